This is an optimization exercise on Yosys and OpenROAD, whose aim is small area, a short achievable clock period and few clock cycles, not a production implementation. Where RTL was checked, it was by simulation tests only, not by an equivalence proof against the original. Order is by start time. A run may have started before the one above it ended, and the first run may already hold edits. Not every run is shown, and edits may drop behaviour that the tests do not exercise. No functional check of the RTL was part of runs 2 to 5, 13, 15 to 17, 20, 22 and 23. Power figures rest on the tool's default switching activity, not on a simulated workload.

File: design/flow/config.mk
export PLATFORM = sky130hd
export DESIGN_NAME = resolve_core
export DESIGN_NICKNAME = resolve_core
export VERILOG_FILES = /design/flow/design.v
export SDC_FILE = /design/flow/constraint.sdc
export NUM_CORES = 4
export LEC_CHECK = 0
export CAP_MARGIN = 20
export CORE_MARGIN = 2
export CORE_UTILIZATION = 40
export SLEW_MARGIN = 20
File: design/flow/run.sh
#!/bin/bash
# synth_recipe.tcl (not shown) runs the flow's synth.tcl, then flattens the netlist and writes it again
# the make line also repeats each setting of config.mk as NAME=value (left out here)
make -C /OpenROAD-flow-scripts/flow DESIGN_CONFIG=/design/flow/config.mk WORK_HOME=/design/flow/orfs CLKGATE_MAP_FILE= SYNTH_SCRIPT=/design/flow/synth_recipe.tcl finish
File: design/flow/design.v
module resolve_core (
    input  wire        clk,
    input  wire        rst,             
    input  wire        start,
    input  wire [9:0]  cand_lag,
    input  wire [9:0]  lag_min,
    input  wire [9:0]  max_dist,
    input  wire [7:0]  subthr_pct,
    output reg         busy,
    output reg  [9:0]  dt_addr,
    input  wire [9:0]  dt_data,
    output reg         done,
    output reg         err,
    output reg  [9:0]  corr_lag,
    output reg  [9:0]  divisor
);
    localparam S_IDLE   = 3'd0;
    localparam S_DIV    = 3'd1;     
    localparam S_NEXTD  = 3'd2;     
    localparam S_IDX    = 3'd3;     
    localparam S_READ   = 3'd4;     
    localparam S_TEST   = 3'd5;     
    localparam S_FINAL  = 3'd6;     
    localparam D_MAXDIV = 2'd0;
    localparam D_IDX    = 2'd1;
    localparam D_CORR   = 2'd2;
    reg [2:0]  state;
    reg [1:0]  dkind;
    reg [9:0]  c_r;
    reg [9:0]  lmin_r;
    reg [17:0] thr;                 
    reg [9:0]  d;                   
    reg [9:0]  k;
    reg [21:0] dv_num;              
    reg [21:0] dv_q;
    reg [11:0] dv_rem;
    reg [10:0] dv_den;
    reg [4:0]  dv_cnt;
    wire [11:0] rem_sh  = {dv_rem[10:0], dv_num[21]};
    wire        rem_ge  = rem_sh >= {1'b0, dv_den};
    wire [11:0] rem_nxt = rem_ge ? rem_sh - {1'b0, dv_den} : rem_sh;
    wire [21:0] q_nxt   = {dv_q[20:0], rem_ge};
    task start_div;
        input [21:0] num;
        input [10:0] den;
        input [1:0]  kind;
        begin
            dv_num <= num;
            dv_den <= den;
            dv_q   <= 22'd0;
            dv_rem <= 12'd0;
            dv_cnt <= 5'd21;
            dkind  <= kind;
            state  <= S_DIV;
        end
    endtask
    wire [19:0] kc      = k * c_r;
    wire [21:0] idx_num = {1'b0, kc, 1'b0} + {12'd0, d};
    wire [10:0] two_d   = {d, 1'b0};
    wire [16:0] hundred_dt = dt_data * 7'd100;
    wire        is_weak       = {1'b0, hundred_dt} > thr;
    always @(posedge clk) begin
        if (rst) begin
            state    <= S_IDLE;
            dkind    <= D_MAXDIV;
            busy     <= 1'b0;
            done     <= 1'b0;
            err      <= 1'b0;
            corr_lag <= 10'd0;
            divisor  <= 10'd0;
            dt_addr  <= 10'd0;
            c_r      <= 10'd0;
            lmin_r   <= 10'd0;
            thr      <= 18'd0;
            d        <= 10'd0;
            k        <= 10'd0;
            dv_num   <= 22'd0;
            dv_q     <= 22'd0;
            dv_rem   <= 12'd0;
            dv_den   <= 11'd0;
            dv_cnt   <= 5'd0;
        end else begin
            done <= 1'b0;
            case (state)
                S_IDLE: begin
                    if (start) begin
                        if (lag_min == 10'd0) begin
                            done <= 1'b1;
                            err  <= 1'b1;
                        end else begin
                            busy   <= 1'b1;
                            err    <= 1'b0;
                            c_r    <= cand_lag;
                            lmin_r <= lag_min;
                            thr    <= subthr_pct * max_dist;
                            start_div({12'd0, cand_lag}, {1'b0, lag_min}, D_MAXDIV);
                        end
                    end
                end
                S_DIV: begin
                    dv_rem <= rem_nxt;
                    dv_q   <= q_nxt;
                    dv_num <= {dv_num[20:0], 1'b0};
                    if (dv_cnt != 5'd0) begin
                        dv_cnt <= dv_cnt - 5'd1;
                    end else begin
                        case (dkind)
                            D_MAXDIV: begin
                                d     <= q_nxt[9:0];
                                state <= S_NEXTD;
                            end
                            D_IDX: begin
                                dt_addr <= q_nxt[9:0];
                                state   <= S_READ;
                            end
                            default: begin
                                corr_lag <= q_nxt[9:0];
                                busy     <= 1'b0;
                                done     <= 1'b1;
                                state    <= S_IDLE;
                            end
                        endcase
                    end
                end
                S_NEXTD: begin
                    if (d <= 10'd1) begin
                        d     <= 10'd1;
                        state <= S_FINAL;
                    end else begin
                        k     <= 10'd1;
                        state <= S_IDX;
                    end
                end
                S_IDX: begin
                    if (k == d) begin
                        state <= S_FINAL;
                    end else begin
                        start_div(idx_num, two_d, D_IDX);
                    end
                end
                S_READ: begin
                    state <= S_TEST;
                end
                S_TEST: begin
                    if (is_weak) begin
                        d     <= d - 10'd1;
                        state <= S_NEXTD;
                    end else begin
                        k     <= k + 10'd1;
                        state <= S_IDX;
                    end
                end
                S_FINAL: begin
                    divisor <= d;
                    start_div({11'd0, c_r, 1'b0} + {12'd0, d}, two_d, D_CORR);
                end
                default: state <= S_IDLE;
            endcase
        end
    end
endmodule
File: design/flow/constraint.sdc
create_clock -name core_clock -period 10.0 [get_ports {clk}]
set_input_delay 2.0000 -clock core_clock [delete_from_list [all_inputs] [get_ports {clk}]]
set_output_delay 2.0000 -clock core_clock [all_outputs]
set_load 0.01 [all_outputs]
==> results.txt, run 1 <==
status complete, no violations; starting density of the core between 40 and 50%; synth unique cells 76; maxcap violations 0; fin crit period between 7 and 8 ns; diode count 0; Post-Syn Instances 1,833; final hold viol count 0; Setup TNS Final 0 ns; Worst setup EP type flip-flop; RSZ-0062 raised after global routing no; Clk Latency, worst-skew pair 0.43 ns; Setup Fix Bufs, Post-CTS 0; fin cells 2,330; Worst slew margin a little under a third; worst-case clock buffer depth 2; post-placement cell area 16,000 sq um; cts repair resizes 0; Top FF cell, synth dfxtp_1; Syn Area/Cell 8.13 sq um; Core Region ~37,000 sq um; worst-path fanout max 20; WS Path Type primary input to flip-flop; detailed-route via count ~13,000; Die Y ~200 um; Routed WL slightly below 40,000 um; Max IR drop VDD approximately 0.00015 V; clock tree from TritonCTS done; Post-DP HPWL between 20,000 and 30,000 um; CTS buffer count 17; Filler Cell Count about 3,700; Post-synth EDFFs 0; fin util a little under half; number of clock sinks ~140; DRC Markers 0; post-synth net total between 2,000 and 2,500; Setup violations, final 0; FP Rows 70; Yosys reg bits 144; Reg clk slew, reported paths roughly 0.060 ns; share of cells above drive strength 1 approximately 3.7%; placed cells about 2,300; Final Cycle Share around three quarters; worst-margin pin slew slightly above 1 ns; Hold WC Path Type flip-flop to flip-flop; Lkg Pwr between 7 and 8 nW; Synth warnings 1; R2R Path Start k[3]; DIE AREA 38,800 sq um; fmax around 0.14 GHz; initial antenna violation count 1; port bufs between 80 and 90; Iteration-0 DRC Markers about 730; drt wl/cell ~17 um; nets ~2,200; antenna-violating nets left 0; final worst setup slack ~2.6 ns; PD cells roughly 200 nW/um^2; Die X roughly 200 um; worst path required time between 10 and 15 ns; final instance area 16,700 sq um; startpoint types primary input; Worst Hold Launch corr_lag[2]; Slew Viols, Final 0; GRT Total Usage 20.7%; layout overhead on the synthesized area 11.8%; skew final 0.0179 ns; Via density between 5 and 6; grt ovf 0; async set-reset flop share out of synthesis 0%; IO Pins 84; setup slack after placement 2.25 ns; largest net degree at the start of global routing 71; hold_buf cts 0; crit path DAT between 7 and 8 ns; vias in the first global route about 13,000; mapped cell area roughly 15,000 sq um; global-route wire length before repair roughly 65,000 um; H-tree Lvls 4; clock root buffer clkbuf_16; crit path launch dt_data[2]; routability cong. a little under 0.9; register area share after synthesis 19.4%; Initial DRT Pass Iterations 5
[final timing paths]
| kind | slack [ns] | cells past startpoint | to |
|---|---|---|---|
| max | 2.62 | 27 | d[0] |
| min | 0.45 | 2 | corr_lag[2] |
| max reg2reg | 3.28 | 22 | dv_num[16] |
| min reg2reg | 0.45 | 2 | corr_lag[2] |
[state kept, by name, indices dropped and copies added, names as in the netlist]
| signal | count |
|---|---|
| busy | 1 |
| c_r | 10 |
| corr_lag | 10 |
| d | 10 |
| divisor | 10 |
| dkind | 2 |
| done | 1 |
| dt_addr | 10 |
| dv_cnt | 5 |
| dv_den | 11 |
| dv_num | 22 |
| dv_q | 9 |
| dv_rem | 11 |
| err | 1 |
| k | 10 |
| state | 3 |
| thr | 18 |
[cell families (layout without fill, tap and decap cells)]
family	count (synthesis)	in the layout	share of synthesized area (%)
mux	18	18	1.23
fa+ha+maj	295	295	30.7
buf+inv	295	324	7.56
compound gates	346	346	15.5
flops	144	144	19.4
xor+xnor	84	84	4.99
simple gates	651	651	20.7
[worst max-delay path, stage by stage]
cell and delay, ns:
clkdlybuf4s50_1 0.47, ha_1 0.33, ha_1 0.28, inv_1 0.05, fa_1 0.50, inv_1 0.04
ha_1 0.32, nor2b_1 0.14, o21ai_0 0.19, a21boi_0 0.15, o21ai_0 0.22, a21boi_0 0.14
o21ai_0 0.22, a21boi_0 0.17, nor4_1 0.21, a311oi_1 0.10, ha_1 0.32, nand3_1 0.09
nor3_1 0.22, a21oi_1 0.13, nor2_1 0.10, nor2_1 0.05, o21ai_1 0.42, a21oi_1 0.08
buf_4 0.24, mux2_2 0.28, a311oi_1 0.25
[cells in the final DEF (no fill, tap or decap), drive strengths merged, types with 6 or more instances in the layout]
master           n
and2           111
nor3            34
xnor2           56
or2              6
a21oi          120
mux2i           16
dfxtp          144
a21o            23
nor4             7
nor2           148
nor2b           16
fa             118
o22ai            6
clkbuf          21
xor2            28
nand2b           7
a21boi           6
o31ai            7
a31oi           10
clkdlybuf4s50   82
buf             14
nand3           25
nand4           17
ha             177
or3              9
and3            14
a211oi          22
o21a             7
nand3b           6
o21ai           57
nand2          241
a22oi           17
a221oi           8
a311oi          16
inv            198
[layer usage]
metal / share of wire [%] / global-route usage [%] / vias to the layer above
li1: - / - / 6192
met1: 47 / 27.7 / 6028
met2: 46 / 34.9 / 294
met3: 4.4 / 2.82 / 39
met4: 1.8 / 5.85 / 0
met5: 0 / 0 / -
[cell usage after synthesis (5+ instances only)]
cell        n  share of area [%]
nand2_1   241                6.1
inv_1     197                5.0
ha_1      177                 15
nor2_1    148                3.7
dfxtp_1   144                 19
a21oi_1   118                4.0
fa_1      118                 16
and2_1    111                4.7
clkbuf_1   77                1.9
xnor2_1    56                3.3
o21ai_0    54                1.8
nor3_1     34                1.1
xor2_1     27                1.6
nand3_1    25               0.84
a21o_1     23                1.2
a211oi_1   20                1.0
a22oi_1    17               0.86
nand4_1    17               0.71
a311oi_1   16               0.94
mux2i_1    16                1.1
nor2b_1    15               0.63
and3_1     14               0.59
buf_2      12               0.40
a31oi_1    10               0.42
or3_1       9               0.38
a221oi_1    7               0.41
buf_1       7               0.18
nand2b_1    7               0.29
o21a_1      7               0.35
a21boi_0    6               0.30
nand3b_1    6               0.30
o22ai_1     6               0.25
o31ai_1     6               0.30
a32o_1      5               0.34
nor4_1      5               0.21
or2_2       5               0.21
[layout make-up]
class	instances	area, sq um	area share [%]
repair buffers	96	926	5.56
clock inverters	9	158	0.947
well taps	468	586	3.52
flip-flops and latches	144	2880	17.3
inverters	198	743	4.46
multi-input cells	1394	10900	65.4
clock buffers	21	460	2.76
[metrics by stage]
stage / power [W] / hold slack [ns]
after floorplan: 0.00215 / 0.425
after global placement: 0.00257 / 0.442
after detailed placement: 0.00260 / 0.447
after CTS: 0.00329 / 0.455
after global routing: 0.00357 / 0.471
final: 0.00329 / 0.452
[report_power, final]
group	total, W	internal (W)	switching, W
Combinational	0.00176	0.000731	0.00102
Sequential	0.000844	0.000688	0.000155
Clock	0.000686	0.000429	0.000257
Total	0.00329	0.00185	0.00144
Testbench counts, summed over its fixed seeds: cycles 127,119.
==> inputs of run 2 (changes only) <==
==> design/flow/design.v (replaced) <==
module resolve_core (
    input  wire        clk,
    input  wire        rst,             
    input  wire        start,
    input  wire [9:0]  cand_lag,
    input  wire [9:0]  lag_min,
    input  wire [9:0]  max_dist,
    input  wire [7:0]  subthr_pct,
    output reg         busy,
    output reg  [9:0]  dt_addr,
    input  wire [9:0]  dt_data,
    output reg         done,
    output reg         err,
    output reg  [9:0]  corr_lag,
    output reg  [9:0]  divisor
);
    localparam PH_IDLE = 2'd0;
    localparam PH_DIVD = 2'd1;      
    localparam PH_DIVT = 2'd2;      
    localparam PH_RUN  = 2'd3;
    localparam T_NONE = 2'd0;
    localparam T_K1   = 2'd1;       
    localparam T_KW   = 2'd2;       
    reg [1:0]  ph;
    reg        kmode;               
    reg [9:0]  c_r;
    reg [7:0]  pct_r;
    reg [9:0]  maxd_r;
    reg [17:0] thr;
    reg [2:0]  mcnt;
    reg [9:0]  wd;
    reg [9:0]  wi;
    reg [10:0] wr;
    reg [11:0] ux;
    reg [10:0] uden;
    reg [1:0]  ul;
    reg        ucont;
    reg [8:0]  uq;
    reg [1:0]  ta_kind, tb_kind;
    reg        ta_last, tb_last;
    reg [9:0]  tb_d, tb_i;
    reg [10:0] tb_r;
    reg [9:0]  kidx;
    reg [10:0] krem;
    reg [9:0]  kn;
    wire [11:0] x_walk   = {1'b0, wr} + {1'b0, wi, 1'b0} - 12'd1;
    wire [9:0]  wdm1     = wd - 10'd1;
    wire [10:0] den_walk = {wdm1, 1'b0};
    wire [11:0] xin      = ucont ? ux   : x_walk;
    wire [10:0] denin    = ucont ? uden : den_walk;
    reg  [20:0] dens;
    always @* begin
        case (ul)
            2'd0: dens = {10'd0, denin};
            2'd1: dens = {7'd0, denin, 3'd0};
            2'd2: dens = {4'd0, denin, 6'd0};
            default: dens = {1'b0, denin, 9'd0};
        endcase
    end
    wire        big  = |dens[20:12];
    wire [11:0] d12  = dens[11:0];
    wire [15:0] xe   = {4'd0, xin};
    wire [15:0] m1   = {4'd0, d12};
    wire [15:0] m2   = {3'd0, d12, 1'b0};
    wire [15:0] m4   = {2'd0, d12, 2'b0};
    wire [15:0] m8   = {1'd0, d12, 3'b0};
    wire [15:0] m3   = m2 + m1;
    wire [15:0] m5   = m4 + m1;
    wire [15:0] m6   = m4 + m2;
    wire [15:0] m7   = m8 - m1;
    wire [16:0] df1  = {1'b0, xe} - {1'b0, m1};
    wire [16:0] df2  = {1'b0, xe} - {1'b0, m2};
    wire [16:0] df3  = {1'b0, xe} - {1'b0, m3};
    wire [16:0] df4  = {1'b0, xe} - {1'b0, m4};
    wire [16:0] df5  = {1'b0, xe} - {1'b0, m5};
    wire [16:0] df6  = {1'b0, xe} - {1'b0, m6};
    wire [16:0] df7  = {1'b0, xe} - {1'b0, m7};
    wire [16:0] df8  = {1'b0, xe} - {1'b0, m8};
    wire g1 = !big && !df1[16];
    wire g2 = !big && !df2[16];
    wire g3 = !big && !df3[16];
    wire g4 = !big && !df4[16];
    wire g5 = !big && !df5[16];
    wire g6 = !big && !df6[16];
    wire g7 = !big && !df7[16];
    wire ovf = !big && !df8[16] && (ul == 2'd0);
    reg [2:0]  dig;
    reg [11:0] urem;
    always @* begin
        if (g7)      begin dig = 3'd7; urem = df7[11:0]; end
        else if (g6) begin dig = 3'd6; urem = df6[11:0]; end
        else if (g5) begin dig = 3'd5; urem = df5[11:0]; end
        else if (g4) begin dig = 3'd4; urem = df4[11:0]; end
        else if (g3) begin dig = 3'd3; urem = df3[11:0]; end
        else if (g2) begin dig = 3'd2; urem = df2[11:0]; end
        else if (g1) begin dig = 3'd1; urem = df1[11:0]; end
        else         begin dig = 3'd0; urem = xin;       end
    end
    wire [21:0] xw  = {10'd0, xin};
    wire        ge9 = xw >= {2'd0, denin, 9'd0};
    wire        ge6 = xw >= {5'd0, denin, 6'd0};
    wire [1:0]  lvl = ge9 ? 2'd3 : (ge6 ? 2'd2 : 2'd1);
    wire        u_done = (ul == 2'd0) && !ovf;
    wire [11:0] u_q    = {uq, dig};
    wire [9:0]  i_next = wi + u_q[9:0];
    wire [12:0] ks    = {2'b0, krem} + {2'b0, wr} - {3'b0, wd};
    wire [12:0] ks2   = ks - {2'b0, wd, 1'b0};
    wire        kneg  = ks[12];
    wire        kge   = !ks2[12];
    wire [9:0]  kadd  = kneg ? wi - 10'd1 : (kge ? wi + 10'd1 : wi);
    wire [9:0]  kidx_n = kidx + kadd;
    wire [10:0] krem_n = kneg ? (ks[10:0] + {wd, 1'b0}) : (kge ? ks2[10:0] : ks[10:0]);
    wire [16:0] hundred_dt = {1'b0, dt_data, 6'd0} + {2'b0, dt_data, 5'd0} + {5'b0, dt_data, 2'd0};
    wire        is_weak       = {1'b0, hundred_dt} > thr;
    wire b_k1     = (tb_kind == T_K1);
    wire b_kw     = (tb_kind == T_KW);
    wire b_d2     = (tb_d == 10'd2);
    wire flush_k1 = b_k1 && !is_weak && !b_d2;
    wire fail_kw  = b_kw && is_weak;
    wire end_k1   = b_k1 && b_d2;
    wire end_kw   = b_kw && !is_weak && tb_last;
    wire end_run  = (ph == PH_RUN) && (end_k1 || end_kw);
    wire w_ge3    = (wd >= 10'd3);
    wire in_run     = (ph == PH_RUN);
    wire flow_go    = in_run && !kmode && w_ge3 && !flush_k1 && !end_run;
    wire kfail_go   = in_run && kmode && fail_kw;
    wire unit_run   = flow_go || kfail_go;
    wire issue_k1   = unit_run && u_done;
    wire issue_kw   = in_run && kmode && !fail_kw && !end_kw && (kn != 10'd0);
    wire thr_ok     = (mcnt >= 3'd2);
    always @(posedge clk) begin
        if (rst) begin
            ph <= PH_IDLE; kmode <= 1'b0;
            busy <= 1'b0; done <= 1'b0; err <= 1'b0;
            corr_lag <= 10'd0; divisor <= 10'd0; dt_addr <= 10'd0;
            c_r <= 10'd0; pct_r <= 8'd0; maxd_r <= 10'd0; thr <= 18'd0; mcnt <= 3'd0;
            wd <= 10'd0; wi <= 10'd0; wr <= 11'd0;
            ux <= 12'd0; uden <= 11'd0; ul <= 2'd0; ucont <= 1'b0; uq <= 9'd0;
            ta_kind <= T_NONE; tb_kind <= T_NONE; ta_last <= 1'b0; tb_last <= 1'b0;
            tb_d <= 10'd0; tb_i <= 10'd0; tb_r <= 11'd0;
            kidx <= 10'd0; krem <= 11'd0; kn <= 10'd0;
        end else begin
            done <= 1'b0;
            if (mcnt != 3'd4) begin
                thr   <= {thr[15:0], 2'b00}
                       + (pct_r[7] ? {7'd0, maxd_r, 1'b0} : 18'd0)
                       + (pct_r[6] ? {8'd0, maxd_r} : 18'd0);
                pct_r <= {pct_r[5:0], 2'b00};
                mcnt  <= mcnt + 3'd1;
            end
            tb_kind <= (flush_k1 || fail_kw || end_run) ? T_NONE : ta_kind;
            tb_last <= ta_last;
            tb_d    <= wd;
            tb_i    <= wi;
            tb_r    <= wr;
            ta_kind <= T_NONE;
            ta_last <= 1'b0;
            case (ph)
                PH_IDLE: begin
                    if (start) begin
                        if (lag_min == 10'd0) begin
                            done <= 1'b1;
                            err  <= 1'b1;
                        end else begin
                            busy   <= 1'b1;
                            err    <= 1'b0;
                            c_r    <= cand_lag;
                            pct_r  <= subthr_pct;
                            maxd_r <= max_dist;
                            thr    <= 18'd0;
                            mcnt   <= 3'd0;
                            wi     <= lag_min;
                            ux     <= {2'b0, cand_lag};
                            uden   <= {1'b0, lag_min};
                            ul     <= 2'd0;
                            uq     <= 9'd0;
                            ucont  <= 1'b1;
                            kmode  <= 1'b0;
                            ph     <= PH_DIVD;
                        end
                    end
                end
                PH_DIVD, PH_DIVT: begin
                    if (ovf) begin
                        ul <= lvl;
                    end else if (ul != 2'd0) begin
                        ux <= urem;
                        uq <= {uq[5:0], dig};
                        ul <= ul - 2'd1;
                    end else if (ph == PH_DIVD) begin
                        if (u_q < 12'd2) begin
                            divisor  <= 10'd1;
                            corr_lag <= c_r;
                            busy     <= 1'b0;
                            done     <= 1'b1;
                            ucont    <= 1'b0;
                            ph       <= PH_IDLE;
                        end else begin
                            wd   <= u_q[9:0];
                            ux   <= {urem[10:0], 1'b0} + u_q;
                            uden <= {u_q[9:0], 1'b0};
                            uq   <= 9'd0;
                            ph   <= PH_DIVT;
                        end
                    end else if (thr_ok) begin
                        wi       <= i_next;
                        wr       <= urem[10:0];
                        dt_addr  <= i_next;
                        ta_kind  <= T_K1;
                        ucont    <= 1'b0;
                        uq       <= 9'd0;
                        ph       <= PH_RUN;
                    end
                end
                default: begin  
                    if (end_run) begin
                        if (end_k1) begin
                            divisor  <= is_weak ? 10'd1 : 10'd2;
                            corr_lag <= is_weak ? c_r : tb_i;
                        end else begin
                            divisor  <= wd;
                            corr_lag <= wi;
                        end
                        busy  <= 1'b0;
                        done  <= 1'b1;
                        kmode <= 1'b0;
                        ucont <= 1'b0;
                        ul    <= 2'd0;
                        ph    <= PH_IDLE;
                    end else if (flush_k1) begin
                        wd    <= tb_d;
                        wi    <= tb_i;
                        wr    <= tb_r;
                        kidx  <= tb_i;
                        krem  <= tb_r;
                        kn    <= tb_d - 10'd2;
                        kmode <= 1'b1;
                        ucont <= 1'b0;
                        ul    <= 2'd0;
                        uq    <= 9'd0;
                    end else begin
                        if (kfail_go)
                            kmode <= 1'b0;
                        if (unit_run) begin
                            if (ovf) begin
                                ux    <= xin;
                                uden  <= denin;
                                ul    <= lvl;
                                uq    <= 9'd0;
                                ucont <= 1'b1;
                            end else if (ul != 2'd0) begin
                                ux <= urem;
                                uq <= {uq[5:0], dig};
                                ul <= ul - 2'd1;
                            end else begin
                                wd      <= wdm1;
                                wi      <= i_next;
                                wr      <= urem[10:0];
                                dt_addr <= i_next;
                                ta_kind <= T_K1;
                                ucont   <= 1'b0;
                                uq      <= 9'd0;
                            end
                        end
                        if (issue_kw) begin
                            kidx    <= kidx_n;
                            krem    <= krem_n;
                            kn      <= kn - 10'd1;
                            dt_addr <= kidx_n;
                            ta_kind <= T_KW;
                            ta_last <= (kn == 10'd1);
                        end
                    end
                end
            endcase
        end
    end
endmodule
==> run 2 against run 1 <==
Compared with the run above: critical path depth is 10 higher; via count is 78% higher; hold slack lost 0.018 ns; final cell count rose by 59%; non-clock buffer count grew 54; final area rose by 49%; worst setup slack got worse by 2.0 ns; die area increased by 48%; count of clock-buffer cells in the layout is 14 higher; sequential cell count increased by 75; wire length grew 120%; first-iteration DRC count grew to 2.9 times the previous value; highest routed layer unchanged.
==> results.txt, run 2 <==
worst-margin pin slew ~1.2 ns; most frequent cell after synthesis nand2_1; largest net degree at the start of global routing 100; Largest regs thr x18, ux x12; GRT Total Usage between 20 and 30%; most common cell after layout, fill and taps aside nand2_1; hold_buf cts 0; Reg clk slew, reported paths 0.07 ns; routability cong. ~1.0; Yosys reg bits between 200 and 250; IO Pins 84; synth unique cells 98; Setup violations, final 0; DIE AREA 57,400 sq um; most frequent CP cell a21oi_1; async set-reset flop share out of synthesis 0%; worst-case clock buffer depth 3; Top FF cell, synth dfxtp_1; crit path DAT just under 10 ns; Slew Viols, Final 0; FP Rows 86; Critical-path top delay cell or4_1; most frequent cells in the layout nand2_1 (318), nor2_1 (260), a21oi_1 (251); maxcap violations 0; hold depth 1; nets ~3,300; Die X 240 um; fmax about 0.11 GHz; Synth warnings 1; Die Y roughly 240 um; Yosys top cell by area dfxtp_1; top post-synthesis cells by area dfxtp_1 (20%), ha_1 (14%), fa_1 (5.8%); Crit path depth 37; fin util 45.2%; Post-synth EDFFs 0; worst path required time between 10 and 15 ns; fin crit period 9.33 ns; Hold WC Path Type flip-flop to flip-flop; max reg flops 18; share of cells above drive strength 1 6.34%; worst-path fanout max 12; clock root buffer clkbuf_16; Filler Cell Count 5,579; CTS buffer count 26; final hold viol count 0; status complete, no violations; WS Path Type flip-flop to flip-flop; Core Region ~55,000 sq um; top-area cell type share of the netlist area ~20%; skew final 0.0450 ns; Clk Latency, worst-skew pair 0.58 ns; Post-DP HPWL 65,300 um; Setup TNS Final 0 ns; global-route wire length before repair 130,000 um; layout overhead on the synthesized area 12.0%; Syn Area/Cell 7.67 sq um; number of clock sinks between 200 and 250; register area share after synthesis about a fifth; CP max stage delay roughly 0.54 ns; Iteration-0 DRC Markers 2,134; Routed WL 85,600 um; post-synth net total around 3,300; startpoint types flip-flop; detailed-route via count approximately 22,000; clock tree from TritonCTS done; drt wl/cell 23.1 um; Initial DRT Pass Iterations 6; antenna-violating nets left 0; Post-Syn Instances 2,897; Post-synth top cells nand2_1 (318), nor2_1 (262), a21oi_1 (252); H-tree Lvls 1; Worst slew margin 15.7%; WP buf/inv 6; Via density 6.03; mapped cell area between 20,000 and 25,000 sq um; Final Cycle Share ~93%; port bufs 83; grt ovf 0; DRC Markers 0; initial antenna violation count 1; R2R depth 37; starting density of the core about two fifths; delay-heaviest family, CP compound AO/OA/AOI/OAI gates; vias in the first global route 21,500; RSZ-0062 raised after global routing no; Biggest register thr; Worst setup EP type flip-flop
==> run 2: path summary, 6_finish.rpt <==
| check | startpoint | endpoint | slack, ns |
|---|---|---|---|
| hold reg to reg | ta_kind[0] | tb_kind[0] | 0.43 |
| hold / removal | ta_kind[0] | tb_kind[0] | 0.43 |
| setup / recovery | wi[0] | ux[11] | 0.67 |
| setup reg to reg | wi[0] | ux[11] | 0.67 |
==> run 2: repair_timing <==
action	CTS	global route
setup buffers	0	4
setup endpoints to repair	0	1
resized for setup	0	1
==> run 2: stage by stage <==
stage,cells,area (sq um),setup slack [ns],hold WS [ns]
CTS,3707,24800,0.694,0.431
global placement,3660,24000,0.480,0.432
detailed placement,3661,24000,0.368,0.422
floorplan,2897,22200,1.41,0.406
global route,3711,24900,0.0790,0.443
finish,3712,24900,0.670,0.435
==> run 2: cell families (layout without fill, tap and decap cells) <==
logic type	count (synthesis)	count (layout)	synth area share [%]
muxes	56	56	2.56
and+or+nand+nor	890	890	18.4
xor gates and xnor gates	155	155	6.11
other	0	1	0
buffers and inverters	363	429	6.40
adders and majority gates	312	312	19.7
AOI/OAI and AO/OA	902	902	27.1
DFF	219	219	19.7
==> run 2: cell type report <==
type                       count  area (sq um)  share of cell area, %
clock inverter                11           141                  0.568
multi-input combinational   2315         16500                   66.2
sequential                   219          4380                   17.6
timing repair buffer         150          1340                   5.37
tap                          748           936                   3.76
clock buffer                  35           734                   2.95
inverter                     233           878                   3.53
antenna                        1          2.50                 0.0101
==> run 2: worst reg2reg max path, delay by kind of cell (launching register included) <==
kind,cells,cell delay (ns)
AO/OA/AOI/OAI,14,2.84
XOR/XNOR,2,0.41
adder cells (fa/ha/maj),7,2.48
buffers and inverters,6,0.97
flip-flops,1,0.41
multiplexers,2,0.55
AND/OR/NAND/NOR,6,1.55
==> run 2: routing by layer <==
layer	up-vias	wire (um)	GRT usage, %	share of wire [%]
li1	10500	-	-	-
met1	10600	36100	38.6	42
met2	1024	38400	47.7	45
met3	225	6810	3.65	8.0
met4	0	4360	13.6	5.1
met5	-	0	0	0
Power of run 2 is not shown: default switching activity piles up to over one toggle a cycle in this logic, so the estimate is an artifact.
==> inputs of run 3 (changes only) <==
--- a/design/flow/config.mk
+++ b/design/flow/config.mk
@@ -7,5 +7,7 @@
 export LEC_CHECK = 0
+export ABC_CLOCK_PERIOD_IN_PS = 5000
 export CAP_MARGIN = 20
 export CORE_MARGIN = 2
-export CORE_UTILIZATION = 40
+export CORE_UTILIZATION = 60
+export SETUP_SLACK_MARGIN = 3
 export SLEW_MARGIN = 20
==> run 3 against run 2 <==
Compared with the run above: sequential cell count stayed put; first-iteration DRC count grew 64%; still clean; sequential share of layout area down 2.1 points; core utilization is 33 points higher; highest routed layer is now met5; die area fell by 33%.
==> results.txt, run 3 <==
CP max stage delay between 0.5 and 0.6 ns; starting density of the core about three fifths; mapped cell area around 22,000 sq um; CTS buffer count 26; Clk Latency, worst-skew pair ~0.58 ns; Die X about 200 um; Worst setup EP type flip-flop; crit path launch wi[1]; most frequent CP cell buf_4; drt wl/cell 25.0 um; setup slack after placement about 0.94 ns; layout overhead on the synthesized area 28.3%; sequential cell area around 4400 sq um; post-synth net total 3,255; Hold WC Path Type flip-flop to flip-flop; Largest regs thr x18, ux x12; Iteration-0 DRC Markers approximately 3,500; Routed WL a little over 90,000 um; Die Y 196 um; Slew Viols, Final 0; delay-heaviest family, CP buffers and inverters; synth unique cells 98; Top FF cell, synth dfxtp_1; most frequent cell after synthesis nand2_1; Crit path depth 43; final hold viol count 0; multi-input logic area ~18,000 sq um; R2R Path Start wi[1]; Via density roughly 7; clock tree from TritonCTS done; register area share after synthesis approximately 20%; IO Pins between 80 and 90; global-route wire length before repair between 100,000 and 150,000 um; vias in the first global route about 24,000; worst-case clock buffer depth 3; hold_buf cts 0; antenna-violating nets left 0; Reg clk slew, reported paths around 0.06 ns; Post-synth top cells nand2_1 (318), nor2_1 (262), a21oi_1 (252); FP Rows 70; worst-path fanout max 4; port bufs 83; worst-margin pin slew roughly 1.1 ns; status complete, no violations; DRC Markers 0; fmax roughly 0.13 GHz; H-tree Lvls 1; skew final about 0.043 ns; largest net degree at the start of global routing between 80 and 90; Biggest register thr; number of clock sinks around 220; Post-DP HPWL just over 60,000 um; Synth warnings 1; Yosys reg bits around 220; Yosys top cell by area dfxtp_1; Critical-path top delay cell fa_1; flop2flop setup slack around 2.1 ns; initial antenna violation count 3; detailed-route via count 25,100; reg2reg end ux[11]; maxcap violations 0; grt ovf 0; DIE AREA 38,600 sq um; RSZ-0062 raised after global routing yes; final worst setup slack ~2.1 ns; Post-Syn Instances just under 3,000; Syn Area/Cell roughly 7.7 sq um; most frequent cells in the layout nand2_1 (311), nor2_1 (248), buf_4 (239); fin crit period slightly below 8 ns; max reg flops 18; share of cells above drive strength 1 between 20 and 25%; top post-synthesis cells by area dfxtp_1 (20%), ha_1 (14%), fa_1 (5.8%); Filler Cell Count 2,566; startpoint types flip-flop; final instance area roughly 29,000 sq um; top-area cell type share of the netlist area between 15 and 20%; GRT Total Usage ~45%; Worst slew margin between 20% and 30%; worst path required time between 10 and 15 ns; Final Cycle Share between 70% and 80%; fin util just under 80%; crit path DAT ~8.4 ns; clock root buffer clkbuf_16; async set-reset flop share out of synthesis 0%; routability cong. about 1.1; R2R depth 43; Initial DRT Pass Iterations 8; WS Path Type flip-flop to flip-flop; post-placement cell area between 20,000 and 25,000 sq um; Setup TNS Final 0 ns; Post-synth EDFFs 0; nets about 3,500; Core Region approximately 37,000 sq um; most common cell after layout, fill and taps aside nand2_1; Setup violations, final 0; Worst Setup EP ux[11]; WP buf/inv 22
-- run 3: worst min path at each step --
stage	cells after the start	startpoint	slack, ns	to
CTS	1	ta_kind[0]	0.44	tb_kind[0]
finish	1	ta_last	0.44	tb_last
floorplan	1	ta_kind[0]	0.41	tb_kind[0]
global placement	1	ta_last	0.42	tb_last
detailed placement	1	ta_kind[0]	0.42	tb_kind[0]
global route	1	ta_last	0.46	tb_last
-- run 3: layout make-up --
cell class / instances / share of cell area [%]
diodes: 1 / 0.00878
clock buffers: 30 / 2.48
clock inverters: 17 / 0.807
inverters: 233 / 3.33
multi-input cells: 2318 / 64.7
flip-flops and latches: 219 / 15.5
well taps: 468 / 2.05
repair buffers: 362 / 11.1
-- run 3: worst reg2reg max path, delay by kind of cell, from the launching register on --
family / cells / cell delay (ns)
adder cells (fa/ha/maj): 4 / 1.55
flip-flops: 1 / 0.36
buffers and inverters: 22 / 2.85
AND/OR/NAND/NOR: 5 / 0.87
XOR/XNOR: 1 / 0.11
AO/OA/AOI/OAI: 9 / 1.75
multiplexers: 2 / 0.28
-- run 3: cells by family after synthesis --
family	Yosys count	share of synthesized area, %
compound gates	902	27.1
simple gates	890	18.4
buf+inv	363	6.40
fa+ha+maj	312	19.7
flops	219	19.7
xor+xnor	155	6.11
mux	56	2.56
-- run 3: metrics by stage --
stage	cells	hold WS, ns
finish	3648	0.439
detailed placement	3363	0.424
global placement	3363	0.418
global route	3647	0.458
CTS	3579	0.439
floorplan	2897	0.406
-- run 3: what timing repair did --
item,4_1_cts,5_1_grt
endpoints found under the setup margin,131,95
cloned,4,2
resized for setup,239,141
pin swaps,102,113
setup buffers,165,66
-- run 3: metal layers --
| layer | vias to the layer above | part of all wire [%] | global-route usage [%] |
|---|---|---|---|
| met5 | - | 0.076 | 0 |
| met4 | 6 | 8.4 | 28.1 |
| met3 | 617 | 13 | 11.8 |
| met2 | 1864 | 42 | 68.8 |
| met1 | 11700 | 37 | 56.0 |
| li1 | 10900 | - | - |
Power of run 3 is left out for the same reason.
==> inputs of run 4 (changes only) <==
--- a/design/flow/config.mk
+++ b/design/flow/config.mk
@@ -7,3 +7,3 @@
 export LEC_CHECK = 0
-export ABC_CLOCK_PERIOD_IN_PS = 5000
+export ABC_AREA = 1
 export CAP_MARGIN = 20
@@ -11,3 +11,2 @@
 export CORE_UTILIZATION = 60
-export SETUP_SLACK_MARGIN = 3
 export SLEW_MARGIN = 20
==> run 4 against run 3 <==
Compared with the run above: still clean; hold slack worse by 0.060 ns; worst setup slack got worse by 0.95 ns; wire length decreased by 17%; core utilization is 12 points lower; critical path depth up 3.
==> results.txt, run 4 <==
status complete, no violations; antenna-violating nets left 0; CTS buffer count 26; worst-path fanout max 21; share of cells above drive strength 1 ~5.5%; IO Pins 84; most common cell after layout, fill and taps aside nand2_1; detailed-route via count ~23,000; Setup violations, final 0; DRC Markers 0; Via density about 6.1; port bufs slightly above 80; routability cong. about 1.0; fin crit period a little under 9 ns; Die Y about 200 um; DIE AREA slightly below 40,000 sq um; grt ovf 0; synth unique cells 69; Yosys top cell by area dfxtp_1; Iteration-0 DRC Markers roughly 2,400; top-area cell type share of the netlist area approximately 20%; Critical-path top delay cell fa_1; skew final approximately 0.033 ns; Post-synth EDFFs 0; Initial DRT Pass Iterations 8; initial antenna violation count 3; global-route wire length before repair between 100,000 and 150,000 um; Worst setup EP type flip-flop; post-synth net total 3,694; setup slack after placement 1.52 ns; Worst slew margin between 10% and 20%; maxcap violations 0; largest net degree at the start of global routing 96; most frequent cell after synthesis nand2_1; RSZ-0062 raised after global routing no; clock root buffer clkbuf_16; Filler Cell Count between 3,000 and 4,000; starting density of the core 60.9%; Reg clk slew, reported paths 0.06 ns; Post-DP HPWL roughly 58,000 um; mapped cell area about 22,000 sq um; crit path DAT between 9 and 10 ns; Syn Area/Cell around 6.7 sq um; Core Region approximately 37,000 sq um; Synth warnings 1; delay-heaviest family, CP adder cells; Biggest register thr; cts repair resizes 0; Slew Viols, Final 0; most frequent CP cell nand2_1; number of clock sinks approximately 220; Hold WC Path Type flip-flop to flip-flop; worst-case clock buffer depth 3; H-tree Lvls 1; Post-Syn Instances 3,336; hold_buf cts 0; final hold viol count 0; drt wl/cell a little under 20 um; Top FF cell, synth dfxtp_1; worst-margin pin slew ~1.3 ns; Die X 197 um; Clk Latency, worst-skew pair between 0.5 and 0.6 ns; final instance area 24,300 sq um; Final Cycle Share approximately 88%; Setup Fix Bufs, Post-CTS 0; WS Path Type flip-flop to flip-flop; Post-synth top cells nand2_1 (657), inv_1 (481), nor2_1 (305); clock tree from TritonCTS done; async set-reset flop share out of synthesis 0%; Routed WL 76,000 um; post-placement cell area 23,500 sq um; Largest regs thr x18, ux x12; vias in the first global route about 22,000; register area share after synthesis between 10% and 20%; nets between 3,000 and 4,000; FP Rows 70; GRT Total Usage roughly two fifths; max reg flops 18; WP buf/inv 6; layout overhead on the synthesized area 9.12%; CP max stage delay 0.54 ns; most frequent cells in the layout nand2_1 (656), inv_1 (479), nor2_1 (304); Setup TNS Final 0 ns; final worst setup slack 1.17 ns; Yosys reg bits 219; worst path required time about 10 ns; fmax ~0.11 GHz; startpoint types flip-flop; top post-synthesis cells by area dfxtp_1 (20%), ha_1 (14%), nand2_1 (11%)
-- run 4: final cells by class --
type                       instances  area (sq um)  area share, %
antenna                            1          2.50         0.0103
clock buffer                      35           724           2.98
clock inverter                    12           133          0.545
inverter                         502          1890           7.78
multi-input combinational       2507         15600           63.9
sequential                       219          4380           18.0
tap                              468           586           2.41
timing repair buffer             115          1070           4.38
-- run 4: cell families (layout without fill, tap and decap cells) --
kind of cell,after synthesis,in the layout,share of synthesized area (%)
AOI/OAI and AO/OA,766,766,19.8
xor gates and xnor gates,131,131,5.18
adders and majority gates,307,307,19.4
buffers and inverters,610,664,10.7
DFF,219,219,19.7
muxes,1,1,0.0449
other,0,1,0
and+or+nand+nor,1302,1302,25.3
-- run 4: final timing paths --
check	start	endpoint	slack [ns]	depth (start not counted)
max	wi[6]	ux[11]	1.17	46
min	ta_last	tb_last	0.38	2
max reg2reg	wi[6]	ux[11]	1.17	46
min reg2reg	ta_last	tb_last	0.38	2
-- run 4: worst register-to-register path: cells and delay by family, from the launching register on --
| family | cells | cell delay (ns) |
|---|---|---|
| AOI/OAI and AO/OA | 11 | 1.96 |
| buffers and inverters | 6 | 1.52 |
| and+or+nand+nor | 22 | 2.19 |
| DFF | 1 | 0.44 |
| adders and majority gates | 6 | 2.39 |
| xor gates and xnor gates | 1 | 0.21 |
-- run 4: routing by layer --
layer / vias to the layer above / track usage [%] / wire [um]
met2: 1263 / 61.3 / 32800
met3: 218 / 9.21 / 8580
li1: 11100 / - / -
met1: 10800 / 51.8 / 31800
met5: - / 0 / 23
met4: 4 / 14.7 / 2810
-- run 4: per-stage QoR --
stage,cells,hold slack [ns],util (%)
floorplan,3336,0.388,-
global placement,3811,0.390,64.1
detailed placement,3811,0.394,64.1
CTS,3858,0.377,66.5
global route,3858,0.414,66.5
finish,3859,0.379,66.5
Power of run 4 is left out for the same reason.
==> inputs of run 5 (changes only) <==
==> design/flow/design.v (replaced) <==
module resolve_core (
    input  wire        clk,
    input  wire        rst,             
    input  wire        start,
    input  wire [9:0]  cand_lag,
    input  wire [9:0]  lag_min,
    input  wire [9:0]  max_dist,
    input  wire [7:0]  subthr_pct,
    output reg         busy,
    output reg  [9:0]  dt_addr,
    input  wire [9:0]  dt_data,
    output reg         done,
    output reg         err,
    output reg  [9:0]  corr_lag,
    output reg  [9:0]  divisor
);
    localparam PH_IDLE = 2'd0;
    localparam PH_DIVD = 2'd1;      
    localparam PH_DIVT = 2'd2;      
    localparam PH_RUN  = 2'd3;
    localparam T_NONE = 2'd0;
    localparam T_K1   = 2'd1;       
    localparam T_KW   = 2'd2;       
    reg [1:0]  ph;
    reg        kmode;               
    reg [9:0]  c_r;
    reg [11:0] th_t;
    reg [6:0]  th_r;
    reg [2:0]  mcnt;
    reg [9:0]  wdm1;
    reg [9:0]  wim1;
    reg [11:0] wr;
    reg [2:0]  ul;                  
    reg        ucont;               
    reg [2:0]  lp;                  
    reg [1:0]  ta_kind, tb_kind;
    reg        ta_last, tb_last;
    reg [9:0]  tb_dm1, tb_im1;
    reg [10:0] tb_r;
    reg [9:0]  kidx;
    reg [10:0] krem;
    reg [9:0]  kn;
    wire        divt  = (ph == PH_DIVT);
    wire [11:0] op_b  = ucont ? 12'd0 : (divt ? {2'b0, kn} : {1'b0, wim1, 1'b1});
    wire [10:0] den   = {wdm1, 1'b0};
    reg  [18:0] dens;
    always @* begin
        case (ul)
            3'd0:    dens = {8'd0, den};
            3'd1:    dens = {6'd0, den, 2'd0};
            3'd2:    dens = {4'd0, den, 4'd0};
            3'd3:    dens = {2'd0, den, 6'd0};
            default: dens = {den, 8'd0};
        endcase
    end
    wire        big = |dens[18:12];
    wire [14:0] d1  = {3'd0, dens[11:0]};
    wire [14:0] d2  = {2'd0, dens[11:0], 1'b0};
    wire [14:0] d4  = {1'd0, dens[11:0], 2'b0};
    wire [14:0] xa  = {3'd0, wr};
    wire [14:0] xb  = {3'd0, op_b};
    wire [14:0] s0 = xa + xb;
    wire [14:0] s1 = xa + xb - d1;
    wire [14:0] s2 = xa + xb - d2;
    wire [14:0] s3 = xa + xb - d2 - d1;
    wire [14:0] s4 = xa + xb - d4;
    wire g1  = !big && !s1[14];
    wire g2  = !big && !s2[14];
    wire g3  = !big && !s3[14];
    wire ovf = !big && !s4[14];
    wire [1:0]  dig  = {g2, (g1 && !g2) || g3};
    wire [11:0] urem = ({12{g3}}        & s3[11:0])
                     | ({12{g2 && !g3}} & s2[11:0])
                     | ({12{g1 && !g2}} & s1[11:0])
                     | ({12{!g1}}       & s0[11:0]);
    wire [7:0]  kq    = ucont ? kn[7:0] : 8'd0;
    wire [9:0]  u_q   = {kq, dig};
    wire [9:0]  basem1  = wim1 + {kq, 2'b00};
    wire [7:0]  b_hi1   = basem1[9:2] + 8'd1;
    wire [2:0]  lo_a    = {1'b0, basem1[1:0]} + {1'b0, dig};
    wire [2:0]  lo_b    = {1'b0, basem1[1:0]} + {1'b0, dig} + 3'd1;
    wire [9:0]  im1_nx  = {lo_a[2] ? b_hi1 : basem1[9:2], lo_a[1:0]};
    wire [9:0]  i_nx    = {lo_b[2] ? b_hi1 : basem1[9:2], lo_b[1:0]};
    wire [2:0]  lq = (|u_q[9:8]) ? 3'd4 : (|u_q[7:6]) ? 3'd3 : (|u_q[5:4]) ? 3'd2 :
                     (|u_q[3:2]) ? 3'd1 : 3'd0;
    wire [12:0] ks     = {2'b0, krem} + {1'b0, wr} - {3'b0, wdm1} - 13'd1;
    wire [12:0] ks2    = {2'b0, krem} + {1'b0, wr} - {3'b0, wdm1} - {2'b0, wdm1, 1'b0} - 13'd3;
    wire [12:0] ks0    = {2'b0, krem} + {1'b0, wr} + {3'b0, wdm1} + 13'd1;
    wire        kneg   = ks[12];
    wire        kge    = !ks2[12];
    wire [9:0]  ksum0  = kidx + wim1;            
    wire [9:0]  ksum1  = kidx + wim1 + 10'd1;
    wire [9:0]  ksum2  = kidx + wim1 + 10'd2;
    wire [9:0]  kidx_n = kneg ? ksum0 : (kge ? ksum2 : ksum1);
    wire [10:0] krem_n = kneg ? ks0[10:0] : (kge ? ks2[10:0] : ks[10:0]);
    wire [3:0] md_a = (krem[9:0] >= 10'd100) + (krem[9:0] >= 10'd200) + (krem[9:0] >= 10'd300)
                    + (krem[9:0] >= 10'd400) + (krem[9:0] >= 10'd500) + (krem[9:0] >= 10'd600)
                    + (krem[9:0] >= 10'd700) + (krem[9:0] >= 10'd800) + (krem[9:0] >= 10'd900)
                    + (krem[9:0] >= 10'd1000);
    wire [9:0] md_b = krem[9:0] - md_a * 7'd100;
    wire [1:0] tg   = kidx[7:6];
    wire [6:0] tb_b = krem[6:0];
    wire [3:0] ta_a = krem[10:7];
    wire [9:0] tp   = {1'b0, th_r, 2'b00} + (tg[1] ? {2'b0, tb_b, 1'b0} : 10'd0)
                                         + (tg[0] ? {3'b0, tb_b} : 10'd0);
    wire [2:0] tk   = (tp >= 10'd100) + (tp >= 10'd200) + (tp >= 10'd300)
                    + (tp >= 10'd400) + (tp >= 10'd500) + (tp >= 10'd600);
    wire [9:0] tr_n = tp - tk * 7'd100;
    wire [11:0] tt_n = {th_t[9:0], 2'b00} + (tg[1] ? {7'd0, ta_a, 1'b0} : 12'd0)
                                        + (tg[0] ? {8'd0, ta_a} : 12'd0) + {9'd0, tk};
    wire is_weak = (th_t[11:10] == 2'b00) && (dt_data > th_t[9:0]);
    wire b_k1     = (tb_kind == T_K1);
    wire b_kw     = (tb_kind == T_KW);
    wire b_d2     = (tb_dm1 == 10'd1);
    wire in_run   = (ph == PH_RUN);
    wire flush_k1 = in_run && b_k1 && !is_weak && !b_d2;
    wire fail_kw  = in_run && b_kw && is_weak;
    wire end_k1   = b_k1 && b_d2;
    wire end_kw   = b_kw && !is_weak && tb_last;
    wire end_run  = in_run && (end_k1 || end_kw);
    wire w_ge3    = (wdm1 >= 10'd2);
    wire flow_go  = in_run && !kmode && w_ge3 && !flush_k1 && !end_run;
    wire kfail_go = kmode && fail_kw;
    wire unit_run = flow_go || kfail_go;
    wire issue_kw = in_run && kmode && !fail_kw && !end_kw && (kn != 10'd0);
    wire thr_ok   = (mcnt >= 3'd3);
    wire [2:0] lvl0 = (lag_min[9:2] == 8'd0 && cand_lag >= {lag_min[1:0], 8'd0}) ? 3'd4 :
                      (lag_min[9:4] == 6'd0 && cand_lag >= {lag_min[3:0], 6'd0}) ? 3'd3 :
                      (lag_min[9:6] == 4'd0 && cand_lag >= {lag_min[5:0], 4'd0}) ? 3'd2 :
                      (lag_min[9:8] == 2'd0 && cand_lag >= {lag_min[7:0], 2'd0}) ? 3'd1 : 3'd0;
    always @(posedge clk) begin
        if (rst) begin
            ph <= PH_IDLE; kmode <= 1'b0;
            busy <= 1'b0; done <= 1'b0; err <= 1'b0;
            corr_lag <= 10'd0; divisor <= 10'd0; dt_addr <= 10'd0;
            c_r <= 10'd0; th_t <= 12'd0; th_r <= 7'd0; mcnt <= 3'd7;
            wdm1 <= 10'd0; wim1 <= 10'd0; wr <= 12'd0;
            ul <= 3'd0; ucont <= 1'b0; lp <= 3'd0;
            ta_kind <= T_NONE; tb_kind <= T_NONE; ta_last <= 1'b0; tb_last <= 1'b0;
            tb_dm1 <= 10'd0; tb_im1 <= 10'd0; tb_r <= 11'd0;
            kidx <= 10'd0; krem <= 11'd0; kn <= 10'd0;
        end else begin
            done <= 1'b0;
            if (mcnt == 3'd0) begin
                krem <= {md_a, md_b[6:0]};
                mcnt <= 3'd1;
            end else if (mcnt <= 3'd4) begin
                th_t <= tt_n;
                th_r <= tr_n[6:0];
                kidx <= {kidx[7:0], 2'b00};
                mcnt <= mcnt + 3'd1;
            end
            tb_kind <= (flush_k1 || fail_kw || end_run) ? T_NONE : ta_kind;
            tb_last <= ta_last;
            tb_dm1  <= wdm1;
            tb_im1  <= wim1;
            tb_r    <= wr[10:0];
            ta_kind <= T_NONE;
            ta_last <= 1'b0;
            case (ph)
                PH_IDLE: begin
                    if (start) begin
                        if (lag_min == 10'd0) begin
                            done <= 1'b1;
                            err  <= 1'b1;
                        end else begin
                            busy  <= 1'b1;
                            err   <= 1'b0;
                            c_r   <= cand_lag;
                            kidx  <= {2'b0, subthr_pct};
                            krem  <= {1'b0, max_dist};
                            th_t  <= 12'd0;
                            th_r  <= 7'd0;
                            mcnt  <= 3'd0;
                            wdm1  <= lag_min;
                            wim1  <= lag_min - 10'd1;
                            wr    <= {1'b0, cand_lag, 1'b0};
                            ul    <= lvl0;
                            kn    <= 10'd0;
                            ucont <= 1'b1;
                            kmode <= 1'b0;
                            lp    <= 3'd0;
                            ph    <= PH_DIVD;
                        end
                    end
                end
                PH_DIVD: begin
                    if (ovf) begin
                        ul <= ul + 3'd1;
                    end else if (ul != 3'd0) begin
                        wr <= urem;
                        kn <= {kq, dig};
                        ul <= ul - 3'd1;
                    end else if (u_q < 10'd2) begin
                        divisor  <= 10'd1;
                        corr_lag <= c_r;
                        busy     <= 1'b0;
                        done     <= 1'b1;
                        ucont    <= 1'b0;
                        ph       <= PH_IDLE;
                    end else begin
                        wdm1  <= u_q;
                        wr    <= urem;
                        kn    <= u_q;
                        ucont <= 1'b0;
                        ph    <= PH_DIVT;
                    end
                end
                PH_DIVT: begin
                    if (ovf) begin
                        if (!ucont) begin
                            wr <= s0[11:0];
                            kn <= 10'd0;
                        end
                        ul    <= ul + 3'd1;
                        ucont <= 1'b1;
                    end else if (ul != 3'd0) begin
                        wr    <= urem;
                        kn    <= {kq, dig};
                        ul    <= ul - 3'd1;
                        ucont <= 1'b1;
                    end else if (thr_ok) begin
                        wdm1    <= wdm1 - 10'd1;
                        wim1    <= im1_nx;
                        wr      <= urem;
                        dt_addr <= i_nx;
                        ta_kind <= T_K1;
                        ucont   <= 1'b0;
                        lp      <= lq;
                        ul      <= lq;
                        ph      <= PH_RUN;
                    end
                end
                default: begin  
                    if (end_run) begin
                        if (end_k1) begin
                            divisor  <= is_weak ? 10'd1 : 10'd2;
                            corr_lag <= is_weak ? c_r : tb_im1 + 10'd1;
                        end else begin
                            divisor  <= wdm1 + 10'd1;
                            corr_lag <= wim1 + 10'd1;
                        end
                        busy  <= 1'b0;
                        done  <= 1'b1;
                        kmode <= 1'b0;
                        ucont <= 1'b0;
                        ph    <= PH_IDLE;
                    end else if (flush_k1) begin
                        wdm1  <= tb_dm1;
                        wim1  <= tb_im1;
                        wr    <= {1'b0, tb_r};
                        kidx  <= tb_im1 + 10'd1;
                        krem  <= tb_r;
                        kn    <= tb_dm1 - 10'd1;
                        kmode <= 1'b1;
                        ucont <= 1'b0;
                        ul    <= lp;
                    end else begin
                        if (kfail_go)
                            kmode <= 1'b0;
                        if (unit_run) begin
                            if (ovf) begin
                                if (!ucont) begin
                                    wr <= s0[11:0];
                                    kn <= 10'd0;
                                end
                                ul    <= ul + 3'd1;
                                ucont <= 1'b1;
                            end else if (ul != 3'd0) begin
                                wr    <= urem;
                                kn    <= {kq, dig};
                                ul    <= ul - 3'd1;
                                ucont <= 1'b1;
                            end else begin
                                wdm1    <= wdm1 - 10'd1;
                                wim1    <= im1_nx;
                                wr      <= urem;
                                dt_addr <= i_nx;
                                ta_kind <= T_K1;
                                ucont   <= 1'b0;
                                lp      <= lq;
                                ul      <= lq;
                            end
                        end
                        if (issue_kw) begin
                            kidx    <= kidx_n;
                            krem    <= krem_n;
                            kn      <= kn - 10'd1;
                            dt_addr <= kidx_n;
                            ta_kind <= T_KW;
                            ta_last <= (kn == 10'd1);
                        end
                    end
                end
            endcase
        end
    end
endmodule
==> run 5 against run 4 <==
Compared with the run above: final area fell by 7.1%; die area fell by 5.6%; fmax rose by 6.7%; sequential share of layout area fell by 2.5 points; synthesized area fell by 5.8%; worst setup slack improved by 0.55 ns; sequential cell count fell by 44; clock skew fell by 0.012 ns.
==> results.txt, run 5 <==
final hold viol count 0; R2R depth 38; fmax 0.121 GHz; clock tree from TritonCTS done; largest net degree at the start of global routing 76; Worst slew margin 20.3%; worst-path fanout max 13; Setup Fix Bufs, Post-CTS 0; DIE AREA around 37,000 sq um; number of clock sinks between 150 and 200; Synth warnings 1; IO Pins between 80 and 90; port bufs 83; fin crit period 8.28 ns; R2R Path Start ph[0]; vias in the first global route about 22,000; maxcap violations 0; CTS buffer count 17; async set-reset flop share out of synthesis 0%; status complete, no violations; Die X between 150 and 200 um; mux contribution to synthesized area 0%; Iteration-0 DRC Markers about 3,000; grt ovf 0; Clk Latency, worst-skew pair about 0.47 ns; Worst setup EP type flip-flop; Setup violations, final 0; initial antenna violation count 4; Yosys top cell by area dfxtp_1; synth unique cells 68; detailed-route via count about 24,000; Reg clk slew, reported paths 0.09 ns; compound-gate portion of the synthesized area 18.2%; Critical-path top delay cell fa_1; xor/xnor cell area share of the yosys netlist roughly 6.0%; Fin Hold WS 0.412 ns; Post-synth top cells nand2_1 (796), inv_1 (479), nor2_1 (339); final worst setup slack ~1.7 ns; DRC Markers 0; Routed WL roughly 81,000 um; setup slack after placement roughly 1.9 ns; Post-synth EDFFs 0; nets between 3,000 and 4,000; hold depth 2; Final Cycle Share between 80 and 90%; layout overhead on the synthesized area 7.61%; Yosys reg bits roughly 180; worst path required time approximately 10 ns; flop2flop setup slack about 1.7 ns; CP max stage delay approximately 0.53 ns; GRT Total Usage 43.3%; routability cong. between 1 and 1.5; clock root buffer clkbuf_16; Core Region around 35,000 sq um; most common cell after layout, fill and taps aside nand2_1; WS Path Type flip-flop to flip-flop; worst-margin pin slew between 1 and 1.5 ns; global-route wire length before repair about 120,000 um; register area share after synthesis between 10% and 20%; worst-case clock buffer depth 2; H-tree Lvls 4; hold_buf cts 0; antenna-violating nets left 0; Slew Viols, Final 0; starting density of the core about three fifths; top-area cell type share of the netlist area between 10% and 20%; crit path launch ph[0]; top post-synthesis cells by area dfxtp_1 (17%), nand2_1 (14%), ha_1 (13%); FP Rows 68; Post-DP HPWL 63,400 um; Initial DRT Pass Iterations 6; Syn Area/Cell approximately 6.2 sq um; Top FF cell, synth dfxtp_1; Die Y ~190 um; crit path DAT between 8 and 9 ns; WHS Endpoint tb_last; cts repair resizes 0; most frequent cell after synthesis nand2_1; Worst Hold Launch ta_last; RSZ-0062 raised after global routing no; drt wl/cell 20.9 um; reg2reg end dt_addr[7]; share of cells above drive strength 1 4.89%; Hold WC Path Type flip-flop to flip-flop; most frequent cells in the layout nand2_1 (796), inv_1 (478), nor2_1 (339); Largest regs th_t x12, wr x12; adder-cell share of the synthesized area about 16%; Via density 6.21; Setup TNS Final 0 ns; largest family of logic cells by synthesized area simple AND/OR/NAND/NOR gates; post-synth net total roughly 3,700; skew final ~0.022 ns; mapped cell area about 21,000 sq um; post-synthesis simple-gate area fraction between 30% and 40%; startpoint types flip-flop; Post-Syn Instances between 3,000 and 4,000
run 5: cell families after synthesis:
logic type / Yosys count
xor+xnor: 143
compound gates: 645
flops: 175
simple gates: 1546
buf+inv: 613
fa+ha+maj: 246
run 5: critical path, delay by kind of cell, from the launching register on:
kind | cells | cell delay, ns
flip-flops | 1 | 0.36
adder cells (fa/ha/maj) | 7 | 2.61
AO/OA/AOI/OAI | 4 | 0.82
AND/OR/NAND/NOR | 16 | 2.24
XOR/XNOR | 3 | 1.11
buffers and inverters | 8 | 1.07
run 5: how the worst max path moves through the flow:
stage	endpoint	slack (ns)	cells after the start
6_report	dt_addr[7]	1.72	38
5_1_grt	dt_addr[7]	1.06	39
4_1_cts	dt_addr[7]	1.87	38
3_5_place_dp	dt_addr[7]	1.90	38
3_3_place_gp	dt_addr[7]	2.29	39
2_1_floorplan	dt_addr[7]	3.00	40
run 5: cell type report:
type                       count  area (sq um)
sequential                   175          3500
antenna                        1          2.50
fill                        3188         11900
clock inverter                15           149
clock buffer                  17           425
multi-input combinational   2580         15100
tap                          455           569
inverter                     506          1910
timing repair buffer         103           976
run 5: per-layer routing:
layer  part of all wire [%]  wire (um)  track usage, %
met4                    6.0       4870            23.2
met5                  0.035         28               0
met3                     13      10600            11.5
met1                     39      31800            56.1
met2                     41      33400            65.6
run 5: metrics by stage:
step / utilization (%) / cells / instance area (sq um)
after detailed placement: 63.8 / 3819 / 22000
after floorplan: - / 3368 / 21000
after CTS: 65.5 / 3851 / 22600
final: 65.5 / 3852 / 22600
after global routing: 65.5 / 3851 / 22600
after global placement: 63.8 / 3819 / 22000
Power of run 5 is left out for the same reason.
==> inputs of run 6 (changes only) <==
==> design/flow/design.v (replaced) <==
module resolve_core (
    input  wire        clk,
    input  wire        rst,             
    input  wire        start,
    input  wire [9:0]  cand_lag,
    input  wire [9:0]  lag_min,
    input  wire [9:0]  max_dist,
    input  wire [7:0]  subthr_pct,
    output reg         busy,
    output reg  [9:0]  dt_addr,
    input  wire [9:0]  dt_data,
    output reg         done,
    output reg         err,
    output reg  [9:0]  corr_lag,
    output reg  [9:0]  divisor
);
    localparam PH_IDLE = 2'd0;
    localparam PH_DIVD = 2'd1;
    localparam PH_DIVT = 2'd2;
    localparam PH_RUN  = 2'd3;
    localparam T_NONE = 2'd0;
    localparam T_K1   = 2'd1;       
    localparam T_KW   = 2'd2;       
    reg [1:0]  ph;
    reg        kmode;               
    reg [9:0]  c_r;
    reg [11:0] th_t;
    reg [6:0]  th_r;
    reg [2:0]  mcnt;
    reg [9:0]  wdm1;
    reg [9:0]  wim1;
    reg [11:0] wr;
    reg [11:0] wb;                  
    reg [2:0]  ul;                  
    reg [12:0] ds;                  
    reg        ucont;               
    reg [2:0]  lp;                  
    reg [1:0]  ta_kind, tb_kind;
    reg        ta_last, tb_last;
    reg [9:0]  tb_dm1, tb_im1;
    reg [10:0] tb_r;
    reg [9:0]  kn;                  
    function ge_c10;                
        input [9:0] x;
        input [9:0] k;
        integer j;
        reg r;
        begin
            r = 1'b1;
            for (j = 0; j < 10; j = j + 1)
                r = k[j] ? (x[j] & r) : (x[j] | r);
            ge_c10 = r;
        end
    endfunction
    function [12:0] den_sh;
        input [9:0] dm1;
        input [2:0] l;
        reg [18:0] v;
        begin
            case (l)
                3'd0:    v = {8'd0, dm1, 1'b0};
                3'd1:    v = {6'd0, dm1, 3'd0};
                3'd2:    v = {4'd0, dm1, 5'd0};
                3'd3:    v = {2'd0, dm1, 7'd0};
                default: v = {dm1, 9'd0};
            endcase
            den_sh = {|v[18:12], v[11:0]};
        end
    endfunction
    wire        big = ds[12];
    wire [14:0] d1  = {3'd0, ds[11:0]};
    wire [14:0] d2  = {2'd0, ds[11:0], 1'b0};
    wire [14:0] d4  = {1'd0, ds[11:0], 2'b0};
    wire [14:0] xa  = {3'd0, wr};
    wire [14:0] xb  = {3'd0, wb};
    wire [14:0] s0 = xa + xb;
    wire [14:0] s1 = xa + xb - d1;
    wire [14:0] s2 = xa + xb - d2;
    wire [14:0] s3 = xa + xb - d2 - d1;
    wire [14:0] s4 = xa + xb - d4;
    wire g1  = !big && !s1[14];
    wire g2  = !big && !s2[14];
    wire g3  = !big && !s3[14];
    wire ovf = !big && !s4[14];
    wire [1:0]  dig  = {g2, (g1 && !g2) || g3};
    wire [11:0] urem = ({12{g3}}        & s3[11:0])
                     | ({12{g2 && !g3}} & s2[11:0])
                     | ({12{g1 && !g2}} & s1[11:0])
                     | ({12{!g1}}       & s0[11:0]);
    wire [7:0]  kq     = ucont ? kn[7:0] : 8'd0;
    wire [9:0]  u_q    = {kq, dig};
    wire [9:0]  addb    = kmode ? tb_im1 : {kq, 2'b00};
    wire [9:0]  bm0     = wim1 + addb;
    wire [7:0]  bh1     = bm0[9:2] + 8'd1;
    reg  [2:0]  lo_a, lo_b;         
    always @* begin
        case ({bm0[1:0], dig})
            4'b0000: begin lo_a = 3'd0; lo_b = 3'd1; end
            4'b0001: begin lo_a = 3'd1; lo_b = 3'd2; end
            4'b0010: begin lo_a = 3'd2; lo_b = 3'd3; end
            4'b0011: begin lo_a = 3'd3; lo_b = 3'd4; end
            4'b0100: begin lo_a = 3'd1; lo_b = 3'd2; end
            4'b0101: begin lo_a = 3'd2; lo_b = 3'd3; end
            4'b0110: begin lo_a = 3'd3; lo_b = 3'd4; end
            4'b0111: begin lo_a = 3'd4; lo_b = 3'd5; end
            4'b1000: begin lo_a = 3'd2; lo_b = 3'd3; end
            4'b1001: begin lo_a = 3'd3; lo_b = 3'd4; end
            4'b1010: begin lo_a = 3'd4; lo_b = 3'd5; end
            4'b1011: begin lo_a = 3'd5; lo_b = 3'd6; end
            4'b1100: begin lo_a = 3'd3; lo_b = 3'd4; end
            4'b1101: begin lo_a = 3'd4; lo_b = 3'd5; end
            4'b1110: begin lo_a = 3'd5; lo_b = 3'd6; end
            default: begin lo_a = 3'd6; lo_b = 3'd7; end
        endcase
    end
    wire [9:0]  im1_nx  = {lo_a[2] ? bh1 : bm0[9:2], lo_a[1:0]};
    wire [9:0]  i_nx    = {lo_b[2] ? bh1 : bm0[9:2], lo_b[1:0]};
    wire [2:0]  lq = (|u_q[9:8]) ? 3'd4 : (|u_q[7:6]) ? 3'd3 : (|u_q[5:4]) ? 3'd2 :
                     (|u_q[3:2]) ? 3'd1 : 3'd0;
    wire [9:0] md   = tb_r[9:0];
    wire [10:1] mg;
    genvar gi;
    generate
        for (gi = 1; gi <= 10; gi = gi + 1) begin : g_md
            assign mg[gi] = ge_c10(md, gi * 100);
        end
    endgenerate
    wire [3:0] md_a = mg[10] ? 4'd10 : mg[9] ? 4'd9 : mg[8] ? 4'd8 : mg[7] ? 4'd7 :
                      mg[6] ? 4'd6 : mg[5] ? 4'd5 : mg[4] ? 4'd4 : mg[3] ? 4'd3 :
                      mg[2] ? 4'd2 : mg[1] ? 4'd1 : 4'd0;
    reg  [9:0] md_h;
    always @* begin
        case (md_a)
            4'd0: md_h = 10'd0;    4'd1: md_h = 10'd100;  4'd2: md_h = 10'd200;
            4'd3: md_h = 10'd300;  4'd4: md_h = 10'd400;  4'd5: md_h = 10'd500;
            4'd6: md_h = 10'd600;  4'd7: md_h = 10'd700;  4'd8: md_h = 10'd800;
            4'd9: md_h = 10'd900;  default: md_h = 10'd1000;
        endcase
    end
    wire [9:0] md_b = md - md_h;
    wire [1:0] tg   = tb_im1[7:6];
    wire [6:0] t_b  = tb_r[6:0];
    wire [3:0] t_a  = tb_r[10:7];
    wire [9:0] tp   = {1'b0, th_r, 2'b00} + (tg[1] ? {2'b0, t_b, 1'b0} : 10'd0)
                                         + (tg[0] ? {3'b0, t_b} : 10'd0);
    wire [6:1] tgk;
    generate
        for (gi = 1; gi <= 6; gi = gi + 1) begin : g_tk
            assign tgk[gi] = ge_c10(tp, gi * 100);
        end
    endgenerate
    wire [2:0] tk   = {tgk[4], (tgk[2] && !tgk[4]) || tgk[6],
                       (tgk[1] && !tgk[2]) || (tgk[3] && !tgk[4]) || (tgk[5] && !tgk[6])};
    reg  [9:0] tk_h;
    always @* begin
        case (tk)
            3'd0: tk_h = 10'd0;    3'd1: tk_h = 10'd100;  3'd2: tk_h = 10'd200;
            3'd3: tk_h = 10'd300;  3'd4: tk_h = 10'd400;  3'd5: tk_h = 10'd500;
            default: tk_h = 10'd600;
        endcase
    end
    wire [9:0]  tr_n = tp - tk_h;
    wire [11:0] tt_n = {th_t[9:0], 2'b00} + (tg[1] ? {7'd0, t_a, 1'b0} : 12'd0)
                                        + (tg[0] ? {8'd0, t_a} : 12'd0) + {9'd0, tk};
    wire is_weak = (th_t[11:10] == 2'b00) && (dt_data > th_t[9:0]);
    wire b_k1     = (tb_kind == T_K1);
    wire b_kw     = (tb_kind == T_KW);
    wire b_d2     = (tb_dm1 == 10'd1);
    wire in_run   = (ph == PH_RUN);
    wire flush_k1 = in_run && b_k1 && !is_weak && !b_d2;
    wire fail_kw  = in_run && b_kw && is_weak;
    wire end_k1   = b_k1 && b_d2;
    wire end_kw   = b_kw && !is_weak && tb_last;
    wire end_run  = in_run && (end_k1 || end_kw);
    wire w_ge3    = |wdm1[9:1];
    wire flow_go  = in_run && !kmode && w_ge3 && !flush_k1 && !end_run;
    wire issue_kw = in_run && kmode && !fail_kw && !end_kw && (kn != 10'd0);
    wire tb_upd   = in_run && !kmode && !flush_k1;
    wire thr_ok   = (mcnt >= 3'd3);
    always @(posedge clk) begin
        if (rst) begin
            ph <= PH_IDLE; kmode <= 1'b0;
            busy <= 1'b0; done <= 1'b0; err <= 1'b0;
            corr_lag <= 10'd0; divisor <= 10'd0; dt_addr <= 10'd0;
            c_r <= 10'd0; th_t <= 12'd0; th_r <= 7'd0; mcnt <= 3'd7;
            wdm1 <= 10'd0; wim1 <= 10'd0; wr <= 12'd0; wb <= 12'd0;
            ul <= 3'd0; ucont <= 1'b0; lp <= 3'd0; ds <= 13'd0;
            ta_kind <= T_NONE; tb_kind <= T_NONE; ta_last <= 1'b0; tb_last <= 1'b0;
            tb_dm1 <= 10'd0; tb_im1 <= 10'd0; tb_r <= 11'd0;
            kn <= 10'd0;
        end else begin
            done <= 1'b0;
            if (mcnt == 3'd0) begin
                tb_r <= {md_a, md_b[6:0]};
                mcnt <= 3'd1;
            end else if (mcnt <= 3'd4) begin
                th_t   <= tt_n;
                th_r   <= tr_n[6:0];
                tb_im1 <= {tb_im1[7:0], 2'b00};
                mcnt   <= mcnt + 3'd1;
            end
            tb_kind <= (flush_k1 || fail_kw || end_run) ? T_NONE : ta_kind;
            tb_last <= ta_last;
            if (tb_upd) begin
                tb_dm1 <= wdm1;
                tb_im1 <= wim1;
                tb_r   <= wr[10:0];
            end
            ta_kind <= T_NONE;
            ta_last <= 1'b0;
            case (ph)
                PH_IDLE: begin
                    if (start) begin
                        if (lag_min == 10'd0) begin
                            done <= 1'b1;
                            err  <= 1'b1;
                        end else begin
                            busy   <= 1'b1;
                            err    <= 1'b0;
                            c_r    <= cand_lag;
                            tb_im1 <= {2'b0, subthr_pct};
                            tb_r   <= {1'b0, max_dist};
                            th_t   <= 12'd0;
                            th_r   <= 7'd0;
                            mcnt   <= 3'd0;
                            wdm1   <= lag_min;
                            wim1   <= lag_min - 10'd1;
                            wr     <= {1'b0, cand_lag, 1'b0};
                            wb     <= 12'd0;
                            ul     <= 3'd2;
                            ds     <= den_sh(lag_min, 3'd2);
                            kn     <= 10'd0;
                            ucont  <= 1'b1;
                            kmode  <= 1'b0;
                            lp     <= 3'd0;
                            ph     <= PH_DIVD;
                        end
                    end
                end
                PH_DIVD: begin
                    if (ovf) begin
                        ul <= ul + 3'd1;
                        ds <= den_sh(wdm1, ul + 3'd1);
                    end else if (ul != 3'd0) begin
                        wr <= urem;
                        kn <= {kq, dig};
                        ul <= ul - 3'd1;
                        ds <= den_sh(wdm1, ul - 3'd1);
                    end else if (!(|u_q[9:1])) begin
                        divisor  <= 10'd1;
                        corr_lag <= c_r;
                        busy     <= 1'b0;
                        done     <= 1'b1;
                        ucont    <= 1'b0;
                        ph       <= PH_IDLE;
                    end else begin
                        wdm1  <= u_q;
                        ds    <= den_sh(u_q, 3'd0);
                        wr    <= urem;
                        wb    <= {2'b0, u_q};
                        ucont <= 1'b0;
                        ph    <= PH_DIVT;
                    end
                end
                PH_DIVT, PH_RUN: begin
                    if (end_run) begin
                        if (end_k1) begin
                            divisor  <= is_weak ? 10'd1 : 10'd2;
                            corr_lag <= is_weak ? c_r : tb_im1 + 10'd1;
                        end else begin
                            divisor  <= tb_dm1 + 10'd1;
                            corr_lag <= tb_im1 + 10'd1;
                        end
                        busy  <= 1'b0;
                        done  <= 1'b1;
                        kmode <= 1'b0;
                        ucont <= 1'b0;
                        ph    <= PH_IDLE;
                    end else if (flush_k1) begin
                        wdm1  <= tb_dm1 + 10'd1;
                        ds    <= den_sh(tb_dm1 + 10'd1, 3'd0);
                        wim1  <= tb_im1;
                        wr    <= {1'b0, tb_r};
                        wb    <= {1'b0, tb_r} + {2'b0, tb_dm1} + 12'd1;
                        kn    <= tb_dm1 - 10'd1;
                        kmode <= 1'b1;
                        ucont <= 1'b0;
                        ul    <= 3'd0;
                    end else if (fail_kw) begin
                        wdm1  <= tb_dm1;
                        wim1  <= tb_im1;
                        wr    <= {1'b0, tb_r};
                        wb    <= {1'b0, tb_im1, 1'b1};
                        kmode <= 1'b0;
                        ucont <= 1'b0;
                        ul    <= lp;
                        ds    <= den_sh(tb_dm1, lp);
                    end else if (issue_kw) begin
                        wr      <= urem;
                        wim1    <= im1_nx;
                        dt_addr <= i_nx;
                        kn      <= kn - 10'd1;
                        ta_kind <= T_KW;
                        ta_last <= (kn == 10'd1);
                    end else if (flow_go || ph == PH_DIVT) begin
                        if (ovf) begin
                            if (!ucont) begin
                                wr <= s0[11:0];
                                wb <= 12'd0;
                                kn <= 10'd0;
                            end
                            ul    <= ul + 3'd1;
                            ds    <= den_sh(wdm1, ul + 3'd1);
                            ucont <= 1'b1;
                        end else if (ul != 3'd0) begin
                            wr    <= urem;
                            wb    <= 12'd0;
                            kn    <= {kq, dig};
                            ul    <= ul - 3'd1;
                            ds    <= den_sh(wdm1, ul - 3'd1);
                            ucont <= 1'b1;
                        end else if (ph == PH_RUN || thr_ok) begin
                            wdm1    <= wdm1 - 10'd1;
                            wim1    <= im1_nx;
                            wr      <= urem;
                            wb      <= {1'b0, im1_nx, 1'b1};
                            dt_addr <= i_nx;
                            ta_kind <= T_K1;
                            ucont   <= 1'b0;
                            lp      <= lq;
                            ul      <= lq;
                            ds      <= den_sh(wdm1 - 10'd1, lq);
                            ph      <= PH_RUN;
                        end
                    end
                end
                default: ;
            endcase
        end
    end
endmodule
--- a/design/flow/config.mk
+++ b/design/flow/config.mk
@@ -7,6 +7,5 @@
 export LEC_CHECK = 0
-export ABC_AREA = 1
 export CAP_MARGIN = 20
 export CORE_MARGIN = 2
-export CORE_UTILIZATION = 60
+export CORE_UTILIZATION = 40
 export SLEW_MARGIN = 20
==> run 6 against run 5 <==
Compared with the run above: core utilization is 21 points lower; count of clock-buffer cells in the layout up 3; register-to-register slack improved by 1.1 ns.
==> results.txt, run 6 <==
mux contribution to synthesized area under 10%; Setup violations, final 0; fin crit period between 7 and 8 ns; fin cells ~3,000; Post-synth EDFFs 0; Hold WC Path Type flip-flop to flip-flop; Initial DRT Pass Iterations 9; Worst slew margin 23.4%; xor/xnor cell area share of the yosys netlist under 10%; Worst setup EP type flip-flop; Synth warnings 1; CTS buffer count 17; placed cells approximately 2,900; worst-path fanout max 15; startpoint types flip-flop; vias in the first global route between 15,000 and 20,000; top-area cell type share of the netlist area between 20% and 30%; port bufs 83; clock root buffer clkbuf_16; Clk Latency, worst-skew pair 0.47 ns; busiest grt layer met2; diode count 0; met1 Usage GRT 41.2%; largest family of logic cells by synthesized area compound AO/OA/AOI/OAI gates; adder-cell share of the synthesized area 11.7%; mapped cell area 17,300 sq um; Fin Hold WS 0.429 ns; Critical-path top delay cell a41oi_1; CP max stage delay ~0.61 ns; antenna-violating nets left 0; Setup TNS Final 0 ns; H-tree Lvls 4; sequential cell area ~3600 sq um; clock tree from TritonCTS done; routability cong. 0.976; Final Cycle Share just over 70%; grt ovf 0; Worst Hold Launch ta_kind[1]; most frequent cells in the layout nand2_1 (284), nor2_1 (218), a21oi_1 (208); synth unique cells between 90 and 100; compound-gate portion of the synthesized area between 30% and 40%; Filler Cell Count approximately 4,400; R2R Path Start wr[2]; Post-Syn Instances between 2,000 and 2,500; multi-input logic area 12,700 sq um; delay-heaviest family, CP compound AO/OA/AOI/OAI gates; starting density of the core just over 40%; Setup Fix Bufs, Post-CTS 0; register area share after synthesis between 20% and 30%; Reg clk slew, reported paths around 0.070 ns; status complete, no violations; share of cells above drive strength 1 between 5 and 6%; Die Y roughly 210 um; async set-reset flop share out of synthesis 0%; global-route wire length before repair between 100,000 and 150,000 um; detailed-route via count roughly 19,000; initial antenna violation count 0; top post-synthesis cells by area dfxtp_1 (21%), ha_1 (9.5%), nand2_1 (6.1%); Routed WL 71,800 um; GRT Total Usage approximately a third; WP buf/inv 2; DRC Markers 0; final hold viol count 0; most frequent CP cell a21oi_1; worst path required time a little over 10 ns; cts repair resizes 0; met3 Use GR approximately 4.9%; post-synth net total roughly 2,600; worst-case clock buffer depth 2; skew final roughly 0.017 ns; Post-DP HPWL 53,500 um; Iteration-0 DRC Markers between 2,000 and 2,500; Die X between 200 and 250 um; Top FF cell, synth dfxtp_1; post-synthesis simple-gate area fraction around a fifth; hold_buf cts 0; Core Region 42,900 sq um; number of clock sinks approximately 180; most common cell after layout, fill and taps aside nand2_1; most frequent cell after synthesis nand2_1; drt wl/cell 24.4 um; Syn Area/Cell roughly 7.3 sq um; WS Path Type flip-flop to flip-flop; GR Util met2 about 50%; Via density between 6 and 7; Post-synth top cells nand2_1 (284), nor2_1 (220), a21oi_1 (209); worst-margin pin slew around 1.1 ns; largest net degree at the start of global routing between 60 and 70; maxcap violations 0; final worst setup slack roughly 2.8 ns; IO Pins 84; Yosys reg bits approximately 180; FP Rows 76; RSZ-0062 raised after global routing no; Slew Viols, Final 0; crit path DAT around 7.6 ns; layout overhead on the synthesized area 10.4%; crit path launch wr[2]; DIE AREA around 45,000 sq um; setup slack after placement 2.94 ns; nets 2,548; fmax ~0.14 GHz; Yosys top cell by area dfxtp_1
[run 6: changes by cell type after synthesis, moves of 82 or more]
cell      change
inv_1       -369
clkbuf_1     +86
nand3_1     -147
ha_1         -82
nand2_1     -512
nor2_1      -119
[run 6: layout make-up]
| cell class | count | area share [%] |
|---|---|---|
| clock inverters | 12 | 0.608 |
| multi-input cells | 1913 | 66.4 |
| flip-flops and latches | 178 | 18.6 |
| repair buffers | 125 | 5.98 |
| inverters | 112 | 2.20 |
| well taps | 585 | 3.82 |
| clock buffers | 20 | 2.39 |
[run 6: final timing paths]
path / end / slack [ns] / cells after the start
min: tb_kind[1] / 0.43 / 1
min reg2reg: tb_kind[1] / 0.43 / 1
max: wb[4] / 2.80 / 27
max reg2reg: wb[4] / 2.80 / 27
[run 6: stage by stage]
stage	utilization [%]	area, sq um
4_1_cts	44.6	19100
2_1_floorplan	-	17300
5_1_grt	44.6	19100
3_3_place_gp	43.3	18600
6_report	44.6	19100
3_5_place_dp	43.3	18600
[run 6: kinds of logic (layout without fill, tap and decap cells)]
logic type	count (synthesis)	in the layout
and+or+nand+nor	803	803
muxes	32	32
AOI/OAI and AO/OA	813	813
adders and majority gates	150	150
DFF	178	178
buffers and inverters	289	269
xor gates and xnor gates	115	115
[run 6: worst register-to-register path, delay by kind of cell (launching register included)]
kind / cells / cell delay [ns]
DFF: 1 / 0.34
AOI/OAI and AO/OA: 13 / 3.50
and+or+nand+nor: 7 / 1.06
adders and majority gates: 3 / 0.99
buffers and inverters: 2 / 0.68
muxes: 1 / 0.20
xor gates and xnor gates: 1 / 0.36
[run 6: per-layer routing]
layer  vias up  share of wire (%)
met5         -                  0
met4         0                5.1
met3       212                8.6
met2       990                 45
met1      8956                 42
li1       8690                  -
Testbench counts for the RTL of run 6, summed over its fixed seeds: cycles 9,493.
Power of run 6 is not shown: the default activity estimate is doubtful for this run.
==> inputs of run 7 (changes only) <==
--- a/design/flow/config.mk
+++ b/design/flow/config.mk
@@ -9,3 +9,3 @@
 export CORE_MARGIN = 2
-export CORE_UTILIZATION = 40
+export CORE_UTILIZATION = 60
 export SLEW_MARGIN = 20
==> run 7 against run 6 <==
Compared with the run above: via count rose by 3.5%; global-route usage rose by 12 points; first-iteration DRC count rose by 16%; wire length fell by 5.3%; synthesized area did not move; synthesized cell count did not move; worst setup slack got worse by 0.48 ns; final area fell by 1.5%.
==> results.txt, run 7 <==
status complete, no violations; starting density of the core between 60% and 70%; fin crit period about 7.7 ns; Worst Hold Launch ta_kind[0]; initial antenna violation count 2; Yosys top cell by area dfxtp_1; Top FF cell, synth dfxtp_1; worst path required time roughly 10 ns; worst-case clock buffer depth 2; crit path DAT 8.01 ns; largest net degree at the start of global routing 83; top-area cell type share of the netlist area between 20% and 30%; skew final 0.0181 ns; routability cong. ~1.1; most common cell after layout, fill and taps aside nand2_1; Routed WL about 68,000 um; Syn Area/Cell between 7 and 8 sq um; Hold WC Path Type flip-flop to flip-flop; final hold viol count 0; most frequent cell after synthesis nand2_1; Die Y roughly 170 um; xor/xnor cell area share of the yosys netlist around 5.8%; Setup Fix Bufs, Post-CTS 0; compound-gate portion of the synthesized area between 30% and 40%; hold_buf cts 0; DIE AREA between 30,000 and 40,000 sq um; CTS buffer count 17; Post-synth top cells nand2_1 (284), nor2_1 (220), a21oi_1 (209); port bufs 83; post-synth net total roughly 2,600; Post-synth EDFFs 0; GRT Total Usage around 44%; detailed-route via count just under 20,000; mux contribution to synthesized area under 10%; Reg clk slew, reported paths ~0.090 ns; layout overhead on the synthesized area 8.81%; synth unique cells 94; Core Region between 20,000 and 30,000 sq um; diode count 0; Worst slew margin 21.7%; IO Pins 84; Iteration-0 DRC Markers ~2,800; H-tree Lvls 4; worst-path fanout max 8; global-route wire length before repair 103,000 um; share of cells above drive strength 1 under 10%; Post-Syn Instances roughly 2,400; startpoint types flip-flop; Via density between 7 and 8; nets 2,547; Slew Viols, Final 0; largest family of logic cells by synthesized area compound AO/OA/AOI/OAI gates; top post-synthesis cells by area dfxtp_1 (21%), ha_1 (9.5%), nand2_1 (6.1%); fmax 0.130 GHz; Synth warnings 1; drt wl/cell between 20 and 25 um; post-synthesis simple-gate area fraction roughly a fifth; clock root buffer clkbuf_16; crit path launch wr[0]; mapped cell area between 15,000 and 20,000 sq um; final worst setup slack approximately 2.3 ns; Worst setup EP type flip-flop; Post-DP HPWL 49,800 um; WS Path Type flip-flop to flip-flop; vias in the first global route between 15,000 and 20,000; clock tree from TritonCTS done; Setup TNS Final 0 ns; maxcap violations 0; grt ovf 0; worst-margin pin slew 1.16 ns; flop2flop setup slack roughly 2.3 ns; DRC Markers 0; post-placement cell area ~18,000 sq um; R2R Path Start wr[0]; setup slack after placement 2.60 ns; final instance area 18,900 sq um; Clk Latency, worst-skew pair approximately 0.49 ns; RSZ-0062 raised after global routing no; Initial DRT Pass Iterations 8; number of clock sinks about 180; Final Cycle Share between 70 and 80%; most frequent cells in the layout nand2_1 (284), nor2_1 (218), a21oi_1 (208); register area share after synthesis between 20 and 25%; placed cells 2,711; async set-reset flop share out of synthesis 0%; FP Rows between 60 and 70; cts repair resizes 0; adder-cell share of the synthesized area 11.7%; antenna-violating nets left 0; Setup violations, final 0; Die X ~170 um; fin cells 2,743; Yosys reg bits ~180
run 7: cell counts after synthesis:
Identical to the previous run, type by type.
run 7: layout make-up:
type                    count  area [sq um]
flip-flops and latches    178          3560
clock inverters            14           136
inverters                 112           420
clock buffers              18           439
repair buffers            124          1140
fillers                  2596          9690
well taps                 384           480
multi-input cells        1913         12700
run 7: kinds of logic (layout without fill, tap and decap cells):
| group | after synthesis | in the layout |
|---|---|---|
| AOI/OAI and AO/OA | 813 | 813 |
| DFF | 178 | 178 |
| xor gates and xnor gates | 115 | 115 |
| buffers and inverters | 289 | 268 |
| adders and majority gates | 150 | 150 |
| muxes | 32 | 32 |
| and+or+nand+nor | 803 | 803 |
run 7: worst paths after layout:
check,end,cells after the start
worst max register to register,wb[9],27
worst max-delay path,wb[9],27
worst min-delay path,tb_kind[0],1
worst min register to register,tb_kind[0],1
run 7: through the flow:
| stage | util [%] | hold WS [ns] |
|---|---|---|
| 2_1_floorplan | - | 0.406 |
| 3_3_place_gp | 64.0 | 0.411 |
| 3_5_place_dp | 64.0 | 0.415 |
| 4_1_cts | 66.0 | 0.434 |
| 5_1_grt | 66.1 | 0.461 |
| 6_report | 66.1 | 0.439 |
run 7: per-layer routing:
metal / share of wire, % / GRT usage [%]
met5: 0.034 / 0
met4: 7.1 / 25.4
met1: 38 / 56.2
met3: 13 / 12.0
met2: 42 / 65.5
run 7: worst max-delay path, stage by stage (launching register included):
cell,delay [ns]
dfxtp_1,0.38
ha_1,0.17
inv_1,0.05
fa_1,0.40
xor2_1,0.50
ha_1,0.28
inv_1,0.06
fa_1,0.45
a211oi_1,0.28
o21ai_1,0.18
a21o_1,0.20
a21oi_1,0.17
xnor2_1,0.18
ha_1,0.34
a21o_1,0.19
a221o_1,0.44
o21ai_1,0.58
nand2_1,0.23
ha_1,0.27
nand2_1,0.07
nor2_1,0.04
a21o_1,0.18
a41oi_1,0.86
a2111oi_0,0.28
xnor2_1,0.29
nor3_1,0.07
a211oi_1,0.23
o22ai_1,0.12
Power of run 7 is not shown: the default activity estimate is doubtful for this run.
==> inputs of run 8 (changes only) <==
--- a/design/flow/config.mk
+++ b/design/flow/config.mk
@@ -7,5 +7,7 @@
 export LEC_CHECK = 0
+export ABC_CLOCK_PERIOD_IN_PS = 5000
 export CAP_MARGIN = 20
 export CORE_MARGIN = 2
-export CORE_UTILIZATION = 60
+export CORE_UTILIZATION = 40
+export SETUP_SLACK_MARGIN = 4.5
 export SLEW_MARGIN = 20
==> run 8 against run 7 <==
Compared with the run above: core utilization shrank 18 points; via count up 0.41%; count of clock-buffer cells in the layout up 3; fmax up 31%; wire length rose by 12%; register-to-register slack improved by 1.8 ns; sequential cell count unchanged; synthesized cell count unchanged; die area rose by 49%; first-iteration DRC count shrank 23%; critical path depth is 3 higher; hold slack worse by 0.024 ns; critical path type unchanged; largest cell class unchanged.
==> results.txt, run 8 <==
detailed-route via count about 20,000; compound-gate portion of the synthesized area between 30% and 40%; drt wl/cell around 25 um; CP max stage delay approximately 0.4 ns; worst-margin pin slew roughly 0.99 ns; layout overhead on the synthesized area 18.4%; port bufs between 80 and 90; final instance area between 20,000 and 25,000 sq um; global-route wire length before repair around 110,000 um; GRT Total Usage between 30% and 40%; nets ~2,600; clock tree from TritonCTS done; largest net degree at the start of global routing 73; Hold WC Path Type flip-flop to flip-flop; Post-Syn Instances 2,380; most common cell after layout, fill and taps aside nand2_1; DRC Markers 0; status complete, no violations; Post-synth top cells nand2_1 (284), nor2_1 (220), a21oi_1 (209); Slew Viols, Final 0; synth unique cells 94; xor/xnor cell area share of the yosys netlist under 10%; WS Path Type flip-flop to flip-flop; worst-case clock buffer depth 2; most frequent CP cell ha_4; top post-synthesis cells by area dfxtp_1 (21%), ha_1 (9.5%), nand2_1 (6.1%); CTS buffer count 17; most frequent cells in the layout nand2_1 (280), nor2_1 (214), a21oi_1 (199); Yosys reg bits 178; worst-path fanout max 7; grt ovf 0; skew final around 0.011 ns; Final Cycle Share 58.8%; busiest grt layer met2; starting density of the core between 40% and 50%; Syn Area/Cell about 7.3 sq um; Via density roughly 6.5; final hold viol count 0; Clk Latency, worst-skew pair between 0.5 and 0.6 ns; Post-synth EDFFs 0; routability cong. just over 1; maxcap violations 0; RSZ-0062 raised after global routing yes; H-tree Lvls 4; initial antenna violation count 3; Worst setup EP type flip-flop; Setup violations, final 0; Iteration-0 DRC Markers approximately 2,100; Critical-path top delay cell a221o_2; met1 Usage GRT around 42%; fmax 0.170 GHz; mux contribution to synthesized area between 1.5 and 2%; Initial DRT Pass Iterations 9; number of clock sinks around 180; Routed WL 76,300 um; GR Util met2 about 53%; Core Region about 43,000 sq um; clock root buffer clkbuf_16; top-area cell type share of the netlist area 20.6%; adder-cell share of the synthesized area 11.7%; Post-DP HPWL approximately 55,000 um; fin util between 40% and 50%; met3 Use GR around 6.5%; post-synthesis simple-gate area fraction between 20% and 30%; Die Y 212 um; Fin Hold WS slightly above 0.4 ns; post-synth net total ~2,600; Die X approximately 210 um; register area share after synthesis about a fifth; async set-reset flop share out of synthesis 0%; Top FF cell, synth dfxtp_1; startpoint types flip-flop; Reg clk slew, reported paths about 0.080 ns; FP Rows 76; mapped cell area ~17,000 sq um; antenna-violating nets left 0; Setup TNS Final 0 ns; Synth warnings 1; fin crit period between 5 and 6 ns; IO Pins 84; DIE AREA 45,000 sq um; largest family of logic cells by synthesized area compound AO/OA/AOI/OAI gates; most frequent cell after synthesis nand2_1; post-placement cell area around 19,000 sq um; crit path DAT about 6.3 ns; worst path required time between 10 and 15 ns; Yosys top cell by area dfxtp_1; Worst slew margin 33.6%; vias in the first global route approximately 18,000; share of cells above drive strength 1 between 10% and 20%
## run 8: cell types whose count changed in the layout (fill, tap and decap cells not counted), moves of 9 or more
cell     delta
dfxtp_1    -11
o21ai_0    -16
a21oi_1     -9
buf_4      +64
ha_4       +14
ha_1       -15
## run 8: layer usage
layer	vias to the layer above	wire length, um
met5	-	28
met4	4	4650
met3	291	6730
met2	1121	34100
met1	9324	30800
li1	8842	-
## run 8: path summary, 6_finish.rpt
| path | from | endpoint | slack, ns | cells past startpoint |
|---|---|---|---|---|
| hold reg to reg | ta_kind[0] | tb_kind[0] | 0.41 | 1 |
| hold / removal | ta_kind[0] | tb_kind[0] | 0.41 | 1 |
| setup reg to reg | wb[0] | wb[10] | 4.12 | 30 |
| setup / recovery | wb[0] | wb[10] | 4.12 | 30 |
## run 8: what timing repair did
action,4_1_cts,5_1_grt
pin swaps,56,42
endpoints found under the setup margin,102,95
hold buffers,0,0
resized for setup,102,68
setup buffers,43,25
cloned,0,1
## run 8: cell type report
cell class,count,area (sq um)
inverters,112,429
clock inverters,11,105
well taps,585,732
flip-flops and latches,178,3590
clock buffers,21,450
diodes,1,2.50
fillers,4291,22400
repair buffers,197,1730
multi-input cells,1914,13500
## run 8: metrics by stage
step           cells  worst slack, ns
5_1_grt         3018             3.95
6_report        3019             4.12
4_1_cts         2991             4.35
3_5_place_dp    2916             3.46
2_1_floorplan   2380             4.46
3_3_place_gp    2916             3.58
## run 8: kinds of logic (layout without fill, tap and decap cells)
family,Yosys count,in the layout
XOR/XNOR,115,115
AND/OR/NAND/NOR,803,803
flip-flops,178,178
adder cells (fa/ha/maj),150,150
buffers and inverters,289,341
other,0,1
multiplexers,32,32
AO/OA/AOI/OAI,813,814
## run 8: worst max-delay path: cells and delay by family, from the launching register on
| kind | cells | cell delay, ns |
|---|---|---|
| fa+ha+maj | 5 | 1.16 |
| compound gates | 11 | 2.53 |
| buf+inv | 5 | 0.59 |
| xor+xnor | 1 | 0.08 |
| flops | 1 | 0.34 |
| simple gates | 8 | 1.06 |
Power of run 8 is not shown: the default activity estimate is doubtful for this run.
==> inputs of run 9 (changes only) <==
--- a/design/flow/config.mk
+++ b/design/flow/config.mk
@@ -7,7 +7,7 @@
 export LEC_CHECK = 0
-export ABC_CLOCK_PERIOD_IN_PS = 5000
+export ABC_CLOCK_PERIOD_IN_PS = 6000
 export CAP_MARGIN = 20
 export CORE_MARGIN = 2
-export CORE_UTILIZATION = 40
-export SETUP_SLACK_MARGIN = 4.5
+export CORE_UTILIZATION = 55
+export SETUP_SLACK_MARGIN = 3
 export SLEW_MARGIN = 20
==> run 9 against run 8 <==
Compared with the run above: via count is 1.6% lower; die area is 27% lower; critical path type unchanged; clock skew is 0.0075 ns higher; largest cell class unchanged; fmax is 13% lower; highest routed layer unchanged; non-clock buffer count is 68 lower; final area is 7.2% lower; worst setup slack worse by 0.84 ns; synthesized area stayed put; hold slack better by 0.017 ns; critical endpoint is now wb[9]; synthesized cell count stayed put.
==> results.txt, run 9 <==
largest net degree at the start of global routing 67; mapped cell area approximately 17,000 sq um; antenna-violating nets left 0; busiest grt layer met2; skew final 0.0189 ns; final hold viol count 0; Post-DP HPWL between 50,000 and 60,000 um; Syn Area/Cell 7.28 sq um; setup slack after placement approximately 2.7 ns; Yosys reg bits 178; RSZ-0062 raised after global routing yes; async set-reset flop share out of synthesis 0%; GR Util met2 63.3%; Hold WC Path Type flip-flop to flip-flop; startpoint types flip-flop; worst-path fanout max 9; most frequent cell after synthesis nand2_1; fin crit period approximately 6.7 ns; crit path DAT 7.02 ns; Die X 182 um; DIE AREA ~33,000 sq um; Initial DRT Pass Iterations 7; Core Region around 31,000 sq um; Worst slew margin 18.3%; nets ~2,600; worst-margin pin slew about 1.2 ns; Reg clk slew, reported paths ~0.080 ns; DRC Markers 0; Clk Latency, worst-skew pair around 0.47 ns; global-route wire length before repair roughly 110,000 um; WS Path Type flip-flop to flip-flop; routability cong. about 1.0; met1 Usage GRT 54.0%; most frequent cells in the layout nand2_1 (284), nor2_1 (218), a21oi_1 (206); register area share after synthesis 20.6%; fin util about three fifths; Post-synth EDFFs 0; port bufs 83; GRT Total Usage about two fifths; maxcap violations 0; Top FF cell, synth dfxtp_1; CTS buffer count 17; Setup TNS Final 0 ns; status complete, no violations; layout overhead on the synthesized area 9.88%; FP Rows 65; worst-case clock buffer depth 2; clock tree from TritonCTS done; hold_buf cts 0; Post-Syn Instances around 2,400; drt wl/cell ~25 um; number of clock sinks 178; H-tree Lvls 4; IO Pins 84; Synth warnings 1; Die Y 182 um; Routed WL between 60,000 and 70,000 um; most common cell after layout, fill and taps aside nand2_1; Iteration-0 DRC Markers approximately 2,400; vias in the first global route about 18,000; fmax 0.149 GHz; grt ovf 0; Setup violations, final 0; Slew Viols, Final 0; worst path required time 10.31 ns; starting density of the core between 50% and 60%; clock root buffer clkbuf_16; Post-synth top cells nand2_1 (284), nor2_1 (220), a21oi_1 (209); Final Cycle Share between 60% and 70%; Via density just under 7; final worst setup slack 3.29 ns; Yosys top cell by area dfxtp_1; top-area cell type share of the netlist area approximately a fifth; synth unique cells 94; top post-synthesis cells by area dfxtp_1 (21%), ha_1 (9.5%), nand2_1 (6.1%); detailed-route via count slightly below 20,000; met3 Use GR between 10% and 20%; post-synth net total ~2,600; Worst setup EP type flip-flop; initial antenna violation count 3; share of cells above drive strength 1 5.80%
run 9: cell counts after synthesis:
No cell type changed its count.
run 9: cell type report:
cell class | count | area, sq um
Tap cell | 402 | 503
Sequential cell | 178 | 3560
Clock inverter | 12 | 144
Fill cell | 2979 | 12300
Clock buffer | 20 | 467
Multi-Input combinational cell | 1913 | 12800
Antenna cell | 1 | 2.50
Inverter | 112 | 420
Timing Repair Buffer | 129 | 1190
run 9: final timing paths:
path,startpoint,endpoint,slack (ns),cells after the start
worst min-delay path,ta_kind[1],tb_kind[1],0.43,1
worst min register to register,ta_kind[1],tb_kind[1],0.43,1
worst max register to register,wr[2],wb[9],3.29,26
worst max-delay path,wr[2],wb[9],3.29,26
run 9: metrics by stage:
| step | hold WS (ns) | std cells | cell area, sq um |
|---|---|---|---|
| 2_1_floorplan | 0.406 | 2380 | 17300 |
| 4_1_cts | 0.431 | 2765 | 19000 |
| 6_report | 0.431 | 2767 | 19000 |
| 3_5_place_dp | 0.413 | 2733 | 18300 |
| 3_3_place_gp | 0.411 | 2733 | 18300 |
| 5_1_grt | 0.463 | 2767 | 19000 |
run 9: logic make-up after synthesis:
| group | after synthesis | share of synthesized area [%] |
|---|---|---|
| flip-flops | 178 | 20.6 |
| buffers and inverters | 289 | 6.43 |
| XOR/XNOR | 115 | 5.81 |
| adder cells (fa/ha/maj) | 150 | 11.7 |
| multiplexers | 32 | 1.93 |
| AND/OR/NAND/NOR | 803 | 21.4 |
| AO/OA/AOI/OAI | 813 | 32.2 |
run 9: timing repair:
action                     in CTS  in global routing
setup buffers                   0                  1
setup endpoints to repair      16                 23
resized for setup               2                  8
run 9: critical path, stage by stage (launching register included):
cell       delay, ns
dfxtp_1         0.34
ha_1            0.38
and3_1          0.21
o21ai_0         0.29
a21oi_1         0.20
a21o_1          0.21
a2111oi_0       0.41
nor3_1          0.16
xor2_2          0.33
ha_1            0.37
a21oi_1         0.15
o21ai_0         0.17
a31o_2          0.35
a21o_1          0.27
a311o_1         0.51
nand2_1         0.20
inv_1           0.06
ha_1            0.21
mux2i_1         0.16
a21o_1          0.18
a41oi_4         0.05
buf_12          0.20
a2111oi_1       0.48
xnor2_1         0.21
nor3_1          0.07
a211oi_1        0.28
o22ai_1         0.12
run 9: layer usage:
layer | up-vias | wire length, um
met3 | 274 | 8480
met2 | 1290 | 29400
li1 | 8704 | -
met1 | 8994 | 27600
met5 | - | 32
met4 | 4 | 3920
Power of run 9 is not shown: the default activity estimate is doubtful for this run.
==> inputs of run 10 (changes only) <==
--- a/design/flow/design.v
+++ b/design/flow/design.v
@@ -80,6 +80,43 @@
     wire [14:0] s4 = xa + xb - d4;
-    wire g1  = !big && !s1[14];
-    wire g2  = !big && !s2[14];
-    wire g3  = !big && !s3[14];
-    wire ovf = !big && !s4[14];
+    function sgn3;                  
+        input [15:0] a, b, c;
+        input cin;
+        reg [15:0] s, cy;
+        reg [14:0] g, p, g2, p2;
+        integer i, k;
+        begin
+            s  = a ^ b ^ c;
+            cy = {((a[14:0] & b[14:0]) | (a[14:0] & c[14:0]) | (b[14:0] & c[14:0])), 1'b0};
+            g  = s[14:0] & cy[14:0];
+            p  = s[14:0] | cy[14:0];
+            g[0] = g[0] | (p[0] & cin);
+            for (k = 1; k < 15; k = k * 2) begin
+                g2 = g; p2 = p;
+                for (i = k; i < 15; i = i + 1) begin
+                    g2[i] = g[i] | (p[i] & g[i-k]);
+                    p2[i] = p[i] & p[i-k];
+                end
+                g = g2; p = p2;
+            end
+            sgn3 = s[15] ^ cy[15] ^ g[14];
+        end
+    endfunction
+    function sgn4;                  
+        input [15:0] a, b, c, d;
+        reg [15:0] s1, c1;
+        begin
+            s1 = a ^ b ^ c;
+            c1 = {((a[14:0] & b[14:0]) | (a[14:0] & c[14:0]) | (b[14:0] & c[14:0])), 1'b1};
+            sgn4 = sgn3(s1, c1, d, 1'b1);
+        end
+    endfunction
+    wire [15:0] fa_ = {4'd0, wr};
+    wire [15:0] fb_ = {4'd0, wb};
+    wire [15:0] n1  = ~{4'd0, ds[11:0]};
+    wire [15:0] n2  = ~{3'd0, ds[11:0], 1'b0};
+    wire [15:0] n4  = ~{2'd0, ds[11:0], 2'b0};
+    wire g1  = !big && !sgn3(fa_, fb_, n1, 1'b1);
+    wire g2  = !big && !sgn3(fa_, fb_, n2, 1'b1);
+    wire g3  = !big && !sgn4(fa_, fb_, n1, n2);
+    wire ovf = !big && !sgn3(fa_, fb_, n4, 1'b1);
     wire [1:0]  dig  = {g2, (g1 && !g2) || g3};
--- a/design/flow/config.mk
+++ b/design/flow/config.mk
@@ -7,7 +7,7 @@
 export LEC_CHECK = 0
-export ABC_CLOCK_PERIOD_IN_PS = 6000
+export ABC_CLOCK_PERIOD_IN_PS = 4000
 export CAP_MARGIN = 20
 export CORE_MARGIN = 2
-export CORE_UTILIZATION = 55
-export SETUP_SLACK_MARGIN = 3
+export CORE_UTILIZATION = 40
+export SETUP_SLACK_MARGIN = 5
 export SLEW_MARGIN = 20
==> run 10 against run 9 <==
Compared with the run above: final cell count increased by 14%; global-route usage decreased by 10 points; critical endpoint is now th_t[11]; synthesized cell count increased by 4.6%; wire length increased by 9.9%; clock skew decreased by 0.0012 ns; sequential cell count unchanged; die area increased by 47%; largest cell class unchanged.
==> results.txt, run 10 <==
status complete, no violations; starting density of the core roughly two fifths; delay-heaviest family, CP adder cells; detailed-route via count just under 20,000; grt ovf 0; routability cong. between 0.9 and 1; most frequent CP cell inv_2; Post-Syn Instances about 2,500; GRT Total Usage a little under a third; DIE AREA 48,300 sq um; R2R Path Start tb_im1[7]; crit path launch tb_im1[7]; initial antenna violation count 0; fin cells 3,158; post-synth net total about 2,700; adder-cell share of the synthesized area 16.5%; Via density roughly 6.3; WP buf/inv 4; worst-margin pin slew approximately 0.9 ns; R2R depth 27; Worst slew margin about 40%; xor/xnor cell area share of the yosys netlist about 6%; top post-synthesis cells by area dfxtp_1 (19%), ha_1 (9.7%), a21oi_1 (6.8%); startpoint types flip-flop; port bufs a little over 80; Hold WC Path Type flip-flop to flip-flop; Worst setup EP type flip-flop; Top FF cell, synth dfxtp_1; diode count 0; RSZ-0062 raised after global routing yes; Iteration-0 DRC Markers 2,420; CTS buffer count 17; mux contribution to synthesized area 1.51%; Core Region ~46,000 sq um; post-placement cell area ~20,000 sq um; clock root buffer clkbuf_16; clock tree from TritonCTS done; Post-DP HPWL between 50,000 and 60,000 um; IO Pins between 80 and 90; flop2flop setup slack 4.84 ns; FP Rows 79; hold_buf cts 0; Synth warnings 1; Filler Cell Count between 4,000 and 5,000; Die Y ~220 um; fin crit period between 5 and 6 ns; Setup violations, final 0; most common cell after layout, fill and taps aside nand2_1; H-tree Lvls 4; worst-path fanout max 5; Crit path depth 27; Yosys top cell by area dfxtp_1; compound-gate portion of the synthesized area between 20% and 30%; CP max stage delay 0.44 ns; skew final approximately 0.018 ns; async set-reset flop share out of synthesis 0%; Die X 220 um; number of clock sinks between 150 and 200; layout overhead on the synthesized area 17.3%; vias in the first global route 19,100; crit path DAT about 5.5 ns; worst-case clock buffer depth 2; drt wl/cell roughly 24 um; Fin Hold WS roughly 0.43 ns; register area share after synthesis a little under a fifth; Initial DRT Pass Iterations 9; global-route wire length before repair 114,000 um; Post-synth top cells nand2_1 (255), a21oi_1 (252), nor2_1 (217); final instance area ~22,000 sq um; nets 2,793; fmax between 0.15 and 0.2 GHz; largest family of logic cells by synthesized area compound AO/OA/AOI/OAI gates; largest net degree at the start of global routing 72; post-synthesis simple-gate area fraction between 10% and 20%; Worst Setup EP th_t[11]; Post-synth EDFFs 0; Setup TNS Final 0 ns; most frequent cell after synthesis nand2_1; synth unique cells 102; placed cells a little over 3,000; reg2reg end th_t[11]; antenna-violating nets left 0; top-area cell type share of the netlist area between 10% and 20%; WS Path Type flip-flop to flip-flop; Critical-path top delay cell fa_1; DRC Markers 0; worst path required time roughly 10 ns; Yosys reg bits 178; mapped cell area 18,600 sq um; Slew Viols, Final 0; maxcap violations 0; Routed WL roughly 76,000 um; Syn Area/Cell between 7 and 8 sq um; Final Cycle Share 51.6%; Reg clk slew, reported paths 0.08 ns; Clk Latency, worst-skew pair 0.47 ns; most frequent cells in the layout nand2_1 (252), a21oi_1 (239), nor2_1 (214); share of cells above drive strength 1 approximately an eighth; final hold viol count 0
[run 10: worst min-delay path by stage]
stage                          start    endpoint  slack, ns  cells past startpoint
after floorplan           ta_kind[0]  tb_kind[0]       0.41                      1
after global placement    ta_kind[1]  tb_kind[1]       0.41                      1
after detailed placement  ta_kind[1]  tb_kind[1]       0.41                      1
after CTS                 ta_kind[1]  tb_kind[1]       0.43                      1
after global routing      ta_kind[0]  tb_kind[0]       0.45                      1
final                     ta_kind[1]  tb_kind[1]       0.43                      1
[run 10: logic make-up (layout without fill, tap and decap cells)]
family,count (synthesis),after routing
compound gates,826,827
simple gates,794,795
buf+inv,329,388
fa+ha+maj,211,211
flops,178,178
xor+xnor,126,126
mux,26,26
[run 10: through the flow]
step | setup WS [ns] | utilization (%)
after global routing | 4.58 | 47.2
after detailed placement | 3.66 | 43.1
after CTS | 4.87 | 45.8
final | 4.84 | 47.2
after global placement | 3.79 | 43.1
after floorplan | 4.86 | -
[run 10: cell type report]
class | count | area, sq um | share of cell area (%)
Inverter | 158 | 601 | 2.75
Timing Repair Buffer | 198 | 1890 | 8.64
Clock buffer | 19 | 453 | 2.07
Sequential cell | 178 | 3600 | 16.5
Tap cell | 607 | 759 | 3.48
Multi-Input combinational cell | 1985 | 14400 | 66.0
Clock inverter | 13 | 118 | 0.538
[run 10: routing by layer]
layer  routed length (um)  GRT usage, %  up-vias
met3                 6840          5.60      257
met2                34400          50.3     1057
met5                    0             0        -
li1                     -             -     9057
met4                 4370          14.8        0
met1                30700          39.3     9512
[run 10: repair_timing]
item / 4_1_cts / 5_1_grt
cloned: 2 / 3
setup buffers: 37 / 33
pin swaps: 22 / 27
gates resized for setup: 83 / 65
endpoints found under the setup margin: 112 / 85
Testbench counts for the RTL of run 10, summed over its fixed seeds: cycles 9,493.
Power of run 10 is not shown: the default activity estimate is doubtful for this run.
==> inputs of run 11 (changes only) <==
--- a/design/flow/config.mk
+++ b/design/flow/config.mk
@@ -10,4 +10,5 @@
 export CORE_MARGIN = 2
-export CORE_UTILIZATION = 40
+export CORE_UTILIZATION = 50
 export SETUP_SLACK_MARGIN = 5
 export SLEW_MARGIN = 20
+export TNS_END_PERCENT = 100
==> run 11 against run 10 <==
Compared with the run above: non-clock buffer count decreased by 2; first-iteration DRC count increased by 2.5%; worst setup slack improved by 0.087 ns; die area decreased by 20%; sequential cell count unchanged; core utilization increased by 12 points; fmax increased by 1.7%; final area decreased by 0.63%; critical endpoint unchanged; largest cell class unchanged; highest routed layer unchanged.
==> results.txt, run 11 <==
nets around 2,800; status complete, no violations; Die Y between 150 and 200 um; H-tree Lvls 4; FP Rows 70; initial antenna violation count 0; DIE AREA slightly below 40,000 sq um; top post-synthesis cells by area dfxtp_1 (19%), ha_1 (9.7%), a21oi_1 (6.8%); routability cong. between 1 and 1.5; worst path required time roughly 10 ns; Post-synth top cells nand2_1 (255), a21oi_1 (252), nor2_1 (217); fin crit period approximately 5.1 ns; placed cells between 2,000 and 3,000; hold_buf cts 0; worst-margin pin slew around 0.90 ns; DRC Markers 0; post-synth net total 2,745; RSZ-0062 raised after global routing yes; most common cell after layout, fill and taps aside nand2_1; starting density of the core between 50% and 60%; Top FF cell, synth dfxtp_1; detailed-route via count 20,000; Clk Latency, worst-skew pair 0.48 ns; Filler Cell Count around 3,400; async set-reset flop share out of synthesis 0%; vias in the first global route about 19,000; final hold viol count 0; multi-input logic area around 14,000 sq um; worst-case clock buffer depth 2; Worst slew margin approximately 40%; top-area cell type share of the netlist area 19.1%; Setup TNS Final 0 ns; clock tree from TritonCTS done; worst-path fanout max 6; Slew Viols, Final 0; Reg clk slew, reported paths 0.08 ns; Routed WL 76,800 um; synth unique cells between 100 and 150; Iteration-0 DRC Markers 2,481; number of clock sinks about 180; Worst setup EP type flip-flop; GRT Total Usage approximately two fifths; fin util between 50% and 60%; mapped cell area roughly 19,000 sq um; Syn Area/Cell approximately 7.5 sq um; share of cells above drive strength 1 approximately 13%; diode count 0; maxcap violations 0; WS Path Type flip-flop to flip-flop; Setup violations, final 0; port bufs a little over 80; largest net degree at the start of global routing 76; IO Pins 84; fin cells between 3,000 and 4,000; Post-Syn Instances 2,490; most frequent cell after synthesis nand2_1; register area share after synthesis a little under a fifth; layout overhead on the synthesized area 16.6%; Initial DRT Pass Iterations 9; Core Region 36,600 sq um; fmax between 0.15 and 0.2 GHz; sequential cell area between 3000 and 4000 sq um; clock root buffer clkbuf_16; Synth warnings 1; Yosys reg bits 178; grt ovf 0; Via density approximately 6.6; Final Cycle Share about half; Hold WC Path Type flip-flop to flip-flop; CTS buffer count 17; most frequent cells in the layout nand2_1 (250), a21oi_1 (239), nor2_1 (214); drt wl/cell between 20 and 30 um; global-route wire length before repair approximately 110,000 um; Post-DP HPWL ~55,000 um; startpoint types flip-flop; Yosys top cell by area dfxtp_1; antenna-violating nets left 0; Post-synth EDFFs 0; Die X about 200 um; skew final between 0.015 and 0.02 ns; crit path DAT around 5.5 ns
-- run 11: cell counts after synthesis --
No cell type changed its count.
-- run 11: cell families after synthesis --
family	Yosys count	synth area share, %
XOR/XNOR	126	6.12
buffers and inverters	329	6.98
multiplexers	26	1.51
AO/OA/AOI/OAI	826	29.8
flip-flops	178	19.1
AND/OR/NAND/NOR	794	20.0
adder cells (fa/ha/maj)	211	16.5
-- run 11: metrics by stage --
stage / hold WS (ns) / setup WS (ns) / instance area [sq um]
finish: 0.442 / 4.92 / 21700
global route: 0.471 / 4.67 / 21700
CTS: 0.439 / 4.85 / 21000
detailed placement: 0.424 / 3.52 / 19800
global placement: 0.421 / 3.65 / 19800
floorplan: 0.406 / 4.86 / 18700
-- run 11: worst paths after layout --
path,startpoint,to,slack [ns],depth (start not counted)
max reg2reg,tb_im1[6],th_t[11],4.92,27
min,ta_kind[0],tb_kind[0],0.44,1
max,tb_im1[6],th_t[11],4.92,27
min reg2reg,ta_kind[0],tb_kind[0],0.44,1
-- run 11: layer usage --
layer | vias to the layer above | track usage (%) | share of wire [%]
met5 | - | 0 | 0
met2 | 1219 | 60.8 | 44
met3 | 296 | 7.79 | 10
li1 | 9068 | - | -
met1 | 9443 | 50.5 | 40
met4 | 0 | 18.3 | 5.9
-- run 11: worst max-delay path, cell delays in order, from the launching register on --
cell and delay [ns]:
dfxtp_4 0.38, buf_6 0.12, nand2_2 0.06, fa_1 0.51
inv_2 0.05, ha_1 0.29, a21o_1 0.17, a21oi_2 0.21
o211ai_1 0.17, xor2_2 0.22, o311a_1 0.18, or2_4 0.25
a21boi_4 0.17, inv_2 0.05, fa_2 0.34, inv_2 0.07
fa_1 0.42, inv_2 0.08, ha_4 0.13, a21o_1 0.12
a21oi_2 0.07, nor2b_2 0.14, o21ai_1 0.07, nand2_1 0.10
and3_4 0.21, nand3_1 0.09, xnor2_1 0.14, a211oi_1 0.19
-- run 11: cell type report --
class / instances / area share [%]
clock buffer: 17 / 1.96
tap: 468 / 2.70
inverter: 158 / 2.77
multi-input combinational: 1985 / 66.6
timing repair buffer: 196 / 8.52
sequential: 178 / 16.7
clock inverter: 15 / 0.738
-- run 11: timing repair --
item,CTS,global route
pin swaps,29,30
setup endpoints to repair,110,100
endpoints found under the hold margin,0,0
setup buffers,35,34
resized for setup,82,81
gates cloned,2,3
Power of run 11 is not shown: the default activity estimate is doubtful for this run.
==> inputs of run 12 (changes only) <==
--- a/design/flow/config.mk
+++ b/design/flow/config.mk
@@ -7,3 +7,3 @@
 export LEC_CHECK = 0
-export ABC_CLOCK_PERIOD_IN_PS = 4000
+export ABC_CLOCK_PERIOD_IN_PS = 2500
 export CAP_MARGIN = 20
==> run 12 against run 11 <==
Compared with the run above: still clean; critical path depth did not move; synthesized area unchanged; wire length is the same; sequential share of layout area is the same; via count is the same; first-iteration DRC count did not move; count of clock-buffer cells in the layout did not move; final area did not move; sequential cell count did not move; non-clock buffer count unchanged; worst setup slack did not move; critical path type unchanged; largest cell class unchanged; highest routed layer unchanged.
==> results.txt, run 12 <==
status complete, no violations; R2R Path Start tb_im1[6]; global-route wire length before repair roughly 110,000 um; Core Region 36,600 sq um; Setup violations, final 0; async set-reset flop share out of synthesis 0%; number of clock sinks 178; worst-path fanout max 6; Yosys top cell by area dfxtp_1; Post-synth top cells nand2_1 (255), a21oi_1 (252), nor2_1 (217); Worst setup EP type flip-flop; Slew Viols, Final 0; skew final 0.0180 ns; mapped cell area around 19,000 sq um; Yosys reg bits 178; maxcap violations 0; Initial DRT Pass Iterations 9; setup slack after placement between 3 and 4 ns; port bufs between 80 and 90; most frequent cell after synthesis nand2_1; RSZ-0062 raised after global routing yes; most frequent cells in the layout nand2_1 (250), a21oi_1 (239), nor2_1 (214); synth unique cells 102; WS Path Type flip-flop to flip-flop; Syn Area/Cell approximately 7.5 sq um; fmax just under 0.2 GHz; diode count 0; fin crit period between 5 and 6 ns; R2R depth 27; final hold viol count 0; GRT Total Usage ~39%; flop2flop setup slack about 5 ns; hold_buf cts 0; register area share after synthesis 19.1%; CTS buffer count 17; largest net degree at the start of global routing 76; Post-DP HPWL 55,100 um; vias in the first global route ~19,000; clock tree from TritonCTS done; crit path launch tb_im1[6]; Hold WC Path Type flip-flop to flip-flop; most common cell after layout, fill and taps aside nand2_1; starting density of the core between 50% and 60%; Post-Syn Instances ~2,500; startpoint types flip-flop; Via density about 6.6; Final Cycle Share 50.8%; DRC Markers 0; Synth warnings 1; Top FF cell, synth dfxtp_1; FP Rows 70; share of cells above drive strength 1 a little over an eighth; DIE AREA 38,800 sq um; layout overhead on the synthesized area 16.6%; Die X just under 200 um; routability cong. between 1 and 1.5; Post-synth EDFFs 0; detailed-route via count approximately 20,000; worst-case clock buffer depth 2; grt ovf 0; Die Y approximately 200 um; Critical-path top delay cell fa_1; drt wl/cell ~25 um; Routed WL ~77,000 um; reg2reg end th_t[11]; post-placement cell area roughly 20,000 sq um; Filler Cell Count roughly 3,400; worst-margin pin slew about 0.90 ns; IO Pins 84; WP buf/inv 5; antenna-violating nets left 0; top-area cell type share of the netlist area 19.1%; Crit path depth 27; Setup TNS Final 0 ns; final worst setup slack between 4 and 5 ns; Reg clk slew, reported paths ~0.080 ns; crit path DAT 5.45 ns; worst path required time a little over 10 ns; top post-synthesis cells by area dfxtp_1 (19%), ha_1 (9.7%), a21oi_1 (6.8%); Iteration-0 DRC Markers 2,481; initial antenna violation count 0; Fin Hold WS 0.442 ns; clock root buffer clkbuf_16; Worst slew margin ~40%; final instance area about 22,000 sq um; nets between 2,000 and 3,000; post-synth net total 2,745; most frequent CP cell inv_2; Clk Latency, worst-skew pair 0.48 ns; H-tree Lvls 4; CP max stage delay between 0.5 and 0.6 ns; Worst Setup EP th_t[11]; delay-heaviest family, CP adder cells
run 12: layout make-up:
cell class	count	area, sq um	area share [%]
clock buffer	17	425	1.96
clock inverter	15	160	0.738
inverter	158	601	2.77
multi-input combinational	1985	14500	66.6
sequential	178	3620	16.7
tap	468	586	2.70
timing repair buffer	196	1850	8.52
run 12: cell families (layout without fill, tap and decap cells):
family | count (synthesis) | count (layout) | synth area share, %
buffers and inverters | 329 | 386 | 6.98
XOR/XNOR | 126 | 126 | 6.12
AND/OR/NAND/NOR | 794 | 795 | 20.0
flip-flops | 178 | 178 | 19.1
adder cells (fa/ha/maj) | 211 | 211 | 16.5
AO/OA/AOI/OAI | 826 | 827 | 29.8
multiplexers | 26 | 26 | 1.51
run 12: worst min path at each step:
stage	from	slack [ns]	endpoint	cells after the start
floorplan	ta_kind[0]	0.41	tb_kind[0]	1
global placement	ta_kind[0]	0.42	tb_kind[0]	1
detailed placement	ta_kind[1]	0.42	tb_kind[1]	1
CTS	ta_kind[0]	0.44	tb_kind[0]	1
global route	ta_kind[1]	0.47	tb_kind[1]	1
finish	ta_kind[0]	0.44	tb_kind[0]	1
run 12: timing repair:
action,4_1_cts,5_1_grt
setup buffers,35,34
resized for setup,82,81
cloned,2,3
endpoints found under the setup margin,110,100
pin swaps,29,30
run 12: metal layers:
layer / up-vias / share of wire [%] / wire length (um) / GRT usage [%]
met5: - / 0 / 0 / 0
met4: 0 / 5.9 / 4550 / 18.3
met3: 296 / 10 / 7880 / 7.79
met2: 1219 / 44 / 33600 / 60.8
met1: 9443 / 40 / 30700 / 50.5
li1: 9068 / - / - / -
run 12: per-stage QoR:
step / util [%] / instances
after floorplan: - / 2490
after global placement: 54.0 / 2911
after detailed placement: 54.0 / 2911
after CTS: 57.5 / 2980
after global routing: 59.3 / 3017
final: 59.3 / 3017
Power of run 12 is not shown: the default activity estimate is doubtful for this run.
==> inputs of run 13 (changes only) <==
--- a/design/flow/design.v
+++ b/design/flow/design.v
@@ -216,2 +216,6 @@
     wire thr_ok   = (mcnt >= 3'd3);
+    wire        step_done = !ovf && (ul == 3'd0);
+    wire [9:0]  sh_dm1 = fail_kw ? tb_dm1 : (step_done ? wdm1 - 10'd1 : wdm1);
+    wire [2:0]  sh_l   = fail_kw ? lp : (ovf ? ul + 3'd1 : ((ul != 3'd0) ? ul - 3'd1 : lq));
+    wire [12:0] ds_var = den_sh(sh_dm1, sh_l);
     always @(posedge clk) begin
@@ -279,3 +283,3 @@
                         ul <= ul + 3'd1;
-                        ds <= den_sh(wdm1, ul + 3'd1);
+                        ds <= ds_var;
                     end else if (ul != 3'd0) begin
@@ -284,3 +288,3 @@
                         ul <= ul - 3'd1;
-                        ds <= den_sh(wdm1, ul - 3'd1);
+                        ds <= ds_var;
                     end else if (!(|u_q[9:1])) begin
@@ -294,3 +298,3 @@
                         wdm1  <= u_q;
-                        ds    <= den_sh(u_q, 3'd0);
+                        ds    <= {2'b0, u_q, 1'b0};
                         wr    <= urem;
@@ -317,3 +321,3 @@
                         wdm1  <= tb_dm1 + 10'd1;
-                        ds    <= den_sh(tb_dm1 + 10'd1, 3'd0);
+                        ds    <= {2'b0, tb_dm1 + 10'd1, 1'b0};
                         wim1  <= tb_im1;
@@ -333,3 +337,3 @@
                         ul    <= lp;
-                        ds    <= den_sh(tb_dm1, lp);
+                        ds    <= ds_var;
                     end else if (issue_kw) begin
@@ -349,3 +353,3 @@
                             ul    <= ul + 3'd1;
-                            ds    <= den_sh(wdm1, ul + 3'd1);
+                            ds    <= ds_var;
                             ucont <= 1'b1;
@@ -356,3 +360,3 @@
                             ul    <= ul - 3'd1;
-                            ds    <= den_sh(wdm1, ul - 3'd1);
+                            ds    <= ds_var;
                             ucont <= 1'b1;
@@ -368,3 +372,3 @@
                             ul      <= lq;
-                            ds      <= den_sh(wdm1 - 10'd1, lq);
+                            ds      <= ds_var;
                             ph      <= PH_RUN;
--- a/design/flow/config.mk
+++ b/design/flow/config.mk
@@ -7,3 +7,3 @@
 export LEC_CHECK = 0
-export ABC_CLOCK_PERIOD_IN_PS = 2500
+export ABC_CLOCK_PERIOD_IN_PS = 4000
 export CAP_MARGIN = 20
==> run 13 against run 12 <==
Compared with the run above: final cell count down 2.1%; sequential cell count unchanged; critical endpoint is now th_t[8]; final area down 1.3%.
==> results.txt, run 13 <==
adder-cell share of the synthesized area approximately 17%; detailed-route via count around 19,000; hold depth 1; Yosys top cell by area dfxtp_1; number of clock sinks ~180; post-synth net total roughly 2,600; Worst setup EP type flip-flop; WS Path Type flip-flop to flip-flop; Initial DRT Pass Iterations 8; final hold viol count 0; startpoint types flip-flop; async set-reset flop share out of synthesis 0%; Hold WC Path Type flip-flop to flip-flop; Critical-path top delay cell fa_1; most common cell after layout, fill and taps aside nor2_1; compound-gate portion of the synthesized area a little over a quarter; Yosys reg bits ~180; layout overhead on the synthesized area 22.0%; skew final ~0.013 ns; Filler Cell Count about 3,200; drt wl/cell between 20 and 25 um; Post-DP HPWL 50,700 um; Reg clk slew, reported paths ~0.08 ns; Post-Syn Instances ~2,400; setup slack after placement between 3 and 4 ns; worst-path fanout max 5; xor/xnor cell area share of the yosys netlist under 10%; Slew Viols, Final 0; DRC Markers 0; DIE AREA 36,600 sq um; post-synthesis simple-gate area fraction 20.5%; Via density 6.37; vias in the first global route approximately 17,000; final worst setup slack roughly 4.6 ns; worst-case clock buffer depth 2; FP Rows 68; hold_buf cts 0; Clk Latency, worst-skew pair approximately 0.46 ns; antenna-violating nets left 0; CTS buffer count 17; nets roughly 2,700; largest family of logic cells by synthesized area compound AO/OA/AOI/OAI gates; Syn Area/Cell around 7.4 sq um; Synth warnings 1; fmax between 0.15 and 0.2 GHz; Setup TNS Final 0 ns; share of cells above drive strength 1 between 10% and 20%; clock tree from TritonCTS done; R2R depth 27; Post-synth EDFFs 0; Top FF cell, synth dfxtp_1; Die X around 190 um; Iteration-0 DRC Markers 2,214; Setup violations, final 0; GRT Total Usage between 30% and 40%; starting density of the core between 50% and 60%; most frequent cell after synthesis nor2_1; Post-synth top cells nor2_1 (301), nand2_1 (239), a21oi_1 (216); grt ovf 0; Worst slew margin between 10% and 20%; Die Y roughly 190 um; Core Region 34,500 sq um; top post-synthesis cells by area dfxtp_1 (20%), ha_1 (10%), fa_1 (6.7%); initial antenna violation count 0; port bufs 83; synth unique cells 83; worst-margin pin slew between 1 and 1.5 ns; clock root buffer clkbuf_16; largest net degree at the start of global routing 69; worst path required time 10.36 ns; Final Cycle Share a little over half; register area share after synthesis between 20 and 25%; mux contribution to synthesized area 2.52%; CP max stage delay between 0.4 and 0.5 ns; status complete, no violations; mapped cell area 17,500 sq um; crit path DAT between 5 and 6 ns; IO Pins 84; Routed WL approximately 70,000 um; H-tree Lvls 4; RSZ-0062 raised after global routing yes; maxcap violations 0; fin crit period around 5.4 ns; most frequent cells in the layout nor2_1 (289), nand2_1 (231), a21oi_1 (200); Fin Hold WS 0.433 ns; top-area cell type share of the netlist area between 20% and 30%; global-route wire length before repair 105,000 um; routability cong. roughly 1.0
==> run 13: final timing paths <==
| path | to | slack [ns] | startpoint |
|---|---|---|---|
| max | th_t[8] | 4.64 | tb_im1[7] |
| min | tb_kind[0] | 0.43 | ta_kind[0] |
| max reg2reg | th_t[8] | 4.64 | tb_im1[7] |
| min reg2reg | tb_kind[0] | 0.43 | ta_kind[0] |
==> run 13: worst max-delay path, delay by kind of cell, from the launching register on <==
family	cells	cell delay, ns
flops	1	0.33
buf+inv	4	0.37
compound gates	9	1.47
xor+xnor	2	0.31
simple gates	5	0.52
fa+ha+maj	7	2.24
==> run 13: what timing repair did <==
action                                 in CTS  in global routing
setup endpoints to repair                 146                119
gates cloned                                4                  5
resized for setup                         136                132
pin swaps                                  37                 38
setup buffers                              46                 57
endpoints found under the hold margin       0                  0
==> run 13: logic make-up (layout without fill, tap and decap cells) <==
| family | after synthesis | in the layout |
|---|---|---|
| AOI/OAI and AO/OA | 704 | 706 |
| xor gates and xnor gates | 127 | 127 |
| adders and majority gates | 204 | 204 |
| buffers and inverters | 320 | 434 |
| DFF | 178 | 178 |
| muxes | 44 | 44 |
| other | 0 | 1 |
| and+or+nand+nor | 803 | 805 |
==> run 13: stage by stage <==
step           cells  cell area (sq um)  util, %
2_1_floorplan   2380              17600        -
3_3_place_gp    2809              18700     54.2
3_5_place_dp    2809              18700     54.2
4_1_cts         2891              20300     58.7
5_1_grt         2953              21400     62.0
6_report        2954              21400     62.0
==> run 13: layout make-up <==
cell class | count | area, sq um | share of cell area (%)
clock inverter | 13 | 173 | 0.806
timing repair buffer | 226 | 2140 | 10.0
tap | 455 | 569 | 2.66
inverter | 176 | 669 | 3.13
clock buffer | 19 | 433 | 2.02
antenna | 1 | 2.50 | 0.0117
sequential | 178 | 3600 | 16.8
multi-input combinational | 1886 | 13800 | 64.6
==> run 13: routing by layer <==
layer,track usage (%),wire [um]
met5,0,0
met4,18.2,4210
met3,6.83,7010
met2,57.7,31100
met1,50.5,29400
Power of run 13 is not shown: default switching activity piles up to over one toggle a cycle in this logic, so the estimate is an artifact.
==> inputs of run 14 (changes only) <==
--- a/design/flow/design.v
+++ b/design/flow/design.v
@@ -156,3 +156,3 @@
                      (|u_q[3:2]) ? 3'd1 : 3'd0;
-    wire [9:0] md   = tb_r[9:0];
+    wire [9:0] md   = max_dist;            
     wire [10:1] mg;
@@ -216,2 +216,4 @@
     wire thr_ok   = (mcnt >= 3'd3);
+    wire d64 = (lag_min[9:4] == 6'd0) && (cand_lag >= {lag_min[3:0], 6'd0});
+    wire d16 = (lag_min[9:6] == 4'd0) && (cand_lag >= {lag_min[5:0], 4'd0});
     wire        step_done = !ovf && (ul == 3'd0);
@@ -233,6 +235,3 @@
             done <= 1'b0;
-            if (mcnt == 3'd0) begin
-                tb_r <= {md_a, md_b[6:0]};
-                mcnt <= 3'd1;
-            end else if (mcnt <= 3'd4) begin
+            if (mcnt != 3'd0 && mcnt <= 3'd4) begin
                 th_t   <= tt_n;
@@ -262,6 +261,6 @@
                             tb_im1 <= {2'b0, subthr_pct};
-                            tb_r   <= {1'b0, max_dist};
+                            tb_r   <= {md_a, md_b[6:0]};
                             th_t   <= 12'd0;
                             th_r   <= 7'd0;
-                            mcnt   <= 3'd0;
+                            mcnt   <= 3'd1;
                             wdm1   <= lag_min;
@@ -270,4 +269,4 @@
                             wb     <= 12'd0;
-                            ul     <= 3'd2;
-                            ds     <= den_sh(lag_min, 3'd2);
+                            ul     <= d64 ? 3'd3 : (d16 ? 3'd2 : 3'd1);
+                            ds     <= d64 ? den_sh(lag_min, 3'd3) : (d16 ? den_sh(lag_min, 3'd2) : den_sh(lag_min, 3'd1));
                             kn     <= 10'd0;
==> run 14 against run 13 <==
Compared with the run above: sequential share of layout area increased by 0.33 points; global-route usage is 0.25 points lower; die area rose by 1.7%; register-to-register slack gained 0.18 ns; clock skew decreased by 0.0031 ns; sequential cell count unchanged; fmax up 3.6%; non-clock buffer count is 40 lower; synthesized area increased by 1.7%; worst setup slack improved by 0.18 ns; highest routed layer is now met5.
==> results.txt, run 14 <==
status complete, no violations; Worst setup EP type flip-flop; antenna-violating nets left 0; post-synthesis simple-gate area fraction about 22%; largest net degree at the start of global routing 93; Iteration-0 DRC Markers between 2,000 and 2,500; hold depth 1; initial antenna violation count 1; delay-heaviest family, CP adder cells; Top FF cell, synth dfxtp_1; Via density 6.43; Setup violations, final 0; hold_buf cts 0; most common cell after layout, fill and taps aside nand2_1; Critical-path top delay cell fa_1; detailed-route via count ~19,000; crit path DAT approximately 5.5 ns; R2R depth 24; worst-margin pin slew approximately 1.1 ns; H-tree Lvls 4; maxcap violations 0; Worst Hold Launch ta_kind[1]; compound-gate portion of the synthesized area between 20% and 30%; CP max stage delay 0.48 ns; post-synth net total 2,678; sequential cell area around 3600 sq um; reg2reg end th_t[8]; Syn Area/Cell roughly 7.4 sq um; worst-case clock buffer depth 2; grt ovf 0; Hold WC Path Type flip-flop to flip-flop; xor/xnor cell area share of the yosys netlist 6.72%; async set-reset flop share out of synthesis 0%; Core Region approximately 35,000 sq um; startpoint types flip-flop; top post-synthesis cells by area dfxtp_1 (20%), ha_1 (11%), fa_1 (6.6%); skew final about 0.0096 ns; flop2flop setup slack 4.83 ns; Reg clk slew, reported paths roughly 0.070 ns; synth unique cells between 80 and 90; vias in the first global route 18,000; layout overhead on the synthesized area 18.6%; IO Pins 84; fin crit period between 5 and 6 ns; mapped cell area 17,900 sq um; post-placement cell area approximately 19,000 sq um; mux contribution to synthesized area 1.54%; Worst slew margin between 20% and 30%; most frequent cells in the layout nand2_1 (283), nor2_1 (236), a21oi_1 (181); Post-Syn Instances 2,417; DIE AREA approximately 37,000 sq um; Final Cycle Share around half; multi-input logic area 14,000 sq um; largest family of logic cells by synthesized area compound AO/OA/AOI/OAI gates; R2R Path Start tb_im1[7]; GRT Total Usage between 30% and 40%; starting density of the core 50.4%; RSZ-0062 raised after global routing yes; CTS buffer count 17; routability cong. roughly 1.0; WS Path Type flip-flop to flip-flop; Post-synth top cells nand2_1 (290), nor2_1 (245), a21oi_1 (205); Clk Latency, worst-skew pair 0.45 ns; clock root buffer clkbuf_16; Filler Cell Count between 3,000 and 4,000; Post-DP HPWL 50,700 um; final hold viol count 0; Post-synth EDFFs 0; register area share after synthesis 20.0%; share of cells above drive strength 1 around 14%; Setup TNS Final 0 ns; DRC Markers 0; drt wl/cell roughly 24 um; final instance area approximately 21,000 sq um; worst-path fanout max 3; port bufs 83; FP Rows 69; fmax 0.193 GHz; Initial DRT Pass Iterations 6; top-area cell type share of the netlist area between 10% and 20%; Synth warnings 1; Die Y around 190 um; number of clock sinks between 150 and 200; WP buf/inv 2; global-route wire length before repair ~110,000 um; most frequent cell after synthesis nand2_1; WHS Endpoint tb_kind[1]; nets 2,745; adder-cell share of the synthesized area 17.4%; Routed WL 70,000 um; cells along the critical path and2_4 > fa_1 > ha_2 > fa_2 > a21o_1 > a21oi_2 > o21bai_1 > a21oi_2 > xor2_2 > nor3_2 > a21oi_4 > a2bb2oi_4 > fa_2 > inv_2 > fa_1 > inv_2 > ha_4 > fa_2 > a21o_1 > a21oi_2 > nand2b_4 > a21oi_4 > xnor2_1 > a211oi_1; Yosys reg bits 178; Die X 193 um; worst path required time ~10 ns; Yosys top cell by area dfxtp_1; Slew Viols, Final 0; clock tree from TritonCTS done
[run 14: cell types whose count changed in the layout (fill, tap and decap cells not counted), moves of 11 or more]
| cell | delta |
|---|---|
| inv_1 | -11 |
| xnor2_1 | +13 |
| buf_4 | -33 |
| a311oi_1 | +13 |
| a21oi_1 | -19 |
| nand2_1 | +52 |
| nor2_1 | -53 |
| clkdlybuf4s50_1 | -12 |
| nand4_1 | +11 |
| nand3_1 | +12 |
| mux2i_1 | -17 |
[run 14: cells by family (layout without fill, tap and decap cells)]
| group | count (synthesis) | in the layout |
|---|---|---|
| and+or+nand+nor | 856 | 857 |
| AOI/OAI and AO/OA | 699 | 701 |
| buffers and inverters | 307 | 384 |
| adders and majority gates | 213 | 213 |
| DFF | 178 | 178 |
| xor gates and xnor gates | 137 | 137 |
| muxes | 27 | 27 |
| other | 0 | 1 |
[run 14: worst max-delay path by stage]
| stage | from | slack [ns] | to | cells past startpoint |
|---|---|---|---|---|
| 2_1_floorplan | tb_im1[6] | 4.76 | th_t[10] | 27 |
| 3_3_place_gp | dt_data[9] | 3.12 | wr[11] | 13 |
| 3_5_place_dp | dt_data[9] | 3.02 | wr[6] | 13 |
| 4_1_cts | tb_im1[7] | 4.79 | th_t[8] | 24 |
| 5_1_grt | tb_im1[7] | 4.60 | th_t[11] | 26 |
| 6_report | tb_im1[7] | 4.83 | th_t[8] | 24 |
[run 14: through the flow]
step | util (%) | cells | setup slack [ns] | hold slack [ns]
final | 59.8 | 2959 | 4.83 | 0.431
after floorplan | - | 2417 | 4.76 | 0.406
after detailed placement | 53.8 | 2851 | 3.02 | 0.416
after CTS | 57.9 | 2930 | 4.79 | 0.434
after global routing | 59.8 | 2958 | 4.60 | 0.451
after global placement | 53.8 | 2851 | 3.12 | 0.410
[run 14: layer usage]
layer  up-vias  share of wire [%]  global-route usage [%]
met5         -              0.019                       0
met1      8993                 43                    51.5
met2      1066                 43                    57.3
met4         2                5.1                    16.5
li1       8722                  -                       -
met3       251                9.2                    6.19
[run 14: cell type report]
type                    instances  share of cell area (%)
multi-input cells            1935                    66.4
flip-flops and latches        178                    17.1
repair buffers                186                    7.96
inverters                     166                    2.99
well taps                     461                    2.73
clock buffers                  20                    2.11
clock inverters                12                   0.703
diodes                          1                  0.0118
[run 14: timing repair]
item / CTS / global route
setup buffers: 44 / 27
pin swaps: 48 / 56
gates resized for setup: 131 / 143
endpoints found under the setup margin: 143 / 117
gates cloned: 3 / 1
Testbench counts for the RTL of run 14, summed over its fixed seeds: cycles 9,323.
Power of run 14 is not shown: the default activity estimate is doubtful for this run.
==> inputs of run 15 (changes only) <==
--- a/design/flow/design.v
+++ b/design/flow/design.v
@@ -199,4 +199,26 @@
     wire [9:0]  tr_n = tp - tk_h;
-    wire [11:0] tt_n = {th_t[9:0], 2'b00} + (tg[1] ? {7'd0, t_a, 1'b0} : 12'd0)
-                                        + (tg[0] ? {8'd0, t_a} : 12'd0) + {9'd0, tk};
+    wire [11:0] tbase  = {th_t[9:0], 2'b00} + ((tg[1] ? {7'd0, t_a, 1'b0} : 12'd0) + (tg[0] ? {8'd0, t_a} : 12'd0));
+    wire [8:0]  tbase1 = tbase[11:3] + 9'd1;
+    reg  [3:0]  tlo;
+    always @* begin
+        case ({tbase[2:0], tk})
+            6'd0: tlo = 4'd0; 6'd1: tlo = 4'd1; 6'd2: tlo = 4'd2; 6'd3: tlo = 4'd3;
+            6'd4: tlo = 4'd4; 6'd5: tlo = 4'd5; 6'd6: tlo = 4'd6; 6'd7: tlo = 4'd7;
+            6'd8: tlo = 4'd1; 6'd9: tlo = 4'd2; 6'd10: tlo = 4'd3; 6'd11: tlo = 4'd4;
+            6'd12: tlo = 4'd5; 6'd13: tlo = 4'd6; 6'd14: tlo = 4'd7; 6'd15: tlo = 4'd8;
+            6'd16: tlo = 4'd2; 6'd17: tlo = 4'd3; 6'd18: tlo = 4'd4; 6'd19: tlo = 4'd5;
+            6'd20: tlo = 4'd6; 6'd21: tlo = 4'd7; 6'd22: tlo = 4'd8; 6'd23: tlo = 4'd9;
+            6'd24: tlo = 4'd3; 6'd25: tlo = 4'd4; 6'd26: tlo = 4'd5; 6'd27: tlo = 4'd6;
+            6'd28: tlo = 4'd7; 6'd29: tlo = 4'd8; 6'd30: tlo = 4'd9; 6'd31: tlo = 4'd10;
+            6'd32: tlo = 4'd4; 6'd33: tlo = 4'd5; 6'd34: tlo = 4'd6; 6'd35: tlo = 4'd7;
+            6'd36: tlo = 4'd8; 6'd37: tlo = 4'd9; 6'd38: tlo = 4'd10; 6'd39: tlo = 4'd11;
+            6'd40: tlo = 4'd5; 6'd41: tlo = 4'd6; 6'd42: tlo = 4'd7; 6'd43: tlo = 4'd8;
+            6'd44: tlo = 4'd9; 6'd45: tlo = 4'd10; 6'd46: tlo = 4'd11; 6'd47: tlo = 4'd12;
+            6'd48: tlo = 4'd6; 6'd49: tlo = 4'd7; 6'd50: tlo = 4'd8; 6'd51: tlo = 4'd9;
+            6'd52: tlo = 4'd10; 6'd53: tlo = 4'd11; 6'd54: tlo = 4'd12; 6'd55: tlo = 4'd13;
+            6'd56: tlo = 4'd7; 6'd57: tlo = 4'd8; 6'd58: tlo = 4'd9; 6'd59: tlo = 4'd10;
+            6'd60: tlo = 4'd11; 6'd61: tlo = 4'd12; 6'd62: tlo = 4'd13; default: tlo = 4'd14;
+        endcase
+    end
+    wire [11:0] tt_n = {tlo[3] ? tbase1 : tbase[11:3], tlo[2:0]};
     wire is_weak = (th_t[11:10] == 2'b00) && (dt_data > th_t[9:0]);
==> run 15 against run 14 <==
Compared with the run above: synthesized cell count grew 3.1%; die area increased by 3.9%; via count up 4.9%; first-iteration DRC count rose by 0.70%; still clean; global-route usage increased by 1.2 points; largest cell class unchanged; final cell count rose by 2.5%; critical path depth stayed put; synthesized area rose by 4.0%; fmax is 1.6% higher.
==> results.txt, run 15 <==
DRC Markers 0; fmax about 0.20 GHz; most frequent cell after synthesis nand2_1; status complete, no violations; Hold WC Path Type flip-flop to flip-flop; placed cells approximately 3,000; detailed-route via count 20,000; starting density of the core approximately 51%; Iteration-0 DRC Markers around 2,300; DIE AREA between 30,000 and 40,000 sq um; Initial DRT Pass Iterations 9; fin cells between 3,000 and 4,000; largest net degree at the start of global routing 64; R2R depth 24; Post-DP HPWL 56,100 um; post-synth net total between 2,000 and 3,000; RSZ-0062 raised after global routing yes; Synth warnings 1; Yosys top cell by area dfxtp_1; diode count 0; Reg clk slew, reported paths roughly 0.09 ns; fin util approximately three fifths; global-route wire length before repair about 110,000 um; Worst setup EP type flip-flop; Setup TNS Final 0 ns; flop2flop setup slack 4.91 ns; Routed WL about 76,000 um; nets roughly 2,800; Die X roughly 200 um; Top FF cell, synth dfxtp_1; CTS buffer count 17; GRT Total Usage 38.5%; H-tree Lvls 4; maxcap violations 0; Die Y approximately 200 um; antenna-violating nets left 0; Worst slew margin between 30% and 40%; async set-reset flop share out of synthesis 0%; Slew Viols, Final 0; Post-Syn Instances approximately 2,500; drt wl/cell between 20 and 30 um; top-area cell type share of the netlist area 19.2%; final hold viol count 0; initial antenna violation count 0; Via density between 6 and 7; clock tree from TritonCTS done; Post-synth top cells nand2_1 (293), nor2_1 (238), inv_1 (184); top post-synthesis cells by area dfxtp_1 (19%), ha_1 (10%), fa_1 (6.1%); hold_buf cts 0; IO Pins 84; layout overhead on the synthesized area 19.0%; startpoint types flip-flop; clock root buffer clkbuf_16; worst-case clock buffer depth 2; Syn Area/Cell approximately 7.4 sq um; Core Region ~37,000 sq um; vias in the first global route roughly 19,000; Final Cycle Share approximately 51%; grt ovf 0; WS Path Type flip-flop to flip-flop; Post-synth EDFFs 0; Setup violations, final 0; number of clock sinks about 180; fin crit period just over 5 ns; worst-margin pin slew approximately 1.0 ns; most common cell after layout, fill and taps aside nand2_1; Yosys reg bits around 180; most frequent cells in the layout nand2_1 (289), nor2_1 (227), inv_1 (175); hold depth 1; port bufs between 80 and 90; routability cong. 1.04; share of cells above drive strength 1 between 10% and 20%; Clk Latency, worst-skew pair roughly 0.47 ns; mapped cell area roughly 19,000 sq um; crit path DAT between 5 and 6 ns; worst-path fanout max 8; worst path required time just over 10 ns; skew final about 0.018 ns; FP Rows 70; register area share after synthesis a little under a fifth; synth unique cells 96
run 15: cell count changes in the layout (fill, tap and decap cells not counted), sizes merged, moves of 11 or more:
cell,delta
inv,+27
a21oi,-25
o21ai,-16
nor3,+13
o311ai,+12
a311oi,+11
o31ai,+11
run 15: cell families after synthesis:
logic type,after synthesis,synth area share (%)
adders and majority gates,216,16.8
buffers and inverters,331,6.90
xor gates and xnor gates,128,6.04
and+or+nand+nor,865,21.5
AOI/OAI and AO/OA,739,27.6
muxes,36,1.99
DFF,178,19.2
run 15: final cells by class:
cell class | count | area (sq um)
Multi-Input combinational cell | 1985 | 14900
Fill cell | 3319 | 14500
Sequential cell | 178 | 3580
Timing Repair Buffer | 182 | 1760
Inverter | 187 | 708
Tap cell | 468 | 586
Clock buffer | 17 | 425
Clock inverter | 15 | 174
run 15: routing by layer:
metal  GRT usage (%)  wire length, um  vias up
met2            59.4            32800     1114
met3            7.34             7210      265
met4            20.9             4630        0
met5               0                0        -
met1            50.9            31300     9472
li1                -                -     9116
run 15: per-stage QoR:
step                instance area [sq um]  hold WS, ns  setup WS [ns]
detailed placement                  19700        0.430           3.73
global placement                    19700        0.419           3.81
floorplan                           18600        0.414           5.01
global route                        22100        0.473           4.73
CTS                                 21300        0.448           4.96
finish                              22100        0.450           4.91
run 15: final timing paths:
path                  end      start
setup / recovery  th_r[6]  tb_im1[6]
hold / removal    tb_last    ta_last
setup reg to reg  th_r[6]  tb_im1[6]
hold reg to reg   tb_last    ta_last
run 15: timing repair:
| action | in CTS | in global routing |
|---|---|---|
| gates resized for setup | 138 | 130 |
| cloned | 4 | 1 |
| pin swaps | 23 | 70 |
| setup endpoints to repair | 134 | 117 |
| setup buffers | 37 | 27 |
run 15: worst max-delay path, stage by stage (launching register included):
cell,delay [ns]
dfxtp_2,0.34
buf_12,0.13
and2_4,0.13
fa_1,0.50
ha_4,0.20
fa_2,0.40
a21o_1,0.22
a21oi_4,0.23
xnor2_4,0.10
or3_1,0.35
a32o_2,0.32
buf_6,0.13
o22ai_4,0.17
buf_6,0.15
ha_4,0.17
a21oi_4,0.07
inv_2,0.07
ha_4,0.13
inv_2,0.04
fa_2,0.36
a21o_1,0.20
a21oi_2,0.16
xnor2_2,0.13
xnor2_1,0.09
a211oi_1,0.19
Power of run 15 is not shown: the default activity estimate is doubtful for this run.
==> inputs of run 16 (changes only) <==
--- a/design/flow/design.v
+++ b/design/flow/design.v
@@ -182,19 +182,18 @@
                                          + (tg[0] ? {3'b0, t_b} : 10'd0);
-    wire [6:1] tgk;
-    generate
-        for (gi = 1; gi <= 6; gi = gi + 1) begin : g_tk
-            assign tgk[gi] = ge_c10(tp, gi * 100);
-        end
-    endgenerate
+    wire [10:0] tpd1 = {1'b0, tp} - 11'd100;
+    wire [10:0] tpd2 = {1'b0, tp} - 11'd200;
+    wire [10:0] tpd3 = {1'b0, tp} - 11'd300;
+    wire [10:0] tpd4 = {1'b0, tp} - 11'd400;
+    wire [10:0] tpd5 = {1'b0, tp} - 11'd500;
+    wire [10:0] tpd6 = {1'b0, tp} - 11'd600;
+    wire [6:1] tgk = {!tpd6[10], !tpd5[10], !tpd4[10], !tpd3[10], !tpd2[10], !tpd1[10]};
     wire [2:0] tk   = {tgk[4], (tgk[2] && !tgk[4]) || tgk[6],
                        (tgk[1] && !tgk[2]) || (tgk[3] && !tgk[4]) || (tgk[5] && !tgk[6])};
-    reg  [9:0] tk_h;
-    always @* begin
-        case (tk)
-            3'd0: tk_h = 10'd0;    3'd1: tk_h = 10'd100;  3'd2: tk_h = 10'd200;
-            3'd3: tk_h = 10'd300;  3'd4: tk_h = 10'd400;  3'd5: tk_h = 10'd500;
-            default: tk_h = 10'd600;
-        endcase
-    end
-    wire [9:0]  tr_n = tp - tk_h;
+    wire [6:0] tr_n = ({7{tgk[6]}}             & tpd6[6:0])
+                    | ({7{tgk[5] && !tgk[6]}}  & tpd5[6:0])
+                    | ({7{tgk[4] && !tgk[5]}}  & tpd4[6:0])
+                    | ({7{tgk[3] && !tgk[4]}}  & tpd3[6:0])
+                    | ({7{tgk[2] && !tgk[3]}}  & tpd2[6:0])
+                    | ({7{tgk[1] && !tgk[2]}}  & tpd1[6:0])
+                    | ({7{!tgk[1]}}            & tp[6:0]);
     wire [11:0] tbase  = {th_t[9:0], 2'b00} + ((tg[1] ? {7'd0, t_a, 1'b0} : 12'd0) + (tg[0] ? {8'd0, t_a} : 12'd0));
@@ -259,3 +258,3 @@
                 th_t   <= tt_n;
-                th_r   <= tr_n[6:0];
+                th_r   <= tr_n;
                 tb_im1 <= {tb_im1[7:0], 2'b00};
==> run 16 against run 15 <==
Compared with the run above: sequential cell count unchanged; wire length increased by 0.58%; final area rose by 3.3%; critical path type unchanged; highest routed layer unchanged.
==> results.txt, run 16 <==
status complete, no violations; Final Cycle Share about half; Yosys reg bits roughly 180; H-tree Lvls 4; WP buf/inv 3; Iteration-0 DRC Markers approximately 2,200; fmax between 0.15 and 0.2 GHz; most common cell after layout, fill and taps aside nand2_1; mapped cell area 18,900 sq um; fin crit period 5.02 ns; most frequent cells in the layout nand2_1 (310), nor2_1 (204), inv_1 (173); delay-heaviest family, CP adder cells; worst-case clock buffer depth 2; Die X approximately 200 um; IO Pins 84; share of cells above drive strength 1 15.8%; DIE AREA about 39,000 sq um; number of clock sinks roughly 180; RSZ-0062 raised after global routing yes; Post-synth EDFFs 0; Via density approximately 6.5; Slew Viols, Final 0; DRC Markers 0; layout overhead on the synthesized area 20.7%; hold_buf cts 0; worst-path fanout max 5; maxcap violations 0; Yosys top cell by area dfxtp_1; global-route wire length before repair 115,000 um; WS Path Type flip-flop to flip-flop; Worst slew margin 29.3%; nets between 2,000 and 3,000; Top FF cell, synth dfxtp_1; Hold WC Path Type flip-flop to flip-flop; most frequent CP cell inv_2; CTS buffer count 17; post-synth net total between 2,000 and 3,000; clock root buffer clkbuf_16; port bufs between 80 and 90; Die Y ~200 um; Clk Latency, worst-skew pair ~0.46 ns; Filler Cell Count 3,427; final hold viol count 0; Core Region approximately 37,000 sq um; Worst setup EP type flip-flop; initial antenna violation count 0; Synth warnings 1; cells along the critical path inv_2 > fa_2 > fa_1 > inv_2 > nor2_1 > maj3_1 > maj3_1 > a2111oi_4 > a31oi_4 > inv_2 > ha_1 > nor2_1 > a21oi_2 > a32o_2 > nand4_1 > xnor2_2 > a221oi_1 > or4_1 > o21ai_1; Setup violations, final 0; async set-reset flop share out of synthesis 0%; GRT Total Usage a little under two fifths; skew final roughly 0.017 ns; crit path DAT ~5.4 ns; Post-Syn Instances ~2,500; antenna-violating nets left 0; Post-DP HPWL 55,100 um; FP Rows 71; top-area cell type share of the netlist area roughly a fifth; clock tree from TritonCTS done; Critical-path top delay cell fa_2; vias in the first global route 19,100; most frequent cell after synthesis nand2_1; Initial DRT Pass Iterations 8; top post-synthesis cells by area dfxtp_1 (19%), ha_1 (11%), nand2_1 (6.3%); synth unique cells around 110; routability cong. around 0.95; worst-margin pin slew ~1.1 ns; worst path required time around 10 ns; Post-synth top cells nand2_1 (316), nor2_1 (211), inv_1 (186); register area share after synthesis between 10% and 20%; R2R Path Start wr[10]; drt wl/cell about 24 um; CP max stage delay just under 0.6 ns; Routed WL between 70,000 and 80,000 um; final worst setup slack 4.98 ns; grt ovf 0; startpoint types flip-flop; Setup TNS Final 0 ns; crit path launch wr[10]; multi-input logic area 15,200 sq um; setup slack after placement about 3.6 ns; Syn Area/Cell about 7.5 sq um; detailed-route via count ~20,000; Reg clk slew, reported paths about 0.080 ns; starting density of the core 50.4%; sequential cell area 3600 sq um; Worst Hold Launch ta_last; diode count 0; largest net degree at the start of global routing 56
run 16: cell types whose count changed after synthesis, moves of 23 or more:
cell      before  now
o21ai_0      111  141
a311oi_1      40   15
nand2_1      293  316
nor2_1       238  211
run 16: timing repair:
| action | 4_1_cts | 5_1_grt |
|---|---|---|
| resized for setup | 136 | 153 |
| setup buffers | 59 | 43 |
| endpoints found under the setup margin | 116 | 105 |
| gates cloned | 4 | 1 |
| pin swaps | 42 | 67 |
run 16: cell families after synthesis:
logic type | count (synthesis) | synth area share, %
flip-flops | 178 | 18.8
XOR/XNOR | 136 | 6.30
AO/OA/AOI/OAI | 753 | 27.5
buffers and inverters | 329 | 6.98
multiplexers | 38 | 2.03
AND/OR/NAND/NOR | 868 | 21.5
adder cells (fa/ha/maj) | 222 | 16.8
run 16: path summary, 6_finish.rpt:
check             cells past startpoint  slack (ns)      end
setup / recovery                     19        4.98    wb[9]
hold / removal                        1        0.44  tb_last
setup reg to reg                     19        4.98    wb[9]
hold reg to reg                       1        0.44  tb_last
run 16: layout make-up:
cell class / count / share of cell area [%]
repair buffers: 217 / 9.06
clock inverters: 15 / 0.719
well taps: 511 / 2.80
clock buffers: 17 / 1.86
flip-flops and latches: 178 / 15.8
multi-input cells: 2020 / 66.7
inverters: 186 / 3.08
run 16: stage by stage:
step,cells,hold slack [ns],area [sq um],utilization (%)
after floorplan,2524,0.414,19000,-
after global placement,3004,0.428,20100,53.6
after detailed placement,3005,0.427,20100,53.6
after CTS,3100,0.448,21900,58.5
after global routing,3144,0.471,22800,60.8
final,3144,0.445,22800,60.8
run 16: worst register-to-register path, stage by stage (launching register included):
cell and delay [ns]:
dfxtp_2 0.38, inv_2 0.11, fa_2 0.59, fa_1 0.44
inv_2 0.11, nor2_1 0.06, maj3_1 0.35, maj3_1 0.41
a2111oi_4 0.44, a31oi_4 0.12, inv_2 0.12, ha_1 0.14
nor2_1 0.05, a21oi_2 0.15, a32o_2 0.25, nand4_1 0.17
xnor2_2 0.29, a221oi_1 0.17, or4_1 0.51, o21ai_1 0.08
run 16: routing by layer:
layer | global-route usage (%) | up-vias | part of all wire, %
li1 | - | 9254 | -
met1 | 51.1 | 9804 | 42
met2 | 59.2 | 1070 | 44
met3 | 6.60 | 261 | 8.4
met4 | 20.4 | 0 | 5.8
met5 | 0 | - | 0
Power of run 16 is not shown: the default activity estimate is doubtful for this run.
==> inputs of run 17 (changes only) <==
--- a/design/flow/design.v
+++ b/design/flow/design.v
@@ -29,2 +29,4 @@
     reg [2:0]  mcnt;
+    reg [1:0]  tgp;                 
+    reg [2:0]  tkp;                 
     reg [9:0]  wdm1;
@@ -80,43 +82,6 @@
     wire [14:0] s4 = xa + xb - d4;
-    function sgn3;                  
-        input [15:0] a, b, c;
-        input cin;
-        reg [15:0] s, cy;
-        reg [14:0] g, p, g2, p2;
-        integer i, k;
-        begin
-            s  = a ^ b ^ c;
-            cy = {((a[14:0] & b[14:0]) | (a[14:0] & c[14:0]) | (b[14:0] & c[14:0])), 1'b0};
-            g  = s[14:0] & cy[14:0];
-            p  = s[14:0] | cy[14:0];
-            g[0] = g[0] | (p[0] & cin);
-            for (k = 1; k < 15; k = k * 2) begin
-                g2 = g; p2 = p;
-                for (i = k; i < 15; i = i + 1) begin
-                    g2[i] = g[i] | (p[i] & g[i-k]);
-                    p2[i] = p[i] & p[i-k];
-                end
-                g = g2; p = p2;
-            end
-            sgn3 = s[15] ^ cy[15] ^ g[14];
-        end
-    endfunction
-    function sgn4;                  
-        input [15:0] a, b, c, d;
-        reg [15:0] s1, c1;
-        begin
-            s1 = a ^ b ^ c;
-            c1 = {((a[14:0] & b[14:0]) | (a[14:0] & c[14:0]) | (b[14:0] & c[14:0])), 1'b1};
-            sgn4 = sgn3(s1, c1, d, 1'b1);
-        end
-    endfunction
-    wire [15:0] fa_ = {4'd0, wr};
-    wire [15:0] fb_ = {4'd0, wb};
-    wire [15:0] n1  = ~{4'd0, ds[11:0]};
-    wire [15:0] n2  = ~{3'd0, ds[11:0], 1'b0};
-    wire [15:0] n4  = ~{2'd0, ds[11:0], 2'b0};
-    wire g1  = !big && !sgn3(fa_, fb_, n1, 1'b1);
-    wire g2  = !big && !sgn3(fa_, fb_, n2, 1'b1);
-    wire g3  = !big && !sgn4(fa_, fb_, n1, n2);
-    wire ovf = !big && !sgn3(fa_, fb_, n4, 1'b1);
+    wire g1  = !big && !s1[14];
+    wire g2  = !big && !s2[14];
+    wire g3  = !big && !s3[14];
+    wire ovf = !big && !s4[14];
     wire [1:0]  dig  = {g2, (g1 && !g2) || g3};
@@ -182,42 +147,21 @@
                                          + (tg[0] ? {3'b0, t_b} : 10'd0);
-    wire [10:0] tpd1 = {1'b0, tp} - 11'd100;
-    wire [10:0] tpd2 = {1'b0, tp} - 11'd200;
-    wire [10:0] tpd3 = {1'b0, tp} - 11'd300;
-    wire [10:0] tpd4 = {1'b0, tp} - 11'd400;
-    wire [10:0] tpd5 = {1'b0, tp} - 11'd500;
-    wire [10:0] tpd6 = {1'b0, tp} - 11'd600;
-    wire [6:1] tgk = {!tpd6[10], !tpd5[10], !tpd4[10], !tpd3[10], !tpd2[10], !tpd1[10]};
+    wire [6:1] tgk;
+    generate
+        for (gi = 1; gi <= 6; gi = gi + 1) begin : g_tk
+            assign tgk[gi] = ge_c10(tp, gi * 100);
+        end
+    endgenerate
     wire [2:0] tk   = {tgk[4], (tgk[2] && !tgk[4]) || tgk[6],
                        (tgk[1] && !tgk[2]) || (tgk[3] && !tgk[4]) || (tgk[5] && !tgk[6])};
-    wire [6:0] tr_n = ({7{tgk[6]}}             & tpd6[6:0])
-                    | ({7{tgk[5] && !tgk[6]}}  & tpd5[6:0])
-                    | ({7{tgk[4] && !tgk[5]}}  & tpd4[6:0])
-                    | ({7{tgk[3] && !tgk[4]}}  & tpd3[6:0])
-                    | ({7{tgk[2] && !tgk[3]}}  & tpd2[6:0])
-                    | ({7{tgk[1] && !tgk[2]}}  & tpd1[6:0])
-                    | ({7{!tgk[1]}}            & tp[6:0]);
-    wire [11:0] tbase  = {th_t[9:0], 2'b00} + ((tg[1] ? {7'd0, t_a, 1'b0} : 12'd0) + (tg[0] ? {8'd0, t_a} : 12'd0));
-    wire [8:0]  tbase1 = tbase[11:3] + 9'd1;
-    reg  [3:0]  tlo;
+    reg  [9:0] tk_h;
     always @* begin
-        case ({tbase[2:0], tk})
-            6'd0: tlo = 4'd0; 6'd1: tlo = 4'd1; 6'd2: tlo = 4'd2; 6'd3: tlo = 4'd3;
-            6'd4: tlo = 4'd4; 6'd5: tlo = 4'd5; 6'd6: tlo = 4'd6; 6'd7: tlo = 4'd7;
-            6'd8: tlo = 4'd1; 6'd9: tlo = 4'd2; 6'd10: tlo = 4'd3; 6'd11: tlo = 4'd4;
-            6'd12: tlo = 4'd5; 6'd13: tlo = 4'd6; 6'd14: tlo = 4'd7; 6'd15: tlo = 4'd8;
-            6'd16: tlo = 4'd2; 6'd17: tlo = 4'd3; 6'd18: tlo = 4'd4; 6'd19: tlo = 4'd5;
-            6'd20: tlo = 4'd6; 6'd21: tlo = 4'd7; 6'd22: tlo = 4'd8; 6'd23: tlo = 4'd9;
-            6'd24: tlo = 4'd3; 6'd25: tlo = 4'd4; 6'd26: tlo = 4'd5; 6'd27: tlo = 4'd6;
-            6'd28: tlo = 4'd7; 6'd29: tlo = 4'd8; 6'd30: tlo = 4'd9; 6'd31: tlo = 4'd10;
-            6'd32: tlo = 4'd4; 6'd33: tlo = 4'd5; 6'd34: tlo = 4'd6; 6'd35: tlo = 4'd7;
-            6'd36: tlo = 4'd8; 6'd37: tlo = 4'd9; 6'd38: tlo = 4'd10; 6'd39: tlo = 4'd11;
-            6'd40: tlo = 4'd5; 6'd41: tlo = 4'd6; 6'd42: tlo = 4'd7; 6'd43: tlo = 4'd8;
-            6'd44: tlo = 4'd9; 6'd45: tlo = 4'd10; 6'd46: tlo = 4'd11; 6'd47: tlo = 4'd12;
-            6'd48: tlo = 4'd6; 6'd49: tlo = 4'd7; 6'd50: tlo = 4'd8; 6'd51: tlo = 4'd9;
-            6'd52: tlo = 4'd10; 6'd53: tlo = 4'd11; 6'd54: tlo = 4'd12; 6'd55: tlo = 4'd13;
-            6'd56: tlo = 4'd7; 6'd57: tlo = 4'd8; 6'd58: tlo = 4'd9; 6'd59: tlo = 4'd10;
-            6'd60: tlo = 4'd11; 6'd61: tlo = 4'd12; 6'd62: tlo = 4'd13; default: tlo = 4'd14;
+        case (tk)
+            3'd0: tk_h = 10'd0;    3'd1: tk_h = 10'd100;  3'd2: tk_h = 10'd200;
+            3'd3: tk_h = 10'd300;  3'd4: tk_h = 10'd400;  3'd5: tk_h = 10'd500;
+            default: tk_h = 10'd600;
         endcase
     end
-    wire [11:0] tt_n = {tlo[3] ? tbase1 : tbase[11:3], tlo[2:0]};
+    wire [9:0]  tr_n = tp - tk_h;
+    wire [11:0] tt_n = {th_t[9:0], 2'b00} + (tgp[1] ? {7'd0, t_a, 1'b0} : 12'd0)
+                                        + (tgp[0] ? {8'd0, t_a} : 12'd0) + {9'd0, tkp};
     wire is_weak = (th_t[11:10] == 2'b00) && (dt_data > th_t[9:0]);
@@ -236,3 +180,3 @@
     wire tb_upd   = in_run && !kmode && !flush_k1;
-    wire thr_ok   = (mcnt >= 3'd3);
+    wire thr_ok   = (mcnt >= 3'd4);
     wire d64 = (lag_min[9:4] == 6'd0) && (cand_lag >= {lag_min[3:0], 6'd0});
@@ -248,3 +192,3 @@
             corr_lag <= 10'd0; divisor <= 10'd0; dt_addr <= 10'd0;
-            c_r <= 10'd0; th_t <= 12'd0; th_r <= 7'd0; mcnt <= 3'd7;
+            c_r <= 10'd0; tgp <= 2'd0; tkp <= 3'd0; th_t <= 12'd0; th_r <= 7'd0; mcnt <= 3'd7;
             wdm1 <= 10'd0; wim1 <= 10'd0; wr <= 12'd0; wb <= 12'd0;
@@ -256,5 +200,7 @@
             done <= 1'b0;
-            if (mcnt != 3'd0 && mcnt <= 3'd4) begin
+            if (mcnt != 3'd0 && mcnt <= 3'd5) begin
                 th_t   <= tt_n;
-                th_r   <= tr_n;
+                th_r   <= tr_n[6:0];
+                tgp    <= tg;
+                tkp    <= tk;
                 tb_im1 <= {tb_im1[7:0], 2'b00};
@@ -284,2 +230,4 @@
                             th_t   <= 12'd0;
+                            tgp    <= 2'd0;
+                            tkp    <= 3'd0;
                             th_r   <= 7'd0;
==> run 17 against run 16 <==
Compared with the run above: die area down 11%; still clean on timing, DRC and antenna; global-route usage decreased by 0.67 points; critical endpoint unchanged; wire length is 8.3% lower.
==> results.txt, run 17 <==
largest net degree at the start of global routing between 60 and 70; Initial DRT Pass Iterations 7; DRC Markers 0; nets ~2,600; antenna-violating nets left 0; Fin Hold WS 0.436 ns; H-tree Lvls 4; Routed WL around 70,000 um; detailed-route via count 18,900; WHS Endpoint tb_kind[0]; most frequent cells in the layout nand2_1 (296), nor2_1 (226), a21oi_1 (195); number of clock sinks 183; reg2reg end wb[9]; mapped cell area about 17,000 sq um; Core Region between 30,000 and 40,000 sq um; Final Cycle Share between 50% and 60%; sequential cell area roughly 3700 sq um; Worst slew margin around a quarter; final hold viol count 0; worst-case clock buffer depth 2; Post-Syn Instances around 2,300; hold depth 1; synth unique cells 98; grt ovf 0; most frequent cell after synthesis nand2_1; IO Pins 84; Post-synth EDFFs 0; worst path required time about 10 ns; flop2flop setup slack 4.00 ns; Setup TNS Final 0 ns; starting density of the core roughly half; WS Path Type flip-flop to flip-flop; share of cells above drive strength 1 between 10% and 20%; Setup violations, final 0; layout overhead on the synthesized area 25.2%; Die Y roughly 190 um; most common cell after layout, fill and taps aside nand2_1; Yosys reg bits around 180; GRT Total Usage 37.6%; vias in the first global route between 15,000 and 20,000; diode count 0; Post-synth top cells nand2_1 (313), nor2_1 (244), a21oi_1 (224); async set-reset flop share out of synthesis 0%; worst-path fanout max 5; top-area cell type share of the netlist area between 20 and 25%; Syn Area/Cell 7.25 sq um; top post-synthesis cells by area dfxtp_1 (22%), ha_1 (10%), nand2_1 (7.0%); Filler Cell Count 3,067; FP Rows 67; startpoint types flip-flop; CTS buffer count 17; R2R Path Start wb[0]; fin crit period between 5 and 6 ns; fmax 0.167 GHz; hold_buf cts 0; Via density between 6 and 7; R2R depth 37; initial antenna violation count 1; multi-input logic area 13,600 sq um; Yosys top cell by area dfxtp_1; maxcap violations 0; routability cong. 1.01; Worst Hold Launch ta_kind[0]; DIE AREA 35,000 sq um; CP max stage delay approximately 0.38 ns; Reg clk slew, reported paths 0.08 ns; Post-DP HPWL ~49,000 um; drt wl/cell ~24 um; Metal-1 WL ~28,000 um; met3 wire len ~7100 um; Synth warnings 1; Top FF cell, synth dfxtp_1; Hold WC Path Type flip-flop to flip-flop; Critical-path top delay cell fa_2; global-route wire length before repair 102,000 um; top sig layer met4; Die X between 150 and 200 um; Clk Latency, worst-skew pair approximately 0.47 ns; post-synth net total 2,522; clock root buffer clkbuf_16; register area share after synthesis between 20 and 25%; RSZ-0062 raised after global routing yes; skew final 0.0157 ns; clock tree from TritonCTS done; DR WL met2 30,700 um; crit path DAT 6.36 ns; Slew Viols, Final 0; status complete, no violations; port bufs between 80 and 90; worst-margin pin slew ~1.1 ns; Worst setup EP type flip-flop; Iteration-0 DRC Markers ~2,400
==> run 17: critical path, delay by kind of cell, from the launching register on <==
kind                     cells  cell delay (ns)
AND/OR/NAND/NOR             10             1.34
adder cells (fa/ha/maj)      5             1.25
multiplexers                 1             0.18
XOR/XNOR                     3             0.45
flip-flops                   1             0.36
AO/OA/AOI/OAI               10             1.29
buffers and inverters        8             0.98
==> run 17: cells by family after synthesis <==
group | after synthesis | share of synthesized area (%)
AOI/OAI and AO/OA | 708 | 27.5
adders and majority gates | 157 | 12.6
muxes | 44 | 2.72
buffers and inverters | 249 | 5.85
and+or+nand+nor | 853 | 23.3
xor gates and xnor gates | 120 | 6.27
DFF | 183 | 21.8
==> run 17: layout make-up <==
| class | count | share of cell area, % |
|---|---|---|
| inverter | 114 | 2.04 |
| clock buffer | 19 | 2.16 |
| timing repair buffer | 228 | 10.2 |
| sequential | 183 | 17.5 |
| multi-input combinational | 1885 | 64.6 |
| clock inverter | 13 | 0.858 |
| tap | 448 | 2.67 |
==> run 17: timing repair <==
item	in CTS	in global routing
setup endpoints to repair	152	152
setup buffers	33	73
endpoints found under the hold margin	0	0
resized for setup	84	231
pin swaps	41	94
cloned	0	8
==> run 17: how the worst max path moves through the flow <==
stage	from	to	slack, ns	cells past startpoint
finish	wb[0]	wb[9]	4.00	37
global route	wb[0]	dt_addr[8]	3.76	39
CTS	wr[0]	wim1[7]	4.23	33
detailed placement	wr[2]	wim1[9]	3.51	33
global placement	wr[2]	wim1[9]	3.79	33
floorplan	wr[0]	wb[7]	4.52	32
==> run 17: metal layers <==
metal  vias up  track usage (%)
met1      8880             49.6
met2      1195             59.1
met4         0             19.6
met3       301             6.47
li1       8561                -
met5         -                0
==> run 17: metrics by stage <==
step / cells / setup WS [ns] / instance area (sq um) / util (%)
detailed placement: 2744 / 3.51 / 18000 / 54.1
floorplan: 2314 / 4.52 / 16900 / -
global placement: 2744 / 3.79 / 18000 / 54.1
CTS: 2809 / 4.23 / 19300 / 58.0
global route: 2890 / 3.76 / 21000 / 63.1
finish: 2890 / 4.00 / 21000 / 63.1
Power of run 17 is not shown: the default activity estimate is doubtful for this run.
==> inputs of run 18 (changes only) <==
--- a/design/flow/design.v
+++ b/design/flow/design.v
@@ -82,6 +82,43 @@
     wire [14:0] s4 = xa + xb - d4;
-    wire g1  = !big && !s1[14];
-    wire g2  = !big && !s2[14];
-    wire g3  = !big && !s3[14];
-    wire ovf = !big && !s4[14];
+    function sgn3;                  
+        input [15:0] a, b, c;
+        input cin;
+        reg [15:0] s, cy;
+        reg [14:0] g, p, g2, p2;
+        integer i, k;
+        begin
+            s  = a ^ b ^ c;
+            cy = {((a[14:0] & b[14:0]) | (a[14:0] & c[14:0]) | (b[14:0] & c[14:0])), 1'b0};
+            g  = s[14:0] & cy[14:0];
+            p  = s[14:0] | cy[14:0];
+            g[0] = g[0] | (p[0] & cin);
+            for (k = 1; k < 15; k = k * 2) begin
+                g2 = g; p2 = p;
+                for (i = k; i < 15; i = i + 1) begin
+                    g2[i] = g[i] | (p[i] & g[i-k]);
+                    p2[i] = p[i] & p[i-k];
+                end
+                g = g2; p = p2;
+            end
+            sgn3 = s[15] ^ cy[15] ^ g[14];
+        end
+    endfunction
+    function sgn4;                  
+        input [15:0] a, b, c, d;
+        reg [15:0] s1, c1;
+        begin
+            s1 = a ^ b ^ c;
+            c1 = {((a[14:0] & b[14:0]) | (a[14:0] & c[14:0]) | (b[14:0] & c[14:0])), 1'b1};
+            sgn4 = sgn3(s1, c1, d, 1'b1);
+        end
+    endfunction
+    wire [15:0] fa_ = {4'd0, wr};
+    wire [15:0] fb_ = {4'd0, wb};
+    wire [15:0] n1  = ~{4'd0, ds[11:0]};
+    wire [15:0] n2  = ~{3'd0, ds[11:0], 1'b0};
+    wire [15:0] n4  = ~{2'd0, ds[11:0], 2'b0};
+    wire g1  = !big && !sgn3(fa_, fb_, n1, 1'b1);
+    wire g2  = !big && !sgn3(fa_, fb_, n2, 1'b1);
+    wire g3  = !big && !sgn4(fa_, fb_, n1, n2);
+    wire ovf = !big && !sgn3(fa_, fb_, n4, 1'b1);
     wire [1:0]  dig  = {g2, (g1 && !g2) || g3};
==> run 18 against run 17 <==
Compared with the run above: hold slack better by 0.0016 ns; sequential cell count stayed put; sequential share of layout area is 0.14 points lower; fmax is 22% higher; core utilization is 3.4 points lower; critical endpoint is now divisor[2].
==> results.txt, run 18 <==
status complete, no violations; xor/xnor cell area share of the yosys netlist between 6 and 7%; most common cell after layout, fill and taps aside nand2_1; Worst slew margin 5.14%; mapped cell area 18,200 sq um; FP Rows 69; Iteration-0 DRC Markers slightly below 2,000; hold depth 1; most frequent CP cell a21o_1; most frequent cells in the layout nand2_1 (303), nor2_1 (239), a21oi_1 (176); detailed-route via count 18,900; WP buf/inv 4; IO Pins 84; layout overhead on the synthesized area 17.2%; CP max stage delay about 0.47 ns; async set-reset flop share out of synthesis 0%; Post-synth top cells nand2_1 (310), nor2_1 (247), a21oi_1 (193); final instance area 21,300 sq um; reg2reg end wim1[9]; final worst setup slack approximately 5.1 ns; port bufs 83; RSZ-0062 raised after global routing yes; Setup TNS Final 0 ns; Synth warnings 1; post-synthesis simple-gate area fraction a little over a fifth; Syn Area/Cell approximately 7.4 sq um; top post-synthesis cells by area dfxtp_1 (20%), ha_1 (10%), fa_1 (6.5%); Slew Viols, Final 0; most frequent cell after synthesis nand2_1; Post-DP HPWL 51,100 um; DR WL met2 approximately 32,000 um; DRC Markers 0; drt wl/cell approximately 24 um; worst path required time 10.38 ns; compound-gate portion of the synthesized area 25.6%; Post-Syn Instances approximately 2,400; initial antenna violation count 1; crit path DAT roughly 5.3 ns; Hold WC Path Type flip-flop to flip-flop; post-placement cell area 19,200 sq um; worst-margin pin slew around 1.4 ns; mux contribution to synthesized area 2.17%; global-route wire length before repair approximately 110,000 um; register area share after synthesis between 20% and 30%; WS Path Type primary input to flip-flop; Die X about 200 um; grt ovf 0; Via density between 6 and 7; Metal-1 WL 28,800 um; startpoint types primary input; Filler Cell Count ~3,300; Final Cycle Share 49.3%; clock root buffer clkbuf_16; top sig layer met4; Initial DRT Pass Iterations 10; worst-case clock buffer depth 2; delay-heaviest family, CP compound AO/OA/AOI/OAI gates; Worst Hold Launch ta_kind[1]; routability cong. between 0.9 and 1; synth unique cells roughly 90; post-synth net total about 2,700; CTS buffer count 17; cells along the critical path clkdlybuf4s50_1 > ha_2 > a21o_1 > a21oi_4 > a2111oi_4 > buf_4 > a21boi_4 > buf_12 > nor2_4 > a21o_1 > a21oi_2 > nor4b_4 > buf_6 > nand2b_4 > or3_1 > a21oi_1; Top FF cell, synth dfxtp_1; DIE AREA between 30,000 and 40,000 sq um; final hold viol count 0; Setup violations, final 0; fmax between 0.2 and 0.25 GHz; Worst setup EP type flip-flop; share of cells above drive strength 1 12.2%; Yosys reg bits ~180; largest net degree at the start of global routing 101; H-tree Lvls 4; adder-cell share of the synthesized area between 15 and 20%; nets approximately 2,700; fin crit period just under 5 ns; Reg clk slew, reported paths about 0.080 ns; starting density of the core 51.0%; GRT Total Usage between 30% and 40%; Core Region 35,700 sq um; worst-path fanout max 7; number of clock sinks 183; Fin Hold WS 0.438 ns; top-area cell type share of the netlist area 20.2%; clock tree from TritonCTS done; Yosys top cell by area dfxtp_1; met3 wire len 5820 um; antenna-violating nets left 0; Clk Latency, worst-skew pair between 0.4 and 0.5 ns; skew final 0.0121 ns; maxcap violations 0; Critical-path top delay cell clkdlybuf4s50_1; Post-synth EDFFs 0; R2R Path Start wr[6]; R2R depth 21; Die Y roughly 200 um; flop2flop setup slack 5.16 ns; WHS Endpoint tb_kind[1]; vias in the first global route between 15,000 and 20,000; Routed WL 70,900 um; setup slack after placement ~3.0 ns; largest family of logic cells by synthesized area compound AO/OA/AOI/OAI gates
run 18: cell families after synthesis:
group,count (synthesis)
AOI/OAI and AO/OA,684
adders and majority gates,212
and+or+nand+nor,863
buffers and inverters,327
xor gates and xnor gates,132
DFF,183
muxes,38
run 18: layout make-up:
type / instances / area (sq um) / area share [%]
Timing Repair Buffer: 172 / 1650 / 7.73
Inverter: 172 / 651 / 3.06
Multi-Input combinational cell: 1936 / 14100 / 66.3
Antenna cell: 1 / 2.50 / 0.0118
Clock inverter: 15 / 183 / 0.858
Tap cell: 461 / 577 / 2.71
Clock buffer: 17 / 425 / 2.00
Sequential cell: 183 / 3700 / 17.4
run 18: layer usage:
metal	vias up	GRT usage [%]
li1	8749	-
met1	8975	46.5
met2	916	58.1
met3	291	6.13
met4	0	19.9
met5	-	0
run 18: repair_timing:
action                     CTS  global route
hold endpoints to repair     0             0
setup endpoints to repair  130           116
setup buffers               19            34
pin swaps                   12            43
gates cloned                 5             6
resized for setup          110           125
hold buffers                 0             0
run 18: worst max-delay path by stage:
| stage | from | to | depth (start not counted) | slack [ns] |
|---|---|---|---|---|
| 6_report | dt_data[7] | divisor[2] | 16 | 5.07 |
| 5_1_grt | dt_data[7] | ds[12] | 14 | 4.96 |
| 4_1_cts | dt_data[8] | ds[9] | 15 | 4.87 |
| 3_5_place_dp | dt_data[9] | ds[3] | 13 | 2.99 |
| 3_3_place_gp | dt_data[9] | ds[3] | 13 | 3.25 |
| 2_1_floorplan | max_dist[5] | tb_r[6] | 19 | 5.04 |
run 18: metrics by stage:
step,std cells,util (%)
after floorplan,2439,-
after global placement,2860,53.9
after global routing,2956,59.7
final,2957,59.7
after detailed placement,2860,53.9
after CTS,2916,57.3
Testbench counts for the RTL of run 18, summed over its fixed seeds: cycles 9,435.
Power of run 18 is not shown: the default activity estimate is doubtful for this run.
==> inputs of run 19 (changes only) <==
--- a/design/flow/design.v
+++ b/design/flow/design.v
@@ -13,4 +13,4 @@
     output reg         err,
-    output reg  [9:0]  corr_lag,
-    output reg  [9:0]  divisor
+    output wire [9:0]  corr_lag,
+    output wire [9:0]  divisor
 );
@@ -44,2 +44,7 @@
     reg [9:0]  kn;                  
+    reg        res1;
+    wire [9:0] tb_d = tb_dm1 + 10'd1;
+    wire [9:0] tb_i = tb_im1 + 10'd1;
+    assign divisor  = res1 ? 10'd1 : tb_d;
+    assign corr_lag = res1 ? c_r : tb_i;
     function ge_c10;                
@@ -216,6 +221,5 @@
     wire issue_kw = in_run && kmode && !fail_kw && !end_kw && (kn != 10'd0);
-    wire tb_upd   = in_run && !kmode && !flush_k1;
+    wire tb_upd   = in_run && !kmode && !flush_k1 && !end_run;
     wire thr_ok   = (mcnt >= 3'd4);
     wire d64 = (lag_min[9:4] == 6'd0) && (cand_lag >= {lag_min[3:0], 6'd0});
-    wire d16 = (lag_min[9:6] == 4'd0) && (cand_lag >= {lag_min[5:0], 4'd0});
     wire        step_done = !ovf && (ul == 3'd0);
@@ -228,3 +232,3 @@
             busy <= 1'b0; done <= 1'b0; err <= 1'b0;
-            corr_lag <= 10'd0; divisor <= 10'd0; dt_addr <= 10'd0;
+            res1 <= 1'b0; dt_addr <= 10'd0;
             c_r <= 10'd0; tgp <= 2'd0; tkp <= 3'd0; th_t <= 12'd0; th_r <= 7'd0; mcnt <= 3'd7;
@@ -275,4 +279,4 @@
                             wb     <= 12'd0;
-                            ul     <= d64 ? 3'd3 : (d16 ? 3'd2 : 3'd1);
-                            ds     <= d64 ? den_sh(lag_min, 3'd3) : (d16 ? den_sh(lag_min, 3'd2) : den_sh(lag_min, 3'd1));
+                            ul     <= d64 ? 3'd3 : 3'd2;
+                            ds     <= d64 ? den_sh(lag_min, 3'd3) : den_sh(lag_min, 3'd2);
                             kn     <= 10'd0;
@@ -295,4 +299,3 @@
                     end else if (!(|u_q[9:1])) begin
-                        divisor  <= 10'd1;
-                        corr_lag <= c_r;
+                        res1     <= 1'b1;
                         busy     <= 1'b0;
@@ -312,9 +315,3 @@
                     if (end_run) begin
-                        if (end_k1) begin
-                            divisor  <= is_weak ? 10'd1 : 10'd2;
-                            corr_lag <= is_weak ? c_r : tb_im1 + 10'd1;
-                        end else begin
-                            divisor  <= tb_dm1 + 10'd1;
-                            corr_lag <= tb_im1 + 10'd1;
-                        end
+                        res1  <= end_k1 && is_weak;
                         busy  <= 1'b0;
@@ -325,4 +322,4 @@
                     end else if (flush_k1) begin
-                        wdm1  <= tb_dm1 + 10'd1;
-                        ds    <= {2'b0, tb_dm1 + 10'd1, 1'b0};
+                        wdm1  <= tb_d;
+                        ds    <= {2'b0, tb_d, 1'b0};
                         wim1  <= tb_im1;
==> run 19 against run 18 <==
Compared with the run above: final cell count fell by 3.1%; critical path depth decreased by 4; first-iteration DRC count up 14%; highest routed layer is now met5; count of clock-buffer cells in the layout grew 1; via count down 0.18%; final area decreased by 2.6%; global-route usage is 2.0 points higher; fmax shrank 0.84%; sequential cell count down 19.
==> results.txt, run 19 <==
status complete, no violations; clock root buffer clkbuf_16; CP max stage delay 0.62 ns; global-route wire length before repair between 100,000 and 150,000 um; R2R Path Start wr[1]; routability cong. approximately 0.99; most frequent cell after synthesis nand2_1; share of cells above drive strength 1 between 10 and 15%; Die X 191 um; async set-reset flop share out of synthesis 0%; Worst setup EP type flip-flop; crit path DAT between 5 and 6 ns; Clk Latency, worst-skew pair about 0.47 ns; Slew Viols, Final 0; Iteration-0 DRC Markers 2,204; Yosys reg bits approximately 160; Hold WC Path Type flip-flop to flip-flop; grt ovf 0; hold depth 1; RSZ-0062 raised after global routing yes; Core Region roughly 34,000 sq um; skew final 0.0137 ns; Top FF cell, synth dfxtp_1; Synth warnings 1; WS Path Type primary input to flip-flop; worst-path fanout max 5; cells along the critical path clkdlybuf4s50_1 > ha_1 > or4b_2 > o41ai_4 > a21o_1 > a21o_1 > a21oi_1 > nor2_2 > buf_4 > nor2_1 > a221oi_2 > a311oi_1; top-area cell type share of the netlist area roughly a fifth; DIE AREA between 30,000 and 40,000 sq um; diode count 0; Setup TNS Final 0 ns; reg2reg end wb[9]; WHS Endpoint tb_kind[0]; Initial DRT Pass Iterations 9; Die Y ~190 um; Worst Hold Launch ta_kind[0]; synth unique cells 88; Reg clk slew, reported paths roughly 0.07 ns; most frequent CP cell a21o_1; worst path required time between 10 and 15 ns; Routed WL just over 70,000 um; starting density of the core between 50% and 60%; Worst slew margin 24.5%; delay-heaviest family, CP compound AO/OA/AOI/OAI gates; Via density around 6.6; antenna-violating nets left 0; number of clock sinks 164; FP Rows 68; post-synth net total between 2,000 and 3,000; H-tree Lvls 4; fmax approximately 0.2 GHz; Setup violations, final 0; most common cell after layout, fill and taps aside nand2_1; CTS buffer count 17; largest net degree at the start of global routing 68; clock tree from TritonCTS done; top post-synthesis cells by area dfxtp_1 (19%), ha_1 (11%), fa_1 (6.8%); Final Cycle Share 49.7%; detailed-route via count about 19,000; drt wl/cell 25.0 um; maxcap violations 0; WP buf/inv 2; Syn Area/Cell 7.48 sq um; Yosys top cell by area dfxtp_1; GRT Total Usage between 30% and 40%; Post-synth EDFFs 0; flop2flop setup slack 5.09 ns; final hold viol count 0; nets 2,653; register area share after synthesis a little under a fifth; most frequent cells in the layout nand2_1 (253), nor2_1 (215), inv_1 (150); fin crit period 4.97 ns; startpoint types primary input; Post-Syn Instances between 2,000 and 2,500; Critical-path top delay cell or4b_2; Post-synth top cells nand2_1 (258), nor2_1 (225), dfxtp_1 (164); mapped cell area 17,400 sq um; worst-case clock buffer depth 2; DRC Markers 0; vias in the first global route about 17,000; R2R depth 21; Post-DP HPWL ~52,000 um; worst-margin pin slew about 1.1 ns; IO Pins 84; fin util 60.2%; initial antenna violation count 1; port bufs 83; layout overhead on the synthesized area 19.0%
[run 19: metal layers]
metal / wire [um] / track usage (%) / vias to the layer above
li1: - / - / 8507
met1: 30100 / 52.8 / 9030
met2: 30900 / 58.4 / 1119
met3: 7410 / 8.35 / 239
met4: 3140 / 13.7 / 2
met5: 13 / 0 / -
[run 19: repair_timing]
item	4_1_cts	5_1_grt
setup buffers	14	56
gates resized for setup	98	148
hold buffers	0	0
pin swaps	16	69
cloned	0	5
endpoints found under the setup margin	94	134
[run 19: cells by family (layout without fill, tap and decap cells)]
family	count (synthesis)	in the layout	synth area share, %
AND/OR/NAND/NOR	798	800	21.2
multiplexers	30	30	1.77
XOR/XNOR	133	133	6.69
buffers and inverters	296	373	6.61
flip-flops	164	164	18.8
AO/OA/AOI/OAI	694	696	27.1
adder cells (fa/ha/maj)	213	213	17.7
[run 19: worst max-delay path by stage]
stage,start,end,slack [ns],depth (start not counted)
after global routing,wr[1],wr[7],4.93,21
after CTS,dt_data[8],kn[3],4.95,12
final,lag_min[0],ds[6],5.03,12
after global placement,dt_data[9],wim1[8],3.79,14
after detailed placement,dt_data[9],wim1[8],3.59,14
after floorplan,dt_data[8],wdm1[8],5.18,13
[run 19: per-stage QoR]
step	instance area, sq um	hold slack (ns)	setup slack (ns)	instances
3_5_place_dp	18500	0.418	3.59	2756
5_1_grt	20700	0.448	4.93	2864
2_1_floorplan	17400	0.406	5.18	2328
3_3_place_gp	18500	0.415	3.79	2756
6_report	20700	0.438	5.03	2864
4_1_cts	19500	0.437	4.95	2802
[run 19: worst register-to-register path, stage by stage, from the launching register on]
cell and delay [ns]:
dfxtp_4 0.37, clkinvlp_4 0.14, fa_2 0.59, inv_1 0.05, ha_1 0.30, and2_1 0.17, maj3_1 0.37, a21oi_2 0.17
o211ai_1 0.12, and2_4 0.21, o21ai_1 0.08, buf_4 0.15, inv_1 0.10, ha_2 0.24, mux2i_2 0.21, nand2_2 0.11
o41ai_4 0.12, nand4b_1 0.23, xnor2_2 0.26, a221o_1 0.24, o211ai_1 0.22, a221oi_1 0.35
[run 19: final cells by class]
type,instances,area [sq um]
Sequential cell,164,3340
Clock buffer,18,439
Timing Repair Buffer,185,1700
Clock inverter,14,141
Fill cell,3197,13700
Multi-Input combinational cell,1872,14000
Inverter,156,589
Tap cell,455,569
Testbench counts for the RTL of run 19, summed over its fixed seeds: cycles 9,485.
Power of run 19 is not shown: the default activity estimate is doubtful for this run.
==> inputs of run 20 (changes only) <==
--- a/design/flow/design.v
+++ b/design/flow/design.v
@@ -64,12 +64,11 @@
         input [2:0] l;
-        reg [18:0] v;
+        reg [20:0] v;
         begin
             case (l)
-                3'd0:    v = {8'd0, dm1, 1'b0};
-                3'd1:    v = {6'd0, dm1, 3'd0};
-                3'd2:    v = {4'd0, dm1, 5'd0};
-                3'd3:    v = {2'd0, dm1, 7'd0};
-                default: v = {dm1, 9'd0};
+                3'd0:    v = {10'd0, dm1, 1'b0};
+                3'd1:    v = {7'd0, dm1, 4'd0};
+                3'd2:    v = {4'd0, dm1, 7'd0};
+                default: v = {1'd0, dm1, 10'd0};
             endcase
-            den_sh = {|v[18:12], v[11:0]};
+            den_sh = {|v[20:12], v[11:0]};
         end
@@ -77,12 +76,16 @@
     wire        big = ds[12];
-    wire [14:0] d1  = {3'd0, ds[11:0]};
-    wire [14:0] d2  = {2'd0, ds[11:0], 1'b0};
-    wire [14:0] d4  = {1'd0, ds[11:0], 2'b0};
-    wire [14:0] xa  = {3'd0, wr};
-    wire [14:0] xb  = {3'd0, wb};
-    wire [14:0] s0 = xa + xb;
-    wire [14:0] s1 = xa + xb - d1;
-    wire [14:0] s2 = xa + xb - d2;
-    wire [14:0] s3 = xa + xb - d2 - d1;
-    wire [14:0] s4 = xa + xb - d4;
+    wire [12:0] d1  = {1'd0, ds[11:0]};
+    wire [12:0] d2  = {ds[11:0], 1'b0};
+    wire [12:0] d4  = {ds[10:0], 2'b0};
+    wire [12:0] d8  = {ds[9:0], 3'b0};
+    wire [12:0] xa  = {1'd0, wr};
+    wire [12:0] xb  = {1'd0, wb};
+    wire [12:0] s0 = xa + xb;
+    wire [12:0] s1 = xa + xb - d1;
+    wire [12:0] s2 = xa + xb - d2;
+    wire [12:0] s3 = xa + xb - d2 - d1;
+    wire [12:0] s4 = xa + xb - d4;
+    wire [12:0] s5 = xa + xb - d4 - d1;
+    wire [12:0] s6 = xa + xb - d4 - d2;
+    wire [12:0] s7 = xa + xb - d8 + d1;
     function sgn3;                  
@@ -121,2 +124,3 @@
     wire [15:0] fb_ = {4'd0, wb};
+    wire [15:0] p1  = {4'd0, ds[11:0]};
     wire [15:0] n1  = ~{4'd0, ds[11:0]};
@@ -124,2 +128,5 @@
     wire [15:0] n4  = ~{2'd0, ds[11:0], 2'b0};
+    wire [15:0] n8  = ~{1'd0, ds[11:0], 3'b0};
+    wire [15:0] s78 = fa_ ^ fb_ ^ n8;
+    wire [15:0] c78 = {((fa_[14:0] & fb_[14:0]) | (fa_[14:0] & n8[14:0]) | (fb_[14:0] & n8[14:0])), 1'b1};
     wire g1  = !big && !sgn3(fa_, fb_, n1, 1'b1);
@@ -127,5 +134,13 @@
     wire g3  = !big && !sgn4(fa_, fb_, n1, n2);
-    wire ovf = !big && !sgn3(fa_, fb_, n4, 1'b1);
-    wire [1:0]  dig  = {g2, (g1 && !g2) || g3};
-    wire [11:0] urem = ({12{g3}}        & s3[11:0])
+    wire g4  = !big && !sgn3(fa_, fb_, n4, 1'b1);
+    wire g5  = !big && !sgn4(fa_, fb_, n4, n1);
+    wire g6  = !big && !sgn4(fa_, fb_, n4, n2);
+    wire g7  = !big && !sgn3(s78, c78, p1, 1'b0);
+    wire ovf = !big && !sgn3(fa_, fb_, n8, 1'b1);
+    wire [2:0]  dig  = {g4, (g2 && !g4) || g6, (g1 && !g2) || (g3 && !g4) || (g5 && !g6) || g7};
+    wire [11:0] urem = ({12{g7}}        & s7[11:0])
+                     | ({12{g6 && !g7}} & s6[11:0])
+                     | ({12{g5 && !g6}} & s5[11:0])
+                     | ({12{g4 && !g5}} & s4[11:0])
+                     | ({12{g3 && !g4}} & s3[11:0])
                      | ({12{g2 && !g3}} & s2[11:0])
@@ -133,32 +148,79 @@
                      | ({12{!g1}}       & s0[11:0]);
-    wire [7:0]  kq     = ucont ? kn[7:0] : 8'd0;
+    wire [6:0]  kq     = ucont ? kn[6:0] : 7'd0;
     wire [9:0]  u_q    = {kq, dig};
-    wire [9:0]  addb    = kmode ? tb_im1 : {kq, 2'b00};
+    wire [9:0]  addb    = kmode ? tb_im1 : {kq, 3'b000};
     wire [9:0]  bm0     = wim1 + addb;
-    wire [7:0]  bh1     = bm0[9:2] + 8'd1;
-    reg  [2:0]  lo_a, lo_b;         
+    wire [6:0]  bh1     = bm0[9:3] + 7'd1;
+    reg  [3:0]  lo_a, lo_b;         
     always @* begin
-        case ({bm0[1:0], dig})
-            4'b0000: begin lo_a = 3'd0; lo_b = 3'd1; end
-            4'b0001: begin lo_a = 3'd1; lo_b = 3'd2; end
-            4'b0010: begin lo_a = 3'd2; lo_b = 3'd3; end
-            4'b0011: begin lo_a = 3'd3; lo_b = 3'd4; end
-            4'b0100: begin lo_a = 3'd1; lo_b = 3'd2; end
-            4'b0101: begin lo_a = 3'd2; lo_b = 3'd3; end
-            4'b0110: begin lo_a = 3'd3; lo_b = 3'd4; end
-            4'b0111: begin lo_a = 3'd4; lo_b = 3'd5; end
-            4'b1000: begin lo_a = 3'd2; lo_b = 3'd3; end
-            4'b1001: begin lo_a = 3'd3; lo_b = 3'd4; end
-            4'b1010: begin lo_a = 3'd4; lo_b = 3'd5; end
-            4'b1011: begin lo_a = 3'd5; lo_b = 3'd6; end
-            4'b1100: begin lo_a = 3'd3; lo_b = 3'd4; end
-            4'b1101: begin lo_a = 3'd4; lo_b = 3'd5; end
-            4'b1110: begin lo_a = 3'd5; lo_b = 3'd6; end
-            default: begin lo_a = 3'd6; lo_b = 3'd7; end
+        case ({bm0[2:0], dig})
+            6'd0: begin lo_a = 4'd0; lo_b = 4'd1; end
+            6'd1: begin lo_a = 4'd1; lo_b = 4'd2; end
+            6'd2: begin lo_a = 4'd2; lo_b = 4'd3; end
+            6'd3: begin lo_a = 4'd3; lo_b = 4'd4; end
+            6'd4: begin lo_a = 4'd4; lo_b = 4'd5; end
+            6'd5: begin lo_a = 4'd5; lo_b = 4'd6; end
+            6'd6: begin lo_a = 4'd6; lo_b = 4'd7; end
+            6'd7: begin lo_a = 4'd7; lo_b = 4'd8; end
+            6'd8: begin lo_a = 4'd1; lo_b = 4'd2; end
+            6'd9: begin lo_a = 4'd2; lo_b = 4'd3; end
+            6'd10: begin lo_a = 4'd3; lo_b = 4'd4; end
+            6'd11: begin lo_a = 4'd4; lo_b = 4'd5; end
+            6'd12: begin lo_a = 4'd5; lo_b = 4'd6; end
+            6'd13: begin lo_a = 4'd6; lo_b = 4'd7; end
+            6'd14: begin lo_a = 4'd7; lo_b = 4'd8; end
+            6'd15: begin lo_a = 4'd8; lo_b = 4'd9; end
+            6'd16: begin lo_a = 4'd2; lo_b = 4'd3; end
+            6'd17: begin lo_a = 4'd3; lo_b = 4'd4; end
+            6'd18: begin lo_a = 4'd4; lo_b = 4'd5; end
+            6'd19: begin lo_a = 4'd5; lo_b = 4'd6; end
+            6'd20: begin lo_a = 4'd6; lo_b = 4'd7; end
+            6'd21: begin lo_a = 4'd7; lo_b = 4'd8; end
+            6'd22: begin lo_a = 4'd8; lo_b = 4'd9; end
+            6'd23: begin lo_a = 4'd9; lo_b = 4'd10; end
+            6'd24: begin lo_a = 4'd3; lo_b = 4'd4; end
+            6'd25: begin lo_a = 4'd4; lo_b = 4'd5; end
+            6'd26: begin lo_a = 4'd5; lo_b = 4'd6; end
+            6'd27: begin lo_a = 4'd6; lo_b = 4'd7; end
+            6'd28: begin lo_a = 4'd7; lo_b = 4'd8; end
+            6'd29: begin lo_a = 4'd8; lo_b = 4'd9; end
+            6'd30: begin lo_a = 4'd9; lo_b = 4'd10; end
+            6'd31: begin lo_a = 4'd10; lo_b = 4'd11; end
+            6'd32: begin lo_a = 4'd4; lo_b = 4'd5; end
+            6'd33: begin lo_a = 4'd5; lo_b = 4'd6; end
+            6'd34: begin lo_a = 4'd6; lo_b = 4'd7; end
+            6'd35: begin lo_a = 4'd7; lo_b = 4'd8; end
+            6'd36: begin lo_a = 4'd8; lo_b = 4'd9; end
+            6'd37: begin lo_a = 4'd9; lo_b = 4'd10; end
+            6'd38: begin lo_a = 4'd10; lo_b = 4'd11; end
+            6'd39: begin lo_a = 4'd11; lo_b = 4'd12; end
+            6'd40: begin lo_a = 4'd5; lo_b = 4'd6; end
+            6'd41: begin lo_a = 4'd6; lo_b = 4'd7; end
+            6'd42: begin lo_a = 4'd7; lo_b = 4'd8; end
+            6'd43: begin lo_a = 4'd8; lo_b = 4'd9; end
+            6'd44: begin lo_a = 4'd9; lo_b = 4'd10; end
+            6'd45: begin lo_a = 4'd10; lo_b = 4'd11; end
+            6'd46: begin lo_a = 4'd11; lo_b = 4'd12; end
+            6'd47: begin lo_a = 4'd12; lo_b = 4'd13; end
+            6'd48: begin lo_a = 4'd6; lo_b = 4'd7; end
+            6'd49: begin lo_a = 4'd7; lo_b = 4'd8; end
+            6'd50: begin lo_a = 4'd8; lo_b = 4'd9; end
+            6'd51: begin lo_a = 4'd9; lo_b = 4'd10; end
+            6'd52: begin lo_a = 4'd10; lo_b = 4'd11; end
+            6'd53: begin lo_a = 4'd11; lo_b = 4'd12; end
+            6'd54: begin lo_a = 4'd12; lo_b = 4'd13; end
+            6'd55: begin lo_a = 4'd13; lo_b = 4'd14; end
+            6'd56: begin lo_a = 4'd7; lo_b = 4'd8; end
+            6'd57: begin lo_a = 4'd8; lo_b = 4'd9; end
+            6'd58: begin lo_a = 4'd9; lo_b = 4'd10; end
+            6'd59: begin lo_a = 4'd10; lo_b = 4'd11; end
+            6'd60: begin lo_a = 4'd11; lo_b = 4'd12; end
+            6'd61: begin lo_a = 4'd12; lo_b = 4'd13; end
+            6'd62: begin lo_a = 4'd13; lo_b = 4'd14; end
+            default: begin lo_a = 4'd14; lo_b = 4'd15; end
         endcase
     end
-    wire [9:0]  im1_nx  = {lo_a[2] ? bh1 : bm0[9:2], lo_a[1:0]};
-    wire [9:0]  i_nx    = {lo_b[2] ? bh1 : bm0[9:2], lo_b[1:0]};
-    wire [2:0]  lq = (|u_q[9:8]) ? 3'd4 : (|u_q[7:6]) ? 3'd3 : (|u_q[5:4]) ? 3'd2 :
-                     (|u_q[3:2]) ? 3'd1 : 3'd0;
+    wire [9:0]  im1_nx  = {lo_a[3] ? bh1 : bm0[9:3], lo_a[2:0]};
+    wire [9:0]  i_nx    = {lo_b[3] ? bh1 : bm0[9:3], lo_b[2:0]};
+    wire [2:0]  lq = u_q[9] ? 3'd3 : (|u_q[8:6]) ? 3'd2 : (|u_q[5:3]) ? 3'd1 : 3'd0;
     wire [9:0] md   = max_dist;            
@@ -279,4 +341,4 @@
                             wb     <= 12'd0;
-                            ul     <= d64 ? 3'd3 : 3'd2;
-                            ds     <= d64 ? den_sh(lag_min, 3'd3) : den_sh(lag_min, 3'd2);
+                            ul     <= d64 ? 3'd2 : 3'd1;
+                            ds     <= d64 ? den_sh(lag_min, 3'd2) : den_sh(lag_min, 3'd1);
                             kn     <= 10'd0;
==> run 20 against run 19 <==
Compared with the run above: still clean on timing, DRC and antenna; fmax shrank 3.6%; register-to-register slack lost 0.24 ns; clock skew grew 0.0077 ns; die area grew 23%; synthesized cell count grew 21%; critical path depth grew 7; worst setup slack lost 0.18 ns; sequential cell count shrank 1; count of clock-buffer cells in the layout grew 1; synthesized area grew 24%; highest routed layer unchanged.
==> results.txt, run 20 <==
status complete, no violations; antenna-violating nets left 0; GR Util met2 approximately three fifths; H-tree Lvls 4; Post-DP HPWL around 64,000 um; hold_buf cts 0; largest net degree at the start of global routing 75; skew final approximately 0.021 ns; Final Cycle Share approximately 50%; Iteration-0 DRC Markers between 2,000 and 3,000; most frequent cell after synthesis nor2_1; Routed WL 90,000 um; initial antenna violation count 3; Initial DRT Pass Iterations 7; most frequent cells in the layout nand2_1 (255), nor2_1 (254), ha_1 (207); Post-Syn Instances ~2,800; final instance area between 20,000 and 30,000 sq um; share of cells above drive strength 1 between 10% and 20%; worst path required time between 10 and 15 ns; GRT Total Usage between 30% and 40%; fmax 0.194 GHz; Core Region approximately 43,000 sq um; final hold viol count 0; mapped cell area between 20,000 and 25,000 sq um; routability cong. between 1 and 1.5; met1 Usage GRT between 40 and 50%; global-route wire length before repair ~130,000 um; worst-case clock buffer depth 2; Clk Latency, worst-skew pair roughly 0.46 ns; met3 Use GR under 10%; startpoint types flip-flop; Via density approximately 6.5; Worst slew margin approximately a third; async set-reset flop share out of synthesis 0%; DRC Markers 0; layout overhead on the synthesized area 23.8%; FP Rows 76; synth unique cells 96; WS Path Type flip-flop to flip-flop; Top FF cell, synth dfxtp_1; Reg clk slew, reported paths 0.07 ns; Synth warnings 1; post-synth net total 3,213; Post-synth top cells nor2_1 (268), nand2_1 (262), inv_1 (231); most common cell after layout, fill and taps aside nand2_1; CTS buffer count 17; starting density of the core about half; Post-synth EDFFs 0; Yosys reg bits about 160; detailed-route via count approximately 23,000; Die X 212 um; clock tree from TritonCTS done; DIE AREA 44,700 sq um; drt wl/cell 25.3 um; Syn Area/Cell between 7 and 8 sq um; grt ovf 0; top-area cell type share of the netlist area between 10% and 20%; Slew Viols, Final 0; Setup TNS Final 0 ns; port bufs 83; maxcap violations 0; Setup violations, final 0; number of clock sinks between 150 and 200; RSZ-0062 raised after global routing yes; top post-synthesis cells by area dfxtp_1 (15%), ha_1 (13%), fa_1 (9.9%); busiest grt layer met2; post-placement cell area ~23,000 sq um; register area share after synthesis between 10% and 20%; IO Pins between 80 and 90; worst-path fanout max 5; crit path DAT around 5.4 ns; clock root buffer clkbuf_16; Hold WC Path Type flip-flop to flip-flop; Worst setup EP type flip-flop; Yosys top cell by area dfxtp_1; Die Y around 210 um; worst-margin pin slew slightly below 1 ns; fin crit period around 5.2 ns; vias in the first global route 22,000; nets 3,378
-- run 20: repair_timing --
action | CTS | global route
endpoints found under the setup margin | 114 | 102
gates resized for setup | 245 | 210
pin swaps | 75 | 86
gates cloned | 6 | 5
setup buffers | 89 | 63
-- run 20: worst paths after layout --
check                           slack [ns]  depth (start not counted)        from    endpoint
worst max-delay path                  4.85                         19       wr[8]     wim1[9]
worst min-delay path                  0.43                          1  ta_kind[0]  tb_kind[0]
worst max register to register        4.85                         19       wr[8]     wim1[9]
worst min register to register        0.43                          1  ta_kind[0]  tb_kind[0]
-- run 20: cells by family after synthesis --
logic type | Yosys count | share of synthesized area [%]
AOI/OAI and AO/OA | 832 | 25.9
muxes | 37 | 1.75
buffers and inverters | 377 | 6.71
DFF | 163 | 15.2
xor gates and xnor gates | 163 | 6.89
adders and majority gates | 347 | 23.7
and+or+nand+nor | 907 | 19.9
-- run 20: layer usage --
layer	vias to the layer above	share of wire [%]
met2	1348	45
met3	430	8.9
met5	-	0.013
li1	10400	-
met1	11000	38
met4	2	8.3
-- run 20: worst max-delay path: stages (launching register included) --
cell and delay, ns:
dfxtp_4 0.39, clkinvlp_4 0.13, buf_12 0.15, fa_2 0.57, fa_1 0.44, inv_1 0.08, o221ai_2 0.12, or4_1 0.54
o31a_1 0.30, a21oi_4 0.25, a21oi_4 0.12, nand2_4 0.14, inv_8 0.04, ha_4 0.17, o41ai_4 0.26, o2111ai_4 0.24
a2111oi_4 0.39, mux2i_2 0.32, a311o_1 0.23, a21oi_1 0.09
-- run 20: final cells by class --
type | instances | area, sq um
repair buffers | 285 | 2620
multi-input cells | 2289 | 18500
fillers | 3862 | 16100
diodes | 1 | 2.50
inverters | 235 | 943
clock buffers | 19 | 453
clock inverters | 13 | 124
flip-flops and latches | 163 | 3350
well taps | 546 | 683
-- run 20: metrics by stage --
stage | util [%] | cells | hold WS, ns | setup slack, ns
2_1_floorplan | - | 2826 | 0.406 | 5.01
3_3_place_gp | 53.5 | 3355 | 0.411 | 3.38
3_5_place_dp | 53.5 | 3355 | 0.411 | 3.30
4_1_cts | 58.9 | 3482 | 0.429 | 4.88
5_1_grt | 62.3 | 3550 | 0.457 | 4.73
6_report | 62.3 | 3551 | 0.432 | 4.85
Power of run 20 is not shown: default switching activity piles up to over one toggle a cycle in this logic, so the estimate is an artifact.
==> inputs of run 21 (changes only) <==
==> design/flow/design.v: back to that of run 19 <==
--- a/design/flow/config.mk
+++ b/design/flow/config.mk
@@ -7,6 +7,6 @@
 export LEC_CHECK = 0
-export ABC_CLOCK_PERIOD_IN_PS = 4000
 export CAP_MARGIN = 20
 export CORE_MARGIN = 2
-export CORE_UTILIZATION = 50
+export CORE_UTILIZATION = 55
+export PLACE_DENSITY = 0.7
 export SETUP_SLACK_MARGIN = 5
==> run 21 against run 20 <==
Compared with the run above: synthesized cell count down 18%; global-route usage up 1.9 points; hold slack better by 0.0038 ns; clock skew down 0.0055 ns; final area down 24%; sequential share of layout area up 3.9 points; non-clock buffer count down 123; count of clock-buffer cells in the layout down 2.
==> results.txt, run 21 <==
status complete, no violations; Critical-path top delay cell and3_2; FP Rows 65; worst-margin pin slew 0.975 ns; final instance area 20,100 sq um; Setup TNS Final 0 ns; CTS buffer count 17; most common cell after layout, fill and taps aside nand2_1; Final Cycle Share 50.2%; drt wl/cell ~25 um; post-synth net total between 2,000 and 3,000; worst-path fanout max 38; Worst slew margin 34.4%; DIE AREA between 30,000 and 40,000 sq um; R2R depth 13; Syn Area/Cell 7.48 sq um; Slew Viols, Final 0; Hold WC Path Type flip-flop to flip-flop; initial antenna violation count 4; global-route wire length before repair a little over 100,000 um; RSZ-0062 raised after global routing yes; layout overhead on the synthesized area 15.6%; largest net degree at the start of global routing 71; detailed-route via count 18,900; Core Region between 30,000 and 40,000 sq um; antenna-violating nets left 0; Die X roughly 180 um; vias in the first global route about 17,000; worst path required time roughly 10 ns; Via density about 6.8; Post-DP HPWL approximately 51,000 um; Die Y around 180 um; R2R Path Start ds[7]; share of cells above drive strength 1 11.7%; register area share after synthesis between 10% and 20%; top post-synthesis cells by area dfxtp_1 (19%), ha_1 (11%), fa_1 (6.8%); WS Path Type primary input to flip-flop; reg2reg end wdm1[2]; worst-case clock buffer depth 2; H-tree Lvls 4; Clk Latency, worst-skew pair 0.47 ns; synth unique cells between 80 and 90; Post-synth EDFFs 0; IO Pins 84; Worst setup EP type flip-flop; GRT Total Usage about two fifths; Reg clk slew, reported paths roughly 0.080 ns; startpoint types primary input; routability cong. 1.07; flop2flop setup slack a little over 5 ns; fmax roughly 0.20 GHz; mapped cell area 17,400 sq um; fin crit period 5.02 ns; top-area cell type share of the netlist area between 10% and 20%; crit path DAT 5.39 ns; clock tree from TritonCTS done; clock root buffer clkbuf_16; grt ovf 0; CP max stage delay 0.68 ns; post-placement cell area between 15,000 and 20,000 sq um; skew final roughly 0.016 ns; starting density of the core between 50% and 60%; crit path launch dt_data[9]; cells along the critical path clkdlybuf4s50_1 > ha_1 > and3_1 > a211oi_1 > a31oi_1 > o211ai_1 > nand2_1 > buf_4 > and3_2 > nand2_1 > a311oi_1; maxcap violations 0; nets around 2,600; Routed WL about 69,000 um; async set-reset flop share out of synthesis 0%; most frequent cell after synthesis nand2_1; final hold viol count 0; port bufs 83; Post-Syn Instances 2,328; Top FF cell, synth dfxtp_1; Post-synth top cells nand2_1 (258), nor2_1 (225), dfxtp_1 (164); Setup violations, final 0; hold_buf cts 0; Iteration-0 DRC Markers ~2,800; Worst Setup EP tb_r[2]; Yosys reg bits roughly 160; most frequent CP cell nand2_1; most frequent cells in the layout nand2_1 (252), nor2_1 (217), inv_1 (150), a21oi_1 (150), ha_1 (141); DRC Markers 0; Synth warnings 1; Yosys top cell by area dfxtp_1; Initial DRT Pass Iterations 9; number of clock sinks approximately 160
-- run 21: cell count changes after synthesis, moves of 39 or more --
cell and delta:
fa_1 -47, nor2_1 -43, ha_1 -83, a211oi_1 -39, inv_1 -77, a21oi_1 -54
-- run 21: layout make-up --
cell class / instances / area [sq um]
clock buffers: 17 / 425
diodes: 2 / 5.00
clock inverters: 15 / 139
well taps: 402 / 503
fillers: 2784 / 11300
inverters: 156 / 586
multi-input cells: 1868 / 13700
flip-flops and latches: 164 / 3320
repair buffers: 162 / 1500
-- run 21: how the worst min path moves through the flow --
stage | startpoint | end | slack (ns) | cells past startpoint
2_1_floorplan | ta_kind[0] | tb_kind[0] | 0.41 | 1
3_3_place_gp | ta_kind[0] | tb_kind[0] | 0.41 | 1
3_5_place_dp | ta_kind[1] | tb_kind[1] | 0.41 | 1
4_1_cts | ta_kind[1] | tb_kind[1] | 0.43 | 1
5_1_grt | ta_kind[0] | tb_kind[0] | 0.46 | 1
6_report | ta_kind[1] | tb_kind[1] | 0.44 | 1
-- run 21: repair_timing --
item,4_1_cts,5_1_grt
cloned,1,1
endpoints found under the setup margin,105,83
setup buffers,9,37
pin swaps,9,29
gates resized for setup,92,103
-- run 21: critical path: cells and delay by family --
| kind | cells | cell delay [ns] |
|---|---|---|
| buffers and inverters | 2 | 0.85 |
| AND/OR/NAND/NOR | 4 | 1.30 |
| adder cells (fa/ha/maj) | 1 | 0.31 |
| AO/OA/AOI/OAI | 4 | 0.90 |
-- run 21: logic make-up after synthesis --
| group | after synthesis | share of synthesized area (%) |
|---|---|---|
| AND/OR/NAND/NOR | 798 | 21.2 |
| AO/OA/AOI/OAI | 694 | 27.1 |
| buffers and inverters | 296 | 6.61 |
| adder cells (fa/ha/maj) | 213 | 17.7 |
| flip-flops | 164 | 18.8 |
| XOR/XNOR | 133 | 6.69 |
| multiplexers | 30 | 1.77 |
-- run 21: layer usage --
metal	vias to the layer above	global-route usage [%]	part of all wire, %
met5	-	0	0.013
met1	8928	54.3	39
met3	292	11.1	13
met2	1264	61.3	42
met4	2	19.6	5.8
li1	8446	-	-
-- run 21: metrics by stage --
step | hold slack [ns] | util (%) | worst slack, ns | cells
2_1_floorplan | 0.406 | - | 5.18 | 2328
3_3_place_gp | 0.409 | 58.7 | 3.89 | 2703
3_5_place_dp | 0.414 | 58.7 | 3.94 | 2703
4_1_cts | 0.432 | 61.8 | 4.89 | 2745
5_1_grt | 0.460 | 64.1 | 4.86 | 2785
6_report | 0.436 | 64.1 | 4.98 | 2786
Testbench counts for the RTL of run 21, summed over its fixed seeds: cycles 9,485.
Power of run 21 is not shown: the default activity estimate is doubtful for this run.
==> inputs of run 22 (changes only) <==
--- a/design/flow/design.v
+++ b/design/flow/design.v
@@ -161,4 +161,7 @@
     wire [9:0]  i_nx    = {lo_b[2] ? bh1 : bm0[9:2], lo_b[1:0]};
-    wire [2:0]  lq = (|u_q[9:8]) ? 3'd4 : (|u_q[7:6]) ? 3'd3 : (|u_q[5:4]) ? 3'd2 :
-                     (|u_q[3:2]) ? 3'd1 : 3'd0;
+    wire [2:0]  lqb = (|u_q[9:8]) ? 3'd4 : (|u_q[7:6]) ? 3'd3 : (|u_q[5:4]) ? 3'd2 :
+                      (|u_q[3:2]) ? 3'd1 : 3'd0;
+    wire        lq3 = (|u_q[9:8]) ? 1'b0 : (|u_q[7:6]) ? (&u_q[7:6]) : (|u_q[5:4]) ? (&u_q[5:4]) :
+                      (|u_q[3:2]) ? (&u_q[3:2]) : (&u_q[1:0]);
+    wire [2:0]  lq  = lqb + {2'b0, lq3};
     wire [9:0] md   = max_dist;            
--- a/design/flow/config.mk
+++ b/design/flow/config.mk
@@ -7,6 +7,6 @@
 export LEC_CHECK = 0
+export ABC_CLOCK_PERIOD_IN_PS = 4000
 export CAP_MARGIN = 20
 export CORE_MARGIN = 2
-export CORE_UTILIZATION = 55
-export PLACE_DENSITY = 0.7
+export CORE_UTILIZATION = 50
 export SETUP_SLACK_MARGIN = 5
==> run 22 against run 21 <==
Compared with the run above: count of clock-buffer cells in the layout up 1; still clean; clock skew up 0.0022 ns; worst setup slack worse by 0.65 ns; register-to-register slack worse by 0.70 ns; sequential cell count unchanged; critical path depth up 16; wire length up 7.0%; final area up 6.8%; core utilization down 3.2 points; non-clock buffer count up 67; via count up 2.3%; largest cell class unchanged.
==> results.txt, run 22 <==
status complete, no violations; R2R depth 27; hold depth 1; Routed WL 74,200 um; met3 Use GR around a tenth; number of clock sinks 164; WS Path Type flip-flop to flip-flop; busiest grt layer met2; detailed-route via count between 15,000 and 20,000; Reg clk slew, reported paths 0.08 ns; Final Cycle Share 56.7%; DRC Markers 0; Core Region around 35,000 sq um; CP max stage delay 0.55 ns; RSZ-0062 raised after global routing yes; flop2flop setup slack roughly 4.3 ns; final instance area around 22,000 sq um; Slew Viols, Final 0; top-area cell type share of the netlist area between 10% and 20%; worst-case clock buffer depth 2; Iteration-0 DRC Markers 2,322; most common cell after layout, fill and taps aside nand2_1; clock root buffer clkbuf_16; WHS Endpoint tb_kind[0]; Yosys top cell by area dfxtp_1; share of cells above drive strength 1 18.1%; mapped cell area 17,800 sq um; crit path DAT a little over 6 ns; Die Y ~190 um; Worst Hold Launch ta_kind[0]; nets 2,744; Syn Area/Cell 7.50 sq um; reg2reg end ds[1]; grt ovf 0; Setup violations, final 0; CTS buffer count 17; global-route wire length before repair roughly 110,000 um; Post-synth top cells nand2_1 (289), nor2_1 (214), a21oi_1 (170); Synth warnings 1; largest net degree at the start of global routing 67; Initial DRT Pass Iterations 6; IO Pins 84; Clk Latency, worst-skew pair 0.47 ns; Worst slew margin between 20% and 30%; delay-heaviest family, CP compound AO/OA/AOI/OAI gates; H-tree Lvls 4; antenna-violating nets left 0; Via density between 6 and 7; Die X ~190 um; worst path required time just over 10 ns; port bufs 83; vias in the first global route roughly 18,000; most frequent cell after synthesis nand2_1; Worst setup EP type flip-flop; starting density of the core approximately half; Post-synth EDFFs 0; async set-reset flop share out of synthesis 0%; Hold WC Path Type flip-flop to flip-flop; worst-path fanout max 4; startpoint types flip-flop; Critical-path top delay cell fa_1; Yosys reg bits roughly 160; Top FF cell, synth dfxtp_1; synth unique cells 107; skew final around 0.018 ns; routability cong. 0.974; fin crit period 5.67 ns; Setup TNS Final 0 ns; GR Util met2 60.0%; Post-Syn Instances between 2,000 and 2,500; met1 Usage GRT 51.7%; sequential cell area approximately 3400 sq um; drt wl/cell 25.1 um; post-synth net total 2,634; top post-synthesis cells by area dfxtp_1 (18%), ha_1 (10%), fa_1 (6.6%); maxcap violations 0; GRT Total Usage 39.5%; R2R Path Start wb[8]; final hold viol count 0; most frequent cells in the layout nand2_1 (287), nor2_1 (203), inv_1 (154); Filler Cell Count about 3,200; post-placement cell area 18,900 sq um; WP buf/inv 3; register area share after synthesis a little under a fifth; initial antenna violation count 0; FP Rows between 60 and 70; multi-input logic area 14,100 sq um; worst-margin pin slew approximately 1.1 ns; fmax 0.177 GHz; layout overhead on the synthesized area 20.7%; Post-DP HPWL approximately 54,000 um; DIE AREA between 30,000 and 40,000 sq um; clock tree from TritonCTS done
[run 22: area by class of cell]
| type | instances | area share [%] |
|---|---|---|
| Antenna cell | 1 | 0.0116 |
| Clock buffer | 18 | 2.00 |
| Clock inverter | 14 | 1.11 |
| Inverter | 170 | 3.07 |
| Multi-Input combinational cell | 1903 | 65.8 |
| Sequential cell | 164 | 15.7 |
| Tap cell | 461 | 2.68 |
| Timing Repair Buffer | 229 | 9.66 |
[run 22: kinds of logic (layout without fill, tap and decap cells)]
family                   count (synthesis)  in the layout  share of synthesized area (%)
buffers and inverters                  314            431                           7.13
XOR/XNOR                               136            136                           6.73
flip-flops                             164            164                           18.4
AO/OA/AOI/OAI                          692            693                           26.8
other                                    0              1                              0
multiplexers                            29             29                           1.66
adder cells (fa/ha/maj)                215            215                           17.5
AND/OR/NAND/NOR                        825            830                           21.7
[run 22: how the worst max path moves through the flow]
| stage | start | end | slack (ns) | cells past startpoint |
|---|---|---|---|---|
| 2_1_floorplan | wb[8] | ds[12] | 4.90 | 27 |
| 3_3_place_gp | dt_data[9] | ds[11] | 3.53 | 11 |
| 3_5_place_dp | dt_data[9] | ds[7] | 3.49 | 11 |
| 4_1_cts | wr[8] | ds[12] | 4.54 | 27 |
| 5_1_grt | wb[8] | ds[10] | 4.14 | 28 |
| 6_report | wb[8] | ds[1] | 4.33 | 27 |
[run 22: metal layers]
metal / wire length (um) / up-vias
met5: 0 / -
met1: 29700 / 9208
met3: 8060 / 279
met4: 4550 / 0
li1: - / 8719
met2: 31800 / 1154
[run 22: repair_timing]
action	CTS	global route
pin swaps	56	56
gates cloned	5	2
setup endpoints to repair	125	95
gates resized for setup	138	117
setup buffers	64	51
hold buffers	0	0
[run 22: per-stage QoR]
step / hold slack, ns / std cells / setup WS, ns / utilization, %
global placement: 0.411 / 2804 / 3.53 / 53.5
global route: 0.454 / 2959 / 4.14 / 60.9
finish: 0.433 / 2960 / 4.33 / 60.9
floorplan: 0.406 / 2375 / 4.90 / -
CTS: 0.433 / 2906 / 4.54 / 58.5
detailed placement: 0.415 / 2805 / 3.49 / 53.6
Power of run 22 is not shown: the default activity estimate is doubtful for this run.
==> inputs of run 23 (changes only) <==
--- a/design/flow/config.mk
+++ b/design/flow/config.mk
@@ -7,4 +7,3 @@
 export LEC_CHECK = 0
-export ABC_CLOCK_PERIOD_IN_PS = 4000
-export CAP_MARGIN = 20
+export CAP_MARGIN = 5
 export CORE_MARGIN = 2
@@ -12,3 +11,3 @@
 export SETUP_SLACK_MARGIN = 5
-export SLEW_MARGIN = 20
+export SLEW_MARGIN = 5
 export TNS_END_PERCENT = 100
==> run 23 against run 22 <==
Compared with the run above: synthesized area did not move; worst setup slack improved by 0.059 ns; critical endpoint is now ds[12]; final cell count decreased by 0.44%; hold slack improved by 0.0037 ns; first-iteration DRC count decreased by 15%; sequential cell count stayed put; clock skew is 0.0013 ns higher; largest cell class unchanged; register-to-register slack improved by 0.06 ns; sequential share of layout area is 0.18 points higher.
==> results.txt, run 23 <==
Reg clk slew, reported paths about 0.070 ns; GRT Total Usage 39.0%; WS Path Type flip-flop to flip-flop; fin crit period 5.61 ns; Final Cycle Share 56.1%; most frequent CP cell ha_4; async set-reset flop share out of synthesis 0%; Routed WL between 70,000 and 80,000 um; Setup TNS Final 0 ns; Slew Viols, Final 0; share of cells above drive strength 1 17.0%; status complete, no violations; largest net degree at the start of global routing between 60 and 70; RSZ-0062 raised after global routing yes; Synth warnings 1; delay-heaviest family, CP compound AO/OA/AOI/OAI gates; worst-margin pin slew roughly 1.2 ns; clock tree from TritonCTS done; CTS buffer count 17; number of clock sinks about 160; Worst setup EP type flip-flop; nets ~2,700; port bufs between 80 and 90; most frequent cell after synthesis nand2_1; top post-synthesis cells by area dfxtp_1 (18%), ha_1 (10%), fa_1 (6.6%); R2R depth 28; global-route wire length before repair 109,000 um; Syn Area/Cell approximately 7.5 sq um; crit path DAT approximately 6 ns; H-tree Lvls 4; Post-synth top cells nand2_1 (289), nor2_1 (214), a21oi_1 (170); worst-case clock buffer depth 2; initial antenna violation count 1; R2R Path Start wr[8]; Core Region approximately 35,000 sq um; Die X 193 um; Top FF cell, synth dfxtp_1; Critical-path top delay cell fa_1; DRC Markers 0; mapped cell area 17,800 sq um; FP Rows slightly below 70; clock root buffer clkbuf_16; Iteration-0 DRC Markers around 2,000; register area share after synthesis 18.4%; Yosys reg bits about 160; maxcap violations 0; Worst Hold Launch ta_kind[0]; Worst slew margin between 10% and 20%; Yosys top cell by area dfxtp_1; worst-path fanout max 5; worst path required time ~10 ns; Clk Latency, worst-skew pair roughly 0.46 ns; post-synth net total around 2,600; reg2reg end ds[12]; drt wl/cell about 25 um; WHS Endpoint tb_kind[0]; WP buf/inv 4; antenna-violating nets left 0; Filler Cell Count between 3,000 and 4,000; detailed-route via count around 19,000; fmax 0.178 GHz; Die Y ~190 um; routability cong. slightly below 1; startpoint types flip-flop; Post-Syn Instances 2,375; IO Pins 84; DIE AREA between 30,000 and 40,000 sq um; Setup violations, final 0; flop2flop setup slack 4.39 ns; top-area cell type share of the netlist area between 10% and 20%; Post-DP HPWL 53,500 um; hold depth 1; skew final around 0.019 ns; Hold WC Path Type flip-flop to flip-flop; Post-synth EDFFs 0; grt ovf 0; most common cell after layout, fill and taps aside nand2_1; Via density 6.50; synth unique cells roughly 110; final hold viol count 0; most frequent cells in the layout nand2_1 (286), nor2_1 (207), a21oi_1 (158); Initial DRT Pass Iterations 6; CP max stage delay 0.55 ns; starting density of the core roughly half; layout overhead on the synthesized area 19.2%; vias in the first global route 18,000
run 23: what timing repair did:
action / 4_1_cts / 5_1_grt
cloned: 4 / 3
endpoints found under the setup margin: 125 / 90
resized for setup: 145 / 95
pin swaps: 64 / 55
hold buffers: 0 / 0
setup buffers: 56 / 47
run 23: cell families (layout without fill, tap and decap cells):
kind of cell / count (synthesis) / count (layout) / synth area share, %
other cells: 0 / 1 / 0
buf+inv: 314 / 418 / 7.13
xor+xnor: 136 / 136 / 6.73
simple gates: 825 / 830 / 21.7
flops: 164 / 164 / 18.4
compound gates: 692 / 693 / 26.8
fa+ha+maj: 215 / 215 / 17.5
mux: 29 / 29 / 1.66
run 23: worst max path at each step:
stage | startpoint | endpoint | slack (ns) | cells after the start
final | wr[8] | ds[12] | 4.39 | 28
after global routing | wr[8] | ds[12] | 4.25 | 28
after CTS | wr[8] | ds[12] | 4.53 | 27
after detailed placement | dt_data[9] | ds[7] | 3.47 | 11
after global placement | dt_data[9] | ds[11] | 3.53 | 11
after floorplan | wb[8] | ds[12] | 4.90 | 27
run 23: through the flow:
stage / setup slack (ns) / instances / hold WS, ns / utilization (%) / area [sq um]
4_1_cts: 4.53 / 2896 / 0.437 / 58.1 / 20500
2_1_floorplan: 4.90 / 2375 / 0.406 / - / 17900
3_3_place_gp: 3.53 / 2804 / 0.411 / 53.5 / 18900
5_1_grt: 4.25 / 2946 / 0.461 / 60.1 / 21200
3_5_place_dp: 3.47 / 2804 / 0.420 / 53.5 / 18900
6_report: 4.39 / 2947 / 0.437 / 60.1 / 21200
run 23: metal layers:
layer / vias to the layer above / routed length (um) / track usage (%)
met4: 0 / 3910 / 18.1
met5: - / 0 / 0
met1: 9183 / 30100 / 52.6
met2: 1071 / 32000 / 59.5
li1: 8671 / - / -
met3: 239 / 7640 / 8.26
run 23: cell type report:
type	instances	area [sq um]	area share, %
Clock inverter	14	136	0.642
Tap cell	461	577	2.72
Antenna cell	1	2.50	0.0118
Multi-Input combinational cell	1903	14100	66.5
Sequential cell	164	3370	15.9
Clock buffer	18	439	2.07
Timing Repair Buffer	216	1930	9.08
Inverter	170	657	3.09
Power of run 23 is not shown: the default activity estimate is doubtful for this run.
==> inputs of run 24 (changes only) <==
--- a/design/flow/design.v
+++ b/design/flow/design.v
@@ -164,4 +164,4 @@
     wire        lq3 = (|u_q[9:8]) ? 1'b0 : (|u_q[7:6]) ? (&u_q[7:6]) : (|u_q[5:4]) ? (&u_q[5:4]) :
-                      (|u_q[3:2]) ? (&u_q[3:2]) : (&u_q[1:0]);
-    wire [2:0]  lq  = lqb + {2'b0, lq3};
+                      (&u_q[3:2]);
+    wire [2:0]  lq  = lq3 ? lqb + 3'd1 : lqb;
     wire [9:0] md   = max_dist;            
@@ -226,3 +226,2 @@
     wire thr_ok   = (mcnt >= 3'd4);
-    wire d64 = (lag_min[9:4] == 6'd0) && (cand_lag >= {lag_min[3:0], 6'd0});
     wire        step_done = !ovf && (ul == 3'd0);
@@ -282,4 +281,4 @@
                             wb     <= 12'd0;
-                            ul     <= d64 ? 3'd3 : 3'd2;
-                            ds     <= d64 ? den_sh(lag_min, 3'd3) : den_sh(lag_min, 3'd2);
+                            ul     <= 3'd2;
+                            ds     <= den_sh(lag_min, 3'd2);
                             kn     <= 10'd0;
--- a/design/flow/config.mk
+++ b/design/flow/config.mk
@@ -7,3 +7,4 @@
 export LEC_CHECK = 0
-export CAP_MARGIN = 5
+export ABC_CLOCK_PERIOD_IN_PS = 4000
+export CAP_MARGIN = 20
 export CORE_MARGIN = 2
@@ -11,3 +12,3 @@
 export SETUP_SLACK_MARGIN = 5
-export SLEW_MARGIN = 5
+export SLEW_MARGIN = 20
 export TNS_END_PERCENT = 100
==> run 24 against run 23 <==
Compared with the run above: count of clock-buffer cells in the layout rose by 4; hold slack got worse by 0.0095 ns; sequential cell count did not move; first-iteration DRC count rose by 4.7%; register-to-register slack improved by 0.60 ns; via count fell by 2.1%; final cell count fell by 3.4%; die area fell by 3.2%; final area fell by 4.1%; clock skew fell by 0.0014 ns; critical path type unchanged; highest routed layer is now met5.
==> results.txt, run 24 <==
hold_buf cts 0; top sig layer met5; startpoint types flip-flop; initial antenna violation count 6; setup slack after placement between 3 and 4 ns; Slew Viols, Final 0; drt wl/cell about 24 um; fin crit period around 5 ns; final worst setup slack between 4 and 5 ns; Setup violations, final 0; DR WL met2 just over 30,000 um; Worst Hold Launch ta_kind[1]; largest family of logic cells by synthesized area compound AO/OA/AOI/OAI gates; adder-cell share of the synthesized area ~17%; fmax 0.200 GHz; DRC Markers 0; met3 wire len a little over 7000 um; global-route wire length before repair 102,000 um; WHS Endpoint tb_kind[1]; clock root buffer clkbuf_16; top-area cell type share of the netlist area approximately a fifth; Clk Latency, worst-skew pair between 0.4 and 0.5 ns; worst path required time between 10 and 15 ns; Core Region approximately 34,000 sq um; Hold WC Path Type flip-flop to flip-flop; R2R depth 23; skew final roughly 0.018 ns; Post-Syn Instances 2,325; async set-reset flop share out of synthesis 0%; H-tree Lvls 4; compound-gate portion of the synthesized area 27.5%; GRT Total Usage 37.0%; R2R Path Start wb[3]; synth unique cells 86; register area share after synthesis 19.0%; vias in the first global route 17,500; sequential cell area 3310 sq um; most frequent cell after synthesis nand2_1; Iteration-0 DRC Markers around 2,100; most frequent cells in the layout nand2_1 (274), nor2_1 (197), inv_1 (163); clock tree from TritonCTS done; starting density of the core just over 50%; worst-path fanout max 5; post-synthesis simple-gate area fraction a little over a fifth; status complete, no violations; Post-synth EDFFs 0; mux contribution to synthesized area roughly 2.3%; Yosys top cell by area dfxtp_1; Post-DP HPWL between 50,000 and 60,000 um; IO Pins 84; Fin Hold WS 0.428 ns; Setup TNS Final 0 ns; flop2flop setup slack 4.99 ns; Worst slew margin between 30% and 40%; Via density ~6.6; detailed-route via count ~19,000; reg2reg end wb[8]; Die X 190 um; maxcap violations 0; layout overhead on the synthesized area 18.0%; hold depth 1; worst-margin pin slew between 0.9 and 1 ns; Initial DRT Pass Iterations 9; RSZ-0062 raised after global routing yes; top post-synthesis cells by area dfxtp_1 (19%), ha_1 (10%), fa_1 (6.9%); WS Path Type flip-flop to flip-flop; multi-input logic area approximately 14,000 sq um; antenna-violating nets left 0; xor/xnor cell area share of the yosys netlist under 10%; final hold viol count 0; port bufs between 80 and 90; Routed WL 69,200 um; most common cell after layout, fill and taps aside nand2_1; DIE AREA 36,000 sq um; Worst setup EP type flip-flop; CTS buffer count 17; worst-case clock buffer depth 2; grt ovf 0; Reg clk slew, reported paths 0.07 ns; nets roughly 2,600; Post-synth top cells nand2_1 (279), nor2_1 (201), a21oi_1 (168); post-synth net total ~2,600; Die Y ~190 um; Syn Area/Cell ~7.4 sq um; mapped cell area approximately 17,000 sq um; Top FF cell, synth dfxtp_1; largest net degree at the start of global routing just over 60; Yosys reg bits 164; share of cells above drive strength 1 roughly 12%; crit path DAT between 5 and 6 ns; routability cong. around 0.97; Final Cycle Share between 50 and 60%; Filler Cell Count between 3,000 and 4,000; number of clock sinks 164; FP Rows a little under 70; Metal-1 WL 28,000 um; Synth warnings 1
## run 24: cell types whose count changed in the layout (fill, tap and decap cells not counted), moves of 15 or more
cell,previous run,this run
dfxtp_4,16,1
dfxtp_1,127,146
xnor2_1,83,60
nor2b_1,24,39
buf_4,117,61
## run 24: cells by family after synthesis
kind of cell    count (synthesis)
xor+xnor                      123
simple gates                  782
fa+ha+maj                     206
compound gates                712
flops                         164
buf+inv                       301
mux                            37
## run 24: what timing repair did
action / in CTS / in global routing
cloned: 3 / 6
setup endpoints to repair: 109 / 96
setup buffers: 11 / 34
pin swaps: 16 / 25
resized for setup: 120 / 89
## run 24: metal layers
metal  GRT usage [%]  up-vias
li1                -     8458
met5               0        -
met2            58.0     1044
met4            16.9       10
met3            8.74      253
met1            48.3     8990
## run 24: through the flow
step | area (sq um) | std cells | utilization, %
floorplan | 17200 | 2325 | -
global placement | 18400 | 2761 | 53.6
detailed placement | 18400 | 2761 | 53.6
CTS | 19600 | 2807 | 57.1
global route | 20300 | 2847 | 59.3
finish | 20400 | 2848 | 59.4
## run 24: how the worst max path moves through the flow
stage                     from  endpoint  slack (ns)  cells after the start
CTS                  tb_im1[7]   th_r[6]        5.01                     24
floorplan           dt_data[8]    wb[11]        5.01                     15
global route             wr[2]    wr[10]        4.75                     20
global placement    dt_data[3]   wdm1[1]        3.90                     13
finish                   wb[3]     wb[8]        4.99                     23
detailed placement  dt_data[3]   wdm1[1]        3.80                     13
## run 24: layout make-up
cell class | instances | share of cell area, %
timing repair buffer | 162 | 7.89
inverter | 171 | 3.17
multi-input combinational | 1863 | 67.0
clock inverter | 10 | 0.480
clock buffer | 22 | 2.38
antenna | 1 | 0.0123
tap | 455 | 2.80
sequential | 164 | 16.3
## run 24: worst max-delay path: stages (launching register included)
cell,delay (ns)
dfxtp_1,0.49
inv_1,0.18
fa_1,0.55
inv_1,0.08
fa_1,0.42
inv_1,0.10
a2bb2oi_2,0.08
a2111oi_4,0.36
nor4_1,0.11
nor3_1,0.20
buf_4,0.18
a21boi_2,0.20
buf_6,0.14
clkinvlp_4,0.15
ha_1,0.25
nor2_1,0.10
a21oi_1,0.07
nand2_2,0.15
o31ai_4,0.13
nand4_1,0.14
xor2_1,0.14
o21ai_2,0.25
nand3_1,0.15
a221oi_1,0.27
Testbench counts for the RTL of run 24, summed over its fixed seeds: cycles 9,371.
Power of run 24 is not shown: the default activity estimate is doubtful for this run.
==> inputs of run 25 (changes only) <==
--- a/design/flow/config.mk
+++ b/design/flow/config.mk
@@ -7,4 +7,3 @@
 export LEC_CHECK = 0
-export ABC_CLOCK_PERIOD_IN_PS = 4000
-export CAP_MARGIN = 20
+export CAP_MARGIN = 5
 export CORE_MARGIN = 2
@@ -12,3 +11,3 @@
 export SETUP_SLACK_MARGIN = 5
-export SLEW_MARGIN = 20
+export SLEW_MARGIN = 5
 export TNS_END_PERCENT = 100
==> run 25 against run 24 <==
Compared with the run above: count of clock-buffer cells in the layout did not move; critical path type is now primary input to flip-flop; core utilization fell by 0.20 points; wire length shrank 0.25%; synthesized cell count is the same; still clean; largest cell class unchanged; fmax shrank 0.58%.
==> results.txt, run 25 <==
drt wl/cell about 24 um; Post-DP HPWL 50,300 um; post-synth net total approximately 2,600; most common cell after layout, fill and taps aside nand2_1; Worst slew margin ~17%; largest net degree at the start of global routing approximately 60; mapped cell area approximately 17,000 sq um; startpoint types primary input; register area share after synthesis a little under a fifth; placed cells around 2,800; most frequent cells in the layout nand2_1 (274), nor2_1 (198), inv_1 (163); share of cells above drive strength 1 a little under an eighth; skew final around 0.017 ns; Syn Area/Cell ~7.4 sq um; async set-reset flop share out of synthesis 0%; hold_buf cts 0; Worst setup EP type flip-flop; RSZ-0062 raised after global routing yes; post-placement cell area 18,400 sq um; cells along the critical path clkdlybuf4s50_1 > ha_1 > and4_1 > a31oi_1 > o21ai_1 > a21o_4 > a211o_4 > buf_12 > a31oi_2 > o221ai_1 > o22ai_1 > nor2_1 > a211oi_1; Hold WC Path Type flip-flop to flip-flop; FP Rows 68; port bufs between 80 and 90; crit path DAT 5.39 ns; DIE AREA approximately 36,000 sq um; final hold viol count 0; diode count 0; Die X between 150 and 200 um; Iteration-0 DRC Markers between 2,000 and 2,500; clock root buffer clkbuf_16; fin cells roughly 2,800; Critical-path top delay cell a31oi_2; flop2flop setup slack between 5 and 6 ns; Setup TNS Final 0 ns; DRC Markers 0; H-tree Lvls 4; most frequent cell after synthesis nand2_1; status complete, no violations; Post-synth top cells nand2_1 (279), nor2_1 (201), a21oi_1 (168); top post-synthesis cells by area dfxtp_1 (19%), ha_1 (10%), fa_1 (6.9%); fmax about 0.20 GHz; Routed WL between 60,000 and 70,000 um; global-route wire length before repair slightly above 100,000 um; Slew Viols, Final 0; nets around 2,600; Core Region around 34,000 sq um; layout overhead on the synthesized area 17.6%; routability cong. 0.969; antenna-violating nets left 0; worst-margin pin slew between 1 and 1.5 ns; Initial DRT Pass Iterations 9; CTS buffer count 17; initial antenna violation count 5; Synth warnings 1; Setup violations, final 0; Top FF cell, synth dfxtp_1; Reg clk slew, reported paths ~0.070 ns; Die Y around 190 um; Via density approximately 6.6; fin util between 50% and 60%; top-area cell type share of the netlist area approximately a fifth; CP max stage delay 0.42 ns; worst-path fanout max 19; starting density of the core 50.3%; clock tree from TritonCTS done; worst-case clock buffer depth 2; synth unique cells between 80 and 90; final instance area just over 20,000 sq um; vias in the first global route between 15,000 and 20,000; fin crit period roughly 5.0 ns; detailed-route via count ~19,000; IO Pins 84; worst path required time about 10 ns; GRT Total Usage 37.0%; Final Cycle Share 50.3%; Clk Latency, worst-skew pair ~0.46 ns; WS Path Type primary input to flip-flop; Post-Syn Instances 2,325; Yosys reg bits between 150 and 200; Yosys top cell by area dfxtp_1; grt ovf 0; number of clock sinks roughly 160; maxcap violations 0; Post-synth EDFFs 0
==> run 25: cell counts after synthesis <==
Identical to the previous run, type by type.
==> run 25: path summary, 6_finish.rpt <==
check	start	end	cells past startpoint
hold / removal	ta_kind[1]	tb_kind[1]	1
hold reg to reg	ta_kind[1]	tb_kind[1]	1
setup reg to reg	wr[8]	wb[8]	22
setup / recovery	dt_data[3]	wb[3]	13
==> run 25: cell type report <==
type | instances | area [sq um]
tap | 455 | 569
clock buffer | 22 | 484
multi-input combinational | 1863 | 13600
timing repair buffer | 160 | 1580
inverter | 171 | 646
fill | 3239 | 14000
sequential | 164 | 3310
clock inverter | 10 | 97.6
==> run 25: cell families after synthesis <==
group	count (synthesis)	share of synthesized area, %
simple gates	782	20.8
mux	37	2.26
buf+inv	301	6.63
flops	164	19.0
xor+xnor	123	6.25
compound gates	712	27.5
fa+ha+maj	206	17.5
==> run 25: repair_timing <==
action	4_1_cts	5_1_grt
setup buffers	11	32
gates cloned	3	6
pin swaps	16	25
resized for setup	120	81
endpoints found under the setup margin	109	96
endpoints found under the hold margin	0	0
==> run 25: through the flow <==
step / setup WS, ns / hold slack (ns)
2_1_floorplan: 5.01 / 0.406
3_3_place_gp: 3.90 / 0.413
3_5_place_dp: 3.80 / 0.413
4_1_cts: 5.01 / 0.430
5_1_grt: 4.75 / 0.436
6_report: 4.97 / 0.428
==> run 25: worst max-delay path: cells and delay by family <==
family,cells,cell delay (ns)
fa+ha+maj,1,0.31
buf+inv,2,0.58
simple gates,2,0.32
compound gates,8,2.19
==> run 25: metal layers <==
metal / part of all wire [%] / GRT usage [%]
met5: 0.084 / 0
met4: 5.2 / 16.9
met3: 10 / 8.74
met2: 44 / 58.0
met1: 40 / 48.3
Power of run 25 is not shown: the default activity estimate is doubtful for this run.
==> inputs of run 26 (changes only) <==
==> design/flow/flow/run.sh (new file) <==
#!/bin/bash
# The standard layout, with plain buffers (buf_2) on the ports instead of the
# buffer ORFS picks by default. Everything else is the standard flow.
set -euo pipefail
export BUFFER_PORTS_ARGS="-buffer_cell sky130_fd_sc_hd__buf_2"
bash standard.sh > standard.log 2>&1
==> design/flow/standard.sh (new file) <==
#!/bin/bash
# synth_recipe.tcl (not shown) runs the flow's synth.tcl, then flattens the netlist and writes it again
# the make line also repeats each setting of config.mk as NAME=value (left out here)
make -C /OpenROAD-flow-scripts/flow DESIGN_CONFIG=/design/flow/config.mk WORK_HOME=/design/flow/orfs CLKGATE_MAP_FILE= SYNTH_SCRIPT=/design/flow/synth_recipe.tcl "${@:-finish}"
removed: design/flow/run.sh
==> run 26 against run 25 <==
Compared with the run above: via count decreased by 1.9%; register-to-register slack improved by 0.10 ns; count of clock-buffer cells in the layout is the same; sequential cell count unchanged; final area decreased by 3.5%; first-iteration DRC count decreased by 3.5%; die area is the same; global-route usage increased by 0.40 points; fmax up 2.5%; critical path type unchanged; critical endpoint is now wr[9].
==> results.txt, run 26 <==
maxcap violations 0; drt wl/cell 24.0 um; fmax 0.204 GHz; FP Rows ~70; Worst setup EP type flip-flop; Post-synth top cells nand2_1 (279), nor2_1 (201), a21oi_1 (168); R2R depth 20; starting density of the core between 50 and 60%; WS Path Type primary input to flip-flop; Yosys top cell by area dfxtp_1; worst-case clock buffer depth 2; Fin Hold WS 0.432 ns; Iteration-0 DRC Markers 1,967; setup slack after placement around 4.2 ns; hold depth 1; diode count 0; Filler Cell Count 3,305; crit path launch dt_data[3]; routability cong. roughly 0.96; skew final 0.0127 ns; Die Y 190 um; Die X between 150 and 200 um; register area share after synthesis between 10% and 20%; H-tree Lvls 4; worst-path fanout max 20; Initial DRT Pass Iterations 7; largest net degree at the start of global routing 64; Syn Area/Cell 7.42 sq um; async set-reset flop share out of synthesis 0%; nets 2,615; Reg clk slew, reported paths around 0.070 ns; final instance area between 15,000 and 20,000 sq um; Post-Syn Instances 2,325; Core Region approximately 34,000 sq um; most frequent cells in the layout nand2_1 (277), nor2_1 (195), inv_1 (158); GRT Total Usage approximately 37%; R2R Path Start wr[0]; clock tree from TritonCTS done; Post-synth EDFFs 0; Hold WC Path Type flip-flop to flip-flop; Worst Hold Launch ta_kind[1]; mapped cell area between 15,000 and 20,000 sq um; share of cells above drive strength 1 14.5%; Critical-path top delay cell buf_4; crit path DAT 5.23 ns; synth unique cells 86; post-synth net total ~2,600; Via density 6.48; most frequent cell after synthesis nand2_1; Worst slew margin 26.4%; number of clock sinks roughly 160; worst path required time about 10 ns; fin crit period 4.91 ns; CP max stage delay 0.37 ns; DIE AREA approximately 36,000 sq um; hold_buf cts 0; global-route wire length before repair slightly above 100,000 um; top post-synthesis cells by area dfxtp_1 (19%), ha_1 (10%), fa_1 (6.9%); status complete, no violations; clock root buffer clkbuf_16; RSZ-0062 raised after global routing yes; Top FF cell, synth dfxtp_1; top-area cell type share of the netlist area 19.0%; Final Cycle Share ~50%; CTS buffer count 17; worst-margin pin slew approximately 1.1 ns; Synth warnings 1; port bufs 83; DRC Markers 0; post-placement cell area ~18,000 sq um; Yosys reg bits about 160; Post-DP HPWL approximately 51,000 um; final worst setup slack 5.09 ns; startpoint types primary input; Setup TNS Final 0 ns; initial antenna violation count 2; most frequent CP cell buf_4; cells along the critical path buf_2 > ha_1 > and4_1 > a31oi_1 > o21ai_0 > a21o_2 > a211oi_2 > buf_4 > nor3_1 > buf_4 > a31o_2 > a221oi_2 > buf_4 > buf_2 > a41oi_1; Slew Viols, Final 0; layout overhead on the synthesized area 13.5%; final hold viol count 0; most common cell after layout, fill and taps aside nand2_1; vias in the first global route roughly 17,000; Clk Latency, worst-skew pair approximately 0.46 ns; IO Pins 84; grt ovf 0; Setup violations, final 0; detailed-route via count 18,300; Routed WL approximately 68,000 um; antenna-violating nets left 0
==> run 26: cell types whose count changed in the layout (fill, tap and decap cells not counted), sizes merged <==
cell           change
clkinvlp           -1
clkdlybuf4s50     -77
o21ai              -1
buf               +73
clkbuf             -8
bufbuf             -1
dlygate4sd2        -1
and3               -1
inv                +1
==> run 26: final cells by class <==
type,count,area [sq um],area share (%)
inverter,171,642,3.28
clock inverter,10,97.6,0.498
sequential,164,3320,17.0
clock buffer,22,474,2.42
timing repair buffer,146,926,4.73
tap,455,569,2.91
multi-input combinational,1861,13500,69.2
==> run 26: logic make-up (layout without fill, tap and decap cells) <==
| kind of cell | count (synthesis) | count (layout) | synth area share, % |
|---|---|---|---|
| buffers and inverters | 301 | 349 | 6.63 |
| xor gates and xnor gates | 123 | 123 | 6.25 |
| AOI/OAI and AO/OA | 712 | 713 | 27.5 |
| muxes | 37 | 37 | 2.26 |
| DFF | 164 | 164 | 19.0 |
| and+or+nand+nor | 782 | 782 | 20.8 |
| adders and majority gates | 206 | 206 | 17.5 |
==> run 26: metal layers <==
layer	vias to the layer above	GRT usage [%]	routed length, um
met5	-	0	12
met4	2	17.4	3360
met3	218	7.84	6380
met2	948	57.7	29900
met1	8749	50.1	28300
li1	8426	-	-
==> run 26: path summary, 6_finish.rpt <==
kind,endpoint,slack (ns)
hold / removal,tb_kind[1],0.43
setup / recovery,wr[9],5.09
hold reg to reg,tb_kind[1],0.43
setup reg to reg,wr[10],5.12
==> run 26: what timing repair did <==
action	in CTS	in global routing
setup endpoints to repair	54	82
setup buffers	8	22
pin swaps	7	40
gates cloned	0	2
gates resized for setup	48	136
==> run 26: critical path, delay by kind of cell <==
family / cells / cell delay, ns
AO/OA/AOI/OAI: 7 / 1.41
buffers and inverters: 5 / 1.15
AND/OR/NAND/NOR: 2 / 0.35
adder cells (fa/ha/maj): 1 / 0.30
==> run 26: per-stage QoR <==
stage / std cells / utilization (%)
2_1_floorplan: 2325 / -
4_1_cts: 2805 / 54.9
5_1_grt: 2829 / 57.1
3_5_place_dp: 2765 / 52.5
3_3_place_gp: 2765 / 52.5
6_report: 2829 / 57.1
Power of run 26 is left out: the tool's default activity adds up to more than one toggle a clock period on the data nets, which glitch-free logic cannot reach.
==> inputs of run 27 (changes only) <==
--- a/design/flow/config.mk
+++ b/design/flow/config.mk
@@ -10,2 +10,3 @@
 export CORE_UTILIZATION = 50
+export CTS_BUF_LIST = sky130_fd_sc_hd__clkbuf_8
 export SETUP_SLACK_MARGIN = 5
==> run 27 against run 26 <==
Compared with the run above: fmax grew 0.87%; wire length grew 0.79%; critical path depth is the same; synthesized cell count is the same; worst setup slack gained 0.042 ns; critical endpoint unchanged; non-clock buffer count grew 7; core utilization shrank 0.29 points; critical path type unchanged; final cell count grew 0.25%; synthesized area is the same; hold slack gained 0.0063 ns; global-route usage grew 0.055 points.
==> results.txt, run 27 <==
status complete, no violations; WS Path Type primary input to flip-flop; share of cells above drive strength 1 14.9%; final hold viol count 0; maxcap violations 0; worst path required time roughly 10 ns; initial antenna violation count 4; reg2reg end th_r[6]; Iteration-0 DRC Markers just under 2,000; most frequent cells in the layout nand2_1 (277), nor2_1 (195), inv_1 (158); R2R Path Start tb_im1[7]; R2R depth 23; layout overhead on the synthesized area 13.0%; hold_buf cts 0; grt ovf 0; most frequent cell after synthesis nand2_1; routability cong. around 0.96; most frequent CP cell buf_4; worst-case clock buffer depth 2; Setup violations, final 0; startpoint types primary input; Worst setup EP type flip-flop; post-synth net total ~2,600; crit path DAT around 5.3 ns; async set-reset flop share out of synthesis 0%; hold depth 1; Worst Hold Launch ta_kind[1]; Post-synth top cells nand2_1 (279), nor2_1 (201), a21oi_1 (168); synth unique cells 86; nets between 2,000 and 3,000; Yosys reg bits around 160; register area share after synthesis 19.0%; CP max stage delay around 0.38 ns; Post-Syn Instances about 2,300; starting density of the core 50.3%; Critical-path top delay cell buf_4; port bufs a little over 80; Setup TNS Final 0 ns; delay-heaviest family, CP compound AO/OA/AOI/OAI gates; GRT Total Usage around 37%; worst-path fanout max 20; Top FF cell, synth dfxtp_1; vias in the first global route about 17,000; Core Region 34,300 sq um; Routed WL around 70,000 um; IO Pins 84; Post-DP HPWL slightly above 50,000 um; global-route wire length before repair 103,000 um; Die X roughly 190 um; number of clock sinks approximately 160; H-tree Lvls 4; DIE AREA ~36,000 sq um; top-area cell type share of the netlist area around a fifth; cells along the critical path buf_2 > ha_1 > and4_1 > a31oi_1 > o21ai_0 > a21o_1 > a211oi_2 > buf_4 > nor3_1 > buf_4 > a31o_2 > a221oi_2 > buf_4 > buf_2 > a41oi_1; FP Rows 68; mapped cell area 17,200 sq um; most common cell after layout, fill and taps aside nand2_1; Synth warnings 1; worst-margin pin slew 1.12 ns; DRC Markers 0; clock root buffer clkbuf_8; RSZ-0062 raised after global routing yes; antenna-violating nets left 0; Reg clk slew, reported paths approximately 0.090 ns; fmax slightly above 0.2 GHz; flop2flop setup slack ~5.2 ns; skew final 0.0278 ns; Slew Viols, Final 0; Initial DRT Pass Iterations 7; fin crit period 4.87 ns; Die Y roughly 190 um; WP buf/inv 5; detailed-route via count between 15,000 and 20,000; Clk Latency, worst-skew pair roughly 0.53 ns; largest net degree at the start of global routing 64; Worst slew margin between 20 and 25%; top post-synthesis cells by area dfxtp_1 (19%), ha_1 (10%), fa_1 (6.9%); Hold WC Path Type flip-flop to flip-flop; Fin Hold WS approximately 0.44 ns; Post-synth EDFFs 0; drt wl/cell approximately 24 um; CTS buffer count 17; clock tree from TritonCTS done; Via density roughly 6.5; Final Cycle Share 48.7%; WHS Endpoint tb_kind[1]; diode count 0; Syn Area/Cell about 7.4 sq um; Yosys top cell by area dfxtp_1
## run 27: metal layers
layer  share of wire [%]  global-route usage, %  routed length (um)
met3                 9.1                   7.45                6260
met4                 5.3                   17.8                3650
met2                  44                   58.2               30100
met5               0.066                      0                  45
met1                  42                   50.0               28500
## run 27: worst reg2reg max path: stages (launching register included)
cell and delay (ns):
dfxtp_1 0.32, buf_8 0.14, and2_1 0.17, fa_1 0.46
ha_2 0.21, fa_2 0.35, a21o_1 0.18, a21oi_2 0.15
o21bai_1 0.11, a21oi_2 0.20, xnor2_2 0.11, buf_4 0.16
buf_4 0.12, buf_4 0.14, o41ai_1 0.39, buf_4 0.22
fa_2 0.21, inv_1 0.04, a21o_1 0.17, a21oi_2 0.16
xnor2_2 0.16, nor2_1 0.06, a222oi_1 0.33, a31oi_1 0.12
## run 27: final cells by class
type / count / area [sq um]
Fill cell: 3307 / 14800
Multi-Input combinational cell: 1861 / 13600
Sequential cell: 164 / 3320
Timing Repair Buffer: 153 / 1010
Inverter: 171 / 642
Tap cell: 455 / 569
Clock buffer: 20 / 275
Clock inverter: 12 / 105
## run 27: worst max path at each step
stage            endpoint        from  depth (start not counted)
5_1_grt           th_r[6]   tb_im1[7]                         23
3_5_place_dp   dt_addr[3]  dt_data[4]                         12
4_1_cts           wim1[9]  dt_data[3]                         14
2_1_floorplan      wb[11]  dt_data[8]                         15
3_3_place_gp   dt_addr[3]  dt_data[3]                         12
6_report            wr[9]  dt_data[3]                         15
## run 27: what timing repair did
action | 4_1_cts | 5_1_grt
setup buffers | 10 | 27
cloned | 0 | 2
endpoints found under the setup margin | 41 | 83
resized for setup | 51 | 138
pin swaps | 7 | 48
endpoints found under the hold margin | 0 | 0
## run 27: logic make-up (layout without fill, tap and decap cells)
| logic type | Yosys count | in the layout | synth area share (%) |
|---|---|---|---|
| adders and majority gates | 206 | 206 | 17.5 |
| AOI/OAI and AO/OA | 712 | 713 | 27.5 |
| buffers and inverters | 301 | 356 | 6.63 |
| and+or+nand+nor | 782 | 782 | 20.8 |
| muxes | 37 | 37 | 2.26 |
| xor gates and xnor gates | 123 | 123 | 6.25 |
| DFF | 164 | 164 | 19.0 |
## run 27: stage by stage
| stage | instance area [sq um] | setup slack [ns] | utilization (%) | std cells |
|---|---|---|---|---|
| 3_5_place_dp | 18000 | 4.24 | 52.5 | 2765 |
| 5_1_grt | 19500 | 4.96 | 56.8 | 2836 |
| 4_1_cts | 18700 | 4.91 | 54.4 | 2807 |
| 2_1_floorplan | 17200 | 5.01 | - | 2325 |
| 6_report | 19500 | 5.13 | 56.8 | 2836 |
| 3_3_place_gp | 18000 | 4.43 | 52.5 | 2765 |
Power of run 27 is left out for the same reason.
==> inputs of run 28 (changes only) <==
--- a/design/flow/config.mk
+++ b/design/flow/config.mk
@@ -10,3 +10,3 @@
 export CORE_UTILIZATION = 50
-export CTS_BUF_LIST = sky130_fd_sc_hd__clkbuf_8
+export CTS_BUF_LIST = sky130_fd_sc_hd__clkbuf_8 sky130_fd_sc_hd__clkbuf_4
 export SETUP_SLACK_MARGIN = 5
==> run 28 against run 27 <==
Compared with the run above: still clean on timing, DRC and antenna; synthesized cell count unchanged; wire length about the same; clock skew down 0.0050 ns; highest routed layer unchanged.
==> results.txt, run 28 <==
FP Rows 68; status complete, no violations; Setup violations, final 0; most frequent cell after synthesis nand2_1; worst-path fanout max 12; clock tree from TritonCTS done; Yosys top cell by area dfxtp_1; most common cell after layout, fill and taps aside nand2_1; Initial DRT Pass Iterations 7; Syn Area/Cell approximately 7.4 sq um; mapped cell area between 15,000 and 20,000 sq um; Worst setup EP type flip-flop; CP max stage delay 0.68 ns; Core Region ~34,000 sq um; Iteration-0 DRC Markers 2,009; fin util between 50% and 60%; antenna-violating nets left 0; post-placement cell area roughly 18,000 sq um; Slew Viols, Final 0; nets 2,623; skew final ~0.023 ns; register area share after synthesis approximately a fifth; Die X 190 um; post-synth net total between 2,000 and 3,000; starting density of the core between 50% and 60%; WP buf/inv 1; delay-heaviest family, CP simple AND/OR/NAND/NOR gates; most frequent cells in the layout nand2_1 (277), nor2_1 (195), inv_1 (156), a21oi_1 (156), dfxtp_1 (141); initial antenna violation count 4; layout overhead on the synthesized area 12.9%; DRC Markers 0; Hold WC Path Type flip-flop to flip-flop; async set-reset flop share out of synthesis 0%; Critical-path top delay cell a21oi_2; Die Y around 190 um; number of clock sinks 164; vias in the first global route 17,200; top-area cell type share of the netlist area a little under a fifth; largest net degree at the start of global routing 64; Synth warnings 1; Fin Hold WS around 0.44 ns; Via density ~6.5; startpoint types primary input; fmax roughly 0.20 GHz; Post-Syn Instances approximately 2,300; diode count 0; final hold viol count 0; Reg clk slew, reported paths 0.10 ns; GRT Total Usage roughly 37%; worst path required time 10.45 ns; routability cong. ~0.96; drt wl/cell around 24 um; RSZ-0062 raised after global routing yes; Final Cycle Share about half; crit path DAT 5.39 ns; Worst slew margin between 20% and 30%; IO Pins 84; Yosys reg bits between 150 and 200; Post-synth EDFFs 0; WS Path Type primary input to flip-flop; H-tree Lvls 4; Post-DP HPWL between 50,000 and 60,000 um; CTS buffer count 17; top post-synthesis cells by area dfxtp_1 (19%), ha_1 (10%), fa_1 (6.9%); DIE AREA around 36,000 sq um; global-route wire length before repair 103,000 um; port bufs 83; grt ovf 0; Clk Latency, worst-skew pair 0.53 ns; share of cells above drive strength 1 14.9%; Setup TNS Final 0 ns; Routed WL just under 70,000 um; Post-synth top cells nand2_1 (279), nor2_1 (201), a21oi_1 (168); Top FF cell, synth dfxtp_1; synth unique cells 86; detailed-route via count ~18,000; fin crit period slightly below 5 ns; clock root buffer clkbuf_8; most frequent CP cell and2_1; final instance area just under 20,000 sq um; worst-case clock buffer depth 2; cells along the critical path buf_2 > ha_1 > and4_1 > nand4_1 > and2_1 > and2_1 > or3_1 > a21oi_2 > nor2_1 > o31a_1 > or4_1 > a21oi_1; maxcap violations 0; worst-margin pin slew between 1 and 1.5 ns
## run 28: cell types whose count changed in the layout (fill, tap and decap cells not counted), moves of 2 or more
cell / previous run / this run
clkbuf_4: 0 / 2
inv_1: 158 / 156
buf_4: 60 / 62
o21ai_1: 5 / 7
## run 28: final timing paths
path	cells after the start	endpoint	slack, ns	startpoint
worst min register to register	1	tb_kind[1]	0.44	ta_kind[1]
worst min-delay path	1	tb_kind[1]	0.44	ta_kind[1]
worst max-delay path	12	ucont	5.06	dt_data[8]
worst max register to register	20	wr[10]	5.15	wr[1]
## run 28: final cells by class
cell class | instances | area [sq um]
fill | 3311 | 14800
multi-input combinational | 1861 | 13500
sequential | 164 | 3320
timing repair buffer | 154 | 1000
inverter | 171 | 642
tap | 455 | 569
clock buffer | 22 | 290
clock inverter | 10 | 97.6
## run 28: per-layer routing
metal | share of wire, % | vias to the layer above | GRT usage, % | wire length [um]
met3 | 9.5 | 217 | 7.56 | 6540
met4 | 5.1 | 6 | 17.9 | 3510
met5 | 0.064 | - | 0 | 44
met2 | 44 | 961 | 58.2 | 30100
met1 | 41 | 8799 | 49.9 | 28300
li1 | - | 8453 | - | -
## run 28: logic make-up after synthesis
logic type | after synthesis | synth area share (%)
AO/OA/AOI/OAI | 712 | 27.5
XOR/XNOR | 123 | 6.25
adder cells (fa/ha/maj) | 206 | 17.5
buffers and inverters | 301 | 6.63
flip-flops | 164 | 19.0
multiplexers | 37 | 2.26
AND/OR/NAND/NOR | 782 | 20.8
## run 28: repair_timing
action | in CTS | in global routing
pin swaps | 7 | 45
setup buffers | 10 | 28
cloned | 0 | 2
hold buffers | 0 | 0
gates resized for setup | 51 | 135
setup endpoints to repair | 40 | 81
## run 28: stage by stage
step / cells / setup slack (ns)
6_report: 2837 / 5.06
3_3_place_gp: 2765 / 4.43
2_1_floorplan: 2325 / 5.01
3_5_place_dp: 2765 / 4.24
5_1_grt: 2837 / 4.89
4_1_cts: 2807 / 4.92
Power of run 28 is left out for the same reason.

[what the ideal ports hide]
The results above use ideal ports. As a check the final layouts listed here were re-extracted and re-timed, cells and wires unchanged. Step 1 assumes that a clkbuf_16 drives the clock port and a buf_2 every other input. Step 2, shift: input delay + t, output delay - t, t = (earliest + latest rising clock arrival at the registers) / 2. This alone moves slack from input paths to output paths. a / b / c = no drivers / after step 1 / after step 2; a / b = the first two.
run | t, ns | slack for setup (ns) | worst setup path after step 2
run 1 | 0.476 | 2.620 / 2.649 / 2.174 | input to register
run 2 | 0.615 | 0.670 / 0.670 / 0.365 | input to register
run 3 | 0.617 | 2.115 / 2.115 / 2.115 | register to register
run 4 | 0.611 | 1.166 / 1.166 / 1.073 | input to register
run 5 | 0.519 | 1.719 / 1.719 / 1.719 | register to register
run 6 | 0.516 | 2.796 / 2.796 / 2.796 | register to register
run 7 | 0.534 | 2.314 / 2.314 / 2.314 | register to register
run 8 | 0.564 | 4.125 / 4.125 / 3.941 | input to register
run 9 | 0.510 | 3.286 / 3.285 / 3.126 | input to register
run 10 | 0.518 | 4.837 / 4.837 / 4.474 | input to register
run 11 | 0.526 | 4.925 / 4.925 / 4.590 | input to register
run 12 | 0.526 | 4.925 / 4.925 / 4.590 | input to register
run 13 | 0.510 | 4.644 / 4.644 / 4.575 | input to register
run 14 | 0.500 | 4.829 / 4.829 / 4.615 | input to register
run 15 | 0.521 | 4.912 / 4.912 / 4.504 | input to register
run 16 | 0.512 | 4.980 / 4.980 / 4.536 | input to register
run 17 | 0.520 | 4.004 / 4.004 / 4.004 | register to register
run 18 | 0.503 | 5.075 / 5.106 / 4.603 | input to register
run 19 | 0.522 | 5.033 / 5.071 / 4.549 | input to register
run 20 | 0.501 | 4.848 / 4.848 / 4.432 | input to register
run 21 | 0.514 | 4.982 / 5.010 / 4.496 | input to register
run 22 | 0.516 | 4.335 / 4.335 / 4.187 | input to register
run 23 | 0.512 | 4.394 / 4.394 / 4.280 | input to register
run 24 | 0.511 | 4.995 / 4.995 / 4.596 | input to register
run 25 | 0.508 | 4.965 / 5.000 / 4.491 | input to register
run 26 | 0.510 | 5.087 / 5.119 / 4.616 | input to register
run 27 | 0.573 | 5.130 / 5.165 / 4.592 | input to register
run 28 | 0.575 | 5.063 / 5.096 / 4.522 | input to register
After both steps setup and hold are still met in every run listed. For run 28, which loses most, drivers alone change the setup slack by +0.033 ns; drivers and shift together by -0.541 ns.
